Source: an optimization exercise on an open RTL-to-GDS flow (aim: small area, a short achievable clock period and few clock cycles per item). Production flows keep margins and buffers that such runs may drop. RTL that was checked went through simulation tests only; none was proved equivalent to the original. Order is by start time. A run may have started before the one above it ended, and the first run may already hold edits. Not every run is shown, and edits may drop behaviour that the tests do not exercise. The RTL of runs 2 to 7 was laid out without a check of its function. Power and IR drop assume default switching activity.

$ cat flow/design.v
module bitmask_primitive_engine #(
    parameter W = 64
) (
    input  wire [W-1:0] a,
    input  wire [W-1:0] b,
    input  wire [15:0]  n1,
    input  wire [15:0]  n2,
    output wire [W-1:0] r_and,
    output wire [W-1:0] r_or,
    output wire [W-1:0] r_xor,
    output wire [W-1:0] r_not,
    output wire [W-1:0] r_shl,
    output wire [W-1:0] r_shr,
    output wire [W-1:0] r_rotl,
    output wire [W-1:0] r_rotr,
    output wire [W-1:0] r_clear,
    output wire [W-1:0] r_set,
    output wire [W-1:0] r_toggle,
    output wire [W-1:0] r_extract,
    output wire         extract_bad,    
    output reg  [15:0]  r_clz,
    output reg  [15:0]  r_ctz
);
    localparam LW = $clog2(W);          
    assign r_and    = a & b;
    assign r_or     = a | b;
    assign r_xor    = a ^ b;
    assign r_not    = ~a;
    assign r_shl    = (n1 >= W) ? {W{1'b0}} : (a << n1);
    assign r_shr    = (n1 >= W) ? {W{1'b0}} : (a >> n1);
    wire [LW-1:0]  rot_k   = n1[LW-1:0];
    wire [2*W-1:0] rotl_dd = {a, a} << rot_k;
    wire [2*W-1:0] rotr_dd = {a, a} >> rot_k;
    assign r_rotl   = rotl_dd[2*W-1:W];
    assign r_rotr   = rotr_dd[W-1:0];
    assign r_clear  = a & ~b;
    assign r_set    = a | b;
    assign r_toggle = a ^ b;
    wire [16:0]  range_end = {1'b0, n1} + {1'b0, n2};
    assign extract_bad = (range_end > W);
    wire [W-1:0] ext_shifted = (n1 >= W) ? {W{1'b0}} : (a >> n1);
    wire [W-1:0] ext_mask    = (n2 >= W) ? {W{1'b1}} : ~({W{1'b1}} << n2);
    assign r_extract = ext_shifted & ext_mask;
    integer i;
    always @(*) begin
        r_clz = W;
        for (i = 0; i < W; i = i + 1)
            if (a[i]) r_clz = W[15:0] - 16'd1 - i[15:0];
    end
    always @(*) begin
        r_ctz = W;
        for (i = W - 1; i >= 0; i = i - 1)
            if (a[i]) r_ctz = i[15:0];
    end
endmodule
module set_algebra_ops #(
    parameter W = 64
) (
    input  wire [W-1:0] a,
    input  wire [W-1:0] b,
    input  wire [W-1:0] p_and,
    input  wire [W-1:0] p_or,
    input  wire [W-1:0] p_xor,
    input  wire [W-1:0] p_not,
    input  wire [W-1:0] p_shl,
    input  wire [W-1:0] p_shr,
    input  wire [W-1:0] p_rotl,
    input  wire [W-1:0] p_rotr,
    input  wire [W-1:0] p_clear,
    input  wire [W-1:0] p_set,
    input  wire [W-1:0] p_toggle,
    input  wire [W-1:0] p_extract,
    input  wire         p_extract_bad,
    input  wire [15:0]  p_clz,
    input  wire [15:0]  p_ctz,
    output wire [W-1:0] s_union,
    output wire [W-1:0] s_inter,
    output wire [W-1:0] s_diff,
    output wire [W-1:0] s_symdiff,
    output wire [W-1:0] s_compl,
    output wire         s_issub,
    output wire         s_issuper,
    output reg  [15:0]  s_card,
    output wire         s_isempty,
    output wire [15:0]  s_min,
    output wire [15:0]  s_max,
    output wire [W-1:0] s_shlunion,
    output wire [W-1:0] s_shrinter,
    output wire [W-1:0] s_rotldiff,
    output wire [W-1:0] s_rotrsymdiff,
    output wire [W-1:0] s_clrelem,
    output wire [W-1:0] s_setelem,
    output wire [W-1:0] s_tglelem,
    output wire [W-1:0] s_extsub,
    output wire         extsub_bad,
    output wire [15:0]  s_sclz,
    output wire [15:0]  s_sctz
);
    assign s_union   = p_or;
    assign s_inter   = p_and;
    assign s_diff    = p_clear;             
    assign s_symdiff = p_xor;
    assign s_compl   = p_not;
    assign s_issub   = (p_and == a);
    assign s_issuper = (p_and == b);
    assign s_isempty = (a == {W{1'b0}});
    integer i;
    always @(*) begin
        s_card = 16'd0;
        for (i = 0; i < W; i = i + 1)
            s_card = s_card + {15'd0, a[i]};
    end
    assign s_min = p_ctz;
    assign s_max = W[15:0] - 16'd1 - p_clz;
    assign s_shlunion    = p_shl | b;
    assign s_shrinter    = p_shr & b;
    assign s_rotldiff    = p_rotl & ~b;
    assign s_rotrsymdiff = p_rotr ^ b;
    assign s_clrelem  = p_clear;
    assign s_setelem  = p_set;
    assign s_tglelem  = p_toggle;
    assign s_extsub   = p_extract;
    assign extsub_bad = p_extract_bad;
    assign s_sclz     = p_clz;
    assign s_sctz     = p_ctz;
endmodule
module bso_core #(
    parameter W = 64
) (
    input  wire         clk,
    input  wire         rst,           
    input  wire         req_valid,
    input  wire [39:0]  cmd,
    input  wire [W-1:0] a,
    input  wire [W-1:0] b,
    output reg          rsp_valid,
    output reg  [W-1:0] rset,
    output reg  [15:0]  rcnt,
    output reg          rflag,
    output reg  [1:0]   err
);
    localparam [1:0] ERR_OK = 2'd0, ERR_EMPTY_SET = 2'd1,
                     ERR_INVALID_RANGE = 2'd2, ERR_ILLEGAL_OP = 2'd3;
    wire [5:0]  opc = cmd[5:0];
    wire [1:0]  rsv = cmd[7:6];
    wire [15:0] n1  = cmd[23:8];
    wire [15:0] n2  = cmd[39:24];
    wire [W-1:0] p_and, p_or, p_xor, p_not, p_shl, p_shr, p_rotl, p_rotr;
    wire [W-1:0] p_clear, p_set, p_toggle, p_extract;
    wire         p_extract_bad;
    wire [15:0]  p_clz, p_ctz;
    bitmask_primitive_engine #(.W(W)) bpe (
        .a(a), .b(b), .n1(n1), .n2(n2),
        .r_and(p_and), .r_or(p_or), .r_xor(p_xor), .r_not(p_not),
        .r_shl(p_shl), .r_shr(p_shr), .r_rotl(p_rotl), .r_rotr(p_rotr),
        .r_clear(p_clear), .r_set(p_set), .r_toggle(p_toggle),
        .r_extract(p_extract), .extract_bad(p_extract_bad),
        .r_clz(p_clz), .r_ctz(p_ctz)
    );
    wire [W-1:0] s_union, s_inter, s_diff, s_symdiff, s_compl;
    wire         s_issub, s_issuper, s_isempty;
    wire [15:0]  s_card, s_min, s_max, s_sclz, s_sctz;
    wire [W-1:0] s_shlunion, s_shrinter, s_rotldiff, s_rotrsymdiff;
    wire [W-1:0] s_clrelem, s_setelem, s_tglelem, s_extsub;
    wire         s_extsub_bad;
    set_algebra_ops #(.W(W)) sao (
        .a(a), .b(b),
        .p_and(p_and), .p_or(p_or), .p_xor(p_xor), .p_not(p_not),
        .p_shl(p_shl), .p_shr(p_shr), .p_rotl(p_rotl), .p_rotr(p_rotr),
        .p_clear(p_clear), .p_set(p_set), .p_toggle(p_toggle),
        .p_extract(p_extract), .p_extract_bad(p_extract_bad),
        .p_clz(p_clz), .p_ctz(p_ctz),
        .s_union(s_union), .s_inter(s_inter), .s_diff(s_diff),
        .s_symdiff(s_symdiff), .s_compl(s_compl),
        .s_issub(s_issub), .s_issuper(s_issuper), .s_card(s_card),
        .s_isempty(s_isempty), .s_min(s_min), .s_max(s_max),
        .s_shlunion(s_shlunion), .s_shrinter(s_shrinter),
        .s_rotldiff(s_rotldiff), .s_rotrsymdiff(s_rotrsymdiff),
        .s_clrelem(s_clrelem), .s_setelem(s_setelem), .s_tglelem(s_tglelem),
        .s_extsub(s_extsub), .extsub_bad(s_extsub_bad),
        .s_sclz(s_sclz), .s_sctz(s_sctz)
    );
    reg [W-1:0] rset_d;
    reg [15:0]  rcnt_d;
    reg         rflag_d;
    reg [1:0]   err_d;
    always @(*) begin
        rset_d  = {W{1'b0}};
        rcnt_d  = 16'd0;
        rflag_d = 1'b0;
        err_d   = ERR_OK;
        if (rsv != 2'b00) begin
            err_d = ERR_ILLEGAL_OP;
        end else begin
            case (opc)
                6'h00: rset_d = p_and;
                6'h01: rset_d = p_or;
                6'h02: rset_d = p_xor;
                6'h03: rset_d = p_not;
                6'h04: rset_d = p_shl;
                6'h05: rset_d = p_shr;
                6'h06: rset_d = p_rotl;
                6'h07: rset_d = p_rotr;
                6'h08: rset_d = p_clear;
                6'h09: rset_d = p_set;
                6'h0A: rset_d = p_toggle;
                6'h0B: if (p_extract_bad) err_d = ERR_INVALID_RANGE;
                       else               rset_d = p_extract;
                6'h0C: rcnt_d = p_clz;
                6'h0D: rcnt_d = p_ctz;
                6'h20: rset_d = s_union;
                6'h21: rset_d = s_inter;
                6'h22: rset_d = s_diff;
                6'h23: rset_d = s_symdiff;
                6'h24: rset_d = s_compl;
                6'h25: rflag_d = s_issub;
                6'h26: rflag_d = s_issuper;
                6'h27: rcnt_d = s_card;
                6'h28: rflag_d = s_isempty;
                6'h29: if (s_isempty) err_d = ERR_EMPTY_SET;
                       else           rcnt_d = s_min;
                6'h2A: if (s_isempty) err_d = ERR_EMPTY_SET;
                       else           rcnt_d = s_max;
                6'h2B: rset_d = s_shlunion;
                6'h2C: rset_d = s_shrinter;
                6'h2D: rset_d = s_rotldiff;
                6'h2E: rset_d = s_rotrsymdiff;
                6'h2F: rset_d = s_clrelem;
                6'h30: rset_d = s_setelem;
                6'h31: rset_d = s_tglelem;
                6'h32: if (s_extsub_bad) err_d = ERR_INVALID_RANGE;
                       else              rset_d = s_extsub;
                6'h33: rcnt_d = s_sclz;
                6'h34: rcnt_d = s_sctz;
                default: err_d = ERR_ILLEGAL_OP;
            endcase
        end
    end
    always @(posedge clk) begin
        if (rst || !req_valid) begin
            rsp_valid <= 1'b0;
            rset      <= {W{1'b0}};
            rcnt      <= 16'd0;
            rflag     <= 1'b0;
            err       <= ERR_OK;
        end else begin
            rsp_valid <= 1'b1;
            rset      <= rset_d;
            rcnt      <= rcnt_d;
            rflag     <= rflag_d;
            err       <= err_d;
        end
    end
endmodule
$ cat flow/run.sh
#!/bin/bash
# synth_recipe.tcl (not shown) runs the flow's synth.tcl, then flattens the netlist and writes it again
# the make line also repeats each setting of config.mk as NAME=value (left out here)
make -C /OpenROAD-flow-scripts/flow DESIGN_CONFIG=/design/flow/config.mk WORK_HOME=/design/flow/orfs CLKGATE_MAP_FILE= SYNTH_SCRIPT=/design/flow/synth_recipe.tcl finish
$ cat flow/config.mk
export PLATFORM = sky130hd
export DESIGN_NAME = bso_core
export DESIGN_NICKNAME = bso_core
export VERILOG_FILES = /design/flow/design.v
export SDC_FILE = /design/flow/constraint.sdc
export NUM_CORES = 8
export LEC_CHECK = 0
export CAP_MARGIN = 20
export CORE_MARGIN = 2
export CORE_UTILIZATION = 30
export SLEW_MARGIN = 20
$ cat flow/constraint.sdc
create_clock -name core_clock -period 12.0 [get_ports {clk}]
set_input_delay 2.4000 -clock core_clock [delete_from_list [all_inputs] [get_ports {clk}]]
set_output_delay 2.4000 -clock core_clock [all_outputs]
set_load 0.01 [all_outputs]
==> flow_metrics.py, run 1 <==
metrics = {
    "clock_network": {
        "post_cts_buffers": 0,
        "clk_pin_slew_worst_paths_ns": 0.10,
        "htree_levels": 3,
        "cts_hold_repair.buffers": 0,
        "post_cts_resized": 0,
        "cts_root_buffer": "sky130_fd_sc_hd__clkbuf_16",
        "clock_tree.buffer_depth": 2,
        "cts_tree": "built",
        "cts_inserted_buffers": 9,
        "clkSinkCount": 76,
    },
    "global_routing": {
        "sum_of_overflow_across_all_layers_after_global_routing": 0,
        "grt_pass1_wl_mm": 445,
        "grt_usage": 0.607,
        "antenna_violations_before_repair": 51,
        "largest_net_degree_at_the_start_of_global_routing": 130,
        "first_global_vias": 42300,
    },
    "synthesis": {
        "post-synth-top-area-cell": "sky130_fd_sc_hd__mux4_2",
        "synth.most_common_cell": "sky130_fd_sc_hd__nand2_1",
        "synth_common_cells": "sky130_fd_sc_hd__nand2_1, sky130_fd_sc_hd__nor2_1, sky130_fd_sc_hd__clkbuf_1, sky130_fd_sc_hd__a21oi_1, sky130_fd_sc_hd__mux4_2",
        "synthDistinctLibCells": 107,
        "post_synth_main_area_contributors": "sky130_fd_sc_hd__mux4_2, sky130_fd_sc_hd__mux2i_1, sky130_fd_sc_hd__dfxtp_1",
        "syn-instance-count": 4154,
        "yosys_most_used_dff": "sky130_fd_sc_hd__dfxtp_1",
        "async_set_reset_flop_share_out_of_synthesis": 0,
        "synth.ff_latch_count": 76,
        "syn_avg_cell_area_um2": 7.76,
        "count_of_flip_flops_with_a_built_in_enable_after_synthesis": 0,
        "synth-seq-area-share": 0.0472,
        "syn_area_mm2": 0.0322,
        "netlist.area_leader.share": 0.182,
        "yosys_warnings": 3,
    },
    "drt": {
        "wl_mm": 349,
        "route.detailed.wl_per_inst_um": 61.8,
        "drt.antenna.violating_nets": 0,
        "detail_route.vias_per_cell": 8.58,
        "drt_pass1_iterations": 22,
        "routed-via-count": 48400,
        "drt_first_iter_violations": 11700,
        "route.detailed.drc": 0,
    },
    "final_layout": {
        "fin_util": 0.347,
        "finish.cell_count_without_fillers": 5642,
        "nFillCells": 11300,
        "synthToLayoutAreaGrowth_pct": 15.0,
        "finish.instance_area_mm2": 0.0370,
        "post_route_cells_drive_above_1_share": 0.198,
        "nets": 4442,
    },
    "floorplanning": {
        "num_rows": 120,
        "die-area_mm2": 0.110,
        "dieWidth_um": 332,
        "die_height_um": 332,
        "core_area_mm2": 0.107,
        "top_level_ports": 255,
        "initial_utilization": 0.302,
    },
    "timing": {
        "period_needed_ns": 9.05,
        "report.final.setup_viol": 0,
        "slew_headroom": 0.0337,
        "final_critical_path_setup_slack_ns": 2.95,
        "rsz0062_at_grt": "false",
        "clock.fmax_ghz": 0.111,
        "tns_ns": 0,
        "max_slew.worst_pin.slew_ns": 1.44,
        "worst_hold_slack_ns": 2.66,
        "finalCritPeriodShare": 0.754,
        "hold_violations": 0,
        "report.final.slew_viol_count": 0,
    },
    "pwr": {
        "peakVddDrop_mv": 0.791,
        "totalPowerFinal_mw": 4.19,
        "cellLeakagePower_nw": 12.9,
        "powerDensity_mw_per_mm2": 113,
    },
    "worst_setup_path": {
        "setup.worst_path.start": "a[26]",
        "critical_path.endpoint": "rcnt[4]",
        "crit_path_max_fanout": 28,
        "cp_arrival_ns": 9.39,
        "crit_required_ns": 12.35,
        "cp-start-kind": "primary input",
        "crit_path_end_kind": "flip-flop",
        "critical_path_class": "in2reg",
    },
    "placement": {
        "detailedPlacementHpwl_mm": 256,
        "gp_congestion": 1.19,
        "placedInstanceArea_mm2": 0.0364,
        "pre_cts_slack_ns": 2.58,
        "buffer_ports.inserted": 254,
        "numPlacedInstances": 5567,
    },
    "status": {
        "run_status": "complete, no violations",
    },
    "job": {
        "drv.max_cap_violation_count": 0,
    },
    "hold_path": {
        "hold_path_class": "in2reg",
    },
}
-- area by class of cell --
class / count / area (um2) / share of cell area
clock buffer: 9 / 225 / 0.00608
clock inverter: 7 / 73.8 / 0.00199
multi-input combinational: 3393 / 28000 / 0.757
antenna: 52 / 130 / 0.00351
timing repair buffer: 530 / 4660 / 0.126
sequential: 76 / 1520 / 0.0411
tap: 1403 / 1760 / 0.0474
inverter: 172 / 651 / 0.0176
-- placed cells by master, fill, tap and decap left out, drive strengths merged, types with 20 or more instances in the layout --
master	synthesis	routed
a221oi	64	64
diode	0	52
and2	29	29
or2	29	29
mux4	278	278
xnor2	28	28
a2111oi	28	28
a22o	22	22
a222oi	22	22
nor2b	31	31
o31ai	26	26
a22oi	59	59
clkdlybuf4s50	0	242
a211o	31	31
dfxtp	76	76
nand2	342	342
nand3	94	94
nor2	332	332
o21ai	246	246
nand4	30	30
nor4	48	48
o2111ai	36	36
or3	24	24
inv	166	169
mux2	123	123
fa	55	55
nand2b	31	31
a211oi	95	95
o221ai	38	38
buf	185	284
mux2i	212	212
a21o	32	32
o211ai	88	88
a21oi	271	271
a31oi	61	61
and3	20	20
ha	34	34
o22ai	123	123
nor3	100	100
-- state kept, by name, summed over array words and instances, names as in the netlist --
register / cells
rsp_valid: 1
rflag: 1
err: 2
rset: 64
rcnt: 8
-- critical path: stages --
cell and delay, ns:
sky130_fd_sc_hd__clkdlybuf4s50_1 0.46, sky130_fd_sc_hd__buf_4 0.50, sky130_fd_sc_hd__inv_1 0.32, sky130_fd_sc_hd__fa_1 0.55
sky130_fd_sc_hd__fa_1 0.52, sky130_fd_sc_hd__inv_1 0.05, sky130_fd_sc_hd__fa_1 0.48, sky130_fd_sc_hd__inv_1 0.07
sky130_fd_sc_hd__fa_1 0.53, sky130_fd_sc_hd__fa_1 0.43, sky130_fd_sc_hd__fa_1 0.47, sky130_fd_sc_hd__fa_1 0.51
sky130_fd_sc_hd__fa_1 0.43, sky130_fd_sc_hd__fa_1 0.43, sky130_fd_sc_hd__fa_1 0.47, sky130_fd_sc_hd__nor2b_1 0.12
sky130_fd_sc_hd__o21ai_0 0.08, sky130_fd_sc_hd__nand2b_1 0.11, sky130_fd_sc_hd__xor2_1 0.16, sky130_fd_sc_hd__a21oi_1 0.08
sky130_fd_sc_hd__a31oi_1 0.21
-- metal layers --
layer,GRT usage,part of all wire
met4,0.528,0.12
met3,0.410,0.18
met5,0.0851,0.0044
met1,0.665,0.34
met2,0.774,0.36
-- cells by family after synthesis --
| family | count (synthesis) | share of synthesized area |
|---|---|---|
| adder cells (fa/ha/maj) | 89 | 0.0474 |
| multiplexers | 613 | 0.306 |
| AO/OA/AOI/OAI | 1475 | 0.321 |
| XOR/XNOR | 33 | 0.00897 |
| other | 1 | 0.000116 |
| buffers and inverters | 685 | 0.0945 |
| AND/OR/NAND/NOR | 1182 | 0.175 |
| flip-flops | 76 | 0.0472 |
-- worst min path at each step --
stage                   start        end  slack, ns  cells after the start
floorplan           req_valid  rsp_valid       2.56                      2
global placement      cmd[13]   rset[63]       3.03                      3
detailed placement    cmd[13]   rset[63]       3.03                      3
CTS                   cmd[13]   rset[63]       2.62                      3
global route          cmd[13]   rset[63]       2.64                      3
finish                cmd[13]   rset[63]       2.66                      3
-- where the power goes --
group	total, mW	switching (mW)	internal, mW
logic	3.61	2.34	1.26
registers	0.256	0.00130	0.255
clock network	0.323	0.160	0.163
total	4.19	2.50	1.68
Testbench counts, summed over its fixed seeds: cycles 64,000, items 64,000.
==> run 2: changes to the inputs <==
==> flow/design.v (replaced) <==
module bitmask_primitive_engine #(
    parameter W = 64
) (
    input  wire [W-1:0] a,
    input  wire [W-1:0] b,
    input  wire [5:0]   ramt,      
    input  wire [5:0]   n1lo,      
    input  wire [5:0]   n2lo,      
    input  wire         n2big,     
    input  wire         m_shl,     
    input  wire         m_shr,     
    input  wire         m_ext,     
    input  wire [3:0]   lut,       
    output wire [W-1:0] rset
);
    wire [W-1:0] s0 = a;
    wire [W-1:0] s1 = ramt[0] ? {s0[0],    s0[W-1:1]}  : s0;
    wire [W-1:0] s2 = ramt[1] ? {s1[1:0],  s1[W-1:2]}  : s1;
    wire [W-1:0] s3 = ramt[2] ? {s2[3:0],  s2[W-1:4]}  : s2;
    wire [W-1:0] s4 = ramt[3] ? {s3[7:0],  s3[W-1:8]}  : s3;
    wire [W-1:0] s5 = ramt[4] ? {s4[15:0], s4[W-1:16]} : s4;
    wire [W-1:0] x  = ramt[5] ? {s5[31:0], s5[W-1:32]} : s5;
    genvar i;
    generate
        for (i = 0; i < W; i = i + 1) begin : g_bit
            wire ge1 = (i >= n1lo);                
            wire ge1r = ((W - 1 - i) >= n1lo);     
            wire lt2 = n2big | (i < n2lo);         
            wire m  = ~((m_shl & ~ge1) | (m_shr & ~ge1r) | (m_ext & ~lt2));
            wire xm = x[i] & m;
            assign rset[i] = lut[{xm, b[i]}];
        end
    endgenerate
endmodule
module set_algebra_ops #(
    parameter W = 64
) (
    input  wire [W-1:0] a,
    input  wire [W-1:0] b,
    output wire [6:0]   card,      
    output wire [5:0]   lo,        
    output wire [5:0]   hi,        
    output wire         nonempty,  
    output wire         issub,     
    output wire         issuper    
);
    assign issub    = ~|(a & ~b);
    assign issuper  = ~|(b & ~a);
    assign nonempty = |a;
    function automatic [6:0] popcnt(input [W-1:0] v);
        integer k;
        reg [1:0] p2 [0:31];
        reg [2:0] p4 [0:15];
        reg [3:0] p8 [0:7];
        reg [4:0] p16 [0:3];
        reg [5:0] p32 [0:1];
        begin
            for (k = 0; k < 32; k = k + 1) p2[k]  = {1'b0, v[2*k]} + {1'b0, v[2*k+1]};
            for (k = 0; k < 16; k = k + 1) p4[k]  = {1'b0, p2[2*k]} + {1'b0, p2[2*k+1]};
            for (k = 0; k < 8;  k = k + 1) p8[k]  = {1'b0, p4[2*k]} + {1'b0, p4[2*k+1]};
            for (k = 0; k < 4;  k = k + 1) p16[k] = {1'b0, p8[2*k]} + {1'b0, p8[2*k+1]};
            for (k = 0; k < 2;  k = k + 1) p32[k] = {1'b0, p16[2*k]} + {1'b0, p16[2*k+1]};
            popcnt = {1'b0, p32[0]} + {1'b0, p32[1]};
        end
    endfunction
    assign card = popcnt(a);
    function automatic [5:0] lsb_idx(input [W-1:0] v);
        integer k;
        reg       v1 [0:31]; reg [0:0] i1 [0:31];
        reg       v2 [0:15]; reg [1:0] i2 [0:15];
        reg       v3 [0:7];  reg [2:0] i3 [0:7];
        reg       v4 [0:3];  reg [3:0] i4 [0:3];
        reg       v5 [0:1];  reg [4:0] i5 [0:1];
        begin
            for (k = 0; k < 32; k = k + 1) begin
                v1[k] = v[2*k] | v[2*k+1]; i1[k] = ~v[2*k];
            end
            for (k = 0; k < 16; k = k + 1) begin
                v2[k] = v1[2*k] | v1[2*k+1];
                i2[k] = v1[2*k] ? {1'b0, i1[2*k]} : {1'b1, i1[2*k+1]};
            end
            for (k = 0; k < 8; k = k + 1) begin
                v3[k] = v2[2*k] | v2[2*k+1];
                i3[k] = v2[2*k] ? {1'b0, i2[2*k]} : {1'b1, i2[2*k+1]};
            end
            for (k = 0; k < 4; k = k + 1) begin
                v4[k] = v3[2*k] | v3[2*k+1];
                i4[k] = v3[2*k] ? {1'b0, i3[2*k]} : {1'b1, i3[2*k+1]};
            end
            for (k = 0; k < 2; k = k + 1) begin
                v5[k] = v4[2*k] | v4[2*k+1];
                i5[k] = v4[2*k] ? {1'b0, i4[2*k]} : {1'b1, i4[2*k+1]};
            end
            lsb_idx = v5[0] ? {1'b0, i5[0]} : {1'b1, i5[1]};
        end
    endfunction
    function automatic [W-1:0] rev(input [W-1:0] v);
        integer k;
        for (k = 0; k < W; k = k + 1) rev[k] = v[W-1-k];
    endfunction
    assign lo = lsb_idx(a);
    assign hi = ~lsb_idx(rev(a));    
endmodule
module bso_core #(
    parameter W = 64
) (
    input  wire         clk,
    input  wire         rst,           
    input  wire         req_valid,
    input  wire [39:0]  cmd,
    input  wire [W-1:0] a,
    input  wire [W-1:0] b,
    output reg          rsp_valid,
    output wire [W-1:0] rset,
    output wire [15:0]  rcnt,
    output reg          rflag,
    output reg  [1:0]   err
);
    localparam [1:0] ERR_OK = 2'd0, ERR_EMPTY_SET = 2'd1,
                     ERR_INVALID_RANGE = 2'd2, ERR_ILLEGAL_OP = 2'd3;
    wire [5:0]  opc = cmd[5:0];
    wire [1:0]  rsv = cmd[7:6];
    wire [15:0] n1  = cmd[23:8];
    wire [15:0] n2  = cmd[39:24];
    wire go = req_valid & ~rst;        
    localparam [3:0] F_AND = 4'b1000, F_OR = 4'b1110, F_XOR = 4'b0110,
                     F_NOTX = 4'b0011, F_CLR = 4'b0100, F_X = 4'b1100;
    reg [3:0] f;           
    reg       rot_r, rot_l, mk_shl, mk_shr, mk_ext, shift_op;
    reg       c_clz, c_ctz, c_card, c_min, c_max;
    reg       g_sub, g_super, g_empty;
    reg       legal;
    always @(*) begin
        f = 4'b0000;
        rot_r = 1'b0; rot_l = 1'b0; mk_shl = 1'b0; mk_shr = 1'b0; mk_ext = 1'b0;
        shift_op = 1'b0;
        c_clz = 1'b0; c_ctz = 1'b0; c_card = 1'b0; c_min = 1'b0; c_max = 1'b0;
        g_sub = 1'b0; g_super = 1'b0; g_empty = 1'b0;
        legal = 1'b1;
        case (opc)
            6'h00, 6'h21:                 f = F_AND;
            6'h01, 6'h09, 6'h20, 6'h30:   f = F_OR;
            6'h02, 6'h0A, 6'h23, 6'h31:   f = F_XOR;
            6'h03, 6'h24:                 f = F_NOTX;
            6'h08, 6'h22, 6'h2F:          f = F_CLR;
            6'h04: begin f = F_X;   rot_l = 1'b1; mk_shl = 1'b1; shift_op = 1'b1; end
            6'h2B: begin f = F_OR;  rot_l = 1'b1; mk_shl = 1'b1; shift_op = 1'b1; end
            6'h05: begin f = F_X;   rot_r = 1'b1; mk_shr = 1'b1; shift_op = 1'b1; end
            6'h2C: begin f = F_AND; rot_r = 1'b1; mk_shr = 1'b1; shift_op = 1'b1; end
            6'h06: begin f = F_X;   rot_l = 1'b1; end
            6'h2D: begin f = F_CLR; rot_l = 1'b1; end
            6'h07: begin f = F_X;   rot_r = 1'b1; end
            6'h2E: begin f = F_XOR; rot_r = 1'b1; end
            6'h0B, 6'h32: begin f = F_X; rot_r = 1'b1; mk_ext = 1'b1; end
            6'h0C, 6'h33: c_clz = 1'b1;
            6'h0D, 6'h34: c_ctz = 1'b1;
            6'h27: c_card = 1'b1;
            6'h29: c_min = 1'b1;
            6'h2A: c_max = 1'b1;
            6'h25: g_sub = 1'b1;
            6'h26: g_super = 1'b1;
            6'h28: g_empty = 1'b1;
            default: legal = 1'b0;
        endcase
        if (rsv != 2'b00) legal = 1'b0;
    end
    wire n1big = |n1[15:6];                                
    wire n2big = |n2[15:6];                                
    wire [7:0] rsum = {1'b0, n1[6:0]} + {1'b0, n2[6:0]};
    wire ext_bad = (|n1[15:7]) | (|n2[15:7]) | rsum[7] | (rsum[6] & (|rsum[5:0]));
    wire [6:0] card;
    wire [5:0] lo, hi;
    wire       nonempty, issub, issuper;
    set_algebra_ops #(.W(W)) sao (
        .a(a), .b(b), .card(card), .lo(lo), .hi(hi), .nonempty(nonempty),
        .issub(issub), .issuper(issuper)
    );
    wire e_ill   = ~legal;
    wire e_range = legal & mk_ext & ext_bad;
    wire e_empty = legal & (c_min | c_max) & ~nonempty;
    wire ok      = legal & ~e_range & ~e_empty;
    wire [3:0] f_ok  = f & {4{go & ok}};
    wire [3:0] lut   = (shift_op & n1big) ? {f_ok[1:0], f_ok[1:0]} : f_ok;
    wire [5:0] n1lo = n1[5:0];
    wire [5:0] ramt = rot_r ? n1lo : rot_l ? (6'd0 - n1lo) : 6'd0;
    wire [W-1:0] rset_d;
    bitmask_primitive_engine #(.W(W)) bpe (
        .a(a), .b(b), .ramt(ramt), .n1lo(n1lo), .n2lo(n2[5:0]), .n2big(n2big),
        .m_shl(mk_shl), .m_shr(mk_shr), .m_ext(mk_ext), .lut(lut), .rset(rset_d)
    );
    wire [6:0] clz = nonempty ? {1'b0, ~hi} : 7'd64;
    wire [6:0] ctz = nonempty ? {1'b0, lo}  : 7'd64;
    wire [6:0] rcnt_d = ({7{go & ok & c_card}} & card)
                      | ({7{go & ok & c_clz}}  & clz)
                      | ({7{go & ok & c_ctz}}  & ctz)
                      | ({7{go & ok & c_min}}  & {1'b0, lo})
                      | ({7{go & ok & c_max}}  & {1'b0, hi});
    wire rflag_d = go & ok & ((g_sub & issub) | (g_super & issuper) | (g_empty & ~nonempty));
    wire [1:0] err_d = {2{go}} & (e_ill ? ERR_ILLEGAL_OP : e_range ? ERR_INVALID_RANGE :
                                  e_empty ? ERR_EMPTY_SET : ERR_OK);
    reg [W-1:0] rset_q;
    reg [6:0]   rcnt_q;
    always @(posedge clk) begin
        rsp_valid <= go;
        rset_q    <= rset_d;
        rcnt_q    <= rcnt_d;
        rflag     <= rflag_d;
        err       <= err_d;
    end
    assign rset = rset_q;
    assign rcnt = {9'd0, rcnt_q};
endmodule
==> run 2 against run 1 <==
Effect of this change:
- still clean on timing, DRC and antenna
- synthesized cell count decreased by 53%
- combinational power decreased by 41%
- routed wire length decreased by 73%
- critical path depth increased by 2
- flip-flop and latch count decreased by 1
- cell area decreased by 52%
- global-route usage decreased by 25 points
- non-clock buffer count decreased by 244
- worst hold slack got worse by 0.018 ns
- total power decreased by 35%
- die area decreased by 55%
- critical path type unchanged
- largest cell class unchanged
==> flow_metrics.py, run 2 <==
metrics = {
    "worst_setup_path": {
        "critical_path.endpoint": "rcnt_q[5]",
        "crit_path_end_kind": "flip-flop",
        "cp_arrival_ns": 9.21,
        "cp-start-kind": "primary input",
        "setup.worst_path.start": "a[11]",
        "crit_required_ns": 12.26,
        "critical_path_class": "in2reg",
        "crit_path_max_fanout": 7,
    },
    "global_routing": {
        "grt_usage": 0.360,
        "largest_net_degree_at_the_start_of_global_routing": 72,
        "antenna_violations_before_repair": 3,
        "first_global_vias": 16900,
        "sum_of_overflow_across_all_layers_after_global_routing": 0,
        "grt_pass1_wl_mm": 129,
    },
    "synthesis": {
        "syn_avg_cell_area_um2": 7.36,
        "count_of_flip_flops_with_a_built_in_enable_after_synthesis": 0,
        "post-synth-top-area-cell": "sky130_fd_sc_hd__dfxtp_1",
        "yosys_warnings": 27,
        "synth-seq-area-share": 0.104,
        "syn-instance-count": 1965,
        "netlist.area_leader.share": 0.104,
        "synth.ff_latch_count": 75,
        "synthDistinctLibCells": 82,
        "synth.most_common_cell": "sky130_fd_sc_hd__nand2_1",
        "synth_common_cells": "sky130_fd_sc_hd__nand2_1, sky130_fd_sc_hd__o21ai_0, sky130_fd_sc_hd__nor2_1, sky130_fd_sc_hd__inv_1, sky130_fd_sc_hd__clkbuf_1",
        "post_synth_main_area_contributors": "sky130_fd_sc_hd__dfxtp_1, sky130_fd_sc_hd__mux4_2, sky130_fd_sc_hd__fa_1",
        "syn_area_mm2": 0.0145,
        "async_set_reset_flop_share_out_of_synthesis": 0,
        "yosys_most_used_dff": "sky130_fd_sc_hd__dfxtp_1",
    },
    "timing": {
        "max_slew.worst_pin.slew_ns": 1.18,
        "period_needed_ns": 8.96,
        "clock.fmax_ghz": 0.112,
        "finalCritPeriodShare": 0.746,
        "tns_ns": 0,
        "report.final.slew_viol_count": 0,
        "hold_violations": 0,
        "slew_headroom": 0.207,
        "report.final.setup_viol": 0,
        "rsz0062_at_grt": "false",
    },
    "clock_network": {
        "post_cts_buffers": 0,
        "cts_tree": "built",
        "cts_hold_repair.buffers": 0,
        "clkSinkCount": 75,
        "htree_levels": 3,
        "clk_pin_slew_worst_paths_ns": 0.09,
        "clock_tree.buffer_depth": 2,
        "post_cts_resized": 0,
        "cts_root_buffer": "sky130_fd_sc_hd__clkbuf_16",
        "cts_inserted_buffers": 9,
    },
    "drt": {
        "drt_first_iter_violations": 3992,
        "route.detailed.wl_per_inst_um": 34.3,
        "drt_pass1_iterations": 14,
        "routed-via-count": 18500,
        "route.detailed.drc": 0,
        "detail_route.vias_per_cell": 6.81,
        "drt.antenna.violating_nets": 0,
        "wl_mm": 93.1,
    },
    "floorplanning": {
        "dieWidth_um": 224,
        "core_area_mm2": 0.0476,
        "initial_utilization": 0.304,
        "die-area_mm2": 0.0500,
        "top_level_ports": 255,
        "num_rows": 80,
        "die_height_um": 224,
    },
    "hold_path": {
        "hold_path_class": "in2reg",
    },
    "final_layout": {
        "synthToLayoutAreaGrowth_pct": 22.3,
        "largestRegisters": "rset_q x64, rcnt_q x7, err x2",
        "finish.instance_area_mm2": 0.0177,
        "post_route_cells_drive_above_1_share": 0.0738,
        "most-common-layout-cells": "sky130_fd_sc_hd__clkdlybuf4s50_1, sky130_fd_sc_hd__nand2_1, sky130_fd_sc_hd__o21ai_0",
        "top_register_by_number_of_flip_flops": "rset_q",
        "nets": 2354,
        "mostFrequentLayoutCell": "sky130_fd_sc_hd__clkdlybuf4s50_1",
        "largest_reg_flops": 64,
    },
    "status": {
        "run_status": "complete, no violations",
    },
    "pwr": {
        "peakVddDrop_mv": 0.390,
        "cellLeakagePower_nw": 7.01,
        "powerDensity_mw_per_mm2": 153,
        "totalPowerFinal_mw": 2.71,
    },
    "placement": {
        "detailedPlacementHpwl_mm": 74.2,
        "placedInstanceArea_mm2": 0.0174,
        "buffer_ports.inserted": 245,
        "gp_congestion": 1.06,
    },
    "job": {
        "drv.max_cap_violation_count": 0,
    },
}
## run 2: cell types whose count changed in the layout (fill, tap and decap cells not counted), moves of 109 or more
cell | previous run | this run
sky130_fd_sc_hd__nor2_1 | 317 | 158
sky130_fd_sc_hd__buf_4 | 264 | 40
sky130_fd_sc_hd__nand2_1 | 337 | 228
sky130_fd_sc_hd__a21oi_1 | 265 | 97
sky130_fd_sc_hd__mux4_2 | 260 | 61
sky130_fd_sc_hd__mux2i_1 | 205 | 64
sky130_fd_sc_hd__mux2_2 | 117 | 7
## run 2: through the flow
stage	setup WS [ns]	utilization	std cells	hold WS [ns]
after detailed placement	2.73	0.364	2700	3.05
after CTS	3.12	0.371	2716	2.65
after global routing	2.79	0.371	2716	2.68
after global placement	2.72	0.364	2699	3.05
after floorplan	3.66	-	1973	2.57
final	3.04	0.371	2717	2.64
## run 2: critical path: stages
cell,delay [ns]
sky130_fd_sc_hd__clkdlybuf4s50_1,0.80
sky130_fd_sc_hd__inv_1,0.27
sky130_fd_sc_hd__fa_1,0.57
sky130_fd_sc_hd__inv_1,0.05
sky130_fd_sc_hd__fa_1,0.47
sky130_fd_sc_hd__inv_1,0.05
sky130_fd_sc_hd__fa_1,0.35
sky130_fd_sc_hd__inv_1,0.08
sky130_fd_sc_hd__fa_1,0.45
sky130_fd_sc_hd__fa_1,0.52
sky130_fd_sc_hd__fa_1,0.52
sky130_fd_sc_hd__fa_1,0.54
sky130_fd_sc_hd__inv_1,0.06
sky130_fd_sc_hd__fa_1,0.60
sky130_fd_sc_hd__inv_1,0.07
sky130_fd_sc_hd__ha_1,0.30
sky130_fd_sc_hd__a21o_1,0.18
sky130_fd_sc_hd__a21oi_1,0.25
sky130_fd_sc_hd__o21bai_1,0.09
sky130_fd_sc_hd__a21oi_1,0.18
sky130_fd_sc_hd__xnor2_1,0.08
sky130_fd_sc_hd__a22oi_1,0.18
sky130_fd_sc_hd__o211ai_1,0.13
## run 2: layout make-up
| class | instances | area, um2 |
|---|---|---|
| diodes | 1 | 2.50 |
| clock buffers | 9 | 225 |
| clock inverters | 7 | 106 |
| fillers | 5082 | 29900 |
| inverters | 156 | 586 |
| multi-input cells | 1568 | 11700 |
| flip-flops and latches | 75 | 1500 |
| well taps | 615 | 769 |
| repair buffers | 286 | 2760 |
## run 2: kinds of logic after synthesis
| group | count (synthesis) | share of synthesized area |
|---|---|---|
| simple gates | 588 | 0.182 |
| compound gates | 744 | 0.363 |
| xor+xnor | 6 | 0.00363 |
| flops | 75 | 0.104 |
| mux | 134 | 0.148 |
| other cells | 1 | 0.000259 |
| buf+inv | 330 | 0.0955 |
| fa+ha+maj | 87 | 0.104 |
## run 2: worst min path at each step
stage	start	to	slack (ns)	cells after the start
floorplan	req_valid	rsp_valid	2.57	2
global placement	req_valid	err[1]	3.05	3
detailed placement	req_valid	err[1]	3.05	3
CTS	req_valid	err[0]	2.65	3
global route	req_valid	err[0]	2.68	3
finish	req_valid	err[0]	2.64	3
## run 2: routing by layer
metal / up-vias / global-route usage / wire [um]
li1: 7817 / - / -
met1: 8993 / 0.492 / 38700
met2: 1458 / 0.545 / 39600
met3: 238 / 0.0857 / 10300
met4: 4 / 0.145 / 4410
met5: - / 0 / 26
## run 2: where the power goes
part	total [mW]	switching (mW)	internal [mW]
clock	0.325	0.139	0.186
combinational	2.14	1.28	0.858
sequential	0.252	0.000815	0.251
==> run 3: changes to the inputs <==
==> flow/design.v (replaced) <==
module rot_stage #(
    parameter SH  = 1,
    parameter INV = 0
) (
    input  wire [63:0] d,
    input  wire        s,
    input  wire        sn,
    output wire [63:0] q
);
    wire [63:0] p = {d[SH-1:0], d[63:SH]};
    genvar i;
    generate
        for (i = 0; i < 64; i = i + 1) begin : g_b
            if (INV) begin : g_inv
                assign q[i] = ~((sn | p[i]) & (s | d[i]));
            end else begin : g_pos
                assign q[i] = (s & p[i]) | (sn & d[i]);
            end
        end
    endgenerate
endmodule
module mask_lut (
    input  wire [63:0] x,
    input  wire [63:0] b,
    input  wire [5:0]  lo,      
    input  wire [6:0]  hi,      
    input  wire [3:0]  lut,     
    output wire [63:0] r
);
    genvar i;
    generate
        for (i = 0; i < 64; i = i + 1) begin : g_bit
            wire m  = (i >= lo) & (i < hi);
            wire xm = x[i] & m;
            assign r[i] = lut[{xm, b[i]}];
        end
    endgenerate
endmodule
module popcount_a (
    input  wire [63:0] v,
    output wire [28:0] p
);
    wire s1 = v[0] ^ v[1] ^ v[2];
    wire c2 = (v[0] & v[1]) | (v[0] & v[2]) | (v[1] & v[2]);
    wire s3 = v[3] ^ v[4] ^ v[5];
    wire c4 = (v[3] & v[4]) | (v[3] & v[5]) | (v[4] & v[5]);
    wire s5 = v[6] ^ v[7] ^ v[8];
    wire c6 = (v[6] & v[7]) | (v[6] & v[8]) | (v[7] & v[8]);
    wire s7 = v[9] ^ v[10] ^ v[11];
    wire c8 = (v[9] & v[10]) | (v[9] & v[11]) | (v[10] & v[11]);
    wire s9 = v[12] ^ v[13] ^ v[14];
    wire c10 = (v[12] & v[13]) | (v[12] & v[14]) | (v[13] & v[14]);
    wire s11 = v[15] ^ v[16] ^ v[17];
    wire c12 = (v[15] & v[16]) | (v[15] & v[17]) | (v[16] & v[17]);
    wire s13 = v[18] ^ v[19] ^ v[20];
    wire c14 = (v[18] & v[19]) | (v[18] & v[20]) | (v[19] & v[20]);
    wire s15 = v[21] ^ v[22] ^ v[23];
    wire c16 = (v[21] & v[22]) | (v[21] & v[23]) | (v[22] & v[23]);
    wire s17 = v[24] ^ v[25] ^ v[26];
    wire c18 = (v[24] & v[25]) | (v[24] & v[26]) | (v[25] & v[26]);
    wire s19 = v[27] ^ v[28] ^ v[29];
    wire c20 = (v[27] & v[28]) | (v[27] & v[29]) | (v[28] & v[29]);
    wire s21 = v[30] ^ v[31] ^ v[32];
    wire c22 = (v[30] & v[31]) | (v[30] & v[32]) | (v[31] & v[32]);
    wire s23 = v[33] ^ v[34] ^ v[35];
    wire c24 = (v[33] & v[34]) | (v[33] & v[35]) | (v[34] & v[35]);
    wire s25 = v[36] ^ v[37] ^ v[38];
    wire c26 = (v[36] & v[37]) | (v[36] & v[38]) | (v[37] & v[38]);
    wire s27 = v[39] ^ v[40] ^ v[41];
    wire c28 = (v[39] & v[40]) | (v[39] & v[41]) | (v[40] & v[41]);
    wire s29 = v[42] ^ v[43] ^ v[44];
    wire c30 = (v[42] & v[43]) | (v[42] & v[44]) | (v[43] & v[44]);
    wire s31 = v[45] ^ v[46] ^ v[47];
    wire c32 = (v[45] & v[46]) | (v[45] & v[47]) | (v[46] & v[47]);
    wire s33 = v[48] ^ v[49] ^ v[50];
    wire c34 = (v[48] & v[49]) | (v[48] & v[50]) | (v[49] & v[50]);
    wire s35 = v[51] ^ v[52] ^ v[53];
    wire c36 = (v[51] & v[52]) | (v[51] & v[53]) | (v[52] & v[53]);
    wire s37 = v[54] ^ v[55] ^ v[56];
    wire c38 = (v[54] & v[55]) | (v[54] & v[56]) | (v[55] & v[56]);
    wire s39 = v[57] ^ v[58] ^ v[59];
    wire c40 = (v[57] & v[58]) | (v[57] & v[59]) | (v[58] & v[59]);
    wire s41 = v[60] ^ v[61] ^ v[62];
    wire c42 = (v[60] & v[61]) | (v[60] & v[62]) | (v[61] & v[62]);
    wire s43 = s1 ^ s3 ^ s5;
    wire c44 = (s1 & s3) | (s1 & s5) | (s3 & s5);
    wire s45 = s7 ^ s9 ^ s11;
    wire c46 = (s7 & s9) | (s7 & s11) | (s9 & s11);
    wire s47 = s13 ^ s15 ^ s17;
    wire c48 = (s13 & s15) | (s13 & s17) | (s15 & s17);
    wire s49 = s19 ^ s21 ^ s23;
    wire c50 = (s19 & s21) | (s19 & s23) | (s21 & s23);
    wire s51 = s25 ^ s27 ^ s29;
    wire c52 = (s25 & s27) | (s25 & s29) | (s27 & s29);
    wire s53 = s31 ^ s33 ^ s35;
    wire c54 = (s31 & s33) | (s31 & s35) | (s33 & s35);
    wire s55 = s37 ^ s39 ^ s41;
    wire c56 = (s37 & s39) | (s37 & s41) | (s39 & s41);
    wire s57 = c2 ^ c4 ^ c6;
    wire c58 = (c2 & c4) | (c2 & c6) | (c4 & c6);
    wire s59 = c8 ^ c10 ^ c12;
    wire c60 = (c8 & c10) | (c8 & c12) | (c10 & c12);
    wire s61 = c14 ^ c16 ^ c18;
    wire c62 = (c14 & c16) | (c14 & c18) | (c16 & c18);
    wire s63 = c20 ^ c22 ^ c24;
    wire c64 = (c20 & c22) | (c20 & c24) | (c22 & c24);
    wire s65 = c26 ^ c28 ^ c30;
    wire c66 = (c26 & c28) | (c26 & c30) | (c28 & c30);
    wire s67 = c32 ^ c34 ^ c36;
    wire c68 = (c32 & c34) | (c32 & c36) | (c34 & c36);
    wire s69 = c38 ^ c40 ^ c42;
    wire c70 = (c38 & c40) | (c38 & c42) | (c40 & c42);
    assign p = {c70, c68, c66, c64, c62, c60, c58, s69, s67, s65, s63, s61, s59, s57, c56, c54, c52, c50, c48, c46, c44, v[63], s55, s53, s51, s49, s47, s45, s43};
endmodule
module popcount_b (
    input  wire [28:0] p,
    output wire [6:0]  card
);
    wire s71 = p[0] ^ p[1] ^ p[2];
    wire c72 = (p[0] & p[1]) | (p[0] & p[2]) | (p[1] & p[2]);
    wire s73 = p[3] ^ p[4] ^ p[5];
    wire c74 = (p[3] & p[4]) | (p[3] & p[5]) | (p[4] & p[5]);
    wire s75 = p[8] ^ p[9] ^ p[10];
    wire c76 = (p[8] & p[9]) | (p[8] & p[10]) | (p[9] & p[10]);
    wire s77 = p[11] ^ p[12] ^ p[13];
    wire c78 = (p[11] & p[12]) | (p[11] & p[13]) | (p[12] & p[13]);
    wire s79 = p[14] ^ p[15] ^ p[16];
    wire c80 = (p[14] & p[15]) | (p[14] & p[16]) | (p[15] & p[16]);
    wire s81 = p[17] ^ p[18] ^ p[19];
    wire c82 = (p[17] & p[18]) | (p[17] & p[19]) | (p[18] & p[19]);
    wire s83 = p[22] ^ p[23] ^ p[24];
    wire c84 = (p[22] & p[23]) | (p[22] & p[24]) | (p[23] & p[24]);
    wire s85 = p[25] ^ p[26] ^ p[27];
    wire c86 = (p[25] & p[26]) | (p[25] & p[27]) | (p[26] & p[27]);
    wire s87 = s71 ^ s73 ^ p[6];
    wire c88 = (s71 & s73) | (s71 & p[6]) | (s73 & p[6]);
    wire s89 = c72 ^ c74 ^ s75;
    wire c90 = (c72 & c74) | (c72 & s75) | (c74 & s75);
    wire s91 = s77 ^ s79 ^ s81;
    wire c92 = (s77 & s79) | (s77 & s81) | (s79 & s81);
    wire s93 = c76 ^ c78 ^ c80;
    wire c94 = (c76 & c78) | (c76 & c80) | (c78 & c80);
    wire s95 = c82 ^ s83 ^ s85;
    wire c96 = (c82 & s83) | (c82 & s85) | (s83 & s85);
    wire s97 = c88 ^ s89 ^ s91;
    wire c98 = (c88 & s89) | (c88 & s91) | (s89 & s91);
    wire s99 = c90 ^ c92 ^ s93;
    wire c100 = (c90 & c92) | (c90 & s93) | (c92 & s93);
    wire s101 = c94 ^ c96 ^ c84;
    wire c102 = (c94 & c96) | (c94 & c84) | (c96 & c84);
    wire s103 = s97 ^ p[20] ^ p[21];
    wire c104 = (s97 & p[20]) | (s97 & p[21]) | (p[20] & p[21]);
    wire s105 = c98 ^ s99 ^ s95;
    wire c106 = (c98 & s99) | (c98 & s95) | (s99 & s95);
    wire s107 = c100 ^ s101 ^ c86;
    wire c108 = (c100 & s101) | (c100 & c86) | (s101 & c86);
    wire s109 = c104 ^ s105 ^ p[28];
    wire c110 = (c104 & s105) | (c104 & p[28]) | (s105 & p[28]);
    wire s111 = c110 ^ c106 ^ s107;
    wire c112 = (c110 & c106) | (c110 & s107) | (c106 & s107);
    wire s113 = c112 ^ c108 ^ c102;
    wire c114 = (c112 & c108) | (c112 & c102) | (c108 & c102);
    wire [6:0] sum = {1'b0, {c114, s113, s111, s109, s103, s87}} + {1'b0, {1'b0, 1'b0, 1'b0, 1'b0, 1'b0, p[7]}};
    assign card = sum[6:0];
endmodule
module first_last (
    input  wire [63:0] v,
    output wire [5:0]  lo,         
    output wire [5:0]  hi,         
    output wire        nonempty    
);
    function automatic [5:0] lsb_idx(input [63:0] x);
        integer k;
        reg       v1 [0:31]; reg [0:0] i1 [0:31];
        reg       v2 [0:15]; reg [1:0] i2 [0:15];
        reg       v3 [0:7];  reg [2:0] i3 [0:7];
        reg       v4 [0:3];  reg [3:0] i4 [0:3];
        reg       v5 [0:1];  reg [4:0] i5 [0:1];
        begin
            for (k = 0; k < 32; k = k + 1) begin
                v1[k] = x[2*k] | x[2*k+1]; i1[k] = ~x[2*k];
            end
            for (k = 0; k < 16; k = k + 1) begin
                v2[k] = v1[2*k] | v1[2*k+1];
                i2[k] = v1[2*k] ? {1'b0, i1[2*k]} : {1'b1, i1[2*k+1]};
            end
            for (k = 0; k < 8; k = k + 1) begin
                v3[k] = v2[2*k] | v2[2*k+1];
                i3[k] = v2[2*k] ? {1'b0, i2[2*k]} : {1'b1, i2[2*k+1]};
            end
            for (k = 0; k < 4; k = k + 1) begin
                v4[k] = v3[2*k] | v3[2*k+1];
                i4[k] = v3[2*k] ? {1'b0, i3[2*k]} : {1'b1, i3[2*k+1]};
            end
            for (k = 0; k < 2; k = k + 1) begin
                v5[k] = v4[2*k] | v4[2*k+1];
                i5[k] = v4[2*k] ? {1'b0, i4[2*k]} : {1'b1, i4[2*k+1]};
            end
            lsb_idx = v5[0] ? {1'b0, i5[0]} : {1'b1, i5[1]};
        end
    endfunction
    function automatic [63:0] rev(input [63:0] x);
        integer k;
        for (k = 0; k < 64; k = k + 1) rev[k] = x[63-k];
    endfunction
    assign lo       = lsb_idx(v);
    assign hi       = ~lsb_idx(rev(v));    
    assign nonempty = |v;
endmodule
module bso_core #(
    parameter W = 64
) (
    input  wire         clk,
    input  wire         rst,           
    input  wire         req_valid,
    input  wire [39:0]  cmd,
    input  wire [W-1:0] a,
    input  wire [W-1:0] b,
    output reg          rsp_valid,
    output wire [W-1:0] rset,
    output wire [15:0]  rcnt,
    output reg          rflag,
    output reg  [1:0]   err
);
    localparam KA = 0;                 
    localparam NP = 29;                
    localparam [1:0] ERR_OK = 2'd0, ERR_EMPTY_SET = 2'd1,
                     ERR_INVALID_RANGE = 2'd2, ERR_ILLEGAL_OP = 2'd3;
    wire [5:0]  opc = cmd[5:0];
    wire [1:0]  rsv = cmd[7:6];
    wire [15:0] n1  = cmd[23:8];
    wire [15:0] n2  = cmd[39:24];
    wire go = req_valid & ~rst;
    localparam [3:0] F_AND = 4'b1000, F_OR = 4'b1110, F_XOR = 4'b0110,
                     F_NOTX = 4'b0011, F_CLR = 4'b0100, F_X = 4'b1100;
    reg [3:0] f;
    reg       rot_r, rot_l, mk_shl, mk_shr, mk_ext, shift_op;
    reg       c_clz, c_ctz, c_card, c_min, c_max;
    reg       g_sub, g_super, g_empty;
    reg       legal;
    always @(*) begin
        f = 4'b0000;
        rot_r = 1'b0; rot_l = 1'b0; mk_shl = 1'b0; mk_shr = 1'b0; mk_ext = 1'b0;
        shift_op = 1'b0;
        c_clz = 1'b0; c_ctz = 1'b0; c_card = 1'b0; c_min = 1'b0; c_max = 1'b0;
        g_sub = 1'b0; g_super = 1'b0; g_empty = 1'b0;
        legal = 1'b1;
        case (opc)
            6'h00, 6'h21:                 f = F_AND;
            6'h01, 6'h09, 6'h20, 6'h30:   f = F_OR;
            6'h02, 6'h0A, 6'h23, 6'h31:   f = F_XOR;
            6'h03, 6'h24:                 f = F_NOTX;
            6'h08, 6'h22, 6'h2F:          f = F_CLR;
            6'h04: begin f = F_X;   rot_l = 1'b1; mk_shl = 1'b1; shift_op = 1'b1; end
            6'h2B: begin f = F_OR;  rot_l = 1'b1; mk_shl = 1'b1; shift_op = 1'b1; end
            6'h05: begin f = F_X;   rot_r = 1'b1; mk_shr = 1'b1; shift_op = 1'b1; end
            6'h2C: begin f = F_AND; rot_r = 1'b1; mk_shr = 1'b1; shift_op = 1'b1; end
            6'h06: begin f = F_X;   rot_l = 1'b1; end
            6'h2D: begin f = F_CLR; rot_l = 1'b1; end
            6'h07: begin f = F_X;   rot_r = 1'b1; end
            6'h2E: begin f = F_XOR; rot_r = 1'b1; end
            6'h0B, 6'h32: begin f = F_X; rot_r = 1'b1; mk_ext = 1'b1; end
            6'h0C, 6'h33: c_clz = 1'b1;
            6'h0D, 6'h34: c_ctz = 1'b1;
            6'h27: c_card = 1'b1;
            6'h29: c_min = 1'b1;
            6'h2A: c_max = 1'b1;
            6'h25: g_sub = 1'b1;
            6'h26: g_super = 1'b1;
            6'h28: g_empty = 1'b1;
            default: legal = 1'b0;
        endcase
        if (rsv != 2'b00) legal = 1'b0;
    end
    wire n1big = |n1[15:6];                                
    wire n2big = |n2[15:6];                                
    wire [7:0] rsum = {1'b0, n1[6:0]} + {1'b0, n2[6:0]};
    wire ext_bad = (|n1[15:7]) | (|n2[15:7]) | rsum[7] | (rsum[6] & (|rsum[5:0]));
    wire e_ill   = ~legal;
    wire ok      = go & legal;                             
    wire [3:0] f_ok = f & {4{ok}};
    wire [3:0] lut1 = (shift_op & n1big) ? {f_ok[1:0], f_ok[1:0]} : f_ok;
    wire [5:0] n1lo = n1[5:0];
    wire [5:0] ramt = rot_r ? n1lo : rot_l ? (6'd0 - n1lo) : 6'd0;
    wire [5:0] lo1  = mk_shl ? n1lo : 6'd0;
    wire [6:0] hi1  = mk_shr ? (7'd64 - {1'b0, n1lo}) :
                      mk_ext ? (n2big ? 7'd64 : {1'b0, n2[5:0]}) : 7'd64;
    wire [W-1:0] ra [0:KA];
    assign ra[0] = a;
    genvar j;
    generate
        for (j = 0; j < KA; j = j + 1) begin : g_ra
            rot_stage #(.SH(1 << j), .INV(0)) st (
                .d(ra[j]), .s(ramt[j]), .sn(~ramt[j]), .q(ra[j+1]));
        end
    endgenerate
    wire [NP-1:0] pc1;
    popcount_a pca (.v(a), .p(pc1));
    reg          v_q;
    reg [W-1:0]  x_q, b_q;
    reg [NP-1:0] pc_q;
    reg [5:0]    rs_q, rsn_q;              
    reg [5:0]    lo_q;
    reg [6:0]    hi_q;
    reg [3:0]    lut_q;
    reg          card_q, clz_q, ctz_q, min_q, max_q, sub_q, super_q, empty_q;
    reg [1:0]    err_q;
    reg          bad_q;                    
    always @(posedge clk) begin
        v_q     <= go;
        x_q     <= ra[KA];
        b_q     <= b;
        pc_q    <= pc1;
        rs_q    <= ramt;
        rsn_q   <= ~ramt;
        lo_q    <= lo1;
        hi_q    <= hi1;
        lut_q   <= lut1;
        card_q  <= ok & c_card;
        clz_q   <= ok & c_clz;
        ctz_q   <= ok & c_ctz;
        min_q   <= ok & c_min;
        max_q   <= ok & c_max;
        sub_q   <= ok & g_sub;
        super_q <= ok & g_super;
        empty_q <= ok & g_empty;
        err_q   <= {2{go & e_ill}};                           
        bad_q   <= ok & mk_ext & ext_bad;
    end
    wire live = ~rst;                      
    wire [W-1:0] rb [KA:6];
    assign rb[KA] = x_q;
    generate
        for (j = KA; j < 6; j = j + 1) begin : g_rb
            rot_stage #(.SH(1 << j), .INV(1)) st (
                .d(rb[j]), .s(rs_q[j]), .sn(rsn_q[j]), .q(rb[j+1]));
        end
    endgenerate
    wire [W-1:0] x = ((6 - KA) % 2) ? ~rb[6] : rb[6];
    wire [W-1:0] rset_d;
    mask_lut ml (.x(x), .b(b_q), .lo(lo_q), .hi(hi_q), .lut(lut_q & {4{live & ~bad_q}}),
                 .r(rset_d));
    wire [6:0] card;
    popcount_b pcb (.p(pc_q), .card(card));
    wire [5:0] lo, hi;
    wire       nonempty;
    first_last fl (.v(x_q), .lo(lo), .hi(hi), .nonempty(nonempty));
    wire issub   = ~|(x_q & ~b_q);
    wire issuper = ~|(b_q & ~x_q);
    wire [6:0] clz = nonempty ? {1'b0, ~hi} : 7'd64;
    wire [6:0] ctz = nonempty ? {1'b0, lo}  : 7'd64;
    wire [6:0] rcnt_d = {7{live}} & (({7{card_q}} & card)
                      | ({7{clz_q}} & clz)
                      | ({7{ctz_q}} & ctz)
                      | ({7{min_q & nonempty}} & {1'b0, lo})
                      | ({7{max_q & nonempty}} & {1'b0, hi}));
    wire rflag_d = live & ((sub_q & issub) | (super_q & issuper) | (empty_q & ~nonempty));
    wire [1:0] err_d = {2{live}} & (err_q | {bad_q, (min_q | max_q) & ~nonempty});
    reg [W-1:0] rset_q;
    reg [6:0]   rcnt_q;
    always @(posedge clk) begin
        rsp_valid <= v_q & live;
        rset_q    <= rset_d;
        rcnt_q    <= rcnt_d;
        rflag     <= rflag_d;
        err       <= err_d;
    end
    assign rset = rset_q;
    assign rcnt = {9'd0, rcnt_q};
endmodule
--- a/flow/config.mk
+++ b/flow/config.mk
@@ -7,5 +7,6 @@
 export LEC_CHECK = 0
 export CAP_MARGIN = 20
 export CORE_MARGIN = 2
-export CORE_UTILIZATION = 30
+export CORE_UTILIZATION = 25
+export PLACE_DENSITY = 0.35
 export SLEW_MARGIN = 20
==> run 3 against run 2 <==
Effect of this change:
- die area up 35%
- still clean
- flip-flop and latch count up 196
- first-iteration DRC count decreased by 57%
- area after synthesis is 13% higher
- combinational power is 43% lower
- setup slack improved by 4.2 ns
- utilization fell by 5.2 points
- non-clock buffer count is 16 lower
==> flow_metrics.py, run 3 <==
metrics = {
    "synthesis": {
        "yosys_warnings": 22,
        "count_of_flip_flops_with_a_built_in_enable_after_synthesis": 0,
        "async_set_reset_flop_share_out_of_synthesis": 0,
        "synthDistinctLibCells": 75,
        "syn_avg_cell_area_um2": 9.02,
        "syn-instance-count": 1816,
        "post-synth-top-area-cell": "sky130_fd_sc_hd__dfxtp_1",
        "synth.most_common_cell": "sky130_fd_sc_hd__o22ai_1",
        "syn_area_mm2": 0.0164,
        "post_synth_main_area_contributors": "sky130_fd_sc_hd__dfxtp_1, sky130_fd_sc_hd__o22ai_1, sky130_fd_sc_hd__mux4_2",
        "synth_common_cells": "sky130_fd_sc_hd__o22ai_1, sky130_fd_sc_hd__dfxtp_1, sky130_fd_sc_hd__clkbuf_1, sky130_fd_sc_hd__inv_1, sky130_fd_sc_hd__nor2_1",
        "yosys_most_used_dff": "sky130_fd_sc_hd__dfxtp_1",
        "netlist.area_leader.share": 0.331,
        "synth-seq-area-share": 0.331,
        "synth.ff_latch_count": 271,
    },
    "timing": {
        "report.final.setup_viol": 0,
        "report.final.slew_viol_count": 0,
        "hold_violations": 0,
        "tns_ns": 0,
        "worst_hold_slack_ns": 0.447,
        "max_slew.worst_pin.slew_ns": 1.12,
        "rsz0062_at_grt": "false",
        "slew_headroom": 0.252,
        "clock.fmax_ghz": 0.211,
        "finalCritPeriodShare": 0.394,
        "fin_skew_ns": 0.0184,
        "period_needed_ns": 4.73,
    },
    "floorplanning": {
        "die-area_mm2": 0.0676,
        "dieWidth_um": 260,
        "core_area_mm2": 0.0646,
        "top_level_ports": 255,
        "num_rows": 93,
        "initial_utilization": 0.254,
        "die_height_um": 260,
    },
    "global_routing": {
        "first_global_vias": 15300,
        "grt_pass1_wl_mm": 117,
        "sum_of_overflow_across_all_layers_after_global_routing": 0,
        "grt_usage": 0.240,
        "antenna_violations_before_repair": 3,
        "largest_net_degree_at_the_start_of_global_routing": 65,
    },
    "placement": {
        "buffer_ports.inserted": 245,
        "detailedPlacementHpwl_mm": 66.1,
        "gp_congestion": 0.936,
    },
    "pwr": {
        "powerDensity_mw_per_mm2": 162,
        "power_frac_clock": 0.322,
        "internal_power_mw": 2.12,
        "combinationalPowerShare": 0.363,
        "switching_power_mw": 1.21,
        "switching_share": 0.362,
        "peakVddDrop_mv": 0.464,
        "cellLeakagePower_nw": 7.45,
        "seq_power_share": 0.315,
    },
    "clock_network": {
        "clkSinkCount": 271,
        "cts_inserted_buffers": 34,
        "htree_levels": 2,
        "post_cts_buffers": 0,
        "clock_tree.buffer_depth": 3,
        "cts_root_buffer": "sky130_fd_sc_hd__clkbuf_16",
        "clk_latency_ns": 0.55,
        "post_cts_resized": 0,
        "cts_tree": "built",
        "cts_hold_repair.buffers": 0,
        "clk_pin_slew_worst_paths_ns": 0.06,
    },
    "final_layout": {
        "post_route_cells_drive_above_1_share": 0.122,
        "synthToLayoutAreaGrowth_pct": 25.9,
        "fin_util": 0.319,
        "multi_input_area_mm2": 0.00984,
        "mostFrequentLayoutCell": "sky130_fd_sc_hd__o22ai_1",
        "most-common-layout-cells": "sky130_fd_sc_hd__o22ai_1, sky130_fd_sc_hd__dfxtp_1, sky130_fd_sc_hd__clkdlybuf4s50_1",
        "largestRegisters": "b_q x64, rset_q x64, x_q x63",
        "nets": 2198,
        "nFillCells": 6729,
        "area.sequential_mm2": 0.00544,
    },
    "hold_path": {
        "hold_path_class": "reg2reg",
        "hp-start": "err_q[0]",
    },
    "worst_setup_path": {
        "cp_arrival_ns": 5.13,
        "worstPathBufferInverterCount": 3,
        "critical_path.cell_chain": "clkdlybuf4s50_1 > inv_1 > ha_1 > nor2_1 > nor2_1 > a32o_1 > a22oi_1 > inv_1 > nor2_1 > a22oi_1",
        "worstReg2RegStart": "pc_q[0]",
        "path_delay_family": "buffers and inverters",
        "cell_repeated_most_along_the_worst_path": "sky130_fd_sc_hd__nor2_1",
        "cp-start-kind": "primary input",
        "crit_path_max_fanout": 9,
        "critical_path_class": "in2reg",
        "cp_slowest_cell": "sky130_fd_sc_hd__clkdlybuf4s50_1",
        "crit_required_ns": 12.40,
        "setup.worst_path.start": "cmd[1]",
        "crit_path_end_kind": "flip-flop",
        "timing.critical_path.slowest_cell_delay_ns": 0.68,
    },
    "drt": {
        "routed-via-count": 16200,
        "detail_route.vias_per_cell": 5.69,
        "route.detailed.wl_per_inst_um": 29.3,
        "wl_mm": 83.2,
        "drt_first_iter_violations": 1726,
        "drt_pass1_iterations": 6,
        "route.detailed.drc": 0,
        "drt.antenna.violating_nets": 0,
    },
    "status": {
        "run_status": "complete, no violations",
    },
    "job": {
        "drv.max_cap_violation_count": 0,
    },
}
[run 3: cell types whose count changed after synthesis, sizes merged, moves of 43 or more]
cell    before  now
a221oi      93   12
a222oi      67    1
dfxtp       75  271
mux2i       64    0
nand2      228   63
nand3       65   22
nor2       161   78
o21ai      185   68
o22ai       40  354
o32ai        2   53
or2          5   66
[run 3: final timing paths]
check / slack (ns) / cells past startpoint / to
setup / recovery: 7.27 / 10 / rsn_q[4]
hold / removal: 0.45 / 2 / err[0]
setup reg to reg: 7.45 / 15 / rcnt_q[5]
hold reg to reg: 0.45 / 2 / err[0]
[run 3: per-stage QoR]
step / setup WS (ns) / area [um2] / total power [mW] / cells
after floorplan: 7.83 / 16400 / 1.85 / 1824
after global placement: 6.77 / 19400 / 2.29 / 2772
after detailed placement: 6.73 / 19400 / 2.29 / 2772
after CTS: 7.32 / 20600 / 3.38 / 2834
after global routing: 7.01 / 20600 / 3.56 / 2834
final: 7.27 / 20600 / 3.33 / 2836
[run 3: power by group through the flow]
stage               sequential, mW  clock, mW  combinational [mW]
detailed placement            1.07          0                1.22
finish                        1.05       1.07                1.21
global placement              1.07          0                1.23
floorplan                     1.00          0               0.849
CTS                           1.05       1.10                1.23
global route                  1.05       1.14                1.36
[run 3: logic make-up (layout without fill, tap and decap cells)]
logic type / Yosys count / count (layout) / synth area share
xor+xnor: 11 / 11 / 0.00588
mux: 64 / 64 / 0.0880
fa+ha+maj: 74 / 74 / 0.0831
flops: 271 / 271 / 0.331
compound gates: 716 / 716 / 0.293
buf+inv: 294 / 449 / 0.0706
other cells: 1 / 11 / 0.000229
simple gates: 385 / 385 / 0.128
[run 3: cell type report]
type	instances	area share
Antenna cell	2	0.000243
Tap cell	855	0.0519
Clock inverter	19	0.0114
Sequential cell	271	0.264
Multi-Input combinational cell	1259	0.477
Clock buffer	43	0.0459
Timing Repair Buffer	270	0.128
Inverter	117	0.0213
[run 3: worst register-to-register path: cells and delay by family, from the launching register on]
| family | cells | cell delay [ns] |
|---|---|---|
| flip-flops | 1 | 0.30 |
| adder cells (fa/ha/maj) | 7 | 3.14 |
| AO/OA/AOI/OAI | 2 | 0.34 |
| AND/OR/NAND/NOR | 1 | 0.26 |
| buffers and inverters | 4 | 0.23 |
| XOR/XNOR | 1 | 0.19 |
[run 3: routing by layer]
layer	wire, um	vias to the layer above	GRT usage
li1	-	7274	-
met5	0	-	0
met4	2300	0	0.0678
met1	37000	7989	0.334
met3	5710	94	0.0337
met2	38200	794	0.385
==> run 4: changes to the inputs <==
==> flow/flow/run.sh (new file) <==
#!/bin/bash
# Standard layout, with plain buffers (sky130_fd_sc_hd__buf_1) on the ports
# instead of the delay buffers buffer_ports picks by default.
set -euo pipefail
export BUFFER_PORTS_ARGS="-buffer_cell sky130_fd_sc_hd__buf_1"
bash standard.sh > standard.log 2>&1
==> flow/standard.sh (new file) <==
#!/bin/bash
# synth_recipe.tcl (not shown) runs the flow's synth.tcl, then flattens the netlist and writes it again
# the make line also repeats each setting of config.mk as NAME=value (left out here)
make -C /OpenROAD-flow-scripts/flow DESIGN_CONFIG=/design/flow/config.mk WORK_HOME=/design/flow/orfs CLKGATE_MAP_FILE= SYNTH_SCRIPT=/design/flow/synth_recipe.tcl "${@:-finish}"
removed: flow/run.sh
==> run 4 against run 3 <==
Effect of this change:
- setup slack improved by 0.30 ns
- global-route usage down 0.70 points
- clock skew is 0.0050 ns higher
- maximum frequency increased by 6.7%
- largest power group unchanged
==> flow_metrics.py, run 4 <==
metrics = {
    "floorplanning": {
        "dieWidth_um": 260,
        "core_area_mm2": 0.0646,
        "initial_utilization": 0.254,
        "num_rows": 93,
        "die_height_um": 260,
        "top_level_ports": 255,
        "die-area_mm2": 0.0676,
    },
    "global_routing": {
        "grt_usage": 0.233,
        "largest_net_degree_at_the_start_of_global_routing": 65,
        "antenna_violations_before_repair": 1,
        "grt_pass1_wl_mm": 115,
        "sum_of_overflow_across_all_layers_after_global_routing": 0,
        "first_global_vias": 15500,
    },
    "clock_network": {
        "cts_tree": "built",
        "clock_tree.buffer_depth": 3,
        "post_cts_buffers": 0,
        "cts_root_buffer": "sky130_fd_sc_hd__clkbuf_16",
        "cts_hold_repair.buffers": 0,
        "clk_latency_ns": 0.59,
        "clk_pin_slew_worst_paths_ns": 0.06,
        "htree_levels": 1,
        "cts_inserted_buffers": 30,
        "clkSinkCount": 271,
        "post_cts_resized": 0,
    },
    "placement": {
        "placedInstanceArea_mm2": 0.0178,
        "detailedPlacementHpwl_mm": 64.2,
        "numPlacedInstances": 2765,
        "gp_congestion": 0.946,
        "buffer_ports.inserted": 245,
    },
    "synthesis": {
        "syn_area_mm2": 0.0164,
        "syn_avg_cell_area_um2": 9.02,
        "post_synth_main_area_contributors": "sky130_fd_sc_hd__dfxtp_1, sky130_fd_sc_hd__o22ai_1, sky130_fd_sc_hd__mux4_2",
        "yosys_most_used_dff": "sky130_fd_sc_hd__dfxtp_1",
        "synth_common_cells": "sky130_fd_sc_hd__o22ai_1, sky130_fd_sc_hd__dfxtp_1, sky130_fd_sc_hd__clkbuf_1, sky130_fd_sc_hd__inv_1, sky130_fd_sc_hd__nor2_1",
        "synth.most_common_cell": "sky130_fd_sc_hd__o22ai_1",
        "syn-instance-count": 1816,
        "synthDistinctLibCells": 75,
        "count_of_flip_flops_with_a_built_in_enable_after_synthesis": 0,
        "async_set_reset_flop_share_out_of_synthesis": 0,
        "synth.ff_latch_count": 271,
        "synth-seq-area-share": 0.331,
        "yosys_warnings": 22,
        "netlist.area_leader.share": 0.331,
        "post-synth-top-area-cell": "sky130_fd_sc_hd__dfxtp_1",
    },
    "final_layout": {
        "most-common-layout-cells": "sky130_fd_sc_hd__o22ai_1, sky130_fd_sc_hd__dfxtp_1, sky130_fd_sc_hd__buf_1",
        "synthToLayoutAreaGrowth_pct": 15.4,
        "largestRegisters": "b_q x64, rset_q x64, x_q x63",
        "mostFrequentLayoutCell": "sky130_fd_sc_hd__o22ai_1",
        "insertedDiodeCount": 0,
        "finish.instance_area_mm2": 0.0189,
        "nets": 2187,
        "post_route_cells_drive_above_1_share": 0.115,
        "nFillCells": 6944,
        "finish.cell_count_without_fillers": 2821,
        "fin_util": 0.293,
    },
    "status": {
        "run_status": "complete, no violations",
    },
    "worst_setup_path": {
        "reg2regPathDepth": 15,
        "path_delay_family": "adder cells",
        "worstPathBufferInverterCount": 4,
        "cp_slowest_cell": "sky130_fd_sc_hd__fa_1",
        "cp_arrival_ns": 4.94,
        "worstReg2RegStart": "pc_q[8]",
        "crit_path_end_kind": "flip-flop",
        "r2r_end": "rcnt_q[5]",
        "crit_required_ns": 12.50,
        "timing.critical_path.slowest_cell_delay_ns": 0.59,
        "critical_path_cell_count": 15,
        "critical_path.cell_chain": "inv_1 > fa_1 > fa_1 > fa_1 > fa_1 > inv_1 > fa_1 > inv_1 > fa_1 > inv_1 > fa_1 > nor3b_1 > xor2_1 > a21oi_1 > a21oi_1",
        "timing.reg2reg.setup_slack_ns": 7.56,
        "crit_path_max_fanout": 3,
        "cell_repeated_most_along_the_worst_path": "sky130_fd_sc_hd__fa_1",
        "setup.worst_path.start": "pc_q[8]",
        "critical_path.endpoint": "rcnt_q[5]",
        "critical_path_class": "reg2reg",
        "cp-start-kind": "flip-flop",
    },
    "drt": {
        "drt.antenna.violating_nets": 0,
        "routed-via-count": 16100,
        "route.detailed.drc": 0,
        "drt_first_iter_violations": 1861,
        "drt_pass1_iterations": 6,
        "route.detailed.wl_per_inst_um": 28.6,
        "wl_mm": 80.7,
        "detail_route.vias_per_cell": 5.71,
    },
    "hold_path": {
        "hold_path_class": "reg2reg",
    },
    "timing": {
        "report.final.setup_viol": 0,
        "fin_skew_ns": 0.0234,
        "hold_violations": 0,
        "period_needed_ns": 4.44,
        "max_slew.worst_pin.slew_ns": 1.11,
        "rsz0062_at_grt": "false",
        "report.final.slew_viol_count": 0,
        "slew_headroom": 0.261,
        "worst_hold_slack_ns": 0.453,
        "finalCritPeriodShare": 0.370,
        "tns_ns": 0,
        "clock.fmax_ghz": 0.225,
    },
    "pwr": {
        "cellLeakagePower_nw": 6.73,
        "powerDensity_mw_per_mm2": 169,
        "peakVddDrop_mv": 0.256,
    },
    "job": {
        "drv.max_cap_violation_count": 0,
    },
}
[run 4: cell counts after synthesis]
Identical to the previous run, type by type.
[run 4: layer usage]
layer	track usage	up-vias	wire [um]
met3	0.0314	110	5900
met2	0.374	803	36900
met4	0.0551	0	2010
li1	-	7235	-
met5	0	-	0
met1	0.329	7973	35900
[run 4: report_power, final]
group	total (mW)	internal [mW]	switching, mW
Combinational	1.16	0.479	0.676
Sequential	1.06	0.954	0.102
Clock	0.976	0.585	0.392
Total	3.19	2.02	1.17
[run 4: through the flow]
step	worst slack (ns)	total power [mW]
finish	7.56	3.19
global route	7.30	3.41
CTS	7.53	3.24
detailed placement	7.11	2.24
global placement	7.12	2.24
floorplan	7.83	1.85
[run 4: cell type report]
type                    count  area, um2  area share
well taps                 855       1070      0.0566
flip-flops and latches    271       5450       0.288
multi-input cells        1259       9830       0.520
inverters                 117        439      0.0232
repair buffers            263       1050      0.0558
clock buffers              42        897      0.0475
clock inverters            14        163     0.00861
[run 4: cell families (layout without fill, tap and decap cells)]
| group | after synthesis | in the layout | synth area share |
|---|---|---|---|
| adder cells (fa/ha/maj) | 74 | 74 | 0.0831 |
| AND/OR/NAND/NOR | 385 | 385 | 0.128 |
| multiplexers | 64 | 64 | 0.0880 |
| AO/OA/AOI/OAI | 716 | 716 | 0.293 |
| other | 1 | 9 | 0.000229 |
| buffers and inverters | 294 | 436 | 0.0706 |
| flip-flops | 271 | 271 | 0.331 |
| XOR/XNOR | 11 | 11 | 0.00588 |
[run 4: worst min-delay path by stage]
stage	endpoint	depth (start not counted)	start	slack, ns
floorplan	rsp_valid	1	v_q	0.41
global placement	rsp_valid	1	v_q	0.45
global route	rsp_valid	1	v_q	0.47
finish	rsp_valid	1	v_q	0.45
detailed placement	rsp_valid	1	v_q	0.45
CTS	rsp_valid	1	v_q	0.46
==> run 5: changes to the inputs <==
==> flow/design.v (replaced) <==
module rot_stage #(
    parameter SH  = 1,
    parameter INV = 0
) (
    input  wire [63:0] d,
    input  wire        s,
    input  wire        sn,
    output wire [63:0] q
);
    wire [63:0] p = {d[SH-1:0], d[63:SH]};
    genvar i;
    generate
        for (i = 0; i < 64; i = i + 1) begin : g_b
            if (INV) begin : g_inv
                assign q[i] = ~((sn | p[i]) & (s | d[i]));
            end else begin : g_pos
                assign q[i] = (s & p[i]) | (sn & d[i]);
            end
        end
    endgenerate
endmodule
module mask_lut (
    input  wire [63:0] x,
    input  wire [63:0] b,
    input  wire [5:0]  lo,      
    input  wire [6:0]  hi,      
    input  wire [3:0]  lut,     
    output wire [63:0] r
);
    genvar i;
    generate
        for (i = 0; i < 64; i = i + 1) begin : g_bit
            wire m  = (i >= lo) & (i < hi);
            wire xm = x[i] & m;
            assign r[i] = lut[{xm, b[i]}];
        end
    endgenerate
endmodule
module popcount_a (
    input  wire [63:0] v,
    output wire [15:0] p
);
    wire s1 = v[0] ^ v[10] ^ v[11];
    wire c2 = (v[0] & v[10]) | (v[0] & v[11]) | (v[10] & v[11]);
    wire s3 = v[12] ^ v[13] ^ v[14];
    wire c4 = (v[12] & v[13]) | (v[12] & v[14]) | (v[13] & v[14]);
    wire s5 = v[15] ^ v[16] ^ v[17];
    wire c6 = (v[15] & v[16]) | (v[15] & v[17]) | (v[16] & v[17]);
    wire s7 = v[18] ^ v[19] ^ v[1];
    wire c8 = (v[18] & v[19]) | (v[18] & v[1]) | (v[19] & v[1]);
    wire s9 = v[20] ^ v[21] ^ v[22];
    wire c10 = (v[20] & v[21]) | (v[20] & v[22]) | (v[21] & v[22]);
    wire s11 = v[23] ^ v[24] ^ v[25];
    wire c12 = (v[23] & v[24]) | (v[23] & v[25]) | (v[24] & v[25]);
    wire s13 = v[26] ^ v[27] ^ v[28];
    wire c14 = (v[26] & v[27]) | (v[26] & v[28]) | (v[27] & v[28]);
    wire s15 = v[29] ^ v[2] ^ v[30];
    wire c16 = (v[29] & v[2]) | (v[29] & v[30]) | (v[2] & v[30]);
    wire s17 = v[31] ^ v[32] ^ v[33];
    wire c18 = (v[31] & v[32]) | (v[31] & v[33]) | (v[32] & v[33]);
    wire s19 = v[34] ^ v[35] ^ v[36];
    wire c20 = (v[34] & v[35]) | (v[34] & v[36]) | (v[35] & v[36]);
    wire s21 = v[37] ^ v[38] ^ v[39];
    wire c22 = (v[37] & v[38]) | (v[37] & v[39]) | (v[38] & v[39]);
    wire s23 = v[3] ^ v[40] ^ v[41];
    wire c24 = (v[3] & v[40]) | (v[3] & v[41]) | (v[40] & v[41]);
    wire s25 = v[42] ^ v[43] ^ v[44];
    wire c26 = (v[42] & v[43]) | (v[42] & v[44]) | (v[43] & v[44]);
    wire s27 = v[45] ^ v[46] ^ v[47];
    wire c28 = (v[45] & v[46]) | (v[45] & v[47]) | (v[46] & v[47]);
    wire s29 = v[48] ^ v[49] ^ v[4];
    wire c30 = (v[48] & v[49]) | (v[48] & v[4]) | (v[49] & v[4]);
    wire s31 = v[50] ^ v[51] ^ v[52];
    wire c32 = (v[50] & v[51]) | (v[50] & v[52]) | (v[51] & v[52]);
    wire s33 = v[53] ^ v[54] ^ v[55];
    wire c34 = (v[53] & v[54]) | (v[53] & v[55]) | (v[54] & v[55]);
    wire s35 = v[56] ^ v[57] ^ v[58];
    wire c36 = (v[56] & v[57]) | (v[56] & v[58]) | (v[57] & v[58]);
    wire s37 = v[59] ^ v[5] ^ v[60];
    wire c38 = (v[59] & v[5]) | (v[59] & v[60]) | (v[5] & v[60]);
    wire s39 = v[61] ^ v[62] ^ v[63];
    wire c40 = (v[61] & v[62]) | (v[61] & v[63]) | (v[62] & v[63]);
    wire s41 = v[6] ^ v[7] ^ v[8];
    wire c42 = (v[6] & v[7]) | (v[6] & v[8]) | (v[7] & v[8]);
    wire s43 = v[9] ^ s1 ^ s11;
    wire c44 = (v[9] & s1) | (v[9] & s11) | (s1 & s11);
    wire s45 = s13 ^ s15 ^ s17;
    wire c46 = (s13 & s15) | (s13 & s17) | (s15 & s17);
    wire s47 = s19 ^ s21 ^ s23;
    wire c48 = (s19 & s21) | (s19 & s23) | (s21 & s23);
    wire s49 = s25 ^ s27 ^ s29;
    wire c50 = (s25 & s27) | (s25 & s29) | (s27 & s29);
    wire s51 = s3 ^ s31 ^ s33;
    wire c52 = (s3 & s31) | (s3 & s33) | (s31 & s33);
    wire s53 = s35 ^ s37 ^ s39;
    wire c54 = (s35 & s37) | (s35 & s39) | (s37 & s39);
    wire s55 = s41 ^ s5 ^ s7;
    wire c56 = (s41 & s5) | (s41 & s7) | (s5 & s7);
    wire s57 = s9 ^ s43 ^ s45;
    wire c58 = (s9 & s43) | (s9 & s45) | (s43 & s45);
    wire s59 = s47 ^ s49 ^ s51;
    wire c60 = (s47 & s49) | (s47 & s51) | (s49 & s51);
    wire s61 = s53 ^ s55 ^ s57;
    wire c62 = (s53 & s55) | (s53 & s57) | (s55 & s57);
    wire s63 = c10 ^ c12 ^ c14;
    wire c64 = (c10 & c12) | (c10 & c14) | (c12 & c14);
    wire s65 = c16 ^ c18 ^ c2;
    wire c66 = (c16 & c18) | (c16 & c2) | (c18 & c2);
    wire s67 = c20 ^ c22 ^ c24;
    wire c68 = (c20 & c22) | (c20 & c24) | (c22 & c24);
    wire s69 = c26 ^ c28 ^ c30;
    wire c70 = (c26 & c28) | (c26 & c30) | (c28 & c30);
    wire s71 = c32 ^ c34 ^ c36;
    wire c72 = (c32 & c34) | (c32 & c36) | (c34 & c36);
    wire s73 = c38 ^ c4 ^ c40;
    wire c74 = (c38 & c4) | (c38 & c40) | (c4 & c40);
    wire s75 = c42 ^ c6 ^ c8;
    wire c76 = (c42 & c6) | (c42 & c8) | (c6 & c8);
    wire s77 = c44 ^ c46 ^ c48;
    wire c78 = (c44 & c46) | (c44 & c48) | (c46 & c48);
    wire s79 = c50 ^ c52 ^ c54;
    wire c80 = (c50 & c52) | (c50 & c54) | (c52 & c54);
    wire s81 = c56 ^ s63 ^ s65;
    wire c82 = (c56 & s63) | (c56 & s65) | (s63 & s65);
    wire s83 = s67 ^ s69 ^ s71;
    wire c84 = (s67 & s69) | (s67 & s71) | (s69 & s71);
    wire s85 = s73 ^ s75 ^ c58;
    wire c86 = (s73 & s75) | (s73 & c58) | (s75 & c58);
    wire s87 = c60 ^ s77 ^ s79;
    wire c88 = (c60 & s77) | (c60 & s79) | (s77 & s79);
    wire s89 = c64 ^ c66 ^ c68;
    wire c90 = (c64 & c66) | (c64 & c68) | (c66 & c68);
    wire s91 = c70 ^ c72 ^ c74;
    wire c92 = (c70 & c72) | (c70 & c74) | (c72 & c74);
    wire s93 = c76 ^ c78 ^ c80;
    wire c94 = (c76 & c78) | (c76 & c80) | (c78 & c80);
    wire s95 = c82 ^ c84 ^ s89;
    wire c96 = (c82 & c84) | (c82 & s89) | (c84 & s89);
    assign p = {c96, c94, c92, c90, s95, s93, c88, c86, s91, s87, s85, c62, s83, s81, s61, s59};
endmodule
module popcount_b (
    input  wire [15:0] p,
    output wire [6:0]  card
);
    wire s97 = p[2] ^ p[3] ^ p[4];
    wire c98 = (p[2] & p[3]) | (p[2] & p[4]) | (p[3] & p[4]);
    wire s99 = p[5] ^ p[6] ^ s97;
    wire c100 = (p[5] & p[6]) | (p[5] & s97) | (p[6] & s97);
    wire s101 = p[10] ^ p[11] ^ p[7];
    wire c102 = (p[10] & p[11]) | (p[10] & p[7]) | (p[11] & p[7]);
    wire s103 = p[8] ^ p[9] ^ c98;
    wire c104 = (p[8] & p[9]) | (p[8] & c98) | (p[9] & c98);
    wire s105 = s101 ^ c100 ^ s103;
    wire c106 = (s101 & c100) | (s101 & s103) | (c100 & s103);
    wire s107 = p[12] ^ p[13] ^ p[14];
    wire c108 = (p[12] & p[13]) | (p[12] & p[14]) | (p[13] & p[14]);
    wire s109 = p[15] ^ c102 ^ s107;
    wire c110 = (p[15] & c102) | (p[15] & s107) | (c102 & s107);
    wire s111 = c104 ^ s109 ^ c106;
    wire c112 = (c104 & s109) | (c104 & c106) | (s109 & c106);
    wire s113 = c108 ^ c110 ^ c112;
    wire c114 = (c108 & c110) | (c108 & c112) | (c110 & c112);
    wire [6:0] sum = {1'b0, {c114, s113, s111, s105, s99, p[0]}} + {1'b0, {1'b0, 1'b0, 1'b0, 1'b0, 1'b0, p[1]}};
    assign card = sum[6:0];
endmodule
module first_last (
    input  wire [63:0] v,
    output wire [5:0]  lo,         
    output wire [5:0]  hi,         
    output wire        nonempty    
);
    function automatic [5:0] lsb_idx(input [63:0] x);
        integer k;
        reg       v1 [0:31]; reg [0:0] i1 [0:31];
        reg       v2 [0:15]; reg [1:0] i2 [0:15];
        reg       v3 [0:7];  reg [2:0] i3 [0:7];
        reg       v4 [0:3];  reg [3:0] i4 [0:3];
        reg       v5 [0:1];  reg [4:0] i5 [0:1];
        begin
            for (k = 0; k < 32; k = k + 1) begin
                v1[k] = x[2*k] | x[2*k+1]; i1[k] = ~x[2*k];
            end
            for (k = 0; k < 16; k = k + 1) begin
                v2[k] = v1[2*k] | v1[2*k+1];
                i2[k] = v1[2*k] ? {1'b0, i1[2*k]} : {1'b1, i1[2*k+1]};
            end
            for (k = 0; k < 8; k = k + 1) begin
                v3[k] = v2[2*k] | v2[2*k+1];
                i3[k] = v2[2*k] ? {1'b0, i2[2*k]} : {1'b1, i2[2*k+1]};
            end
            for (k = 0; k < 4; k = k + 1) begin
                v4[k] = v3[2*k] | v3[2*k+1];
                i4[k] = v3[2*k] ? {1'b0, i3[2*k]} : {1'b1, i3[2*k+1]};
            end
            for (k = 0; k < 2; k = k + 1) begin
                v5[k] = v4[2*k] | v4[2*k+1];
                i5[k] = v4[2*k] ? {1'b0, i4[2*k]} : {1'b1, i4[2*k+1]};
            end
            lsb_idx = v5[0] ? {1'b0, i5[0]} : {1'b1, i5[1]};
        end
    endfunction
    function automatic [63:0] rev(input [63:0] x);
        integer k;
        for (k = 0; k < 64; k = k + 1) rev[k] = x[63-k];
    endfunction
    assign lo       = lsb_idx(v);
    assign hi       = ~lsb_idx(rev(v));    
    assign nonempty = |v;
endmodule
module bso_core #(
    parameter W = 64
) (
    input  wire         clk,
    input  wire         rst,           
    input  wire         req_valid,
    input  wire [39:0]  cmd,
    input  wire [W-1:0] a,
    input  wire [W-1:0] b,
    output reg          rsp_valid,
    output wire [W-1:0] rset,
    output wire [15:0]  rcnt,
    output reg          rflag,
    output reg  [1:0]   err
);
    localparam NP = 16;                
    localparam [1:0] ERR_OK = 2'd0, ERR_EMPTY_SET = 2'd1,
                     ERR_INVALID_RANGE = 2'd2, ERR_ILLEGAL_OP = 2'd3;
    wire [5:0]  opc = cmd[5:0];
    wire [1:0]  rsv = cmd[7:6];
    wire [15:0] n1  = cmd[23:8];
    wire [15:0] n2  = cmd[39:24];
    wire go = req_valid & ~rst;
    localparam [3:0] F_AND = 4'b1000, F_OR = 4'b1110, F_XOR = 4'b0110,
                     F_NOTX = 4'b0011, F_CLR = 4'b0100, F_X = 4'b1100,
                     F_BNX = 4'b0010;
    reg [3:0] f;
    reg       rot_r, rot_l, mk_shl, mk_shr, mk_ext, shift_op, test_op;
    reg       c_clz, c_ctz, c_card, c_min, c_max;
    reg       legal;
    always @(*) begin
        f = 4'b0000;
        rot_r = 1'b0; rot_l = 1'b0; mk_shl = 1'b0; mk_shr = 1'b0; mk_ext = 1'b0;
        shift_op = 1'b0; test_op = 1'b0;
        c_clz = 1'b0; c_ctz = 1'b0; c_card = 1'b0; c_min = 1'b0; c_max = 1'b0;
        legal = 1'b1;
        case (opc)
            6'h00, 6'h21:                 f = F_AND;
            6'h01, 6'h09, 6'h20, 6'h30:   f = F_OR;
            6'h02, 6'h0A, 6'h23, 6'h31:   f = F_XOR;
            6'h03, 6'h24:                 f = F_NOTX;
            6'h08, 6'h22, 6'h2F:          f = F_CLR;
            6'h04: begin f = F_X;   rot_l = 1'b1; mk_shl = 1'b1; shift_op = 1'b1; end
            6'h2B: begin f = F_OR;  rot_l = 1'b1; mk_shl = 1'b1; shift_op = 1'b1; end
            6'h05: begin f = F_X;   rot_r = 1'b1; mk_shr = 1'b1; shift_op = 1'b1; end
            6'h2C: begin f = F_AND; rot_r = 1'b1; mk_shr = 1'b1; shift_op = 1'b1; end
            6'h06: begin f = F_X;   rot_l = 1'b1; end
            6'h2D: begin f = F_CLR; rot_l = 1'b1; end
            6'h07: begin f = F_X;   rot_r = 1'b1; end
            6'h2E: begin f = F_XOR; rot_r = 1'b1; end
            6'h0B, 6'h32: begin f = F_X; rot_r = 1'b1; mk_ext = 1'b1; end
            6'h0C, 6'h33: c_clz = 1'b1;
            6'h0D, 6'h34: c_ctz = 1'b1;
            6'h27: c_card = 1'b1;
            6'h29: c_min = 1'b1;
            6'h2A: c_max = 1'b1;
            6'h25: begin f = F_CLR; test_op = 1'b1; end
            6'h26: begin f = F_BNX; test_op = 1'b1; end
            6'h28: begin f = F_X;   test_op = 1'b1; end
            default: legal = 1'b0;
        endcase
        if (rsv != 2'b00) legal = 1'b0;
    end
    wire n1big = |n1[15:6];                                
    wire n2big = |n2[15:6];                                
    wire [7:0] rsum = {1'b0, n1[6:0]} + {1'b0, n2[6:0]};
    wire ext_bad = (|n1[15:7]) | (|n2[15:7]) | rsum[7] | (rsum[6] & (|rsum[5:0]));
    wire [3:0] f_ok = f & {4{legal}};
    wire [3:0] lut1 = (shift_op & n1big) ? {f_ok[1:0], f_ok[1:0]} : f_ok;
    wire [5:0] n1lo = n1[5:0];
    wire [5:0] ramt = rot_r ? n1lo : rot_l ? (6'd0 - n1lo) : 6'd0;
    wire [5:0] lo1  = mk_shl ? n1lo : 6'd0;
    wire [6:0] hi1  = mk_shr ? (7'd64 - {1'b0, n1lo}) :
                      mk_ext ? (n2big ? 7'd64 : {1'b0, n2[5:0]}) : 7'd64;
    reg          v1_q;
    reg [W-1:0]  a_q, b_q;
    reg [5:0]    rs_q, rsn_q;              
    reg [5:0]    lo_q;
    reg [6:0]    hi_q;
    reg [3:0]    lut_q;
    reg          bad_q, ill_q, test1_q;
    reg          card1_q, clz_q, ctz_q, min_q, max_q;
    always @(posedge clk) begin
        v1_q    <= go;
        a_q     <= a;
        b_q     <= b;
        rs_q    <= ramt;
        rsn_q   <= ~ramt;
        lo_q    <= lo1;
        hi_q    <= hi1;
        lut_q   <= lut1;
        bad_q   <= legal & mk_ext & ext_bad;
        ill_q   <= ~legal;
        test1_q <= legal & test_op;
        card1_q <= legal & c_card;
        clz_q   <= legal & c_clz;
        ctz_q   <= legal & c_ctz;
        min_q   <= legal & c_min;
        max_q   <= legal & c_max;
    end
    wire [W-1:0] rb [0:6];
    assign rb[0] = a_q;
    genvar j;
    generate
        for (j = 0; j < 6; j = j + 1) begin : g_rb
            rot_stage #(.SH(1 << j), .INV(1)) st (
                .d(rb[j]), .s(rs_q[j]), .sn(rsn_q[j]), .q(rb[j+1]));
        end
    endgenerate
    wire [W-1:0] x = rb[6];                
    wire [W-1:0] r2;
    mask_lut ml (.x(x), .b(b_q), .lo(lo_q), .hi(hi_q), .lut(lut_q & {4{~bad_q}}), .r(r2));
    wire [5:0] fl_lo, fl_hi;
    wire       nonempty;
    first_last fl (.v(a_q), .lo(fl_lo), .hi(fl_hi), .nonempty(nonempty));
    wire [6:0] clz = nonempty ? {1'b0, ~fl_hi} : 7'd64;
    wire [6:0] ctz = nonempty ? {1'b0, fl_lo}  : 7'd64;
    wire [6:0] cv2 = ({7{clz_q}} & clz)
                   | ({7{ctz_q}} & ctz)
                   | ({7{min_q & nonempty}} & {1'b0, fl_lo})
                   | ({7{max_q & nonempty}} & {1'b0, fl_hi});
    wire empty = (min_q | max_q) & ~nonempty;
    wire [NP-1:0] pc2;
    popcount_a pca (.v(a_q), .p(pc2));
    reg          v2_q;
    reg [W-1:0]  r_q;
    reg [6:0]    cv_q;
    reg [NP-1:0] pc_q;
    reg          card_q, test_q;
    reg [1:0]    err2_q;
    always @(posedge clk) begin
        v2_q   <= v1_q & ~rst;               
        r_q    <= r2;
        cv_q   <= cv2;
        pc_q   <= pc2;
        card_q <= card1_q;
        test_q <= test1_q;
        err2_q <= ill_q ? ERR_ILLEGAL_OP : bad_q ? ERR_INVALID_RANGE :
                  empty ? ERR_EMPTY_SET : ERR_OK;
    end
    wire g3 = v2_q & ~rst;                   
    wire [6:0] card;
    popcount_b pcb (.p(pc_q), .card(card));
    wire [W-1:0] rset_d  = r_q & {W{g3 & ~test_q}};
    wire         rflag_d = g3 & test_q & ~|r_q;
    wire [6:0]   rcnt_d  = {7{g3}} & (card_q ? card : cv_q);
    wire [1:0]   err_d   = {2{g3}} & err2_q;
    reg [W-1:0] rset_q;
    reg [6:0]   rcnt_q;
    always @(posedge clk) begin
        rsp_valid <= g3;
        rset_q    <= rset_d;
        rcnt_q    <= rcnt_d;
        rflag     <= rflag_d;
        err       <= err_d;
    end
    assign rset = rset_q;
    assign rcnt = {9'd0, rcnt_q};
endmodule
==> run 5 against run 4 <==
Effect of this change:
- still clean on timing, DRC and antenna
- flip-flop and latch count grew 62
- critical path depth decreased by 8
- routed wire length is 16% lower
- sequential share of layout area increased by 4.6 points
- area after synthesis is 4.1% higher
- non-clock buffer count up 1
- maximum frequency increased by 5.7%
- cell area rose by 6.0%
- count of clock-buffer cells in the layout is 2 higher
- largest cell class unchanged
- highest routed layer is now met5
==> flow_metrics.py, run 5 <==
metrics = {
    "final_layout": {
        "post_route_cells_drive_above_1_share": 0.0946,
        "fin_util": 0.297,
        "most-common-layout-cells": "sky130_fd_sc_hd__o22ai_1, sky130_fd_sc_hd__dfxtp_1, sky130_fd_sc_hd__buf_1",
        "mostFrequentLayoutCell": "sky130_fd_sc_hd__o22ai_1",
        "synthToLayoutAreaGrowth_pct": 17.5,
        "nets": 2236,
        "finish.cell_count_without_fillers": 2882,
        "finish.instance_area_mm2": 0.0200,
    },
    "global_routing": {
        "grt_usage": 0.188,
        "grt_pass1_wl_mm": 98.5,
        "sum_of_overflow_across_all_layers_after_global_routing": 0,
        "largest_net_degree_at_the_start_of_global_routing": 65,
        "antenna_violations_before_repair": 6,
        "first_global_vias": 14900,
    },
    "drt": {
        "drt_first_iter_violations": 1072,
        "detailed_routing_wirelength_on_met1_mm": 31.1,
        "route.met2.wl_mm": 30.3,
        "route.detailed.drc": 0,
        "met3RoutedLength_mm": 4.49,
        "detail_route.vias_per_cell": 5.20,
        "routed-via-count": 15000,
        "dr.max_layer_used": "met5",
        "route.detailed.wl_per_inst_um": 23.5,
        "wl_mm": 67.8,
        "drt_pass1_iterations": 8,
        "drt.antenna.violating_nets": 0,
    },
    "synthesis": {
        "syn-instance-count": 1831,
        "yosys_most_used_dff": "sky130_fd_sc_hd__dfxtp_1",
        "synth.ff_latch_count": 333,
        "synth_common_cells": "sky130_fd_sc_hd__o22ai_1, sky130_fd_sc_hd__dfxtp_1, sky130_fd_sc_hd__clkbuf_1, sky130_fd_sc_hd__nor2_1",
        "async_set_reset_flop_share_out_of_synthesis": 0,
        "synth-seq-area-share": 0.391,
        "yosys_warnings": 22,
        "fraction_of_the_mapped_netlist_area_in_adder_cells": 0.0872,
        "post-synth-top-area-cell": "sky130_fd_sc_hd__dfxtp_1",
        "synth.most_common_cell": "sky130_fd_sc_hd__o22ai_1",
        "synth_simple_gate_area_frac": 0.132,
        "yosys-mux-area-fraction": 0.0959,
        "syn_avg_cell_area_um2": 9.31,
        "syn_area_mm2": 0.0170,
        "share_of_the_synthesized_area_in_compound_gates_ao_oa_aoi_oai": 0.226,
        "synthDistinctLibCells": 71,
        "netlist.area_leader.share": 0.391,
        "dominant_combinational_cell_family_by_area_after_synthesis": "compound AO/OA/AOI/OAI gates",
        "post_synth_main_area_contributors": "sky130_fd_sc_hd__dfxtp_1, sky130_fd_sc_hd__o22ai_1, sky130_fd_sc_hd__mux4_2",
        "count_of_flip_flops_with_a_built_in_enable_after_synthesis": 0,
        "synth_xor_area_frac": 0.00668,
    },
    "pwr": {
        "internal_power_mw": 2.27,
        "power_frac_clock": 0.381,
        "switching_power_mw": 1.06,
        "powerDensity_mw_per_mm2": 166,
        "totalPowerFinal_mw": 3.33,
        "seq_power_share": 0.371,
        "peakVddDrop_mv": 0.145,
        "switching_share": 0.318,
        "cellLeakagePower_nw": 7.36,
        "combinationalPowerShare": 0.247,
    },
    "floorplanning": {
        "core_area_mm2": 0.0674,
        "die_height_um": 265,
        "die-area_mm2": 0.0703,
        "top_level_ports": 255,
        "dieWidth_um": 265,
        "num_rows": 95,
        "initial_utilization": 0.253,
    },
    "worst_setup_path": {
        "critical_path_class": "in2reg",
        "crit_path_end_kind": "flip-flop",
        "critical_path.cell_chain": "buf_1 > clkinv_1 > nand2_1 > a21boi_1 > o21ai_0 > a22oi_1 > inv_1",
        "cp_arrival_ns": 4.64,
        "cp_slowest_cell": "sky130_fd_sc_hd__a21boi_1",
        "crit_path_max_fanout": 15,
        "crit_required_ns": 12.44,
        "cp-start-kind": "primary input",
        "timing.critical_path.slowest_cell_delay_ns": 0.60,
    },
    "timing": {
        "slew_headroom": 0.342,
        "clock.fmax_ghz": 0.238,
        "tns_ns": 0,
        "finalCritPeriodShare": 0.350,
        "fin_skew_ns": 0.0214,
        "worst_hold_slack_ns": 0.325,
        "period_needed_ns": 4.20,
        "report.final.setup_viol": 0,
        "hold_violations": 0,
        "final_critical_path_setup_slack_ns": 7.80,
        "report.final.slew_viol_count": 0,
        "rsz0062_at_grt": "false",
        "max_slew.worst_pin.slew_ns": 0.987,
    },
    "clock_network": {
        "cts_inserted_buffers": 40,
        "clk_pin_slew_worst_paths_ns": 0.06,
        "clk_latency_ns": 0.57,
        "clock_tree.buffer_depth": 3,
        "htree_levels": 2,
        "post_cts_buffers": 0,
        "cts_root_buffer": "sky130_fd_sc_hd__clkbuf_16",
        "cts_tree": "built",
        "clkSinkCount": 333,
        "cts_hold_repair.buffers": 0,
        "post_cts_resized": 0,
    },
    "placement": {
        "buffer_ports.inserted": 245,
        "placedInstanceArea_mm2": 0.0186,
        "gp_congestion": 0.903,
        "pre_cts_slack_ns": 7.24,
        "detailedPlacementHpwl_mm": 53.1,
        "numPlacedInstances": 2810,
    },
    "hold_path": {
        "hold_path_class": "reg2reg",
    },
    "job": {
        "drv.max_cap_violation_count": 0,
    },
    "status": {
        "run_status": "complete, no violations",
    },
}
-- run 5: routing by layer --
layer | vias to the layer above | track usage
met5 | - | 0
met4 | 6 | 0.0568
met3 | 90 | 0.0403
met2 | 523 | 0.293
met1 | 7222 | 0.260
li1 | 7134 | -
-- run 5: power groups by stage --
| stage | Clock, mW | Sequential, mW | Combinational (mW) |
|---|---|---|---|
| 5_1_grt | 1.35 | 1.24 | 0.916 |
| 6_report | 1.27 | 1.24 | 0.824 |
| 3_5_place_dp | 0 | 1.26 | 0.822 |
| 3_3_place_gp | 0 | 1.26 | 0.816 |
| 4_1_cts | 1.31 | 1.24 | 0.826 |
| 2_1_floorplan | 0 | 1.23 | 0.584 |
-- run 5: cell families (layout without fill, tap and decap cells) --
| logic type | after synthesis | after routing |
|---|---|---|
| xor+xnor | 13 | 13 |
| buf+inv | 267 | 436 |
| compound gates | 607 | 607 |
| mux | 83 | 83 |
| flops | 333 | 333 |
| simple gates | 443 | 443 |
| fa+ha+maj | 84 | 84 |
| other cells | 1 | 10 |
-- run 5: area by class of cell --
type	count	area [um2]
Sequential cell	333	6690
Clock inverter	25	342
Tap cell	873	1090
Multi-Input combinational cell	1239	9390
Clock buffer	44	1040
Inverter	103	387
Timing Repair Buffer	264	1090
Antenna cell	1	2.50
Fill cell	7166	47400
-- run 5: final timing paths --
kind / startpoint / to / slack (ns) / cells past startpoint
setup / recovery: cmd[2] / rs_q[2] / 7.80 / 7
hold / removal: card1_q / card_q / 0.33 / 0
setup reg to reg: rsn_q[0] / r_q[13] / 8.51 / 9
hold reg to reg: card1_q / card_q / 0.33 / 0
-- run 5: critical path: cells and delay by family --
| kind | cells | cell delay (ns) |
|---|---|---|
| AOI/OAI and AO/OA | 3 | 1.04 |
| buffers and inverters | 3 | 0.96 |
| and+or+nand+nor | 1 | 0.23 |
==> run 6: changes to the inputs <==
==> flow/flow/run.sh (replaced) <==
#!/bin/bash
# Standard layout, with plain buffers (sky130_fd_sc_hd__buf_1) on the ports
# instead of the delay buffers buffer_ports picks by default, and timing
# repair aimed at a 3.4 ns period (setup margin 8.6 ns on the 12 ns clock).
set -euo pipefail
export BUFFER_PORTS_ARGS="-buffer_cell sky130_fd_sc_hd__buf_1"
export SETUP_SLACK_MARGIN=8.6
bash standard.sh > standard.log 2>&1
==> run 6 against run 5 <==
Effect of this change:
- total power decreased by 1.7%
- largest cell class unchanged
- register-to-register slack improved by 0.13 ns
- maximum frequency increased by 21%
- sequential power about the same
- sequential share of layout area decreased by 0.66 points
- global-route usage increased by 0.33 points
- via count increased by 0.62%
- routed wire length increased by 2.1%
- cell area increased by 2.7%
- clock power decreased by 6%
- still clean
- area after synthesis unchanged
==> flow_metrics.py, run 6 <==
metrics = {
    "synthesis": {
        "yosys_most_used_dff": "sky130_fd_sc_hd__dfxtp_1",
        "synth-seq-area-share": 0.391,
        "yosys_warnings": 22,
        "synth.most_common_cell": "sky130_fd_sc_hd__o22ai_1",
        "syn_avg_cell_area_um2": 9.31,
        "synth.ff_latch_count": 333,
        "async_set_reset_flop_share_out_of_synthesis": 0,
        "syn_area_mm2": 0.0170,
        "post_synth_main_area_contributors": "sky130_fd_sc_hd__dfxtp_1, sky130_fd_sc_hd__o22ai_1, sky130_fd_sc_hd__mux4_2",
        "netlist.area_leader.share": 0.391,
        "synth_common_cells": "sky130_fd_sc_hd__o22ai_1, sky130_fd_sc_hd__dfxtp_1, sky130_fd_sc_hd__clkbuf_1, sky130_fd_sc_hd__nor2_1",
        "synthDistinctLibCells": 71,
        "syn-instance-count": 1831,
        "post-synth-top-area-cell": "sky130_fd_sc_hd__dfxtp_1",
        "count_of_flip_flops_with_a_built_in_enable_after_synthesis": 0,
    },
    "pwr": {
        "powerDensity_mw_per_mm2": 159,
        "peakVddDrop_mv": 0.0849,
        "cellLeakagePower_nw": 7.81,
        "combinationalPowerShare": 0.254,
        "internal_power_mw": 2.23,
        "switching_power_mw": 1.05,
        "seq_power_share": 0.382,
        "power_frac_clock": 0.363,
        "switching_share": 0.320,
    },
    "worst_setup_path": {
        "critical_path.endpoint": "bad_q",
        "crit_path_end_kind": "flip-flop",
        "timing.reg2reg.setup_slack_ns": 8.64,
        "setup.worst_path.start": "cmd[9]",
        "reg2regPathDepth": 9,
        "cp-start-kind": "primary input",
        "r2r_end": "r_q[13]",
        "cp_arrival_ns": 3.89,
        "crit_required_ns": 12.42,
        "worstReg2RegStart": "rs_q[0]",
        "crit_path_max_fanout": 4,
        "critical_path_class": "in2reg",
    },
    "final_layout": {
        "most-common-layout-cells": "sky130_fd_sc_hd__o22ai_1, sky130_fd_sc_hd__dfxtp_1, sky130_fd_sc_hd__buf_1",
        "mostFrequentLayoutCell": "sky130_fd_sc_hd__o22ai_1",
        "synthToLayoutAreaGrowth_pct": 20.7,
        "post_route_cells_drive_above_1_share": 0.171,
        "nets": 2241,
    },
    "timing": {
        "rsz0062_at_grt": "true",
        "worst_hold_slack_ns": 0.347,
        "hold_violations": 0,
        "finalCritPeriodShare": 0.289,
        "period_needed_ns": 3.47,
        "clock.fmax_ghz": 0.289,
        "slew_headroom": 0.246,
        "final_critical_path_setup_slack_ns": 8.53,
        "report.final.setup_viol": 0,
        "fin_skew_ns": 0.0274,
        "report.final.slew_viol_count": 0,
        "tns_ns": 0,
        "max_slew.worst_pin.slew_ns": 1.13,
    },
    "floorplanning": {
        "dieWidth_um": 265,
        "num_rows": 95,
        "initial_utilization": 0.253,
        "top_level_ports": 255,
        "die-area_mm2": 0.0703,
        "core_area_mm2": 0.0674,
        "die_height_um": 265,
    },
    "drt": {
        "routed-via-count": 15100,
        "drt_pass1_iterations": 5,
        "detail_route.vias_per_cell": 5.22,
        "drt.antenna.violating_nets": 0,
        "route.detailed.drc": 0,
        "drt_first_iter_violations": 1134,
        "wl_mm": 69.3,
        "route.detailed.wl_per_inst_um": 24.0,
    },
    "global_routing": {
        "antenna_violations_before_repair": 5,
        "grt_pass1_wl_mm": 99.9,
        "grt_usage": 0.191,
        "largest_net_degree_at_the_start_of_global_routing": 65,
        "first_global_vias": 14800,
        "sum_of_overflow_across_all_layers_after_global_routing": 0,
    },
    "clock_network": {
        "clock_tree.buffer_depth": 3,
        "cts_root_buffer": "sky130_fd_sc_hd__clkbuf_16",
        "clk_pin_slew_worst_paths_ns": 0.06,
        "cts_hold_repair.buffers": 0,
        "cts_inserted_buffers": 39,
        "htree_levels": 2,
        "clk_latency_ns": 0.58,
        "clkSinkCount": 333,
        "cts_tree": "built",
    },
    "placement": {
        "pre_cts_slack_ns": 7.35,
        "gp_congestion": 0.895,
        "buffer_ports.inserted": 245,
        "detailedPlacementHpwl_mm": 54.3,
    },
    "job": {
        "drv.max_cap_violation_count": 0,
    },
    "hold_path": {
        "hold_path_class": "reg2reg",
    },
    "status": {
        "run_status": "complete, no violations",
    },
}
## run 6: cell counts after synthesis
Identical to the previous run, type by type.
## run 6: layer usage
metal	up-vias	wire [um]	share of wire	track usage
met1	7372	33100	0.48	0.273
li1	7142	-	-	-
met4	2	1520	0.022	0.0469
met5	-	13	0.00019	0
met3	85	3870	0.056	0.0398
met2	467	30700	0.44	0.293
## run 6: worst max-delay path: stages
cell and delay, ns:
sky130_fd_sc_hd__buf_4 0.13, sky130_fd_sc_hd__ha_1 0.28, sky130_fd_sc_hd__a21o_1 0.19, sky130_fd_sc_hd__a21oi_2 0.18, sky130_fd_sc_hd__o21bai_1 0.10, sky130_fd_sc_hd__a21oi_2 0.18
sky130_fd_sc_hd__xnor2_1 0.10, sky130_fd_sc_hd__o31ai_2 0.21, sky130_fd_sc_hd__a311oi_1 0.12
## run 6: what timing repair did
action                     in CTS  in global routing
setup buffers                   9                  5
pin swaps                       9                  6
setup endpoints to repair     124                103
resized for setup             148                 55
## run 6: final cells by class
class / instances / area (um2)
antenna: 2 / 5.00
clock buffer: 52 / 1080
clock inverter: 14 / 191
fill: 7079 / 46800
inverter: 103 / 407
multi-input combinational: 1239 / 9550
sequential: 333 / 6730
tap: 873 / 1090
timing repair buffer: 270 / 1510
## run 6: kinds of logic after synthesis
family / after synthesis / share of synthesized area
and+or+nand+nor: 443 / 0.132
muxes: 83 / 0.0959
AOI/OAI and AO/OA: 607 / 0.226
xor gates and xnor gates: 13 / 0.00668
DFF: 333 / 0.391
other: 1 / 0.000220
buffers and inverters: 267 / 0.0619
adders and majority gates: 84 / 0.0872
## run 6: how the worst min path moves through the flow
stage          cells after the start      to    start  slack (ns)
2_1_floorplan                      0  card_q  card1_q        0.31
5_1_grt                            0  test_q  test1_q        0.36
4_1_cts                            0  test_q  test1_q        0.35
3_3_place_gp                       0  test_q  test1_q        0.32
3_5_place_dp                       0  test_q  test1_q        0.34
6_report                           0  test_q  test1_q        0.35
## run 6: per-stage QoR
step                std cells  power (mW)  utilization  area [um2]
finish                   2886        3.27        0.305       20600
global placement         2804        2.09        0.277       18700
CTS                      2879        3.31        0.302       20300
detailed placement       2804        2.10        0.277       18700
floorplan                1839        1.82            -       17200
global route             2884        3.46        0.305       20600
## run 6: power by group through the flow
stage / Clock (mW) / Sequential (mW) / Combinational [mW]
finish: 1.19 / 1.25 / 0.833
global route: 1.28 / 1.26 / 0.917
CTS: 1.23 / 1.25 / 0.830
detailed placement: 0 / 1.28 / 0.821
global placement: 0 / 1.28 / 0.816
floorplan: 0 / 1.23 / 0.589
==> run 7: changes to the inputs <==
--- a/flow/config.mk
+++ b/flow/config.mk
@@ -7,6 +7,6 @@
 export LEC_CHECK = 0
 export CAP_MARGIN = 20
 export CORE_MARGIN = 2
-export CORE_UTILIZATION = 25
-export PLACE_DENSITY = 0.35
+export CORE_UTILIZATION = 40
+export PLACE_DENSITY = 0.5
 export SLEW_MARGIN = 20
==> run 7 against run 6 <==
Effect of this change:
- flip-flop and latch count did not move
- worst hold slack got worse by 0.022 ns
- cell area fell by 2.6%
- non-clock buffer count fell by 5
- total power fell by 3.5%
- setup slack got worse by 0.054 ns
- final cell count fell by 12%
- register-to-register slack improved by 0.09 ns
==> flow_metrics.py, run 7 <==
metrics = {
    "synthesis": {
        "synth-seq-area-share": 0.391,
        "syn_avg_cell_area_um2": 9.31,
        "count_of_flip_flops_with_a_built_in_enable_after_synthesis": 0,
        "syn-instance-count": 1831,
        "synth.most_common_cell": "sky130_fd_sc_hd__o22ai_1",
        "syn_area_mm2": 0.0170,
        "synth_common_cells": "sky130_fd_sc_hd__o22ai_1, sky130_fd_sc_hd__dfxtp_1, sky130_fd_sc_hd__clkbuf_1, sky130_fd_sc_hd__nor2_1",
        "synth.ff_latch_count": 333,
        "async_set_reset_flop_share_out_of_synthesis": 0,
        "yosys_most_used_dff": "sky130_fd_sc_hd__dfxtp_1",
        "post_synth_main_area_contributors": "sky130_fd_sc_hd__dfxtp_1, sky130_fd_sc_hd__o22ai_1, sky130_fd_sc_hd__mux4_2",
        "netlist.area_leader.share": 0.391,
        "post-synth-top-area-cell": "sky130_fd_sc_hd__dfxtp_1",
        "synthDistinctLibCells": 71,
        "yosys_warnings": 22,
    },
    "timing": {
        "final_critical_path_setup_slack_ns": 8.48,
        "report.final.slew_viol_count": 0,
        "period_needed_ns": 3.52,
        "clock.fmax_ghz": 0.284,
        "finalCritPeriodShare": 0.293,
        "hold_violations": 0,
        "rsz0062_at_grt": "true",
        "tns_ns": 0,
        "slew_headroom": 0.254,
        "max_slew.worst_pin.slew_ns": 1.12,
        "fin_skew_ns": 0.0248,
        "worst_hold_slack_ns": 0.325,
        "report.final.setup_viol": 0,
    },
    "final_layout": {
        "finish.cell_count_without_fillers": 2543,
        "nets": 2233,
        "synthToLayoutAreaGrowth_pct": 17.6,
        "insertedDiodeCount": 0,
        "mostFrequentLayoutCell": "sky130_fd_sc_hd__o22ai_1",
        "most-common-layout-cells": "sky130_fd_sc_hd__o22ai_1, sky130_fd_sc_hd__dfxtp_1, sky130_fd_sc_hd__buf_1",
        "post_route_cells_drive_above_1_share": 0.167,
    },
    "clock_network": {
        "cts_root_buffer": "sky130_fd_sc_hd__clkbuf_16",
        "cts_inserted_buffers": 36,
        "clkSinkCount": 333,
        "clk_pin_slew_worst_paths_ns": 0.06,
        "cts_tree": "built",
        "clock_tree.buffer_depth": 3,
        "htree_levels": 2,
        "clk_latency_ns": 0.56,
    },
    "pwr": {
        "powerDensity_mw_per_mm2": 158,
        "totalPowerFinal_mw": 3.16,
        "peakVddDrop_mv": 0.137,
        "cellLeakagePower_nw": 7.73,
    },
    "drt": {
        "drt_pass1_iterations": 5,
        "drt.antenna.violating_nets": 0,
        "route.detailed.drc": 0,
        "routed-via-count": 15200,
        "route.detailed.wl_per_inst_um": 23.7,
        "drt_first_iter_violations": 1332,
        "wl_mm": 60.3,
        "detail_route.vias_per_cell": 5.98,
    },
    "global_routing": {
        "sum_of_overflow_across_all_layers_after_global_routing": 0,
        "global_route.peak_usage_layer": "met1",
        "antenna_violations_before_repair": 3,
        "grt_util_met3": 0.0445,
        "first_global_vias": 14100,
        "grtUsageMet2": 0.394,
        "grt_pass1_wl_mm": 88.3,
        "grt_usage": 0.266,
        "grt_util_met1": 0.402,
        "largest_net_degree_at_the_start_of_global_routing": 65,
    },
    "floorplanning": {
        "core_area_mm2": 0.0420,
        "top_level_ports": 255,
        "die-area_mm2": 0.0443,
        "initial_utilization": 0.406,
        "die_height_um": 210,
        "num_rows": 75,
        "dieWidth_um": 210,
    },
    "worst_setup_path": {
        "timing.critical_path.slowest_cell_delay_ns": 0.39,
        "critical_path.cell_chain": "clkbuf_4 > inv_2 > fa_2 > inv_1 > a21o_1 > a21oi_2 > o21bai_1 > a21oi_2 > xnor2_1 > o31ai_2 > a311oi_1",
        "cp-start-kind": "primary input",
        "crit_required_ns": 12.46,
        "crit_path_max_fanout": 4,
        "critical_path_class": "in2reg",
        "crit_path_end_kind": "flip-flop",
        "cp_arrival_ns": 3.98,
        "cp_slowest_cell": "sky130_fd_sc_hd__fa_2",
        "cell_repeated_most_along_the_worst_path": "sky130_fd_sc_hd__a21oi_2",
    },
    "status": {
        "run_status": "complete, no violations",
    },
    "placement": {
        "numPlacedInstances": 2468,
        "pre_cts_slack_ns": 7.44,
        "buffer_ports.inserted": 245,
        "detailedPlacementHpwl_mm": 46.7,
        "gp_congestion": 0.979,
    },
    "hold_path": {
        "hold_path_class": "reg2reg",
    },
    "job": {
        "drv.max_cap_violation_count": 0,
    },
}
==> run 7: cell counts after synthesis <==
No cell type changed its count.
==> run 7: routing by layer <==
layer	share of wire	routed length, um	vias up
li1	-	-	7128
met1	0.47	28600	7372
met2	0.43	26100	626
met3	0.073	4430	73
met4	0.020	1180	0
met5	0	0	-
==> run 7: final timing paths <==
check	from	endpoint	slack [ns]	cells past startpoint
min reg2reg	test1_q	test_q	0.32	0
max	cmd[9]	bad_q	8.48	11
min	test1_q	test_q	0.32	0
max reg2reg	a_q[10]	cv_q[1]	8.73	7
==> run 7: worst max-delay path, delay by kind of cell <==
| family | cells | cell delay, ns |
|---|---|---|
| AO/OA/AOI/OAI | 6 | 0.72 |
| adder cells (fa/ha/maj) | 1 | 0.39 |
| buffers and inverters | 3 | 0.27 |
| XOR/XNOR | 1 | 0.19 |
==> run 7: cell families after synthesis <==
family | Yosys count | share of synthesized area
flops | 333 | 0.391
xor+xnor | 13 | 0.00668
other cells | 1 | 0.000220
buf+inv | 267 | 0.0619
compound gates | 607 | 0.226
mux | 83 | 0.0959
fa+ha+maj | 84 | 0.0872
simple gates | 443 | 0.132
==> run 7: through the flow <==
| stage | cell area (um2) | util |
|---|---|---|
| 2_1_floorplan | 17200 | - |
| 3_3_place_gp | 18200 | 0.434 |
| 3_5_place_dp | 18200 | 0.434 |
| 4_1_cts | 19800 | 0.470 |
| 5_1_grt | 20000 | 0.477 |
| 6_report | 20000 | 0.477 |
==> run 7: timing repair <==
| item | in CTS | in global routing |
|---|---|---|
| hold endpoints to repair | 0 | 0 |
| gates resized for setup | 142 | 57 |
| setup endpoints to repair | 113 | 46 |
| setup buffers | 4 | 6 |
| hold buffers | 0 | 0 |
| pin swaps | 14 | 5 |
==> run 7: power by group <==
group	internal (mW)	switching (mW)	leakage [nW]
clock	0.652	0.447	0.577
combinational	0.351	0.457	4.38
sequential	1.17	0.0802	2.76
==> run 7: cell type report <==
type | instances | area (um2)
clock buffers | 53 | 1040
clock inverters | 11 | 144
fillers | 4034 | 22000
inverters | 103 | 405
multi-input cells | 1239 | 9560
flip-flops and latches | 333 | 6740
well taps | 539 | 674
repair buffers | 265 | 1480
==> run 8: changes to the inputs <==
--- a/flow/design.v
+++ b/flow/design.v
@@ -271,23 +271,21 @@
         if (rsv != 2'b00) legal = 1'b0;
     end
     wire n1big = |n1[15:6];                                
-    wire n2big = |n2[15:6];                                
-    wire [7:0] rsum = {1'b0, n1[6:0]} + {1'b0, n2[6:0]};
-    wire ext_bad = (|n1[15:7]) | (|n2[15:7]) | rsum[7] | (rsum[6] & (|rsum[5:0]));
+    wire nbig  = (|n1[15:7]) | (|n2[15:7]);                
     wire [3:0] f_ok = f & {4{legal}};
     wire [3:0] lut1 = (shift_op & n1big) ? {f_ok[1:0], f_ok[1:0]} : f_ok;
     wire [5:0] n1lo = n1[5:0];
     wire [5:0] ramt = rot_r ? n1lo : rot_l ? (6'd0 - n1lo) : 6'd0;
     wire [5:0] lo1  = mk_shl ? n1lo : 6'd0;
     wire [6:0] hi1  = mk_shr ? (7'd64 - {1'b0, n1lo}) :
-                      mk_ext ? (n2big ? 7'd64 : {1'b0, n2[5:0]}) : 7'd64;
+                      mk_ext ? n2[6:0] : 7'd64;          
     reg          v1_q;
     reg [W-1:0]  a_q, b_q;
     reg [5:0]    rs_q, rsn_q;              
     reg [5:0]    lo_q;
     reg [6:0]    hi_q;
     reg [3:0]    lut_q;
-    reg          bad_q, ill_q, test1_q;
+    reg          ext_q, big_q, n1b6_q, ill_q, test1_q;
     reg          card1_q, clz_q, ctz_q, min_q, max_q;
     always @(posedge clk) begin
         v1_q    <= go;
@@ -298,7 +296,9 @@
         lo_q    <= lo1;
         hi_q    <= hi1;
         lut_q   <= lut1;
-        bad_q   <= legal & mk_ext & ext_bad;
+        ext_q   <= legal & mk_ext;
+        big_q   <= nbig;
+        n1b6_q  <= n1[6];
         ill_q   <= ~legal;
         test1_q <= legal & test_op;
         card1_q <= legal & c_card;
@@ -307,6 +307,8 @@
         min_q   <= legal & c_min;
         max_q   <= legal & c_max;
     end
+    wire [7:0] rsum = {1'b0, n1b6_q, rs_q} + {1'b0, hi_q};
+    wire bad_q = ext_q & (big_q | rsum[7] | (rsum[6] & (|rsum[5:0])));
     wire [W-1:0] rb [0:6];
     assign rb[0] = a_q;
     genvar j;
@@ -317,8 +319,8 @@
         end
     endgenerate
     wire [W-1:0] x = rb[6];                
-    wire [W-1:0] r2;
-    mask_lut ml (.x(x), .b(b_q), .lo(lo_q), .hi(hi_q), .lut(lut_q & {4{~bad_q}}), .r(r2));
+    wire [W-1:0] rn2;
+    mask_lut ml (.x(x), .b(b_q), .lo(lo_q), .hi(hi_q), .lut(~(lut_q & {4{~bad_q}})), .r(rn2));
     wire [5:0] fl_lo, fl_hi;
     wire       nonempty;
     first_last fl (.v(a_q), .lo(fl_lo), .hi(fl_hi), .nonempty(nonempty));
@@ -332,14 +334,14 @@
     wire [NP-1:0] pc2;
     popcount_a pca (.v(a_q), .p(pc2));
     reg          v2_q;
-    reg [W-1:0]  r_q;
+    reg [W-1:0]  rn_q;
     reg [6:0]    cv_q;
     reg [NP-1:0] pc_q;
     reg          card_q, test_q;
     reg [1:0]    err2_q;
     always @(posedge clk) begin
         v2_q   <= v1_q & ~rst;               
-        r_q    <= r2;
+        rn_q   <= rn2;
         cv_q   <= cv2;
         pc_q   <= pc2;
         card_q <= card1_q;
@@ -350,8 +352,8 @@
     wire g3 = v2_q & ~rst;                   
     wire [6:0] card;
     popcount_b pcb (.p(pc_q), .card(card));
-    wire [W-1:0] rset_d  = r_q & {W{g3 & ~test_q}};
-    wire         rflag_d = g3 & test_q & ~|r_q;
+    wire [W-1:0] rset_d  = ~(rn_q | {W{~(g3 & ~test_q)}});
+    wire         rflag_d = g3 & test_q & (&rn_q);
     wire [6:0]   rcnt_d  = {7{g3}} & (card_q ? card : cv_q);
     wire [1:0]   err_d   = {2{g3}} & err2_q;
     reg [W-1:0] rset_q;
--- a/flow/config.mk
+++ b/flow/config.mk
@@ -7,6 +7,8 @@
 export LEC_CHECK = 0
 export CAP_MARGIN = 20
 export CORE_MARGIN = 2
-export CORE_UTILIZATION = 40
-export PLACE_DENSITY = 0.5
+export CORE_UTILIZATION = 25
+export CTS_CLUSTER_DIAMETER = 100
+export CTS_CLUSTER_SIZE = 30
+export PLACE_DENSITY = 0.35
 export SLEW_MARGIN = 20
==> run 8 against run 7 <==
Effect of this change:
- still clean on timing, DRC and antenna
- synthesized cell count shrank 0.66%
- area after synthesis down 0.53%
- clock power shrank 25%
- highest routed layer is now met5
==> flow_metrics.py, run 8 <==
metrics = {
    "synthesis": {
        "synth.ff_latch_count": 335,
        "synthDistinctLibCells": 71,
        "syn_area_mm2": 0.0170,
        "syn-instance-count": 1819,
        "synth-seq-area-share": 0.395,
        "post-synth-top-area-cell": "sky130_fd_sc_hd__dfxtp_1",
        "post_synth_main_area_contributors": "sky130_fd_sc_hd__dfxtp_1, sky130_fd_sc_hd__o22ai_1, sky130_fd_sc_hd__mux4_2",
        "syn_avg_cell_area_um2": 9.32,
        "synth.most_common_cell": "sky130_fd_sc_hd__o22ai_1",
        "yosys_warnings": 22,
        "synth_common_cells": "sky130_fd_sc_hd__o22ai_1, sky130_fd_sc_hd__dfxtp_1, sky130_fd_sc_hd__nor2_1, sky130_fd_sc_hd__inv_1, sky130_fd_sc_hd__clkbuf_1",
        "async_set_reset_flop_share_out_of_synthesis": 0,
        "count_of_flip_flops_with_a_built_in_enable_after_synthesis": 0,
        "netlist.area_leader.share": 0.395,
        "yosys_most_used_dff": "sky130_fd_sc_hd__dfxtp_1",
    },
    "pwr": {
        "peakVddDrop_mv": 0.136,
        "internal_power_mw": 1.93,
        "seq_power_share": 0.418,
        "switching_share": 0.354,
        "power_frac_clock": 0.276,
        "totalPowerFinal_mw": 2.98,
        "powerDensity_mw_per_mm2": 147,
        "combinationalPowerShare": 0.306,
        "switching_power_mw": 1.05,
        "cellLeakagePower_nw": 7.44,
    },
    "placement": {
        "buffer_ports.inserted": 245,
        "detailedPlacementHpwl_mm": 53.5,
        "gp_congestion": 0.910,
        "placedInstanceArea_mm2": 0.0186,
        "pre_cts_slack_ns": 7.32,
    },
    "global_routing": {
        "antenna_violations_before_repair": 3,
        "first_global_vias": 14700,
        "largest_net_degree_at_the_start_of_global_routing": 67,
        "sum_of_overflow_across_all_layers_after_global_routing": 0,
        "grt_pass1_wl_mm": 99.9,
        "grt_usage": 0.190,
    },
    "timing": {
        "report.final.slew_viol_count": 0,
        "hold_violations": 0,
        "max_slew.worst_pin.slew_ns": 1.13,
        "report.final.setup_viol": 0,
        "period_needed_ns": 3.44,
        "finalCritPeriodShare": 0.287,
        "clock.fmax_ghz": 0.291,
        "tns_ns": 0,
        "rsz0062_at_grt": "true",
        "slew_headroom": 0.246,
        "fin_skew_ns": 0.0320,
        "final_critical_path_setup_slack_ns": 8.56,
    },
    "worst_setup_path": {
        "crit_path_end_kind": "output port",
        "crit_required_ns": 9.60,
        "critical_path_class": "reg2out",
        "cp_slowest_cell": "sky130_fd_sc_hd__dfxtp_2",
        "worstPathBufferInverterCount": 1,
        "reg2regPathDepth": 12,
        "timing.critical_path.slowest_cell_delay_ns": 0.36,
        "critical_path_cell_count": 1,
        "crit_path_max_fanout": 1,
        "critical_path.cell_chain": "buf_6",
        "path_delay_family": "flip-flops",
        "cp-start-kind": "flip-flop",
        "cp_arrival_ns": 1.04,
    },
    "final_layout": {
        "synthToLayoutAreaGrowth_pct": 19.4,
        "most-common-layout-cells": "sky130_fd_sc_hd__o22ai_1, sky130_fd_sc_hd__dfxtp_1, sky130_fd_sc_hd__buf_1",
        "insertedDiodeCount": 0,
        "nets": 2223,
        "mostFrequentLayoutCell": "sky130_fd_sc_hd__o22ai_1",
        "finish.instance_area_mm2": 0.0203,
        "fin_util": 0.302,
        "post_route_cells_drive_above_1_share": 0.168,
        "nFillCells": 7070,
    },
    "drt": {
        "drt_first_iter_violations": 1017,
        "detail_route.vias_per_cell": 5.30,
        "routed-via-count": 15100,
        "drt.antenna.violating_nets": 0,
        "drt_pass1_iterations": 5,
        "route.detailed.wl_per_inst_um": 24.4,
        "wl_mm": 69.5,
        "route.detailed.drc": 0,
    },
    "floorplanning": {
        "die_height_um": 264,
        "initial_utilization": 0.253,
        "dieWidth_um": 264,
        "num_rows": 95,
        "top_level_ports": 255,
        "die-area_mm2": 0.0699,
        "core_area_mm2": 0.0672,
    },
    "clock_network": {
        "cts_inserted_buffers": 20,
        "clock_tree.buffer_depth": 3,
        "htree_levels": 1,
        "cts_tree": "built",
        "cts_root_buffer": "sky130_fd_sc_hd__clkbuf_16",
        "clkSinkCount": 335,
        "clk_pin_slew_worst_paths_ns": 0.10,
        "clk_latency_ns": 0.58,
    },
    "job": {
        "drv.max_cap_violation_count": 0,
    },
    "status": {
        "run_status": "complete, no violations",
    },
    "hold_path": {
        "min_path_cells": 0,
        "hold_path_class": "reg2reg",
    },
}
[run 8: changes by cell type in the layout (fill, tap and decap cells not counted), sizes merged, moves of 7 or more]
cell | previous run | this run
o21ai | 52 | 43
inv | 104 | 120
buf | 264 | 273
clkbuf | 54 | 27
nand4 | 14 | 25
a221oi | 15 | 24
and2 | 81 | 12
nand3 | 12 | 30
nand2 | 102 | 95
nor2 | 104 | 155
a21oi | 68 | 51
nor4 | 25 | 13
[run 8: cell families after synthesis]
family          share of synthesized area
flops                               0.395
simple gates                        0.120
xor+xnor                          0.00465
mux                                0.0939
compound gates                      0.235
other cells                      0.000221
fa+ha+maj                          0.0877
buf+inv                            0.0631
[run 8: layout make-up]
| cell class | count | area, um2 | area share |
|---|---|---|---|
| clock buffers | 22 | 539 | 0.0266 |
| clock inverters | 13 | 203 | 0.0100 |
| inverters | 111 | 434 | 0.0214 |
| multi-input cells | 1221 | 9390 | 0.463 |
| flip-flops and latches | 335 | 6800 | 0.336 |
| well taps | 873 | 1090 | 0.0539 |
| repair buffers | 279 | 1800 | 0.0889 |
[run 8: repair_timing]
action                     4_1_cts  5_1_grt
pin swaps                        3        8
setup endpoints to repair      210      160
resized for setup              170       79
hold buffers                     0        0
cloned                           1        4
setup buffers                    3       10
[run 8: metal layers]
metal	vias up	part of all wire	routed length, um	global-route usage
met5	-	0.00022	15	0
met4	2	0.023	1620	0.0418
met3	65	0.048	3330	0.0207
met2	475	0.48	33200	0.319
met1	7479	0.45	31300	0.262
li1	7112	-	-	-
[run 8: path summary, 6_finish.rpt]
kind,endpoint,from,slack [ns]
setup / recovery,rset[4],rset_q[4],8.56
hold / removal,test_q,test1_q,0.34
setup reg to reg,rn_q[26],rs_q[0],8.72
hold reg to reg,test_q,test1_q,0.34
[run 8: power groups by stage]
stage / Clock, mW / Combinational [mW] / Sequential [mW]
final: 0.822 / 0.913 / 1.25
after CTS: 0.858 / 0.898 / 1.25
after detailed placement: 0 / 0.889 / 1.27
after floorplan: 0 / 0.597 / 1.23
after global placement: 0 / 0.889 / 1.27
after global routing: 0.894 / 1.02 / 1.25
[run 8: worst register-to-register path, cell delays in order, from the launching register on]
cell                       delay [ns]
sky130_fd_sc_hd__dfxtp_4         0.38
sky130_fd_sc_hd__buf_12          0.15
sky130_fd_sc_hd__ha_1            0.18
sky130_fd_sc_hd__inv_1           0.06
sky130_fd_sc_hd__fa_1            0.43
sky130_fd_sc_hd__xnor2_1         0.14
sky130_fd_sc_hd__nor3b_1         0.17
sky130_fd_sc_hd__o21ai_0         0.15
sky130_fd_sc_hd__o311ai_1        0.32
sky130_fd_sc_hd__a31o_2          0.27
sky130_fd_sc_hd__nand2_2         0.16
sky130_fd_sc_hd__buf_12          0.21
sky130_fd_sc_hd__mux4_2          0.54
[run 8: per-stage QoR]
stage	hold slack, ns	instances
after floorplan	0.310	1827
after global placement	0.315	2801
after detailed placement	0.316	2801
after CTS	0.340	2840
after global routing	0.346	2854
final	0.340	2854
Testbench counts for the RTL of run 8, summed over its fixed seeds: cycles 64,032, items 64,000.
==> run 9: changes to the inputs <==
--- a/flow/config.mk
+++ b/flow/config.mk
@@ -8,7 +8,7 @@
 export CAP_MARGIN = 20
 export CORE_MARGIN = 2
 export CORE_UTILIZATION = 25
-export CTS_CLUSTER_DIAMETER = 100
-export CTS_CLUSTER_SIZE = 30
+export CTS_CLUSTER_DIAMETER = 60
+export CTS_CLUSTER_SIZE = 40
 export PLACE_DENSITY = 0.35
 export SLEW_MARGIN = 20
==> run 9 against run 8 <==
Effect of this change:
- still clean on timing, DRC and antenna
- sequential power is essentially flat
- cell area grew 2.6%
- global-route usage is essentially flat
- area after synthesis is the same
- total power grew 8.5%
- non-clock buffer count grew 1
- die area is the same
- maximum frequency shrank 2.5%
- critical path depth is the same
==> flow_metrics.py, run 9 <==
metrics = {
    "final_layout": {
        "nets": 2234,
        "insertedDiodeCount": 0,
        "mostFrequentLayoutCell": "sky130_fd_sc_hd__o22ai_1",
        "nFillCells": 7040,
        "area.sequential_mm2": 0.00680,
        "most-common-layout-cells": "sky130_fd_sc_hd__o22ai_1, sky130_fd_sc_hd__dfxtp_1, sky130_fd_sc_hd__buf_1",
        "multi_input_area_mm2": 0.00937,
        "finish.instance_area_mm2": 0.0208,
        "synthToLayoutAreaGrowth_pct": 22.6,
        "post_route_cells_drive_above_1_share": 0.175,
    },
    "pwr": {
        "switching_share": 0.359,
        "powerDensity_mw_per_mm2": 156,
        "totalPowerFinal_mw": 3.24,
        "internal_power_mw": 2.07,
        "cellLeakagePower_nw": 7.70,
        "seq_power_share": 0.385,
        "switching_power_mw": 1.16,
        "power_frac_clock": 0.340,
        "peakVddDrop_mv": 0.139,
        "combinationalPowerShare": 0.275,
    },
    "worst_setup_path": {
        "timing.critical_path.slowest_cell_delay_ns": 0.35,
        "cp_arrival_ns": 1.13,
        "cp_slowest_cell": "sky130_fd_sc_hd__dfxtp_2",
        "crit_path_max_fanout": 1,
        "crit_required_ns": 9.60,
        "critical_path_class": "reg2out",
        "worstPathBufferInverterCount": 1,
        "critical_path.cell_chain": "buf_6",
        "cp-start-kind": "flip-flop",
        "crit_path_end_kind": "output port",
        "path_delay_family": "flip-flops",
    },
    "timing": {
        "finalCritPeriodShare": 0.294,
        "rsz0062_at_grt": "true",
        "report.final.setup_viol": 0,
        "period_needed_ns": 3.53,
        "tns_ns": 0,
        "fin_skew_ns": 0.0758,
        "slew_headroom": 0.238,
        "clock.fmax_ghz": 0.283,
        "max_slew.worst_pin.slew_ns": 1.13,
        "worst_hold_slack_ns": 0.333,
        "report.final.slew_viol_count": 0,
        "hold_violations": 0,
    },
    "floorplanning": {
        "num_rows": 95,
        "core_area_mm2": 0.0672,
        "top_level_ports": 255,
        "initial_utilization": 0.253,
        "dieWidth_um": 264,
        "die_height_um": 264,
        "die-area_mm2": 0.0699,
    },
    "synthesis": {
        "netlist.area_leader.share": 0.395,
        "post-synth-top-area-cell": "sky130_fd_sc_hd__dfxtp_1",
        "yosys_warnings": 22,
        "post_synth_main_area_contributors": "sky130_fd_sc_hd__dfxtp_1, sky130_fd_sc_hd__o22ai_1, sky130_fd_sc_hd__mux4_2",
        "synth_common_cells": "sky130_fd_sc_hd__o22ai_1, sky130_fd_sc_hd__dfxtp_1, sky130_fd_sc_hd__nor2_1, sky130_fd_sc_hd__inv_1, sky130_fd_sc_hd__clkbuf_1",
        "synth.ff_latch_count": 335,
        "synthDistinctLibCells": 71,
        "count_of_flip_flops_with_a_built_in_enable_after_synthesis": 0,
        "synth-seq-area-share": 0.395,
        "syn_area_mm2": 0.0170,
        "async_set_reset_flop_share_out_of_synthesis": 0,
        "syn_avg_cell_area_um2": 9.32,
        "yosys_most_used_dff": "sky130_fd_sc_hd__dfxtp_1",
        "syn-instance-count": 1819,
        "synth.most_common_cell": "sky130_fd_sc_hd__o22ai_1",
    },
    "clock_network": {
        "clk_latency_ns": 0.67,
        "clkSinkCount": 335,
        "cts_tree": "built",
        "clock_tree.buffer_depth": 3,
        "cts_hold_repair.buffers": 0,
        "htree_levels": 1,
        "cts_root_buffer": "sky130_fd_sc_hd__clkbuf_16",
        "cts_inserted_buffers": 30,
        "clk_pin_slew_worst_paths_ns": 0.10,
    },
    "hold_path": {
        "hold_path_class": "reg2reg",
    },
    "placement": {
        "buffer_ports.inserted": 245,
        "placedInstanceArea_mm2": 0.0186,
        "detailedPlacementHpwl_mm": 53.5,
        "gp_congestion": 0.910,
    },
    "drt": {
        "detail_route.vias_per_cell": 5.33,
        "routed-via-count": 15300,
        "drt_pass1_iterations": 5,
        "route.detailed.drc": 0,
        "drt_first_iter_violations": 1091,
        "route.detailed.wl_per_inst_um": 24.7,
        "wl_mm": 71.1,
        "drt.antenna.violating_nets": 0,
    },
    "global_routing": {
        "first_global_vias": 14900,
        "antenna_violations_before_repair": 1,
        "sum_of_overflow_across_all_layers_after_global_routing": 0,
        "grt_pass1_wl_mm": 100,
        "grt_usage": 0.190,
        "largest_net_degree_at_the_start_of_global_routing": 67,
    },
    "job": {
        "drv.max_cap_violation_count": 0,
    },
    "status": {
        "run_status": "complete, no violations",
    },
}
==> run 9: per-stage QoR <==
step / std cells / worst slack [ns] / util
floorplan: 1827 / 8.36 / -
global placement: 2801 / 7.37 / 0.276
detailed placement: 2801 / 7.32 / 0.276
CTS: 2861 / 8.43 / 0.301
global route: 2876 / 8.43 / 0.310
finish: 2876 / 8.47 / 0.310
==> run 9: power by group through the flow <==
stage / combinational [mW] / sequential [mW] / clock [mW]
after floorplan: 0.597 / 1.23 / 0
after CTS: 0.899 / 1.25 / 1.13
final: 0.891 / 1.25 / 1.10
after global placement: 0.889 / 1.27 / 0
after detailed placement: 0.889 / 1.27 / 0
after global routing: 0.992 / 1.25 / 1.17
==> run 9: per-layer routing <==
| metal | share of wire | global-route usage | up-vias |
|---|---|---|---|
| met1 | 0.46 | 0.261 | 7609 |
| met5 | 0.00018 | 0 | - |
| met3 | 0.046 | 0.0236 | 66 |
| met4 | 0.021 | 0.0436 | 2 |
| met2 | 0.48 | 0.317 | 469 |
| li1 | - | - | 7170 |
==> run 9: area by class of cell <==
class	count	share of cell area
Multi-Input combinational cell	1221	0.451
Timing Repair Buffer	280	0.0919
Inverter	111	0.0209
Sequential cell	335	0.327
Clock buffer	32	0.0374
Tap cell	873	0.0525
Clock inverter	24	0.0194
==> run 9: path summary, 6_finish.rpt <==
check	start	slack, ns	endpoint	cells past startpoint
min reg2reg	test1_q	0.33	test_q	0
max	rset_q[4]	8.47	rset[4]	1
max reg2reg	a_q[31]	8.71	cv_q[1]	7
min	test1_q	0.33	test_q	0
==> run 9: cell families (layout without fill, tap and decap cells) <==
logic type | after synthesis | in the layout | share of synthesized area
other | 1 | 9 | 0.000221
buffers and inverters | 271 | 447 | 0.0631
muxes | 79 | 79 | 0.0939
AOI/OAI and AO/OA | 613 | 613 | 0.235
adders and majority gates | 84 | 84 | 0.0877
xor gates and xnor gates | 9 | 9 | 0.00465
DFF | 335 | 335 | 0.395
and+or+nand+nor | 427 | 427 | 0.120
==> run 9: what timing repair did <==
action                     4_1_cts  5_1_grt
resized for setup              160       88
setup endpoints to repair      176      161
pin swaps                        2        2
cloned                           2        9
setup buffers                    2        6
==> run 10: changes to the inputs <==
--- a/flow/config.mk
+++ b/flow/config.mk
@@ -8,7 +8,7 @@
 export CAP_MARGIN = 20
 export CORE_MARGIN = 2
 export CORE_UTILIZATION = 25
-export CTS_CLUSTER_DIAMETER = 60
-export CTS_CLUSTER_SIZE = 40
+export CTS_CLUSTER_DIAMETER = 80
+export CTS_CLUSTER_SIZE = 24
 export PLACE_DENSITY = 0.35
 export SLEW_MARGIN = 20
==> run 10 against run 9 <==
Effect of this change:
- via count shrank 0.84%
- non-clock buffer count grew 1
- final cell count shrank 0.52%
- setup slack gained 0.068 ns
- worst hold slack gained 0.0022 ns
- utilization shrank 0.57 points
- area after synthesis is the same
- clock skew shrank 0.039 ns
- combinational power shrank 0.6%
- first-iteration DRC count grew 6.0%
- largest cell class unchanged
==> flow_metrics.py, run 10 <==
metrics = {
    "placement": {
        "detailedPlacementHpwl_mm": 53.5,
        "placedInstanceArea_mm2": 0.0186,
        "pre_cts_slack_ns": 7.32,
        "gp_congestion": 0.910,
        "buffer_ports.inserted": 245,
        "numPlacedInstances": 2801,
    },
    "synthesis": {
        "yosys_most_used_dff": "sky130_fd_sc_hd__dfxtp_1",
        "synth_common_cells": "sky130_fd_sc_hd__o22ai_1, sky130_fd_sc_hd__dfxtp_1, sky130_fd_sc_hd__nor2_1, sky130_fd_sc_hd__inv_1, sky130_fd_sc_hd__clkbuf_1",
        "netlist.area_leader.share": 0.395,
        "synthDistinctLibCells": 71,
        "yosys_warnings": 22,
        "post_synth_main_area_contributors": "sky130_fd_sc_hd__dfxtp_1, sky130_fd_sc_hd__o22ai_1, sky130_fd_sc_hd__mux4_2",
        "synth.ff_latch_count": 335,
        "synth-seq-area-share": 0.395,
        "syn_area_mm2": 0.0170,
        "syn-instance-count": 1819,
        "post-synth-top-area-cell": "sky130_fd_sc_hd__dfxtp_1",
        "async_set_reset_flop_share_out_of_synthesis": 0,
        "count_of_flip_flops_with_a_built_in_enable_after_synthesis": 0,
        "synth.most_common_cell": "sky130_fd_sc_hd__o22ai_1",
        "syn_avg_cell_area_um2": 9.32,
    },
    "floorplanning": {
        "initial_utilization": 0.253,
        "num_rows": 95,
        "core_area_mm2": 0.0672,
        "top_level_ports": 255,
        "dieWidth_um": 264,
        "die_height_um": 264,
        "die-area_mm2": 0.0699,
    },
    "final_layout": {
        "fin_util": 0.304,
        "insertedDiodeCount": 0,
        "multi_input_area_mm2": 0.00941,
        "post_route_cells_drive_above_1_share": 0.171,
        "mostFrequentLayoutCell": "sky130_fd_sc_hd__o22ai_1",
        "nFillCells": 7055,
        "most-common-layout-cells": "sky130_fd_sc_hd__o22ai_1, sky130_fd_sc_hd__dfxtp_1, sky130_fd_sc_hd__buf_1",
        "synthToLayoutAreaGrowth_pct": 20.3,
        "area.sequential_mm2": 0.00680,
        "nets": 2228,
        "finish.instance_area_mm2": 0.0204,
        "finish.cell_count_without_fillers": 2861,
    },
    "timing": {
        "fin_skew_ns": 0.0366,
        "report.final.slew_viol_count": 0,
        "rsz0062_at_grt": "true",
        "finalCritPeriodShare": 0.288,
        "hold_violations": 0,
        "worst_hold_slack_ns": 0.335,
        "clock.fmax_ghz": 0.289,
        "slew_headroom": 0.253,
        "report.final.setup_viol": 0,
        "tns_ns": 0,
        "final_critical_path_setup_slack_ns": 8.54,
        "max_slew.worst_pin.slew_ns": 1.12,
        "period_needed_ns": 3.46,
    },
    "drt": {
        "detail_route.vias_per_cell": 5.31,
        "route.detailed.wl_per_inst_um": 24.7,
        "routed-via-count": 15200,
        "wl_mm": 70.6,
        "drt.antenna.violating_nets": 0,
        "drt_first_iter_violations": 1156,
        "route.detailed.drc": 0,
        "drt_pass1_iterations": 5,
    },
    "clock_network": {
        "htree_levels": 1,
        "clk_latency_ns": 0.60,
        "clk_pin_slew_worst_paths_ns": 0.09,
        "clock_tree.buffer_depth": 3,
        "cts_inserted_buffers": 23,
        "cts_tree": "built",
        "cts_root_buffer": "sky130_fd_sc_hd__clkbuf_16",
        "cts_hold_repair.buffers": 0,
        "clkSinkCount": 335,
    },
    "worst_setup_path": {
        "critical_path.cell_chain": "buf_6",
        "timing.reg2reg.setup_slack_ns": 8.65,
        "crit_required_ns": 9.60,
        "critical_path_class": "reg2out",
        "cp_arrival_ns": 1.06,
        "crit_path_end_kind": "output port",
        "worstPathBufferInverterCount": 1,
        "cp_slowest_cell": "sky130_fd_sc_hd__dfxtp_2",
        "timing.critical_path.slowest_cell_delay_ns": 0.36,
        "cp-start-kind": "flip-flop",
        "path_delay_family": "flip-flops",
        "crit_path_max_fanout": 1,
    },
    "pwr": {
        "powerDensity_mw_per_mm2": 146,
        "peakVddDrop_mv": 0.139,
        "cellLeakagePower_nw": 7.52,
        "totalPowerFinal_mw": 2.98,
    },
    "global_routing": {
        "sum_of_overflow_across_all_layers_after_global_routing": 0,
        "antenna_violations_before_repair": 3,
        "grt_usage": 0.190,
        "first_global_vias": 14900,
        "largest_net_degree_at_the_start_of_global_routing": 67,
        "grt_pass1_wl_mm": 100,
    },
    "job": {
        "drv.max_cap_violation_count": 0,
    },
    "status": {
        "run_status": "complete, no violations",
    },
    "hold_path": {
        "hold_path_class": "reg2reg",
    },
}
run 10: changes by cell type in the layout (fill, tap and decap cells not counted), moves of 3 or more:
cell / before / now
sky130_fd_sc_hd__clkinv_8: 6 / 2
sky130_fd_sc_hd__clkbuf_16: 39 / 30
sky130_fd_sc_hd__buf_4: 14 / 18
sky130_fd_sc_hd__clkinv_16: 4 / 1
sky130_fd_sc_hd__inv_16: 4 / 1
run 10: worst paths after layout:
kind | startpoint | endpoint | depth (start not counted)
hold reg to reg | test1_q | test_q | 0
hold / removal | test1_q | test_q | 0
setup / recovery | rset_q[13] | rset[13] | 1
setup reg to reg | a_q[31] | cv_q[1] | 7
run 10: cell families after synthesis:
group                    synth area share
AO/OA/AOI/OAI                       0.235
adder cells (fa/ha/maj)            0.0877
AND/OR/NAND/NOR                     0.120
XOR/XNOR                          0.00465
multiplexers                       0.0939
buffers and inverters              0.0631
flip-flops                          0.395
other                            0.000221
run 10: routing by layer:
layer,share of wire,wire length [um],vias to the layer above,track usage
met5,0.00018,13,-,0
met4,0.021,1490,2,0.0441
met3,0.046,3280,62,0.0220
met2,0.48,33600,483,0.318
met1,0.46,32300,7507,0.261
li1,-,-,7134,-
run 10: layout make-up:
cell class              count  area share
clock buffers              25      0.0291
clock inverters            15     0.00969
multi-input cells        1221       0.461
inverters                 111      0.0213
well taps                 873      0.0535
repair buffers            281      0.0924
flip-flops and latches    335       0.333
run 10: worst reg2reg max path: cells and delay by family (launching register included):
family	cells	cell delay, ns
flip-flops	1	0.45
AND/OR/NAND/NOR	3	1.64
multiplexers	1	0.17
AO/OA/AOI/OAI	3	0.96
run 10: where the power goes:
group	total, mW	switching, mW	leakage [nW]	internal (mW)
registers	1.25	0.0722	2.79	1.17
clock network	0.852	0.465	0.377	0.387
logic	0.886	0.518	4.35	0.368
run 10: repair_timing:
| item | in CTS | in global routing |
|---|---|---|
| pin swaps | 3 | 4 |
| resized for setup | 167 | 86 |
| endpoints found under the hold margin | 0 | 0 |
| setup buffers | 3 | 8 |
| endpoints found under the setup margin | 187 | 156 |
| cloned | 2 | 7 |
==> run 11: changes to the inputs <==
--- a/flow/config.mk
+++ b/flow/config.mk
@@ -7,8 +7,8 @@
 export LEC_CHECK = 0
 export CAP_MARGIN = 20
 export CORE_MARGIN = 2
-export CORE_UTILIZATION = 25
-export CTS_CLUSTER_DIAMETER = 80
-export CTS_CLUSTER_SIZE = 24
-export PLACE_DENSITY = 0.35
+export CORE_UTILIZATION = 55
+export CTS_CLUSTER_DIAMETER = 100
+export CTS_CLUSTER_SIZE = 30
+export PLACE_DENSITY = 0.65
 export SLEW_MARGIN = 20
==> run 11 against run 10 <==
Effect of this change:
- combinational power down 6.9%
- sequential power hardly changed
- area after synthesis unchanged
- sequential share of layout area rose by 2.3 points
- flip-flop and latch count unchanged
- die area fell by 54%
- worst hold slack worse by 0.014 ns
- utilization rose by 32 points
- global-route usage is 13 points higher
- final cell count down 18%
==> flow_metrics.py, run 11 <==
metrics = {
    "worst_setup_path": {
        "critical_path.endpoint": "rset[50]",
        "reg2regPathDepth": 10,
        "critical_path_class": "reg2out",
        "timing.reg2reg.setup_slack_ns": 8.75,
        "r2r_end": "cv_q[3]",
        "worstPathBufferInverterCount": 1,
        "setup.worst_path.start": "rset_q[50]",
        "worstReg2RegStart": "a_q[43]",
        "crit_path_end_kind": "output port",
        "cp_arrival_ns": 0.98,
        "crit_required_ns": 9.60,
        "timing.critical_path.slowest_cell_delay_ns": 0.36,
        "path_delay_family": "flip-flops",
        "critical_path.cell_chain": "buf_6",
        "cp_slowest_cell": "sky130_fd_sc_hd__dfxtp_1",
        "critical_path_cell_count": 1,
        "crit_path_max_fanout": 1,
        "cp-start-kind": "flip-flop",
    },
    "timing": {
        "slew_headroom": 0.309,
        "report.final.slew_viol_count": 0,
        "clock.fmax_ghz": 0.296,
        "fin_skew_ns": 0.0268,
        "max_slew.worst_pin.slew_ns": 1.04,
        "report.final.setup_viol": 0,
        "period_needed_ns": 3.38,
        "worst_hold_slack_ns": 0.321,
        "tns_ns": 0,
        "rsz0062_at_grt": "true",
        "finalCritPeriodShare": 0.282,
        "hold_violations": 0,
    },
    "pwr": {
        "switching_share": 0.336,
        "cellLeakagePower_nw": 7.15,
        "switching_power_mw": 0.910,
        "seq_power_share": 0.460,
        "power_frac_clock": 0.235,
        "powerDensity_mw_per_mm2": 142,
        "peakVddDrop_mv": 0.285,
        "internal_power_mw": 1.80,
        "combinationalPowerShare": 0.305,
    },
    "final_layout": {
        "synthToLayoutAreaGrowth_pct": 12.1,
        "post_route_cells_drive_above_1_share": 0.138,
        "mostFrequentLayoutCell": "sky130_fd_sc_hd__o22ai_1",
        "fin_util": 0.623,
        "nets": 2209,
        "finish.cell_count_without_fillers": 2354,
        "most-common-layout-cells": "sky130_fd_sc_hd__o22ai_1, sky130_fd_sc_hd__dfxtp_1, sky130_fd_sc_hd__buf_1",
    },
    "floorplanning": {
        "core_area_mm2": 0.0305,
        "num_rows": 64,
        "top_level_ports": 255,
        "die-area_mm2": 0.0323,
        "die_height_um": 180,
        "dieWidth_um": 180,
        "initial_utilization": 0.556,
    },
    "clock_network": {
        "clk_latency_ns": 0.53,
        "htree_levels": 1,
        "clock_tree.buffer_depth": 3,
        "cts_hold_repair.buffers": 0,
        "clk_pin_slew_worst_paths_ns": 0.10,
        "cts_tree": "built",
        "cts_inserted_buffers": 16,
        "clkSinkCount": 335,
        "cts_root_buffer": "sky130_fd_sc_hd__clkbuf_16",
    },
    "placement": {
        "detailedPlacementHpwl_mm": 41.3,
        "numPlacedInstances": 2319,
        "gp_congestion": 0.991,
        "buffer_ports.inserted": 245,
    },
    "global_routing": {
        "sum_of_overflow_across_all_layers_after_global_routing": 0,
        "grt_usage": 0.321,
        "grt_pass1_wl_mm": 81.5,
        "antenna_violations_before_repair": 0,
        "first_global_vias": 14000,
        "largest_net_degree_at_the_start_of_global_routing": 66,
    },
    "synthesis": {
        "synth-seq-area-share": 0.395,
        "netlist.area_leader.share": 0.395,
        "post_synth_main_area_contributors": "sky130_fd_sc_hd__dfxtp_1, sky130_fd_sc_hd__o22ai_1, sky130_fd_sc_hd__mux4_2",
        "synthDistinctLibCells": 71,
        "syn_area_mm2": 0.0170,
        "count_of_flip_flops_with_a_built_in_enable_after_synthesis": 0,
        "synth.most_common_cell": "sky130_fd_sc_hd__o22ai_1",
        "post-synth-top-area-cell": "sky130_fd_sc_hd__dfxtp_1",
        "synth.ff_latch_count": 335,
        "async_set_reset_flop_share_out_of_synthesis": 0,
        "yosys_warnings": 22,
        "syn-instance-count": 1819,
        "synth_common_cells": "sky130_fd_sc_hd__o22ai_1, sky130_fd_sc_hd__dfxtp_1, sky130_fd_sc_hd__nor2_1, sky130_fd_sc_hd__inv_1, sky130_fd_sc_hd__clkbuf_1",
        "syn_avg_cell_area_um2": 9.32,
        "yosys_most_used_dff": "sky130_fd_sc_hd__dfxtp_1",
    },
    "drt": {
        "route.met2.wl_mm": 26.6,
        "route.detailed.drc": 0,
        "wl_mm": 54.3,
        "drt_pass1_iterations": 6,
        "detail_route.vias_per_cell": 6.50,
        "route.detailed.wl_per_inst_um": 23.0,
        "dr.max_layer_used": "met4",
        "routed-via-count": 15300,
        "drt_first_iter_violations": 1521,
        "met3RoutedLength_mm": 3.41,
        "detailed_routing_wirelength_on_met1_mm": 21.2,
        "drt.antenna.violating_nets": 0,
    },
    "hold_path": {
        "hold_path_class": "reg2reg",
    },
    "job": {
        "drv.max_cap_violation_count": 0,
    },
    "status": {
        "run_status": "complete, no violations",
    },
}
## run 11: area by class of cell
cell class	instances	area (um2)
diodes	1	2.50
clock inverters	4	62.6
inverters	111	437
flip-flops and latches	335	6770
fillers	2643	11500
repair buffers	269	1440
well taps	396	495
multi-input cells	1221	9370
clock buffers	17	425
## run 11: layer usage
layer / up-vias / global-route usage
met2: 815 / 0.555
met4: 0 / 0.143
met1: 7235 / 0.409
met5: - / 0
met3: 164 / 0.0312
li1: 7088 / -
## run 11: worst min path at each step
stage | from | end | cells after the start
final | card1_q | card_q | 0
after global routing | card1_q | card_q | 0
after CTS | card1_q | card_q | 0
after detailed placement | test1_q | test_q | 0
after global placement | card1_q | card_q | 0
after floorplan | card1_q | card_q | 0
## run 11: cell families after synthesis
family	share of synthesized area
adders and majority gates	0.0877
DFF	0.395
buffers and inverters	0.0631
xor gates and xnor gates	0.00465
and+or+nand+nor	0.120
muxes	0.0939
AOI/OAI and AO/OA	0.235
other	0.000221
## run 11: power groups by stage
| stage | logic [mW] | registers, mW | clock network [mW] |
|---|---|---|---|
| 5_1_grt | 0.912 | 1.25 | 0.682 |
| 2_1_floorplan | 0.597 | 1.23 | 0 |
| 3_5_place_dp | 0.804 | 1.28 | 0 |
| 6_report | 0.825 | 1.25 | 0.636 |
| 3_3_place_gp | 0.789 | 1.28 | 0 |
| 4_1_cts | 0.821 | 1.25 | 0.645 |
## run 11: what timing repair did
| item | 4_1_cts | 5_1_grt |
|---|---|---|
| gates resized for setup | 76 | 84 |
| setup buffers | 5 | 8 |
| pin swaps | 3 | 6 |
| endpoints found under the setup margin | 198 | 127 |
## run 11: through the flow
stage | instance area (um2) | power [mW] | worst slack (ns)
after floorplan | 17100 | 1.83 | 8.36
after global placement | 17900 | 2.07 | 7.58
after detailed placement | 17900 | 2.08 | 7.49
after CTS | 18700 | 2.71 | 8.55
after global routing | 19000 | 2.85 | 8.56
final | 19000 | 2.71 | 8.62
==> run 12: changes to the inputs <==
--- a/flow/config.mk
+++ b/flow/config.mk
@@ -7,8 +7,8 @@
 export LEC_CHECK = 0
 export CAP_MARGIN = 20
 export CORE_MARGIN = 2
-export CORE_UTILIZATION = 55
+export CORE_UTILIZATION = 40
 export CTS_CLUSTER_DIAMETER = 100
 export CTS_CLUSTER_SIZE = 30
-export PLACE_DENSITY = 0.65
+export PLACE_DENSITY = 0.5
 export SLEW_MARGIN = 20
==> run 12 against run 11 <==
Effect of this change:
- still clean
- area after synthesis unchanged
- die area rose by 37%
- maximum frequency is 0.36% lower
- sequential power barely moved
- routed wire length increased by 13%
- cell area grew 1.5%
- utilization fell by 16 points
- register-to-register slack improved by 0.05 ns
- flip-flop and latch count unchanged
- setup slack got worse by 0.012 ns
- via count decreased by 1.5%
- clock skew is 0.011 ns higher
==> flow_metrics.py, run 12 <==
metrics = {
    "final_layout": {
        "nFillCells": 4135,
        "nets": 2215,
        "synthToLayoutAreaGrowth_pct": 13.7,
        "multi_input_area_mm2": 0.00936,
        "most-common-layout-cells": "sky130_fd_sc_hd__o22ai_1, sky130_fd_sc_hd__dfxtp_1, sky130_fd_sc_hd__buf_1",
        "mostFrequentLayoutCell": "sky130_fd_sc_hd__o22ai_1",
        "fin_util": 0.461,
        "insertedDiodeCount": 0,
        "finish.instance_area_mm2": 0.0193,
        "post_route_cells_drive_above_1_share": 0.143,
        "area.sequential_mm2": 0.00676,
    },
    "drt": {
        "drt.antenna.violating_nets": 0,
        "routed-via-count": 15100,
        "route.detailed.wl_per_inst_um": 24.4,
        "drt_pass1_iterations": 5,
        "route.detailed.drc": 0,
        "detail_route.vias_per_cell": 6.02,
        "drt_first_iter_violations": 1444,
        "wl_mm": 61.1,
    },
    "synthesis": {
        "async_set_reset_flop_share_out_of_synthesis": 0,
        "synth_common_cells": "sky130_fd_sc_hd__o22ai_1, sky130_fd_sc_hd__dfxtp_1, sky130_fd_sc_hd__nor2_1, sky130_fd_sc_hd__inv_1, sky130_fd_sc_hd__clkbuf_1",
        "share_of_the_synthesized_area_in_compound_gates_ao_oa_aoi_oai": 0.235,
        "post_synth_main_area_contributors": "sky130_fd_sc_hd__dfxtp_1, sky130_fd_sc_hd__o22ai_1, sky130_fd_sc_hd__mux4_2",
        "synth_simple_gate_area_frac": 0.120,
        "yosys_most_used_dff": "sky130_fd_sc_hd__dfxtp_1",
        "syn_area_mm2": 0.0170,
        "synth.most_common_cell": "sky130_fd_sc_hd__o22ai_1",
        "count_of_flip_flops_with_a_built_in_enable_after_synthesis": 0,
        "dominant_combinational_cell_family_by_area_after_synthesis": "compound AO/OA/AOI/OAI gates",
        "post-synth-top-area-cell": "sky130_fd_sc_hd__dfxtp_1",
        "yosys-mux-area-fraction": 0.0939,
        "synth_xor_area_frac": 0.00465,
        "synth-seq-area-share": 0.395,
        "synthDistinctLibCells": 71,
        "netlist.area_leader.share": 0.395,
        "syn-instance-count": 1819,
        "syn_avg_cell_area_um2": 9.32,
        "fraction_of_the_mapped_netlist_area_in_adder_cells": 0.0877,
        "yosys_warnings": 22,
        "synth.ff_latch_count": 335,
    },
    "timing": {
        "report.final.slew_viol_count": 0,
        "rsz0062_at_grt": "true",
        "fin_skew_ns": 0.0374,
        "max_slew.worst_pin.slew_ns": 1.15,
        "slew_headroom": 0.229,
        "hold_violations": 0,
        "tns_ns": 0,
        "report.final.setup_viol": 0,
        "period_needed_ns": 3.40,
        "finalCritPeriodShare": 0.283,
        "clock.fmax_ghz": 0.294,
    },
    "worst_setup_path": {
        "critical_path.endpoint": "rset[20]",
        "crit_path_end_kind": "output port",
        "crit_path_max_fanout": 1,
        "timing.critical_path.slowest_cell_delay_ns": 0.35,
        "timing.reg2reg.setup_slack_ns": 8.80,
        "critical_path_cell_count": 1,
        "worstPathBufferInverterCount": 1,
        "reg2regPathDepth": 10,
        "path_delay_family": "flip-flops",
        "crit_required_ns": 9.60,
        "critical_path_class": "reg2out",
        "setup.worst_path.start": "rset_q[20]",
        "cp_arrival_ns": 1.00,
        "cp_slowest_cell": "sky130_fd_sc_hd__dfxtp_2",
        "r2r_end": "rcnt_q[5]",
        "critical_path.cell_chain": "buf_6",
        "worstReg2RegStart": "pc_q[3]",
        "cp-start-kind": "flip-flop",
    },
    "floorplanning": {
        "core_area_mm2": 0.0419,
        "initial_utilization": 0.405,
        "die-area_mm2": 0.0441,
        "top_level_ports": 255,
        "num_rows": 75,
        "dieWidth_um": 210,
        "die_height_um": 210,
    },
    "clock_network": {
        "clk_pin_slew_worst_paths_ns": 0.11,
        "cts_inserted_buffers": 16,
        "clkSinkCount": 335,
        "htree_levels": 1,
        "clk_latency_ns": 0.54,
        "cts_tree": "built",
        "clock_tree.buffer_depth": 3,
        "cts_root_buffer": "sky130_fd_sc_hd__clkbuf_16",
        "cts_hold_repair.buffers": 0,
    },
    "pwr": {
        "power_frac_clock": 0.233,
        "internal_power_mw": 1.80,
        "peakVddDrop_mv": 0.205,
        "powerDensity_mw_per_mm2": 141,
        "seq_power_share": 0.458,
        "cellLeakagePower_nw": 7.24,
        "switching_power_mw": 0.920,
        "combinationalPowerShare": 0.309,
        "switching_share": 0.339,
    },
    "job": {
        "drv.max_cap_violation_count": 0,
    },
    "placement": {
        "detailedPlacementHpwl_mm": 47.8,
        "gp_congestion": 0.954,
        "placedInstanceArea_mm2": 0.0182,
        "buffer_ports.inserted": 245,
    },
    "global_routing": {
        "antenna_violations_before_repair": 0,
        "sum_of_overflow_across_all_layers_after_global_routing": 0,
        "grt_pass1_wl_mm": 90.3,
        "first_global_vias": 14500,
        "grt_usage": 0.270,
        "largest_net_degree_at_the_start_of_global_routing": 67,
    },
    "hold_path": {
        "hold_path_class": "reg2reg",
        "hp-start": "card1_q",
    },
    "status": {
        "run_status": "complete, no violations",
    },
}
-- run 12: metal layers --
layer  vias up  track usage  wire [um]
met2       547        0.474      30300
met5         -            0          0
met3       115       0.0251       2720
met1      7329        0.339      25000
met4         0        0.117       3020
li1       7087            -          -
-- run 12: worst min-delay path by stage --
stage,to,slack (ns),cells after the start
after floorplan,card_q,0.31,0
after global placement,card_q,0.31,0
after detailed placement,card_q,0.32,0
after CTS,card_q,0.34,0
after global routing,card_q,0.35,0
final,card_q,0.34,0
-- run 12: cell families after synthesis --
group	count (synthesis)
DFF	335
AOI/OAI and AO/OA	613
xor gates and xnor gates	9
muxes	79
other	1
adders and majority gates	84
and+or+nand+nor	427
buffers and inverters	271
-- run 12: power by group through the flow --
stage | sequential (mW) | combinational, mW | clock (mW)
3_3_place_gp | 1.27 | 0.822 | 0
4_1_cts | 1.25 | 0.841 | 0.650
2_1_floorplan | 1.23 | 0.597 | 0
5_1_grt | 1.25 | 0.929 | 0.689
3_5_place_dp | 1.27 | 0.828 | 0
6_report | 1.25 | 0.838 | 0.633
-- run 12: worst register-to-register path, cell delays in order (launching register included) --
cell                      delay (ns)
sky130_fd_sc_hd__dfxtp_1        0.38
sky130_fd_sc_hd__fa_1           0.43
sky130_fd_sc_hd__fa_1           0.46
sky130_fd_sc_hd__fa_1           0.39
sky130_fd_sc_hd__fa_1           0.37
sky130_fd_sc_hd__inv_1          0.08
sky130_fd_sc_hd__fa_1           0.46
sky130_fd_sc_hd__nor3b_1        0.26
sky130_fd_sc_hd__xnor2_1        0.15
sky130_fd_sc_hd__mux2i_1        0.09
sky130_fd_sc_hd__nor2_1         0.10
-- run 12: through the flow --
step / std cells / hold slack (ns) / total power, mW / setup slack [ns]
after floorplan: 1827 / 0.310 / 1.83 / 8.36
after global placement: 2467 / 0.314 / 2.10 / 7.45
after detailed placement: 2467 / 0.320 / 2.10 / 7.39
after CTS: 2494 / 0.344 / 2.74 / 8.57
after global routing: 2503 / 0.347 / 2.87 / 8.54
final: 2503 / 0.339 / 2.72 / 8.60
-- run 12: cell type report --
cell class / instances / share of cell area
clock buffers: 18 / 0.0223
clock inverters: 4 / 0.00337
inverters: 111 / 0.0226
multi-input cells: 1221 / 0.486
flip-flops and latches: 335 / 0.351
well taps: 539 / 0.0350
repair buffers: 275 / 0.0803
-- run 12: repair_timing --
item / CTS / global route
setup buffers: 5 / 9
pin swaps: 3 / 5
resized for setup: 133 / 45
endpoints found under the setup margin: 173 / 158
==> run 13: changes to the inputs <==
==> flow/flow/run.sh (replaced) <==
#!/bin/bash
# Standard layout, with plain buffers (sky130_fd_sc_hd__buf_1) on the ports
# instead of the delay buffers buffer_ports picks by default, and timing
# repair aimed at a 3.3 ns period (setup margin 8.7 ns on the 12 ns clock).
set -euo pipefail
export BUFFER_PORTS_ARGS="-buffer_cell sky130_fd_sc_hd__buf_1"
export SETUP_SLACK_MARGIN=8.7
bash standard.sh > standard.log 2>&1
==> run 13 against run 12 <==
Effect of this change:
- critical path depth did not move
- critical path type unchanged
- non-clock buffer count grew 14
- routed wire length about the same
- maximum frequency is 0.52% lower
- global-route usage about the same
==> flow_metrics.py, run 13 <==
metrics = {
    "status": {
        "run_status": "complete, no violations",
    },
    "final_layout": {
        "nFillCells": 4139,
        "most-common-layout-cells": "sky130_fd_sc_hd__o22ai_1, sky130_fd_sc_hd__dfxtp_1, sky130_fd_sc_hd__buf_1",
        "post_route_cells_drive_above_1_share": 0.163,
        "insertedDiodeCount": 0,
        "synthToLayoutAreaGrowth_pct": 15.5,
        "mostFrequentLayoutCell": "sky130_fd_sc_hd__o22ai_1",
        "nets": 2229,
    },
    "clock_network": {
        "cts_hold_repair.buffers": 0,
        "htree_levels": 1,
        "clk_pin_slew_worst_paths_ns": 0.11,
        "clk_latency_ns": 0.55,
        "clock_tree.buffer_depth": 3,
        "clkSinkCount": 335,
        "cts_inserted_buffers": 16,
        "cts_root_buffer": "sky130_fd_sc_hd__clkbuf_16",
        "cts_tree": "built",
    },
    "synthesis": {
        "netlist.area_leader.share": 0.395,
        "synthDistinctLibCells": 71,
        "synth_common_cells": "sky130_fd_sc_hd__o22ai_1, sky130_fd_sc_hd__dfxtp_1, sky130_fd_sc_hd__nor2_1, sky130_fd_sc_hd__inv_1, sky130_fd_sc_hd__clkbuf_1",
        "yosys_warnings": 22,
        "syn_avg_cell_area_um2": 9.32,
        "count_of_flip_flops_with_a_built_in_enable_after_synthesis": 0,
        "post_synth_main_area_contributors": "sky130_fd_sc_hd__dfxtp_1, sky130_fd_sc_hd__o22ai_1, sky130_fd_sc_hd__mux4_2",
        "synth-seq-area-share": 0.395,
        "post-synth-top-area-cell": "sky130_fd_sc_hd__dfxtp_1",
        "async_set_reset_flop_share_out_of_synthesis": 0,
        "yosys_most_used_dff": "sky130_fd_sc_hd__dfxtp_1",
        "synth.most_common_cell": "sky130_fd_sc_hd__o22ai_1",
        "syn-instance-count": 1819,
        "synth.ff_latch_count": 335,
        "syn_area_mm2": 0.0170,
    },
    "worst_setup_path": {
        "path_delay_family": "flip-flops",
        "cp_arrival_ns": 1.01,
        "worstPathBufferInverterCount": 1,
        "cp-start-kind": "flip-flop",
        "cp_slowest_cell": "sky130_fd_sc_hd__dfxtp_2",
        "critical_path.cell_chain": "buf_6",
        "timing.critical_path.slowest_cell_delay_ns": 0.37,
        "reg2regPathDepth": 10,
        "crit_path_end_kind": "output port",
        "crit_required_ns": 9.60,
        "r2r_end": "rcnt_q[5]",
        "critical_path_class": "reg2out",
        "timing.reg2reg.setup_slack_ns": 8.81,
        "worstReg2RegStart": "pc_q[2]",
        "crit_path_max_fanout": 1,
    },
    "job": {
        "drv.max_cap_violation_count": 0,
    },
    "timing": {
        "clock.fmax_ghz": 0.293,
        "report.final.setup_viol": 0,
        "fin_skew_ns": 0.0225,
        "report.final.slew_viol_count": 0,
        "slew_headroom": 0.278,
        "hold_violations": 0,
        "finalCritPeriodShare": 0.285,
        "rsz0062_at_grt": "true",
        "max_slew.worst_pin.slew_ns": 1.08,
        "period_needed_ns": 3.41,
        "tns_ns": 0,
    },
    "floorplanning": {
        "dieWidth_um": 210,
        "die-area_mm2": 0.0441,
        "die_height_um": 210,
        "top_level_ports": 255,
        "initial_utilization": 0.405,
        "core_area_mm2": 0.0419,
        "num_rows": 75,
    },
    "placement": {
        "detailedPlacementHpwl_mm": 46.9,
        "buffer_ports.inserted": 245,
        "gp_congestion": 0.972,
    },
    "global_routing": {
        "first_global_vias": 14600,
        "grt_pass1_wl_mm": 90.5,
        "largest_net_degree_at_the_start_of_global_routing": 67,
        "antenna_violations_before_repair": 0,
        "sum_of_overflow_across_all_layers_after_global_routing": 0,
        "grt_usage": 0.270,
    },
    "pwr": {
        "totalPowerFinal_mw": 2.81,
        "powerDensity_mw_per_mm2": 144,
        "cellLeakagePower_nw": 7.37,
        "peakVddDrop_mv": 0.251,
    },
    "drt": {
        "drt_first_iter_violations": 1585,
        "drt_pass1_iterations": 5,
        "route.detailed.wl_per_inst_um": 24.2,
        "detail_route.vias_per_cell": 6.04,
        "wl_mm": 61.0,
        "routed-via-count": 15200,
        "drt.antenna.violating_nets": 0,
        "route.detailed.drc": 0,
    },
    "hold_path": {
        "holdPathEnd": "test_q",
        "min_path_cells": 0,
        "hold_path_class": "reg2reg",
        "hp-start": "test1_q",
    },
}
-- run 13: cell counts after synthesis --
No cell type changed its count.
-- run 13: what timing repair did --
item | 4_1_cts | 5_1_grt
gates cloned | 0 | 1
resized for setup | 162 | 72
setup endpoints to repair | 192 | 228
setup buffers | 16 | 9
pin swaps | 11 | 14
-- run 13: layer usage --
metal  up-vias  track usage  wire length, um
li1       7118            -                -
met2       595        0.463            29600
met5         -            0                0
met1      7395        0.351            25600
met3       100       0.0274             3170
met4         0        0.106             2580
-- run 13: cell type report --
cell class	count	area [um2]	area share
clock buffer	18	439	0.0224
sequential	335	6780	0.346
tap	539	674	0.0344
timing repair buffer	289	1750	0.0893
multi-input combinational	1221	9440	0.482
clock inverter	5	66.3	0.00338
inverter	111	447	0.0228
-- run 13: worst max path at each step --
stage	from	endpoint	slack [ns]	cells past startpoint
global placement	cmd[2]	lut_q[3]	7.33	8
CTS	rset_q[48]	rset[48]	8.56	1
floorplan	cmd[1]	rs_q[4]	8.36	10
detailed placement	cmd[2]	lut_q[3]	7.35	8
global route	rset_q[48]	rset[48]	8.55	1
finish	rset_q[48]	rset[48]	8.59	1
-- run 13: report_power, final --
part           switching (mW)  internal, mW
clock network           0.375         0.275
logic                   0.525         0.394
registers              0.0698          1.17
-- run 13: metrics by stage --
step	setup slack (ns)	utilization	cell area, um2	cells	hold WS [ns]
CTS	8.56	0.460	19200	2508	0.329
global route	8.55	0.468	19600	2518	0.349
floorplan	8.36	-	17200	1827	0.310
detailed placement	7.35	0.434	18200	2469	0.316
global placement	7.33	0.434	18200	2469	0.314
finish	8.59	0.468	19600	2518	0.326
-- run 13: cell families (layout without fill, tap and decap cells) --
group,after synthesis,after routing,synth area share
simple gates,427,427,0.120
mux,79,79,0.0939
flops,335,335,0.395
xor+xnor,9,9,0.00465
fa+ha+maj,84,84,0.0877
other cells,1,9,0.000221
compound gates,613,613,0.235
buf+inv,271,423,0.0631
==> run 14: changes to the inputs <==
==> flow/flow/run.sh (replaced) <==
#!/bin/bash
# Standard layout, with plain buffers (sky130_fd_sc_hd__buf_1) on the ports
# instead of the delay buffers buffer_ports picks by default, and timing
# repair aimed at a 3.4 ns period (setup margin 8.6 ns on the 12 ns clock).
set -euo pipefail
export BUFFER_PORTS_ARGS="-buffer_cell sky130_fd_sc_hd__buf_1"
export SETUP_SLACK_MARGIN=8.6
bash standard.sh > standard.log 2>&1
--- a/flow/config.mk
+++ b/flow/config.mk
@@ -8,7 +8,8 @@
 export CAP_MARGIN = 20
 export CORE_MARGIN = 2
 export CORE_UTILIZATION = 40
-export CTS_CLUSTER_DIAMETER = 100
-export CTS_CLUSTER_SIZE = 30
+export CTS_BUF_LIST = sky130_fd_sc_hd__clkbuf_8 sky130_fd_sc_hd__clkbuf_16
+export CTS_CLUSTER_DIAMETER = 60
+export CTS_CLUSTER_SIZE = 20
 export PLACE_DENSITY = 0.5
 export SLEW_MARGIN = 20
==> run 14 against run 13 <==
Effect of this change:
- critical endpoint is now rset[20]
- largest cell class unchanged
- area after synthesis is the same
- critical path type unchanged
- critical path depth is the same
- global-route usage is essentially flat
==> flow_metrics.py, run 14 <==
metrics = {
    "status": {
        "run_status": "complete, no violations",
    },
    "floorplanning": {
        "initial_utilization": 0.405,
        "num_rows": 75,
        "top_level_ports": 255,
        "die-area_mm2": 0.0441,
        "core_area_mm2": 0.0419,
        "die_height_um": 210,
        "dieWidth_um": 210,
    },
    "worst_setup_path": {
        "worstPathBufferInverterCount": 1,
        "timing.reg2reg.setup_slack_ns": 8.77,
        "cp_arrival_ns": 1.01,
        "crit_required_ns": 9.60,
        "path_delay_family": "flip-flops",
        "r2r_end": "rn_q[37]",
        "cp-start-kind": "flip-flop",
        "crit_path_max_fanout": 1,
        "critical_path.cell_chain": "buf_6",
        "reg2regPathDepth": 11,
        "crit_path_end_kind": "output port",
        "timing.critical_path.slowest_cell_delay_ns": 0.34,
        "cp_slowest_cell": "sky130_fd_sc_hd__dfxtp_2",
        "critical_path_class": "reg2out",
        "worstReg2RegStart": "hi_q[0]",
    },
    "drt": {
        "route.detailed.drc": 0,
        "wl_mm": 61.4,
        "drt_pass1_iterations": 6,
        "drt.antenna.violating_nets": 0,
        "routed-via-count": 15200,
        "detail_route.vias_per_cell": 6.03,
        "drt_first_iter_violations": 1479,
        "route.detailed.wl_per_inst_um": 24.3,
    },
    "final_layout": {
        "post_route_cells_drive_above_1_share": 0.152,
        "insertedDiodeCount": 0,
        "nets": 2224,
        "mostFrequentLayoutCell": "sky130_fd_sc_hd__o22ai_1",
        "finish.cell_count_without_fillers": 2523,
        "most-common-layout-cells": "sky130_fd_sc_hd__o22ai_1, sky130_fd_sc_hd__dfxtp_1, sky130_fd_sc_hd__buf_1",
        "finish.instance_area_mm2": 0.0195,
        "synthToLayoutAreaGrowth_pct": 15.3,
    },
    "pwr": {
        "cellLeakagePower_nw": 7.40,
        "peakVddDrop_mv": 0.236,
        "powerDensity_mw_per_mm2": 149,
    },
    "global_routing": {
        "grt_pass1_wl_mm": 90.6,
        "antenna_violations_before_repair": 0,
        "sum_of_overflow_across_all_layers_after_global_routing": 0,
        "first_global_vias": 14500,
        "largest_net_degree_at_the_start_of_global_routing": 67,
        "grt_usage": 0.270,
    },
    "synthesis": {
        "post-synth-top-area-cell": "sky130_fd_sc_hd__dfxtp_1",
        "syn_area_mm2": 0.0170,
        "yosys_most_used_dff": "sky130_fd_sc_hd__dfxtp_1",
        "synthDistinctLibCells": 71,
        "synth.most_common_cell": "sky130_fd_sc_hd__o22ai_1",
        "post_synth_main_area_contributors": "sky130_fd_sc_hd__dfxtp_1, sky130_fd_sc_hd__o22ai_1, sky130_fd_sc_hd__mux4_2",
        "netlist.area_leader.share": 0.395,
        "syn_avg_cell_area_um2": 9.32,
        "synth-seq-area-share": 0.395,
        "synth_common_cells": "sky130_fd_sc_hd__o22ai_1, sky130_fd_sc_hd__dfxtp_1, sky130_fd_sc_hd__nor2_1, sky130_fd_sc_hd__inv_1, sky130_fd_sc_hd__clkbuf_1",
        "async_set_reset_flop_share_out_of_synthesis": 0,
        "yosys_warnings": 22,
        "count_of_flip_flops_with_a_built_in_enable_after_synthesis": 0,
        "synth.ff_latch_count": 335,
        "syn-instance-count": 1819,
    },
    "placement": {
        "pre_cts_slack_ns": 7.39,
        "placedInstanceArea_mm2": 0.0182,
        "buffer_ports.inserted": 245,
        "numPlacedInstances": 2467,
        "gp_congestion": 0.954,
        "detailedPlacementHpwl_mm": 47.8,
    },
    "timing": {
        "rsz0062_at_grt": "true",
        "report.final.slew_viol_count": 0,
        "finalCritPeriodShare": 0.284,
        "tns_ns": 0,
        "worst_hold_slack_ns": 0.330,
        "clock.fmax_ghz": 0.294,
        "report.final.setup_viol": 0,
        "max_slew.worst_pin.slew_ns": 1.15,
        "hold_violations": 0,
        "fin_skew_ns": 0.0158,
        "final_critical_path_setup_slack_ns": 8.59,
        "period_needed_ns": 3.41,
        "slew_headroom": 0.224,
    },
    "clock_network": {
        "cts_hold_repair.buffers": 0,
        "clk_latency_ns": 0.56,
        "clkSinkCount": 335,
        "cts_inserted_buffers": 25,
        "cts_root_buffer": "sky130_fd_sc_hd__clkbuf_16",
        "clk_pin_slew_worst_paths_ns": 0.08,
        "clock_tree.buffer_depth": 3,
        "cts_tree": "built",
        "htree_levels": 1,
    },
    "hold_path": {
        "min_path_cells": 0,
        "hold_path_class": "reg2reg",
        "holdPathEnd": "card_q",
        "hp-start": "card1_q",
    },
    "job": {
        "drv.max_cap_violation_count": 0,
    },
}
## run 14: cell families (layout without fill, tap and decap cells)
family / Yosys count / count (layout) / share of synthesized area
simple gates: 427 / 427 / 0.120
flops: 335 / 335 / 0.395
fa+ha+maj: 84 / 84 / 0.0877
other cells: 1 / 9 / 0.000221
mux: 79 / 79 / 0.0939
buf+inv: 271 / 428 / 0.0631
compound gates: 613 / 613 / 0.235
xor+xnor: 9 / 9 / 0.00465
## run 14: through the flow
stage | utilization | power, mW
6_report | 0.467 | 2.91
3_3_place_gp | 0.434 | 2.10
4_1_cts | 0.461 | 2.93
2_1_floorplan | - | 1.83
5_1_grt | 0.467 | 3.07
3_5_place_dp | 0.434 | 2.10
## run 14: final cells by class
class / count / area [um2]
Fill cell: 4103 / 22300
Multi-Input combinational cell: 1221 / 9360
Sequential cell: 335 / 6760
Timing Repair Buffer: 275 / 1520
Tap cell: 539 / 674
Clock buffer: 27 / 653
Inverter: 111 / 437
Clock inverter: 15 / 139
## run 14: worst reg2reg max path: cells and delay by family (launching register included)
kind / cells / cell delay, ns
compound gates: 3 / 0.74
xor+xnor: 1 / 0.14
fa+ha+maj: 2 / 0.63
buf+inv: 2 / 0.29
flops: 1 / 0.42
mux: 1 / 0.58
simple gates: 2 / 0.29
## run 14: how the worst max path moves through the flow
stage	end	slack (ns)	cells past startpoint	startpoint
floorplan	rs_q[4]	8.36	10	cmd[1]
global placement	rs_q[4]	7.45	8	cmd[2]
detailed placement	rsn_q[2]	7.39	7	cmd[2]
CTS	rset[20]	8.56	1	rset_q[20]
global route	rset[15]	8.55	1	rset_q[15]
finish	rset[20]	8.59	1	rset_q[20]
## run 14: timing repair
action                                  4_1_cts  5_1_grt
pin swaps                                     3        4
setup buffers                                 4       10
resized for setup                           133       44
endpoints found under the setup margin      173      156
## run 14: routing by layer
| metal | part of all wire | global-route usage | vias up |
|---|---|---|---|
| li1 | - | - | 7120 |
| met3 | 0.045 | 0.0284 | 127 |
| met4 | 0.053 | 0.122 | 0 |
| met5 | 0 | 0 | - |
| met1 | 0.41 | 0.338 | 7397 |
| met2 | 0.49 | 0.472 | 572 |
## run 14: power breakdown
group / switching, mW / internal (mW) / leakage [nW]
registers: 0.0700 / 1.17 / 2.78
clock network: 0.416 / 0.409 / 0.397
logic: 0.484 / 0.353 / 4.22
total: 0.969 / 1.94 / 7.40
==> run 15: changes to the inputs <==
==> flow/config.mk (replaced) <==
export PLATFORM = sky130hd
export DESIGN_NAME = bso_core
export DESIGN_NICKNAME = bso_core
export VERILOG_FILES = /design/flow/design.v
export SDC_FILE = /design/flow/constraint.sdc
export NUM_CORES = 8
export LEC_CHECK = 0
export CAP_MARGIN = 20
export CORE_MARGIN = 2
export CORE_UTILIZATION = 45
export CTS_CLUSTER_DIAMETER = 100
export CTS_CLUSTER_SIZE = 30
export PLACE_DENSITY = 0.55
export SLEW_MARGIN = 20
==> run 15 against run 14 <==
Effect of this change:
- still clean on timing, DRC and antenna
- utilization is 4.6 points higher
- count of clock-buffer cells in the layout is 11 lower
- sequential power hardly changed
- setup slack better by 0.0096 ns
- clock skew is 0.012 ns higher
- synthesized cell count stayed put
- non-clock buffer count is 4 lower
- clock power is 24% lower
- die area is 11% lower
- flip-flop and latch count stayed put
- critical path depth stayed put
- first-iteration DRC count is 7.8% higher
==> flow_metrics.py, run 15 <==
metrics = {
    "synthesis": {
        "netlist.area_leader.share": 0.395,
        "count_of_flip_flops_with_a_built_in_enable_after_synthesis": 0,
        "post_synth_main_area_contributors": "sky130_fd_sc_hd__dfxtp_1, sky130_fd_sc_hd__o22ai_1, sky130_fd_sc_hd__mux4_2",
        "post-synth-top-area-cell": "sky130_fd_sc_hd__dfxtp_1",
        "synth-seq-area-share": 0.395,
        "synth.most_common_cell": "sky130_fd_sc_hd__o22ai_1",
        "yosys_most_used_dff": "sky130_fd_sc_hd__dfxtp_1",
        "synthDistinctLibCells": 71,
        "async_set_reset_flop_share_out_of_synthesis": 0,
        "yosys_warnings": 22,
        "synth_common_cells": "sky130_fd_sc_hd__o22ai_1, sky130_fd_sc_hd__dfxtp_1, sky130_fd_sc_hd__nor2_1, sky130_fd_sc_hd__inv_1, sky130_fd_sc_hd__clkbuf_1",
        "syn_avg_cell_area_um2": 9.32,
        "synth.ff_latch_count": 335,
        "syn_area_mm2": 0.0170,
        "syn-instance-count": 1819,
    },
    "worst_setup_path": {
        "critical_path_class": "reg2out",
        "setup.worst_path.start": "rset_q[41]",
        "timing.critical_path.slowest_cell_delay_ns": 0.34,
        "cp-start-kind": "flip-flop",
        "cp_slowest_cell": "sky130_fd_sc_hd__dfxtp_2",
        "critical_path.cell_chain": "buf_6",
        "cp_arrival_ns": 1.00,
        "crit_required_ns": 9.60,
        "crit_path_end_kind": "output port",
        "path_delay_family": "flip-flops",
        "worstReg2RegStart": "rs_q[0]",
        "crit_path_max_fanout": 1,
        "worstPathBufferInverterCount": 1,
    },
    "timing": {
        "max_slew.worst_pin.slew_ns": 1.04,
        "tns_ns": 0,
        "report.final.slew_viol_count": 0,
        "period_needed_ns": 3.40,
        "fin_skew_ns": 0.0282,
        "clock.fmax_ghz": 0.294,
        "hold_violations": 0,
        "final_critical_path_setup_slack_ns": 8.60,
        "slew_headroom": 0.307,
        "finalCritPeriodShare": 0.283,
        "rsz0062_at_grt": "true",
        "worst_hold_slack_ns": 0.340,
        "report.final.setup_viol": 0,
    },
    "hold_path": {
        "hold_path_class": "reg2reg",
        "hp-start": "test1_q",
    },
    "pwr": {
        "internal_power_mw": 1.79,
        "switching_power_mw": 0.913,
        "peakVddDrop_mv": 0.249,
        "switching_share": 0.338,
        "seq_power_share": 0.461,
        "powerDensity_mw_per_mm2": 141,
        "power_frac_clock": 0.232,
        "combinationalPowerShare": 0.307,
        "cellLeakagePower_nw": 7.22,
    },
    "global_routing": {
        "first_global_vias": 14000,
        "grt_pass1_wl_mm": 85.7,
        "sum_of_overflow_across_all_layers_after_global_routing": 0,
        "grt_usage": 0.289,
        "largest_net_degree_at_the_start_of_global_routing": 67,
        "antenna_violations_before_repair": 0,
    },
    "placement": {
        "buffer_ports.inserted": 245,
        "pre_cts_slack_ns": 7.44,
        "detailedPlacementHpwl_mm": 44.7,
        "gp_congestion": 0.989,
    },
    "clock_network": {
        "cts_root_buffer": "sky130_fd_sc_hd__clkbuf_16",
        "htree_levels": 1,
        "clk_pin_slew_worst_paths_ns": 0.11,
        "clkSinkCount": 335,
        "cts_hold_repair.buffers": 0,
        "clk_latency_ns": 0.54,
        "cts_inserted_buffers": 16,
        "clock_tree.buffer_depth": 3,
        "cts_tree": "built",
    },
    "final_layout": {
        "area.sequential_mm2": 0.00677,
        "nFillCells": 3555,
        "mostFrequentLayoutCell": "sky130_fd_sc_hd__o22ai_1",
        "nets": 2211,
        "multi_input_area_mm2": 0.00936,
        "most-common-layout-cells": "sky130_fd_sc_hd__o22ai_1, sky130_fd_sc_hd__dfxtp_1, sky130_fd_sc_hd__buf_1",
        "post_route_cells_drive_above_1_share": 0.143,
        "synthToLayoutAreaGrowth_pct": 13.1,
    },
    "floorplanning": {
        "top_level_ports": 255,
        "num_rows": 71,
        "core_area_mm2": 0.0374,
        "initial_utilization": 0.453,
        "die-area_mm2": 0.0393,
        "dieWidth_um": 198,
        "die_height_um": 198,
    },
    "job": {
        "drv.max_cap_violation_count": 0,
    },
    "drt": {
        "wl_mm": 57.8,
        "detail_route.vias_per_cell": 6.07,
        "drt_pass1_iterations": 6,
        "routed-via-count": 15000,
        "route.detailed.drc": 0,
        "drt_first_iter_violations": 1595,
        "route.detailed.wl_per_inst_um": 23.4,
        "drt.antenna.violating_nets": 0,
    },
    "status": {
        "run_status": "complete, no violations",
    },
}
[run 15: cell counts after synthesis]
Identical to the previous run, type by type.
[run 15: kinds of logic (layout without fill, tap and decap cells)]
group | count (synthesis) | count (layout) | synth area share
AOI/OAI and AO/OA | 613 | 613 | 0.235
and+or+nand+nor | 427 | 427 | 0.120
DFF | 335 | 335 | 0.395
buffers and inverters | 271 | 404 | 0.0631
adders and majority gates | 84 | 84 | 0.0877
muxes | 79 | 79 | 0.0939
xor gates and xnor gates | 9 | 9 | 0.00465
other | 1 | 11 | 0.000221
[run 15: final timing paths]
check | endpoint | cells past startpoint | slack, ns
min reg2reg | test_q | 0 | 0.34
max | rset[41] | 1 | 8.60
max reg2reg | rn_q[29] | 10 | 8.72
min | test_q | 0 | 0.34
[run 15: metal layers]
metal,track usage,wire [um],vias to the layer above
met5,0,0,-
met4,0.126,2680,0
met3,0.0264,2840,103
met2,0.501,28600,600
met1,0.367,23700,7227
li1,-,-,7079
[run 15: through the flow]
step           instances  instance area [um2]  power [mW]   util
6_report            2473                19200        2.70  0.513
5_1_grt             2471                19200        2.84  0.513
4_1_cts             2464                18900        2.72  0.506
3_5_place_dp        2436                18100        2.09  0.484
3_3_place_gp        2436                18100        2.09  0.484
2_1_floorplan       1827                17100        1.83      -
[run 15: power groups by stage]
stage / logic [mW] / clock network, mW / registers [mW]
2_1_floorplan: 0.597 / 0 / 1.23
3_3_place_gp: 0.813 / 0 / 1.27
3_5_place_dp: 0.817 / 0 / 1.28
4_1_cts: 0.829 / 0.642 / 1.25
5_1_grt: 0.905 / 0.685 / 1.25
6_report: 0.829 / 0.625 / 1.24
[run 15: cell type report]
cell class	count	share of cell area
inverter	111	0.0228
tap	511	0.0333
timing repair buffer	271	0.0782
multi-input combinational	1221	0.488
clock inverter	6	0.00411
sequential	335	0.353
antenna	2	0.000261
clock buffer	16	0.0209
[run 15: timing repair]
| action | 4_1_cts | 5_1_grt |
|---|---|---|
| resized for setup | 126 | 51 |
| setup buffers | 6 | 7 |
| setup endpoints to repair | 173 | 145 |
| pin swaps | 3 | 3 |
| cloned | 0 | 0 |
==> run 16: changes to the inputs <==
--- a/flow/design.v
+++ b/flow/design.v
@@ -320,7 +320,7 @@
     endgenerate
     wire [W-1:0] x = rb[6];                
     wire [W-1:0] rn2;
-    mask_lut ml (.x(x), .b(b_q), .lo(lo_q), .hi(hi_q), .lut(~(lut_q & {4{~bad_q}})), .r(rn2));
+    mask_lut ml (.x(x), .b(b_q), .lo(lo_q), .hi(hi_q), .lut(~lut_q), .r(rn2));
     wire [5:0] fl_lo, fl_hi;
     wire       nonempty;
     first_last fl (.v(a_q), .lo(fl_lo), .hi(fl_hi), .nonempty(nonempty));
@@ -352,7 +352,7 @@
     wire g3 = v2_q & ~rst;                   
     wire [6:0] card;
     popcount_b pcb (.p(pc_q), .card(card));
-    wire [W-1:0] rset_d  = ~(rn_q | {W{~(g3 & ~test_q)}});
+    wire [W-1:0] rset_d  = ~(rn_q | {W{~(g3 & ~test_q & ~err2_q[1])}});
     wire         rflag_d = g3 & test_q & (&rn_q);
     wire [6:0]   rcnt_d  = {7{g3}} & (card_q ? card : cv_q);
     wire [1:0]   err_d   = {2{g3}} & err2_q;
==> run 16 against run 15 <==
Effect of this change:
- first-iteration DRC count is 1.9% lower
- largest cell class unchanged
- setup slack gained 0.0040 ns
- maximum frequency rose by 0.12%
- total power is 0.91% higher
- global-route usage up 0.84 points
- via count is 1.6% higher
- largest power group unchanged
- still clean
- final cell count down 0.57%
- routed wire length increased by 4.3%
- combinational power is 1% higher
==> flow_metrics.py, run 16 <==
metrics = {
    "synthesis": {
        "synth.ff_latch_count": 335,
        "synth.most_common_cell": "sky130_fd_sc_hd__o22ai_1",
        "yosys_warnings": 22,
        "synth_common_cells": "sky130_fd_sc_hd__o22ai_1, sky130_fd_sc_hd__dfxtp_1, sky130_fd_sc_hd__nor2_1, sky130_fd_sc_hd__inv_1, sky130_fd_sc_hd__clkbuf_1",
        "post_synth_main_area_contributors": "sky130_fd_sc_hd__dfxtp_1, sky130_fd_sc_hd__o22ai_1, sky130_fd_sc_hd__mux4_2",
        "syn-instance-count": 1824,
        "synth-seq-area-share": 0.393,
        "syn_area_mm2": 0.0171,
        "count_of_flip_flops_with_a_built_in_enable_after_synthesis": 0,
        "netlist.area_leader.share": 0.393,
        "syn_avg_cell_area_um2": 9.35,
        "async_set_reset_flop_share_out_of_synthesis": 0,
        "yosys_most_used_dff": "sky130_fd_sc_hd__dfxtp_1",
        "post-synth-top-area-cell": "sky130_fd_sc_hd__dfxtp_1",
        "synthDistinctLibCells": 69,
    },
    "placement": {
        "detailedPlacementHpwl_mm": 46.6,
        "gp_congestion": 1.02,
        "placedInstanceArea_mm2": 0.0181,
        "buffer_ports.inserted": 245,
    },
    "final_layout": {
        "synthToLayoutAreaGrowth_pct": 12.2,
        "fin_util": 0.511,
        "mostFrequentLayoutCell": "sky130_fd_sc_hd__o22ai_1",
        "nFillCells": 3617,
        "finish.instance_area_mm2": 0.0191,
        "most-common-layout-cells": "sky130_fd_sc_hd__o22ai_1, sky130_fd_sc_hd__dfxtp_1, sky130_fd_sc_hd__buf_1",
        "multi_input_area_mm2": 0.00940,
        "area.sequential_mm2": 0.00677,
        "post_route_cells_drive_above_1_share": 0.143,
        "nets": 2197,
    },
    "pwr": {
        "combinationalPowerShare": 0.308,
        "power_frac_clock": 0.236,
        "peakVddDrop_mv": 0.0988,
        "cellLeakagePower_nw": 7.10,
        "totalPowerFinal_mw": 2.72,
        "powerDensity_mw_per_mm2": 142,
        "switching_power_mw": 0.928,
        "switching_share": 0.341,
        "internal_power_mw": 1.80,
        "seq_power_share": 0.456,
    },
    "clock_network": {
        "cts_inserted_buffers": 16,
        "cts_root_buffer": "sky130_fd_sc_hd__clkbuf_16",
        "clkSinkCount": 335,
        "htree_levels": 1,
        "clock_tree.buffer_depth": 3,
        "cts_hold_repair.buffers": 0,
        "clk_pin_slew_worst_paths_ns": 0.11,
        "cts_tree": "built",
        "clk_latency_ns": 0.54,
    },
    "global_routing": {
        "sum_of_overflow_across_all_layers_after_global_routing": 0,
        "grt_usage": 0.297,
        "first_global_vias": 13900,
        "grtUsageMet2": 0.433,
        "global_route.peak_usage_layer": "met1",
        "grt_pass1_wl_mm": 87.3,
        "grt_util_met3": 0.0444,
        "largest_net_degree_at_the_start_of_global_routing": 66,
        "antenna_violations_before_repair": 1,
        "grt_util_met1": 0.457,
    },
    "drt": {
        "route.detailed.wl_per_inst_um": 24.5,
        "drt.antenna.violating_nets": 0,
        "drt_pass1_iterations": 6,
        "drt_first_iter_violations": 1565,
        "routed-via-count": 15200,
        "detail_route.vias_per_cell": 6.20,
        "wl_mm": 60.3,
        "route.detailed.drc": 0,
    },
    "floorplanning": {
        "die-area_mm2": 0.0395,
        "die_height_um": 199,
        "num_rows": 71,
        "dieWidth_um": 199,
        "top_level_ports": 255,
        "initial_utilization": 0.455,
        "core_area_mm2": 0.0375,
    },
    "worst_setup_path": {
        "timing.critical_path.slowest_cell_delay_ns": 0.35,
        "cp_slowest_cell": "sky130_fd_sc_hd__dfxtp_2",
        "crit_path_end_kind": "output port",
        "crit_path_max_fanout": 1,
        "worstPathBufferInverterCount": 1,
        "setup.worst_path.start": "rset_q[32]",
        "path_delay_family": "flip-flops",
        "critical_path.cell_chain": "buf_6",
        "crit_required_ns": 9.60,
        "cp_arrival_ns": 0.99,
        "timing.reg2reg.setup_slack_ns": 8.66,
        "worstReg2RegStart": "rs_q[0]",
        "critical_path_class": "reg2out",
        "cp-start-kind": "flip-flop",
    },
    "timing": {
        "report.final.slew_viol_count": 0,
        "max_slew.worst_pin.slew_ns": 1.10,
        "finalCritPeriodShare": 0.283,
        "rsz0062_at_grt": "true",
        "slew_headroom": 0.268,
        "period_needed_ns": 3.39,
        "tns_ns": 0,
        "fin_skew_ns": 0.0216,
        "report.final.setup_viol": 0,
        "hold_violations": 0,
        "clock.fmax_ghz": 0.295,
    },
    "status": {
        "run_status": "complete, no violations",
    },
    "hold_path": {
        "hp-start": "test1_q",
        "hold_path_class": "reg2reg",
    },
    "job": {
        "drv.max_cap_violation_count": 0,
    },
}
## run 16: changes by cell type after synthesis, moves of 7 or more
cell                       delta
sky130_fd_sc_hd__o211ai_1    +12
sky130_fd_sc_hd__buf_1       -11
sky130_fd_sc_hd__nand2_1      -9
sky130_fd_sc_hd__buf_2        +8
sky130_fd_sc_hd__a221oi_1     -7
## run 16: cell families (layout without fill, tap and decap cells)
| group | Yosys count | count (layout) | share of synthesized area |
|---|---|---|---|
| compound gates | 619 | 619 | 0.236 |
| xor+xnor | 13 | 13 | 0.00667 |
| fa+ha+maj | 84 | 84 | 0.0871 |
| buf+inv | 278 | 392 | 0.0690 |
| flops | 335 | 335 | 0.393 |
| mux | 78 | 78 | 0.0928 |
| other cells | 1 | 11 | 0.000220 |
| simple gates | 416 | 416 | 0.115 |
## run 16: metrics by stage
stage                     worst slack (ns)  instances  hold slack (ns)
after floorplan                       8.36       1832            0.310
after global placement                7.41       2430            0.339
after detailed placement              7.39       2430            0.355
after CTS                             8.58       2452            0.363
after global routing                  8.52       2457            0.356
final                                 8.61       2459            0.354
## run 16: what timing repair did
action                     4_1_cts  5_1_grt
pin swaps                        4        6
setup buffers                    0        3
setup endpoints to repair      129       96
gates resized for setup        122       68
## run 16: area by class of cell
class,instances,share of cell area
inverters,113,0.0231
diodes,2,0.000261
multi-input cells,1219,0.491
repair buffers,257,0.0728
clock buffers,17,0.0222
flip-flops and latches,335,0.354
clock inverters,5,0.00353
well taps,511,0.0334
## run 16: metal layers
metal / wire length (um) / vias up
li1: - / 7042
met4: 1450 / 0
met2: 25500 / 742
met5: 0 / -
met3: 4760 / 73
met1: 28600 / 7387
## run 16: power groups by stage
stage	combinational (mW)	clock (mW)	sequential [mW]
CTS	0.821	0.655	1.25
floorplan	0.602	0	1.23
finish	0.838	0.643	1.24
global placement	0.810	0	1.27
global route	0.927	0.698	1.25
detailed placement	0.816	0	1.27
## run 16: path summary, 6_finish.rpt
path                                 end  cells past startpoint
worst max-delay path            rset[32]                      1
worst min-delay path              test_q                      0
worst max register to register  rn_q[46]                      9
worst min register to register    test_q                      0
Testbench counts for the RTL of run 16, summed over its fixed seeds: cycles 64,032, items 64,000.
==> run 17: changes to the inputs <==
--- a/flow/design.v
+++ b/flow/design.v
@@ -320,7 +320,7 @@
     endgenerate
     wire [W-1:0] x = rb[6];                
     wire [W-1:0] rn2;
-    mask_lut ml (.x(x), .b(b_q), .lo(lo_q), .hi(hi_q), .lut(~lut_q), .r(rn2));
+    mask_lut ml (.x(x), .b(b_q), .lo(lo_q), .hi(hi_q), .lut(~(lut_q & {4{~bad_q}})), .r(rn2));
     wire [5:0] fl_lo, fl_hi;
     wire       nonempty;
     first_last fl (.v(a_q), .lo(fl_lo), .hi(fl_hi), .nonempty(nonempty));
@@ -352,7 +352,7 @@
     wire g3 = v2_q & ~rst;                   
     wire [6:0] card;
     popcount_b pcb (.p(pc_q), .card(card));
-    wire [W-1:0] rset_d  = ~(rn_q | {W{~(g3 & ~test_q & ~err2_q[1])}});
+    wire [W-1:0] rset_d  = ~(rn_q | {W{~(g3 & ~test_q)}});
     wire         rflag_d = g3 & test_q & (&rn_q);
     wire [6:0]   rcnt_d  = {7{g3}} & (card_q ? card : cv_q);
     wire [1:0]   err_d   = {2{g3}} & err2_q;
--- a/flow/config.mk
+++ b/flow/config.mk
@@ -7,8 +7,8 @@
 export LEC_CHECK = 0
 export CAP_MARGIN = 20
 export CORE_MARGIN = 2
-export CORE_UTILIZATION = 45
+export CORE_UTILIZATION = 50
 export CTS_CLUSTER_DIAMETER = 100
 export CTS_CLUSTER_SIZE = 30
-export PLACE_DENSITY = 0.55
+export PLACE_DENSITY = 0.6
 export SLEW_MARGIN = 20
==> run 17 against run 16 <==
Effect of this change:
- combinational power rose by 7.9%
- synthesized cell count fell by 0.27%
- sequential power barely moved
- clock skew fell by 0.0016 ns
- highest routed layer unchanged
- final cell count fell by 2.1%
- flip-flop and latch count did not move
- largest power group unchanged
- die area fell by 10%
- register-to-register slack improved by 0.09 ns
- via count fell by 0.56%
- cell area fell by 0.46%
- first-iteration DRC count fell by 13%
==> flow_metrics.py, run 17 <==
metrics = {
    "global_routing": {
        "grt_pass1_wl_mm": 83.2,
        "grtUsageMet2": 0.537,
        "sum_of_overflow_across_all_layers_after_global_routing": 0,
        "first_global_vias": 14100,
        "grt_usage": 0.306,
        "grt_util_met3": 0.0316,
        "global_route.peak_usage_layer": "met2",
        "largest_net_degree_at_the_start_of_global_routing": 66,
        "grt_util_met1": 0.372,
        "antenna_violations_before_repair": 0,
    },
    "timing": {
        "finalCritPeriodShare": 0.282,
        "report.final.slew_viol_count": 0,
        "slew_headroom": 0.241,
        "hold_violations": 0,
        "period_needed_ns": 3.38,
        "rsz0062_at_grt": "true",
        "report.final.setup_viol": 0,
        "worst_hold_slack_ns": 0.338,
        "fin_skew_ns": 0.0200,
        "max_slew.worst_pin.slew_ns": 1.13,
        "clock.fmax_ghz": 0.296,
        "tns_ns": 0,
    },
    "drt": {
        "drt_first_iter_violations": 1366,
        "detail_route.vias_per_cell": 6.30,
        "drt_pass1_iterations": 5,
        "wl_mm": 56.3,
        "drt.antenna.violating_nets": 0,
        "route.detailed.drc": 0,
        "routed-via-count": 15200,
        "route.detailed.wl_per_inst_um": 23.4,
    },
    "clock_network": {
        "cts_hold_repair.buffers": 0,
        "clkSinkCount": 335,
        "clk_pin_slew_worst_paths_ns": 0.10,
        "cts_root_buffer": "sky130_fd_sc_hd__clkbuf_16",
        "clk_latency_ns": 0.53,
        "cts_inserted_buffers": 15,
        "clock_tree.buffer_depth": 3,
        "htree_levels": 1,
        "cts_tree": "built",
    },
    "worst_setup_path": {
        "crit_path_end_kind": "output port",
        "critical_path.cell_chain": "clkbuf_2",
        "crit_required_ns": 9.60,
        "critical_path_class": "reg2out",
        "crit_path_max_fanout": 1,
        "timing.critical_path.slowest_cell_delay_ns": 0.33,
        "cp_arrival_ns": 0.98,
        "worstPathBufferInverterCount": 1,
        "cp_slowest_cell": "sky130_fd_sc_hd__dfxtp_1",
        "cp-start-kind": "flip-flop",
        "path_delay_family": "flip-flops",
    },
    "status": {
        "run_status": "complete, no violations",
    },
    "pwr": {
        "power_frac_clock": 0.211,
        "switching_power_mw": 0.958,
        "seq_power_share": 0.458,
        "combinationalPowerShare": 0.331,
        "powerDensity_mw_per_mm2": 143,
        "cellLeakagePower_nw": 7.19,
        "switching_share": 0.351,
        "internal_power_mw": 1.77,
        "totalPowerFinal_mw": 2.73,
        "peakVddDrop_mv": 0.414,
    },
    "synthesis": {
        "synthDistinctLibCells": 71,
        "netlist.area_leader.share": 0.395,
        "post-synth-top-area-cell": "sky130_fd_sc_hd__dfxtp_1",
        "syn_avg_cell_area_um2": 9.32,
        "syn_area_mm2": 0.0170,
        "post_synth_main_area_contributors": "sky130_fd_sc_hd__dfxtp_1, sky130_fd_sc_hd__o22ai_1, sky130_fd_sc_hd__mux4_2",
        "synth.most_common_cell": "sky130_fd_sc_hd__o22ai_1",
        "syn-instance-count": 1819,
        "count_of_flip_flops_with_a_built_in_enable_after_synthesis": 0,
        "yosys_most_used_dff": "sky130_fd_sc_hd__dfxtp_1",
        "yosys_warnings": 22,
        "async_set_reset_flop_share_out_of_synthesis": 0,
        "synth.ff_latch_count": 335,
        "synth_common_cells": "sky130_fd_sc_hd__o22ai_1, sky130_fd_sc_hd__dfxtp_1, sky130_fd_sc_hd__nor2_1, sky130_fd_sc_hd__inv_1, sky130_fd_sc_hd__clkbuf_1",
        "synth-seq-area-share": 0.395,
    },
    "placement": {
        "buffer_ports.inserted": 245,
        "detailedPlacementHpwl_mm": 43.4,
        "gp_congestion": 1.00,
    },
    "floorplanning": {
        "die_height_um": 188,
        "top_level_ports": 255,
        "num_rows": 67,
        "die-area_mm2": 0.0354,
        "initial_utilization": 0.507,
        "core_area_mm2": 0.0334,
        "dieWidth_um": 188,
    },
    "final_layout": {
        "synthToLayoutAreaGrowth_pct": 12.4,
        "insertedDiodeCount": 0,
        "mostFrequentLayoutCell": "sky130_fd_sc_hd__o22ai_1",
        "nets": 2211,
        "most-common-layout-cells": "sky130_fd_sc_hd__o22ai_1, sky130_fd_sc_hd__dfxtp_1, sky130_fd_sc_hd__buf_1",
        "nFillCells": 2998,
        "fin_util": 0.570,
        "post_route_cells_drive_above_1_share": 0.144,
    },
    "hold_path": {
        "hold_path_class": "reg2reg",
    },
    "job": {
        "drv.max_cap_violation_count": 0,
    },
}
## run 17: cell types whose count changed in the layout (fill, tap and decap cells not counted), sizes merged, moves of 7 or more
| cell | change |
|---|---|
| o211ai | -12 |
| nand2 | +10 |
| a221oi | +7 |
| buf | +7 |
## run 17: worst register-to-register path: stages (launching register included)
cell,delay [ns]
sky130_fd_sc_hd__dfxtp_1,0.41
sky130_fd_sc_hd__inv_1,0.10
sky130_fd_sc_hd__ha_1,0.28
sky130_fd_sc_hd__nor3b_1,0.33
sky130_fd_sc_hd__nand2_1,0.22
sky130_fd_sc_hd__or3_1,0.63
sky130_fd_sc_hd__o311ai_2,0.55
sky130_fd_sc_hd__a41oi_2,0.27
sky130_fd_sc_hd__mux2i_1,0.22
sky130_fd_sc_hd__o32ai_1,0.12
## run 17: repair_timing
item | in CTS | in global routing
setup buffers | 6 | 10
pin swaps | 2 | 5
gates resized for setup | 96 | 95
setup endpoints to repair | 218 | 132
cloned | 0 | 0
## run 17: worst paths after layout
path | startpoint | slack, ns | to | depth (start not counted)
setup / recovery | rset_q[37] | 8.62 | rset[37] | 1
hold / removal | test1_q | 0.34 | test_q | 0
setup reg to reg | a_q[26] | 8.75 | cv_q[1] | 9
hold reg to reg | test1_q | 0.34 | test_q | 0
## run 17: cell families after synthesis
kind of cell	after synthesis	share of synthesized area
simple gates	427	0.120
flops	335	0.395
mux	79	0.0939
buf+inv	271	0.0631
xor+xnor	9	0.00465
fa+ha+maj	84	0.0877
other cells	1	0.000221
compound gates	613	0.235
## run 17: layout make-up
class / instances / area [um2] / share of cell area
sequential: 335 / 6770 / 0.355
timing repair buffer: 272 / 1500 / 0.0789
inverter: 111 / 437 / 0.0229
multi-input combinational: 1221 / 9370 / 0.492
tap: 448 / 561 / 0.0294
clock buffer: 15 / 375 / 0.0197
clock inverter: 5 / 42.5 / 0.00223
## run 17: metrics by stage
stage               setup WS [ns]  std cells  area [um2]
floorplan                    8.36       1827       17100
global placement             7.49       2371       18000
detailed placement           7.42       2371       18000
CTS                          8.60       2397       18700
global route                 8.58       2407       19100
finish                       8.62       2407       19100
## run 17: routing by layer
metal | part of all wire | up-vias
li1 | - | 7084
met1 | 0.39 | 7224
met2 | 0.50 | 702
met3 | 0.055 | 149
met4 | 0.060 | 0
met5 | 0 | -
## run 17: power groups by stage
stage	registers [mW]	logic (mW)	clock network (mW)
after detailed placement	1.28	0.878	0
final	1.25	0.904	0.577
after CTS	1.25	0.892	0.594
after global placement	1.28	0.865	0
after global routing	1.26	0.976	0.631
after floorplan	1.23	0.597	0
Testbench counts for the RTL of run 17, summed over its fixed seeds: cycles 64,032, items 64,000.
==> run 18: changes to the inputs <==
--- a/flow/design.v
+++ b/flow/design.v
@@ -320,7 +320,7 @@
     endgenerate
     wire [W-1:0] x = rb[6];                
     wire [W-1:0] rn2;
-    mask_lut ml (.x(x), .b(b_q), .lo(lo_q), .hi(hi_q), .lut(~(lut_q & {4{~bad_q}})), .r(rn2));
+    mask_lut ml (.x(x), .b(b_q), .lo(lo_q), .hi(hi_q), .lut(~lut_q), .r(rn2));
     wire [5:0] fl_lo, fl_hi;
     wire       nonempty;
     first_last fl (.v(a_q), .lo(fl_lo), .hi(fl_hi), .nonempty(nonempty));
@@ -352,7 +352,7 @@
     wire g3 = v2_q & ~rst;                   
     wire [6:0] card;
     popcount_b pcb (.p(pc_q), .card(card));
-    wire [W-1:0] rset_d  = ~(rn_q | {W{~(g3 & ~test_q)}});
+    wire [W-1:0] rset_d  = ~(rn_q | {W{~(g3 & ~test_q & ~err2_q[1])}});
     wire         rflag_d = g3 & test_q & (&rn_q);
     wire [6:0]   rcnt_d  = {7{g3}} & (card_q ? card : cv_q);
     wire [1:0]   err_d   = {2{g3}} & err2_q;
--- a/flow/config.mk
+++ b/flow/config.mk
@@ -7,8 +7,8 @@
 export LEC_CHECK = 0
 export CAP_MARGIN = 20
 export CORE_MARGIN = 2
-export CORE_UTILIZATION = 50
+export CORE_UTILIZATION = 40
 export CTS_CLUSTER_DIAMETER = 100
 export CTS_CLUSTER_SIZE = 30
-export PLACE_DENSITY = 0.6
+export PLACE_DENSITY = 0.5
 export SLEW_MARGIN = 20
==> run 18 against run 17 <==
Effect of this change:
- count of clock-buffer cells in the layout is 2 higher
- sequential power barely moved
- sequential share of layout area about the same
- synthesized cell count increased by 0.27%
- routed wire length is 11% higher
- first-iteration DRC count increased by 25%
- largest power group unchanged
==> flow_metrics.py, run 18 <==
metrics = {
    "placement": {
        "detailedPlacementHpwl_mm": 48.5,
        "buffer_ports.inserted": 245,
        "gp_congestion": 0.981,
        "numPlacedInstances": 2454,
    },
    "floorplanning": {
        "top_level_ports": 255,
        "die_height_um": 211,
        "core_area_mm2": 0.0420,
        "dieWidth_um": 211,
        "initial_utilization": 0.406,
        "die-area_mm2": 0.0443,
        "num_rows": 75,
    },
    "worst_setup_path": {
        "crit_path_end_kind": "output port",
        "timing.critical_path.slowest_cell_delay_ns": 0.33,
        "path_delay_family": "flip-flops",
        "setup.worst_path.start": "rset_q[16]",
        "crit_path_max_fanout": 1,
        "worstPathBufferInverterCount": 1,
        "cp_arrival_ns": 0.99,
        "critical_path.cell_chain": "buf_2",
        "cp-start-kind": "flip-flop",
        "crit_required_ns": 9.60,
        "critical_path_class": "reg2out",
        "cp_slowest_cell": "sky130_fd_sc_hd__dfxtp_1",
        "worstReg2RegStart": "rsn_q[2]",
    },
    "synthesis": {
        "syn-instance-count": 1824,
        "yosys_warnings": 22,
        "synth.ff_latch_count": 335,
        "synth_common_cells": "sky130_fd_sc_hd__o22ai_1, sky130_fd_sc_hd__dfxtp_1, sky130_fd_sc_hd__nor2_1, sky130_fd_sc_hd__inv_1, sky130_fd_sc_hd__clkbuf_1",
        "synth-seq-area-share": 0.393,
        "synthDistinctLibCells": 69,
        "count_of_flip_flops_with_a_built_in_enable_after_synthesis": 0,
        "syn_area_mm2": 0.0171,
        "post_synth_main_area_contributors": "sky130_fd_sc_hd__dfxtp_1, sky130_fd_sc_hd__o22ai_1, sky130_fd_sc_hd__mux4_2",
        "post-synth-top-area-cell": "sky130_fd_sc_hd__dfxtp_1",
        "netlist.area_leader.share": 0.393,
        "synth.most_common_cell": "sky130_fd_sc_hd__o22ai_1",
        "async_set_reset_flop_share_out_of_synthesis": 0,
        "yosys_most_used_dff": "sky130_fd_sc_hd__dfxtp_1",
        "syn_avg_cell_area_um2": 9.35,
    },
    "final_layout": {
        "synthToLayoutAreaGrowth_pct": 12.0,
        "finish.cell_count_without_fillers": 2485,
        "fin_util": 0.454,
        "nFillCells": 4177,
        "most-common-layout-cells": "sky130_fd_sc_hd__o22ai_1, sky130_fd_sc_hd__dfxtp_1, sky130_fd_sc_hd__buf_1",
        "post_route_cells_drive_above_1_share": 0.139,
        "insertedDiodeCount": 0,
        "mostFrequentLayoutCell": "sky130_fd_sc_hd__o22ai_1",
        "nets": 2196,
    },
    "timing": {
        "clock.fmax_ghz": 0.295,
        "hold_violations": 0,
        "tns_ns": 0,
        "slew_headroom": 0.270,
        "worst_hold_slack_ns": 0.411,
        "report.final.slew_viol_count": 0,
        "report.final.setup_viol": 0,
        "rsz0062_at_grt": "true",
        "max_slew.worst_pin.slew_ns": 1.09,
        "finalCritPeriodShare": 0.282,
        "period_needed_ns": 3.39,
        "fin_skew_ns": 0.0249,
    },
    "clock_network": {
        "clk_latency_ns": 0.54,
        "cts_root_buffer": "sky130_fd_sc_hd__clkbuf_16",
        "htree_levels": 1,
        "clk_pin_slew_worst_paths_ns": 0.11,
        "cts_hold_repair.buffers": 0,
        "cts_tree": "built",
        "cts_inserted_buffers": 16,
        "clock_tree.buffer_depth": 3,
        "clkSinkCount": 335,
    },
    "pwr": {
        "switching_share": 0.341,
        "powerDensity_mw_per_mm2": 143,
        "power_frac_clock": 0.235,
        "internal_power_mw": 1.79,
        "combinationalPowerShare": 0.306,
        "cellLeakagePower_nw": 7.08,
        "seq_power_share": 0.459,
        "switching_power_mw": 0.929,
        "peakVddDrop_mv": 0.130,
    },
    "global_routing": {
        "grt_pass1_wl_mm": 90.5,
        "sum_of_overflow_across_all_layers_after_global_routing": 0,
        "antenna_violations_before_repair": 1,
        "first_global_vias": 14200,
        "largest_net_degree_at_the_start_of_global_routing": 67,
        "grt_usage": 0.273,
    },
    "hold_path": {
        "hp-start": "rn_q[43]",
        "hold_path_class": "reg2reg",
    },
    "drt": {
        "met3RoutedLength_mm": 5.20,
        "drt_pass1_iterations": 8,
        "detail_route.vias_per_cell": 6.10,
        "drt_first_iter_violations": 1713,
        "dr.max_layer_used": "met4",
        "drt.antenna.violating_nets": 0,
        "detailed_routing_wirelength_on_met1_mm": 29.2,
        "wl_mm": 62.8,
        "route.detailed.drc": 0,
        "route.detailed.wl_per_inst_um": 25.3,
        "routed-via-count": 15200,
        "route.met2.wl_mm": 26.6,
    },
    "job": {
        "drv.max_cap_violation_count": 0,
    },
    "status": {
        "run_status": "complete, no violations",
    },
}
[run 18: area by class of cell]
class                      instances  area, um2  share of cell area
multi-input combinational       1219       9350               0.489
sequential                       335       6780               0.355
timing repair buffer             256       1370              0.0717
tap                              539        674              0.0353
inverter                         113        442              0.0231
clock buffer                      17        425              0.0223
clock inverter                     6       67.6             0.00354
[run 18: kinds of logic (layout without fill, tap and decap cells)]
family	count (synthesis)	after routing	share of synthesized area
AOI/OAI and AO/OA	619	619	0.236
and+or+nand+nor	416	416	0.115
DFF	335	335	0.393
buffers and inverters	278	392	0.0690
adders and majority gates	84	84	0.0871
muxes	78	78	0.0928
xor gates and xnor gates	13	13	0.00667
other	1	9	0.000220
[run 18: worst paths after layout]
path	end	slack [ns]	cells after the start
max	rset[16]	8.61	1
min	rset_q[43]	0.41	1
max reg2reg	rn_q[28]	8.69	6
min reg2reg	rset_q[43]	0.41	1
[run 18: power by group through the flow]
| stage | logic [mW] | clock network, mW | registers, mW |
|---|---|---|---|
| after detailed placement | 0.814 | 0 | 1.28 |
| after global routing | 0.916 | 0.700 | 1.26 |
| final | 0.834 | 0.641 | 1.25 |
| after floorplan | 0.602 | 0 | 1.23 |
| after global placement | 0.805 | 0 | 1.28 |
| after CTS | 0.820 | 0.661 | 1.25 |
[run 18: per-stage QoR]
step | power [mW] | setup slack [ns] | instance area (um2)
after floorplan | 1.83 | 8.36 | 17300
after CTS | 2.73 | 8.59 | 18800
after detailed placement | 2.09 | 7.44 | 18100
after global placement | 2.08 | 7.43 | 18100
final | 2.72 | 8.61 | 19100
after global routing | 2.88 | 8.49 | 19100
[run 18: metal layers]
layer,vias up,GRT usage
li1,7030,-
met3,80,0.0521
met4,0,0.0743
met2,664,0.400
met1,7391,0.409
met5,-,0
[run 18: timing repair]
action	in CTS	in global routing
pin swaps	1	7
setup buffers	1	5
resized for setup	125	45
setup endpoints to repair	156	108
Testbench counts for the RTL of run 18, summed over its fixed seeds: cycles 64,032, items 64,000.
==> run 19: changes to the inputs <==
--- a/flow/config.mk
+++ b/flow/config.mk
@@ -7,8 +7,8 @@
 export LEC_CHECK = 0
 export CAP_MARGIN = 20
 export CORE_MARGIN = 2
-export CORE_UTILIZATION = 40
+export CORE_UTILIZATION = 50
 export CTS_CLUSTER_DIAMETER = 100
 export CTS_CLUSTER_SIZE = 30
-export PLACE_DENSITY = 0.5
+export PLACE_DENSITY = 0.6
 export SLEW_MARGIN = 20
==> run 19 against run 18 <==
Effect of this change:
- still clean on timing, DRC and antenna
- utilization up 11 points
- critical path type unchanged
- clock skew decreased by 0.0063 ns
- first-iteration DRC count grew 9.9%
- via count up 0.60%
==> flow_metrics.py, run 19 <==
metrics = {
    "pwr": {
        "powerDensity_mw_per_mm2": 141,
        "totalPowerFinal_mw": 2.67,
        "cellLeakagePower_nw": 7.04,
        "peakVddDrop_mv": 0.169,
    },
    "final_layout": {
        "multi_input_area_mm2": 0.00937,
        "area.sequential_mm2": 0.00678,
        "nets": 2200,
        "most-common-layout-cells": "sky130_fd_sc_hd__o22ai_1, sky130_fd_sc_hd__dfxtp_1, sky130_fd_sc_hd__buf_1",
        "insertedDiodeCount": 0,
        "synthToLayoutAreaGrowth_pct": 11.0,
        "post_route_cells_drive_above_1_share": 0.142,
        "finish.instance_area_mm2": 0.0189,
        "nFillCells": 3070,
        "mostFrequentLayoutCell": "sky130_fd_sc_hd__o22ai_1",
        "finish.cell_count_without_fillers": 2395,
    },
    "clock_network": {
        "clk_pin_slew_worst_paths_ns": 0.11,
        "clk_latency_ns": 0.53,
        "cts_tree": "built",
        "clkSinkCount": 335,
        "htree_levels": 1,
        "cts_root_buffer": "sky130_fd_sc_hd__clkbuf_16",
        "clock_tree.buffer_depth": 3,
        "cts_inserted_buffers": 15,
    },
    "floorplanning": {
        "num_rows": 67,
        "top_level_ports": 255,
        "initial_utilization": 0.509,
        "core_area_mm2": 0.0335,
        "dieWidth_um": 189,
        "die_height_um": 189,
        "die-area_mm2": 0.0356,
    },
    "synthesis": {
        "syn_area_mm2": 0.0171,
        "post-synth-top-area-cell": "sky130_fd_sc_hd__dfxtp_1",
        "synthDistinctLibCells": 69,
        "synth.most_common_cell": "sky130_fd_sc_hd__o22ai_1",
        "count_of_flip_flops_with_a_built_in_enable_after_synthesis": 0,
        "syn_avg_cell_area_um2": 9.35,
        "synth_common_cells": "sky130_fd_sc_hd__o22ai_1, sky130_fd_sc_hd__dfxtp_1, sky130_fd_sc_hd__nor2_1, sky130_fd_sc_hd__inv_1, sky130_fd_sc_hd__clkbuf_1",
        "yosys_warnings": 22,
        "netlist.area_leader.share": 0.393,
        "post_synth_main_area_contributors": "sky130_fd_sc_hd__dfxtp_1, sky130_fd_sc_hd__o22ai_1, sky130_fd_sc_hd__mux4_2",
        "synth-seq-area-share": 0.393,
        "syn-instance-count": 1824,
        "yosys_most_used_dff": "sky130_fd_sc_hd__dfxtp_1",
        "async_set_reset_flop_share_out_of_synthesis": 0,
        "synth.ff_latch_count": 335,
    },
    "timing": {
        "report.final.slew_viol_count": 0,
        "fin_skew_ns": 0.0186,
        "tns_ns": 0,
        "rsz0062_at_grt": "true",
        "max_slew.worst_pin.slew_ns": 1.13,
        "slew_headroom": 0.249,
        "clock.fmax_ghz": 0.296,
        "period_needed_ns": 3.38,
        "finalCritPeriodShare": 0.282,
        "hold_violations": 0,
        "report.final.setup_viol": 0,
    },
    "worst_setup_path": {
        "cp_slowest_cell": "sky130_fd_sc_hd__dfxtp_2",
        "cp_arrival_ns": 0.98,
        "path_delay_family": "flip-flops",
        "critical_path.cell_chain": "buf_6",
        "timing.critical_path.slowest_cell_delay_ns": 0.34,
        "worstPathBufferInverterCount": 1,
        "crit_path_max_fanout": 1,
        "cp-start-kind": "flip-flop",
        "crit_path_end_kind": "output port",
        "critical_path_class": "reg2out",
        "crit_required_ns": 9.60,
    },
    "drt": {
        "drt_pass1_iterations": 5,
        "routed-via-count": 15300,
        "route.detailed.drc": 0,
        "wl_mm": 57.8,
        "route.detailed.wl_per_inst_um": 24.1,
        "detail_route.vias_per_cell": 6.37,
        "drt_first_iter_violations": 1883,
        "drt.antenna.violating_nets": 0,
    },
    "placement": {
        "detailedPlacementHpwl_mm": 44.7,
        "buffer_ports.inserted": 245,
        "numPlacedInstances": 2367,
        "placedInstanceArea_mm2": 0.0180,
        "gp_congestion": 1.04,
    },
    "global_routing": {
        "antenna_violations_before_repair": 2,
        "largest_net_degree_at_the_start_of_global_routing": 67,
        "grt_usage": 0.313,
        "sum_of_overflow_across_all_layers_after_global_routing": 0,
        "grt_pass1_wl_mm": 85.2,
        "first_global_vias": 14000,
    },
    "job": {
        "drv.max_cap_violation_count": 0,
    },
    "hold_path": {
        "hold_path_class": "reg2reg",
    },
    "status": {
        "run_status": "complete, no violations",
    },
}
-- run 19: cell counts after synthesis --
No cell type changed its count.
-- run 19: cells by family (layout without fill, tap and decap cells) --
| family | Yosys count | after routing | share of synthesized area |
|---|---|---|---|
| AOI/OAI and AO/OA | 619 | 619 | 0.236 |
| xor gates and xnor gates | 13 | 13 | 0.00667 |
| adders and majority gates | 84 | 84 | 0.0871 |
| buffers and inverters | 278 | 393 | 0.0690 |
| DFF | 335 | 335 | 0.393 |
| muxes | 78 | 78 | 0.0928 |
| other | 1 | 9 | 0.000220 |
| and+or+nand+nor | 416 | 416 | 0.115 |
-- run 19: cell type report --
type	count	area share
Multi-Input combinational cell	1219	0.495
Sequential cell	335	0.358
Timing Repair Buffer	261	0.0723
Tap cell	448	0.0296
Inverter	113	0.0233
Clock buffer	15	0.0198
Clock inverter	4	0.00218
-- run 19: path summary, 6_finish.rpt --
kind,startpoint,endpoint,slack [ns],depth (start not counted)
max,rset_q[53],rset[53],8.62,1
min,rn_q[26],rset_q[26],0.41,1
max reg2reg,rs_q[0],rn_q[46],8.66,9
min reg2reg,rn_q[26],rset_q[26],0.41,1
-- run 19: through the flow --
step           setup slack (ns)  hold slack [ns]  utilization
2_1_floorplan              8.36            0.310            -
3_3_place_gp               7.47            0.399        0.536
4_1_cts                    8.60            0.418        0.553
3_5_place_dp               7.44            0.402        0.536
6_report                   8.62            0.412        0.565
5_1_grt                    8.57            0.430        0.565
-- run 19: layer usage --
layer,wire length [um],vias to the layer above,GRT usage
met1,26500,7360,0.478
met2,24300,750,0.459
met3,5290,91,0.0587
li1,-,7055,-
met4,1730,0,0.0709
met5,0,-,0
-- run 19: where the power goes --
part	switching, mW	internal (mW)	leakage, nW	total [mW]
clock	0.348	0.235	0.206	0.582
combinational	0.487	0.354	4.05	0.841
sequential	0.0763	1.17	2.78	1.25
total	0.911	1.76	7.04	2.67
-- run 19: timing repair --
action / in CTS / in global routing
pin swaps: 2 / 4
endpoints found under the setup margin: 111 / 88
resized for setup: 85 / 99
hold buffers: 0 / 0
setup buffers: 0 / 7
cloned: 0 / 0
hold endpoints to repair: 0 / 0

==> separate check: timing with driven ports <==
The flow's constraints put no driver on any port. The routed layouts listed below were extracted and timed again, unchanged, in two steps. Step 1 assumes that a clkbuf_16 drives the clock port and a buf_2 every other input. Step 2 moves the port delays by t, midway between the first and last clock arrival at a register: inputs arrive t later, outputs are due t later. That takes back most of the time a late clock gives input paths. a / b / c = no drivers / after step 1 / after step 2; a / b = the first two.
run	t (ns)	setup slack, ns	hold slack, ns
run 1	0.481	2.955 / 2.993 / 2.512	2.657 / 2.611 / 3.092
run 2	0.440	3.044 / 3.078 / 2.638	2.640 / 2.611 / 3.051
run 3	0.607	7.268 / 7.308 / 6.700	0.447 / 0.447 / 0.447
run 4	0.647	7.564 / 7.564 / 7.010	0.453 / 0.453 / 0.453
run 5	0.626	7.801 / 7.838 / 7.212	0.325 / 0.325 / 0.325
run 6	0.619	8.535 / 8.532 / 7.936	0.347 / 0.347 / 0.347
run 7	0.603	8.480 / 8.510 / 7.906	0.325 / 0.325 / 0.325
run 8	0.628	8.559 / 8.494 / 8.099	0.340 / 0.340 / 0.340
run 9	0.695	8.472 / 8.407 / 8.056	0.333 / 0.333 / 0.333
run 10	0.649	8.540 / 8.476 / 8.087	0.335 / 0.335 / 0.335
run 11	0.570	8.616 / 8.564 / 8.068	0.321 / 0.321 / 0.321
run 12	0.580	8.604 / 8.548 / 8.091	0.339 / 0.339 / 0.339
run 13	0.593	8.586 / 8.527 / 8.035	0.326 / 0.326 / 0.326
run 14	0.610	8.594 / 8.534 / 8.096	0.330 / 0.330 / 0.330
run 15	0.589	8.604 / 8.545 / 8.112	0.340 / 0.340 / 0.340
run 16	0.589	8.608 / 8.550 / 8.063	0.354 / 0.354 / 0.354
run 17	0.574	8.621 / 8.564 / 8.111	0.338 / 0.338 / 0.338
run 18	0.583	8.612 / 8.556 / 8.084	0.411 / 0.411 / 0.411
run 19	0.572	8.620 / 8.572 / 8.106	0.412 / 0.412 / 0.412
After both steps setup and hold are still met in every run listed. For run 6, which loses most, drivers alone change the setup slack by -0.003 ns; drivers and shift together by -0.599 ns.
